From an optimization exercise on the open Yosys and OpenROAD flow, aimed at small area, a short achievable clock period and few clock cycles per item; shortcuts taken in it are not production practice. At most, simulation tests tie the RTL to the original design; equivalence was not proved. Runs are listed by start time; runs that overlapped did not see each other's results, and the first one shown may already differ from the original design. Some runs may be left out. An edit can pass the tests and still lose a function that they never use. No functional check of the RTL was part of runs 3 to 8, 10, 12 and 13.

==> flow/design.v <==
module chunk_decoder (
    input  wire        clk,
    input  wire        rst,         
    input  wire        in_valid,
    input  wire [7:0]  in_data,
    output wire        in_ready,
    output wire        out_valid,
    input  wire        out_ready,
    output wire        out_hdr,
    output wire [3:0]  out_kind,
    output wire [23:0] out_value,
    output wire [8:0]  out_len,
    output wire [7:0]  out_data,
    output wire        fault,
    output wire [7:0]  fault_tag
);
    localparam [7:0] TAG_RSSI       = 8'h31;
    localparam [7:0] TAG_FREQOFFS   = 8'h52;
    localparam [7:0] TAG_ANTRSSI2   = 8'h55;
    localparam [7:0] TAG_TIMER      = 8'h70;
    localparam [7:0] TAG_RFFREQOFFS = 8'h73;
    localparam [7:0] TAG_DATARATE   = 8'h74;
    localparam [7:0] TAG_ANTRSSI3   = 8'h75;
    localparam [7:0] TAG_DATA       = 8'hE1;
    localparam [3:0] K_RSSI       = 4'd0;
    localparam [3:0] K_FREQOFFS   = 4'd1;
    localparam [3:0] K_ANTRSSI2   = 4'd2;
    localparam [3:0] K_TIMER      = 4'd3;
    localparam [3:0] K_RFFREQOFFS = 4'd4;
    localparam [3:0] K_DATARATE   = 4'd5;
    localparam [3:0] K_ANTRSSI3   = 4'd6;
    localparam [3:0] K_DATA       = 4'd7;
    localparam [3:0] K_UNKNOWN    = 4'd8;
    localparam [1:0] S_RECV  = 2'd0;
    localparam [1:0] S_HDR   = 2'd1;
    localparam [1:0] S_BYTES = 2'd2;
    localparam [1:0] S_FAULT = 2'd3;
    reg  [1:0] state;
    reg  [7:0] chunk_buf [0:256];    
    reg  [8:0] wr_cnt;               
    reg  [8:0] chunk_len;            
    reg  [8:0] rd_ptr;               
    reg  [7:0] fault_tag_r;
    wire       in_fire = in_valid && in_ready;
    wire [2:0] in_cls  = in_data[7:5];
    wire [2:0] cur_cls = chunk_buf[0][7:5];
    wire       bad_tag = (in_cls == 3'd4) || (in_cls == 3'd5) || (in_cls == 3'd6);
    reg  [8:0] len_now;
    reg        len_known;
    always @(*) begin
        len_now   = chunk_len;
        len_known = 1'b1;
        if (wr_cnt == 9'd0) begin
            case (in_cls)
                3'd0:    len_now = 9'd1;
                3'd1:    len_now = 9'd2;
                3'd2:    len_now = 9'd3;
                3'd3:    len_now = 9'd4;
                default: begin len_now = 9'd0; len_known = 1'b0; end
            endcase
        end else if (wr_cnt == 9'd1 && cur_cls == 3'd7) begin
            len_now = {1'b0, in_data} + 9'd2;
        end
    end
    wire chunk_done = len_known && (wr_cnt + 9'd1 == len_now);
    wire [7:0] tag = chunk_buf[0];
    wire [7:0] b1  = chunk_buf[1];
    wire [7:0] b2  = chunk_buf[2];
    wire [7:0] b3  = chunk_buf[3];
    reg  [3:0]  rec_kind;
    reg  [23:0] rec_value;
    reg  [8:0]  rec_len;
    reg  [8:0]  rec_start;
    always @(*) begin
        rec_kind  = K_UNKNOWN;
        rec_value = 24'd0;
        rec_len   = chunk_len;
        rec_start = 9'd0;
        if (tag == TAG_RSSI) begin
            rec_kind  = K_RSSI;
            rec_value = {{16{b1[7]}}, b1};
            rec_len   = 9'd0;
        end else if (tag == TAG_FREQOFFS) begin
            rec_kind  = K_FREQOFFS;
            rec_value = {8'h00, b1, b2};
            rec_len   = 9'd0;
        end else if (tag == TAG_ANTRSSI2) begin
            rec_kind  = K_ANTRSSI2;
            rec_value = {8'h00, b1, b2};
            rec_len   = 9'd0;
        end else if (tag == TAG_TIMER) begin
            rec_kind  = K_TIMER;
            rec_value = {b1, b2, b3};
            rec_len   = 9'd0;
        end else if (tag == TAG_RFFREQOFFS) begin
            rec_kind  = K_RFFREQOFFS;
            rec_value = {b1, b2, b3};
            rec_len   = 9'd0;
        end else if (tag == TAG_DATARATE) begin
            rec_kind  = K_DATARATE;
            rec_value = {b1, b2, b3};
            rec_len   = 9'd0;
        end else if (tag == TAG_ANTRSSI3) begin
            rec_kind  = K_ANTRSSI3;
            rec_value = {b1, b2, b3};
            rec_len   = 9'd0;
        end else if (tag == TAG_DATA && b1 != 8'd0) begin
            rec_kind  = K_DATA;
            rec_value = {16'h0000, b2};
            rec_len   = {1'b0, b1} - 9'd1;
            rec_start = 9'd3;
        end
    end
    wire out_fire = out_valid && out_ready;
    always @(posedge clk) begin
        if (rst) begin
            state       <= S_RECV;
            wr_cnt      <= 9'd0;
            chunk_len   <= 9'd0;
            rd_ptr      <= 9'd0;
            fault_tag_r <= 8'h00;
        end else begin
            case (state)
                S_RECV: begin
                    if (in_fire) begin
                        if (wr_cnt == 9'd0 && bad_tag) begin
                            fault_tag_r <= in_data;
                            state       <= S_FAULT;
                        end else begin
                            chunk_len <= len_now;
                            if (chunk_done) begin
                                wr_cnt <= 9'd0;
                                state  <= S_HDR;
                            end else begin
                                wr_cnt <= wr_cnt + 9'd1;
                            end
                        end
                    end
                end
                S_HDR: begin
                    if (out_fire) begin
                        rd_ptr <= rec_start;
                        if (rec_len == 9'd0)
                            state <= S_RECV;
                        else
                            state <= S_BYTES;
                    end
                end
                S_BYTES: begin
                    if (out_fire) begin
                        rd_ptr <= rd_ptr + 9'd1;
                        if (rd_ptr + 9'd1 == chunk_len)
                            state <= S_RECV;
                    end
                end
                default: ;   
            endcase
        end
    end
    always @(posedge clk) begin
        if (state == S_RECV && in_fire)
            chunk_buf[wr_cnt] <= in_data;
    end
    assign in_ready  = (state == S_RECV);
    assign out_valid = (state == S_HDR) || (state == S_BYTES);
    assign out_hdr   = (state == S_HDR);
    assign out_kind  = rec_kind;
    assign out_value = rec_value;
    assign out_len   = rec_len;
    assign out_data  = chunk_buf[rd_ptr];
    assign fault     = (state == S_FAULT);
    assign fault_tag = fault_tag_r;
endmodule
==> flow/run.sh <==
#!/bin/bash
# synth_recipe.tcl (not shown) runs the flow's synth.tcl, then flattens the netlist and writes it again
# the make line also repeats each setting of config.mk as NAME=value (left out here)
make -C /OpenROAD-flow-scripts/flow DESIGN_CONFIG=/design/flow/config.mk WORK_HOME=/design/flow/orfs CLKGATE_MAP_FILE= SYNTH_SCRIPT=/design/flow/synth_recipe.tcl finish
==> flow/config.mk <==
export PLATFORM = sky130hd
export DESIGN_NAME = chunk_decoder
export DESIGN_NICKNAME = chunk_decoder
export VERILOG_FILES = /design/flow/design.v
export SDC_FILE = /design/flow/constraint.sdc
export NUM_CORES = 4
export LEC_CHECK = 0
export CAP_MARGIN = 20
export CORE_MARGIN = 2
export CORE_UTILIZATION = 40
export SLEW_MARGIN = 20
==> flow/constraint.sdc <==
create_clock -name core_clock -period 7.0 [get_ports {clk}]
set_input_delay 1.4000 -clock core_clock [delete_from_list [all_inputs] [get_ports {clk}]]
set_output_delay 1.4000 -clock core_clock [all_outputs]
set_load 0.01 [all_outputs]
==> out/metrics.sh, run 1 <==
RUN_STATUS='no timing/DRC/antenna violations'
SEQ_AREA_FRAC_SYNTH=0.7571
NFILLCELLS=17040
FINAL_ANTENNA_NET_COUNT=0
CRITPATHMAXSTAGEDELAY_NS=0.77
POST_DRT_VIA_CELL_RATIO=5.708
DRT_PASS1_ITERATIONS=6
CRIT_PATH_SLOWEST_CELL='dfxtp_4'
FINALNETCOUNT=4021
WORST_SETUP_HOLD_PATH_CLK_SLEW_NS=0.06
YOSYS.AREA_SHARE.SIMPLE=0.02741
POST_SYNTH.CELL_AREA_AVG_UM2=21.90
ROWS=167
CTS_HOLD_BUF=0
DIE_HEIGHT_UM=461.5
CRIT_TYPE='reg2out'
HTREE_LEVELS=4
NUMBER_OF_HOLD_VIOLATIONS_IN_THE_FINAL_REPORT=0
SYNTHESIS.AREA_UM2=83710
SYNTH_TOP_AREA_SHARE=0.7461
MAIN_COMBINATIONAL_CELL_FAMILY_BY_AREA_AFTER_SYNTHESIS='multiplexers'
LARGEST_REGISTER='chunk_buf'
TRITONCTS='done'
CTS.ROOT.BUFFER_CELL='clkbuf_16'
SYNTH_CELLS=3822
CLOCK_BUFFERS_CREATED_BY_TRITONCTS=208
YOSYS.AREA_SHARE.ADDER=0.001794
CRIT_PATH_START_KIND='register'
RSZ_0062_RAISED_AFTER_GLOBAL_ROUTING='no'
CRIT_FAMILY='buffers and inverters'
POST_CTS_RESIZE_COUNT=0
SETUP_SKEW_NS=0.05985
LAYOUT_MIN_CYCLE_TIME_NS=6.754
FINALMAXSLEWVIOLATIONS=0
POST-ROUTE-UTIL=0.4583
PLACE.DETAILED.HPWL_UM=123500
DRIVE_ABOVE_1_SHARE=0.2681
WORST_HOLD_CLASS='reg2reg'
NUMBER_OF_MAXIMUM_CAPACITANCE_CONSTRAINT_VIOLATIONS=0
SYNTH_AREA_LEADERS='edfxtp_1 (75%), mux4_2 (18%), nor2_1 (1.4%)'
MAXCLOCKFREQUENCY_GHz=0.1481
YOSYS.AREA.TOP_TYPE='edfxtp_1'
AGGREGATE_GLOBAL_ROUTE_RESOURCE_USAGE=0.1903
DIE_AREA_UM2=213000
WORST_PIN_SLEW_NS=1.126
DETAIL_ROUTE.DRC_VIOLATIONS=0
SYNTH-XOR-AREA-SHARE=0.003557
CP.REQUIRED_NS=5.60
CTS-ROOT-TO-SINK-BUFFERS=3
IO_BUFFER_COUNT=68
WORSTPATHBUFFERINVERTERCOUNT=4
SYNTH_COMPOUND_AREA_FRAC=0.01465
GRT_PASS1_VIAS=40220
SETUP.WORST_PATH.END_CLASS='output port'
SYNTHARSTFLOPSHARE=0
WL_PER_CELL_UM=29.04
LARGEST_REG_FLOPS=2080
FINAL_ROUTED_WIRELENGTH_ACROSS_ALL_METAL_LAYERS_UM=201800
VIAS=39670
MAX_SLEW_MARGIN=0.2467
TIMING.SETUP.TNS_NS=0
SYNTH_FP_NETS=3846
WORSTPATHCELLLIST='buf_12, buf_12, mux4_2, mux4_2, a211oi_1, a21oi_1, a21oi_1, o211ai_1, buf_4, clkdlybuf4s50_1'
INITIAL_UTILIZATION=0.4035
MULTIPLEXER_AREA_FRACTION_AFTER_SYNTHESIS=0.1824
NUMBER_OF_ANTENNA_VIOLATIONS_AT_THE_FIRST_CHECK_IN_GLOBAL_ROUTING=7
POST_SYNTH_EDFFS=2080
SETUP-VIOLATIONS-FINAL=0
FINALCRITPERIODSHARE=0.9649
GRT_START_MAX_NET_PINS=192
DIE_WIDTH_UM=461.5
MOST_USED_CELLS_IN_THE_LAYOUT_EXCLUDING_FILL_AND_TAP_CELLS='edfxtp_1 (2,080), mux4_2 (664), nor2_1 (315), clkbuf_16 (208), buf_4 (99)'
SYNTH_SEQ_CELLS=2126
CORE_AREA_UM2=207500
TOP_LEVEL_PORTS=69
CP_DATA_ARRIVAL_TIME_NS=5.35
WIRE_LENGTH_OF_THE_FIRST_GLOBAL_ROUTING_PASS_UM=292300
DR.FIRST_ITER.DRC_COUNT=4672
GRT_OVERFLOW_TOTAL=0
SYNTH_WARNINGS=1
SYNTHDISTINCTLIBCELLS=67
CLK-INSERTION-DELAY-LATE_NS=0.86
DOMINANTREGCELLSYNTH='edfxtp_1'
AREA_GROWTH_SYN_TO_LAYOUT_PCT=13.60
LAYOUT_COMMONEST_CELL='edfxtp_1'
PATH_MAX_FANOUT=39
PLACE_CONGESTION=0.8138
NUMCLOCKSINKS=2126
-- routing by layer --
layer  up-vias  GRT usage  part of all wire  wire length [µm]
li1      16430          -                 -                 -
met4         0    0.05942             0.029              5881
met1     21430     0.2734              0.43             86290
met2      1530     0.2994              0.48             96400
met5         -          0                 0                 0
met3       276    0.03044             0.066             13220
-- cell usage after synthesis (all sizes together), types with 27 or more instances --
cell    count
mux2i      28
nor2      320
nand3      29
a211oi     27
edfxtp   2080
buf        89
mux4      664
nand2      58
inv        29
a21oi      40
dfxtp      46
clkbuf    145
-- final timing paths --
check / to / slack (ns) / cells after the start / from
worst max-delay path: out_data[7] / 0.25 / 10 / register
worst min-delay path: fault_tag_r[7] / 0.49 / 2 / fault_tag_r[7]
worst max register to register: state[0] / 2.99 / 8 / wr_cnt[4]
worst min register to register: fault_tag_r[7] / 0.49 / 2 / fault_tag_r[7]
-- stage by stage --
step	hold slack [ns]	cells	instance area [µm²]	setup slack (ns)
final	0.4916	6949	95100	0.2457
after global routing	0.5208	6948	95100	0.1195
after floorplan	0.4793	3822	83710	2.945
after CTS	0.5036	6947	95080	0.08620
after global placement	0.4652	6573	88330	0.9145
after detailed placement	0.4836	6574	88360	0.8992
-- area by class of cell --
cell class | count | area, µm² | area share
Timing Repair Buffer | 199 | 2103 | 0.02212
Tap cell | 2788 | 3488 | 0.03668
Clock inverter | 117 | 1318 | 0.01385
Clock buffer | 255 | 5381 | 0.05659
Antenna cell | 2 | 5.005 | 0.00005263
Sequential cell | 2126 | 63400 | 0.6667
Multi-Input combinational cell | 1433 | 19300 | 0.2029
Inverter | 29 | 108.9 | 0.001145
-- worst reg2reg max path, delay by kind of cell, from the launching register on --
family	cells	cell delay [ns]
compound gates	4	1.73
flops	1	0.42
xor+xnor	1	0.11
simple gates	3	1.65
-- cell families (layout without fill, tap and decap cells) --
logic type / after synthesis / count (layout)
and+or+nand+nor: 516 / 516
xor gates and xnor gates: 34 / 34
buffers and inverters: 263 / 600
muxes: 695 / 695
AOI/OAI and AO/OA: 176 / 176
DFF: 2126 / 2126
other: 0 / 2
adders and majority gates: 12 / 12
-- timing repair --
action | 4_1_cts | 5_1_grt
setup buffers | 1 | 0
endpoints found under the hold margin | 0 | 0
setup endpoints to repair | 1 | 0
Testbench counts, summed over its fixed seeds: cycles 45,772, items 1,600.
Power of run 1 is not shown: the default activity estimate is doubtful for this run.
==> run 2: changes to the inputs <==
==> flow/design.v (replaced) <==
module chunk_decoder (
    input  wire        clk,
    input  wire        rst,         
    input  wire        in_valid,
    input  wire [7:0]  in_data,
    output wire        in_ready,
    output wire        out_valid,
    input  wire        out_ready,
    output wire        out_hdr,
    output wire [3:0]  out_kind,
    output wire [23:0] out_value,
    output wire [8:0]  out_len,
    output wire [7:0]  out_data,
    output wire        fault,
    output wire [7:0]  fault_tag
);
    localparam integer RING = 256;
    localparam [3:0] K_DATA    = 4'd7;
    localparam [3:0] K_UNKNOWN = 4'd8;
    localparam [2:0] S_TAG = 3'd0;    
    localparam [2:0] S_TLM = 3'd1;    
    localparam [2:0] S_B1  = 3'd2;    
    localparam [2:0] S_B2  = 3'd3;    
    localparam [2:0] S_UT  = 3'd4;    
    localparam [2:0] S_UB1 = 3'd5;    
    localparam [2:0] S_PAY = 3'd6;    
    reg        in_ready_r;
    reg        stop;                  
    reg  [7:0] a_d;
    reg        a_v;
    reg        need_tag;              
    reg        need_len;              
    reg  [7:0] rem_in;                
    reg  [8:0] cin;                   
    reg        fault_r;
    reg  [7:0] fault_tag_r;
    wire       in_fire = in_valid & in_ready_r;
    wire [2:0] a_cls   = a_d[7:5];
    wire       a_bad   = a_d[7] & ~(a_d[6] & a_d[5]);
    reg        p_need_tag, p_need_len, p_done;
    reg  [7:0] p_rem;
    always @(*) begin
        p_need_tag = need_tag;
        p_need_len = need_len;
        p_rem      = rem_in;
        p_done     = 1'b0;
        if (a_v) begin
            if (need_tag) begin
                case (a_cls)
                    3'd0: p_done = 1'b1;
                    3'd1, 3'd2, 3'd3: begin
                        p_need_tag = 1'b0;
                        p_rem      = {6'd0, a_cls[1:0]};
                    end
                    3'd7: begin
                        p_need_tag = 1'b0;
                        p_need_len = 1'b1;
                    end
                    default: p_need_tag = 1'b1;   
                endcase
            end else if (need_len) begin
                p_need_len = 1'b0;
                p_rem      = a_d;
                if (a_d == 8'd0) begin
                    p_done     = 1'b1;
                    p_need_tag = 1'b1;
                end
            end else begin
                p_rem = rem_in - 8'd1;
                if (rem_in == 8'd1) begin
                    p_done     = 1'b1;
                    p_need_tag = 1'b1;
                end
            end
        end
    end
    wire a_is_bad = a_v & need_tag & a_bad;
    wire a_push   = a_v & ~a_is_bad;
    wire in_bad   = in_data[7] & ~(in_data[6] & in_data[5]);
    wire stop_nx  = stop | (in_fire & p_need_tag & in_bad);
    reg  [7:0] w0, w1, w2;
    reg        wf0, wf1, wf2;         
    reg  [1:0] wcnt;
    reg  [7:0] ph;
    reg  [7:0] hbud;
    reg        w_need_len;            
    reg  [RING*8-1:0] ring_d;
    reg  [RING-1:0]   ring_v;
    reg               fl;             
    reg               bk;             
    reg  [7:0]        tcnt;           
    wire [7:0] rd_d = ring_d[RING*8-1 -: 8];
    wire       rd_v = ring_v[RING-1] & ~fl;
    localparam integer QD = 6;
    reg  [7:0] qm [0:QD-1];
    reg  [3:0] qcnt;
    wire [7:0] q0 = qm[0];
    wire [7:0] q1 = qm[1];
    wire       qfull = (qcnt == QD);
    wire take  = rd_v & ~bk & ~qfull;
    wire miss  = rd_v & ~bk & qfull;
    wire [7:0] holes   = ph - 8'd1;
    wire       contig  = (ph == 8'd1);
    wire       hole_ok = ~bk & (wf0 | (~w_need_len & (holes <= hbud)));
    wire wr    = (wcnt != 2'd0) & (~rd_v | take) & (contig | hole_ok);
    wire [7:0] st0_d = wr ? w0 : rd_d;
    wire       st0_v = wr | (rd_v & ~take);
    reg  [2:0]  st;
    reg  [1:0]  need;         
    reg  [2:0]  tk;           
    reg  [23:0] val;          
    reg  [7:0]  t_reg;        
    reg  [7:0]  b1_reg;       
    reg         u7;           
    reg  [7:0]  rem;          
    reg  [8:0]  cout;         
    reg         o_valid, o_hdr;
    reg  [3:0]  o_kind;
    reg  [23:0] o_value;      
    reg  [8:0]  o_len;
    wire o_free   = ~o_valid | out_ready;
    wire complete = (cin != cout);
    wire q0v      = (qcnt != 4'd0);
    wire q1v      = (qcnt > 4'd1);
    function [3:0] tlm_kind(input [7:0] t);    
        case (t)
            8'h31: tlm_kind = 4'd0;
            8'h52: tlm_kind = 4'd1;
            8'h55: tlm_kind = 4'd2;
            8'h70: tlm_kind = 4'd3;
            8'h73: tlm_kind = 4'd4;
            8'h74: tlm_kind = 4'd5;
            8'h75: tlm_kind = 4'd6;
            default: tlm_kind = 4'hF;
        endcase
    endfunction
    function [23:0] tlm_val(input [2:0] k, input [23:0] v);
        if (k == 3'd0)
            tlm_val = {{16{v[7]}}, v[7:0]};
        else if (k == 3'd1 || k == 3'd2)
            tlm_val = {8'h00, v[15:0]};
        else
            tlm_val = v;
    endfunction
    wire [3:0] q0_tk   = tlm_kind(q0);
    wire       q0_tlm  = ~q0_tk[3];
    wire [2:0] q0_cls  = q0[7:5];
    wire       t_data  = (t_reg == 8'hE1);
    reg  [1:0] pop;
    reg        beat, beat_hdr;
    reg  [3:0] b_kind;
    reg  [23:0] b_value;
    reg  [8:0] b_len;
    reg  [2:0] st_nx;
    reg  [1:0] need_nx;
    reg  [2:0] tk_nx;
    reg  [23:0] val_nx;
    reg  [7:0] t_nx, b1_nx, rem_nx;
    reg        u7_nx;
    reg  [23:0] sh;
    always @(*) begin
        pop      = 2'd0;
        beat     = 1'b0;
        beat_hdr = 1'b0;
        b_kind   = K_UNKNOWN;
        b_value  = 24'd0;
        b_len    = 9'd0;
        st_nx    = st;
        need_nx  = need;
        tk_nx    = tk;
        val_nx   = val;
        t_nx     = t_reg;
        b1_nx    = b1_reg;
        rem_nx   = rem;
        u7_nx    = u7;
        sh       = 24'd0;
        if (o_free) begin
            case (st)
                S_TAG: if (q0v) begin
                    t_nx = q0;
                    if (q0_tlm) begin
                        tk_nx = q0_tk[2:0];
                        if (q1v) begin
                            sh = {val[15:0], q1};
                            if (q0_cls == 3'd1) begin
                                beat = 1'b1; beat_hdr = 1'b1;
                                b_kind = {1'b0, q0_tk[2:0]};
                                b_value = tlm_val(q0_tk[2:0], sh);
                                pop = 2'd2;
                            end else begin
                                val_nx  = sh;
                                need_nx = q0_cls[1:0] - 2'd1;
                                pop = 2'd2;
                                st_nx = S_TLM;
                            end
                        end else begin
                            need_nx = q0_cls[1:0];
                            pop = 2'd1;
                            st_nx = S_TLM;
                        end
                    end else if (q0_cls != 3'd7) begin
                        if (complete) begin
                            beat = 1'b1; beat_hdr = 1'b1;
                            b_kind = K_UNKNOWN;
                            b_len  = {7'd0, q0_cls[1:0]} + 9'd1;
                            rem_nx = {6'd0, q0_cls[1:0]};
                            u7_nx  = 1'b0;
                            pop = 2'd1;
                            st_nx = S_UT;
                        end
                    end else begin
                        if (q1v && (q0 == 8'hE1) && (q1 != 8'd0)) begin
                            b1_nx = q1;
                            pop = 2'd2;
                            st_nx = S_B2;
                        end else if (q1v && complete) begin
                            beat = 1'b1; beat_hdr = 1'b1;
                            b_kind = K_UNKNOWN;
                            b_len  = {1'b0, q1} + 9'd2;
                            b1_nx  = q1;
                            rem_nx = q1;
                            u7_nx  = 1'b1;
                            pop = 2'd2;
                            st_nx = S_UT;
                        end else begin
                            pop = 2'd1;
                            st_nx = S_B1;
                        end
                    end
                end
                S_B1: if (q0v) begin
                    if (t_data && (q0 != 8'd0)) begin
                        b1_nx = q0;
                        if (q1v && complete) begin
                            beat = 1'b1; beat_hdr = 1'b1;
                            b_kind  = K_DATA;
                            b_value = {16'h0000, q1};
                            b_len   = {1'b0, q0} - 9'd1;
                            rem_nx  = q0 - 8'd1;
                            pop = 2'd2;
                            st_nx = (q0 == 8'd1) ? S_TAG : S_PAY;
                        end else begin
                            pop = 2'd1;
                            st_nx = S_B2;
                        end
                    end else if (complete) begin
                        beat = 1'b1; beat_hdr = 1'b1;
                        b_kind = K_UNKNOWN;
                        b_len  = {1'b0, q0} + 9'd2;
                        b1_nx  = q0;
                        rem_nx = q0;
                        u7_nx  = 1'b1;
                        pop = 2'd1;
                        st_nx = S_UT;
                    end
                end
                S_B2: if (q0v && complete) begin
                    beat = 1'b1; beat_hdr = 1'b1;
                    b_kind  = K_DATA;
                    b_value = {16'h0000, q0};
                    b_len   = {1'b0, b1_reg} - 9'd1;
                    rem_nx  = b1_reg - 8'd1;
                    pop = 2'd1;
                    st_nx = (b1_reg == 8'd1) ? S_TAG : S_PAY;
                end
                S_TLM: if (q0v) begin
                    if (q1v && need != 2'd1) begin
                        sh = {val[7:0], q0, q1};
                        pop = 2'd2;
                        need_nx = need - 2'd2;
                    end else begin
                        sh = {val[15:0], q0};
                        pop = 2'd1;
                        need_nx = need - 2'd1;
                    end
                    val_nx = sh;
                    if (need_nx == 2'd0) begin
                        beat = 1'b1; beat_hdr = 1'b1;
                        b_kind  = {1'b0, tk};
                        b_value = tlm_val(tk, sh);
                        st_nx = S_TAG;
                    end
                end
                S_UT: begin
                    beat = 1'b1;
                    b_value = {16'h0000, t_reg};
                    st_nx = u7 ? S_UB1 : ((rem == 8'd0) ? S_TAG : S_PAY);
                end
                S_UB1: begin
                    beat = 1'b1;
                    b_value = {16'h0000, b1_reg};
                    st_nx = (rem == 8'd0) ? S_TAG : S_PAY;
                end
                S_PAY: if (q0v) begin
                    beat = 1'b1;
                    b_value = {16'h0000, q0};
                    pop = 2'd1;
                    rem_nx = rem - 8'd1;
                    if (rem == 8'd1) st_nx = S_TAG;
                end
                default: st_nx = S_TAG;
            endcase
        end
    end
    always @(posedge clk) begin
        ring_d <= {ring_d[(RING-1)*8-1:0], st0_d};
        ring_v <= {ring_v[RING-2:0], st0_v};
        a_d    <= in_data;
    end
    reg [7:0] qn [0:QD-1];
    wire [3:0] qpos = qcnt - {2'b0, pop};
    integer i;
    always @(*) begin
        for (i = 0; i < QD; i = i + 1) begin
            if (take && qpos == i)
                qn[i] = rd_d;
            else if (pop == 2'd2 && i + 2 < QD)
                qn[i] = qm[i + 2];
            else if (pop == 2'd1 && i + 1 < QD)
                qn[i] = qm[i + 1];
            else
                qn[i] = qm[i];
        end
    end
    reg [7:0] wn0, wn1, wn2;
    reg       wfn0, wfn1, wfn2;
    wire [1:0] wpop = {1'b0, wr};
    always @(*) begin
        if (wr) begin wn0 = w1; wn1 = w2; wn2 = w2; wfn0 = wf1; wfn1 = wf2; wfn2 = wf2; end
        else    begin wn0 = w0; wn1 = w1; wn2 = w2; wfn0 = wf0; wfn1 = wf1; wfn2 = wf2; end
        if (a_push) begin
            case (wcnt - wpop)
                2'd0: begin wn0 = a_d; wfn0 = need_tag; end
                2'd1: begin wn1 = a_d; wfn1 = need_tag; end
                default: begin wn2 = a_d; wfn2 = need_tag; end
            endcase
        end
    end
    wire [1:0] wcnt_nx = wcnt - wpop + {1'b0, a_push};
    wire       room    = ({1'b0, wcnt - wpop} + {2'b0, a_v} + {2'b0, in_ready_r}) <= 3'd2;
    always @(posedge clk) begin
        for (i = 0; i < QD; i = i + 1) qm[i] <= qn[i];
        w0 <= wn0; w1 <= wn1; w2 <= wn2;
        wf0 <= wfn0; wf1 <= wfn1; wf2 <= wfn2;
        val    <= val_nx;
        t_reg  <= t_nx;
        b1_reg <= b1_nx;
        tk     <= tk_nx;
        if (a_is_bad) fault_tag_r <= a_d;
        if (o_free && beat) begin
            o_hdr   <= beat_hdr;
            o_kind  <= b_kind;
            o_value <= b_value;
            o_len   <= b_len;
        end
        if (rst) begin
            in_ready_r <= 1'b1;
            stop       <= 1'b0;
            a_v        <= 1'b0;
            need_tag   <= 1'b1;
            need_len   <= 1'b0;
            rem_in     <= 8'd0;
            cin        <= 9'd0;
            fault_r    <= 1'b0;
            wcnt       <= 2'd0;
            ph         <= 8'd0;
            hbud       <= 8'd0;
            w_need_len <= 1'b0;
            qcnt       <= 4'd0;
            fl         <= 1'b1;
            bk         <= 1'b0;
            tcnt       <= RING - 1;
            st         <= S_TAG;
            need       <= 2'd0;
            rem        <= 8'd0;
            u7         <= 1'b0;
            cout       <= 9'd0;
            o_valid    <= 1'b0;
        end else begin
            stop       <= stop_nx;
            in_ready_r <= ~stop_nx & room;
            a_v        <= in_fire;
            need_tag   <= p_need_tag;
            need_len   <= p_need_len;
            rem_in     <= p_rem;
            cin        <= cin + {8'd0, p_done};
            if (a_is_bad) fault_r <= 1'b1;
            wcnt       <= wcnt_nx;
            if (wr) begin
                ph <= 8'd1;
                if (wf0) begin
                    w_need_len <= (w0[7:5] == 3'd7);
                    hbud       <= (w0[7:5] == 3'd7) ? 8'd0 : 8'd248;
                end else if (w_need_len) begin
                    w_need_len <= 1'b0;
                    hbud       <= (w0 >= 8'd254) ? 8'd0 : (8'd254 - w0);
                end else if (!contig)
                    hbud <= hbud - holes;
            end else
                ph <= ph + 8'd1;
            qcnt       <= qcnt - {2'b0, pop} + {3'b0, take};
            if (fl | bk) begin
                if (tcnt == 8'd0) begin
                    fl <= 1'b0;
                    bk <= 1'b0;
                end else
                    tcnt <= tcnt - 8'd1;
            end else if (miss) begin
                bk   <= 1'b1;
                tcnt <= RING - 2;
            end
            st   <= st_nx;
            need <= need_nx;
            rem  <= rem_nx;
            u7   <= u7_nx;
            cout <= cout + {8'd0, o_free & beat & beat_hdr};
            if (o_free) o_valid <= beat;
        end
    end
    assign in_ready  = in_ready_r;
    assign out_valid = o_valid;
    assign out_hdr   = o_hdr;
    assign out_kind  = o_kind;
    assign out_value = o_value;
    assign out_len   = o_len;
    assign out_data  = o_value[7:0];
    assign fault     = fault_r;
    assign fault_tag = fault_tag_r;
endmodule
==> out/metrics.sh, run 2 <==
CTS.REPAIR_TIMING.SETUP_BUFFER_COUNT=0  # -1
HTREE_LEVELS=4  # unchanged
CRIT_PATH_SLOWEST_CELL='a311oi_1'
FINALMAXSLEWVIOLATIONS=0  # unchanged
CRIT_PATH_START_KIND='register'
TRITONCTS='done'
POST_DRT_VIA_CELL_RATIO=4.183  # -27%
CP.REQUIRED_NS=7.47  # +1.87 ns
DETAIL_ROUTE.DRC_VIOLATIONS=0  # unchanged
MAX_SLEW_MARGIN=0.2928  # +0.04612
SYNTH.CELLS.MOST_FREQUENT='dfxtp_1 (2,410), nor2_1 (185), nand2_1 (147), edfxtp_1 (138), a21oi_1 (130)'
YOSYS.CELL_COUNT.TOP_TYPE='dfxtp_1'
GRT_OVERFLOW_TOTAL=0  # unchanged
CP_DATA_ARRIVAL_TIME_NS=5.97  # +0.62 ns
FINAL_ANTENNA_NET_COUNT=0  # unchanged
NUMBER_OF_MAXIMUM_CAPACITANCE_CONSTRAINT_VIOLATIONS=0  # unchanged
DRT_PASS1_ITERATIONS=6  # unchanged
POST_CTS_RESIZE_COUNT=0  # unchanged
SYNTH_SEQ_CELLS=2548  # +20%
WL_PER_CELL_UM=14.19  # -51%
MAXCLOCKFREQUENCY_GHz=0.1819  # +23%
RSZ_0062_RAISED_AFTER_GLOBAL_ROUTING='no'
CLOCK_BUFFERS_CREATED_BY_TRITONCTS=220  # +5.8%
ROWS=142  # -15%
IO_BUFFER_COUNT=68  # unchanged
NUMBER_OF_ANTENNA_VIOLATIONS_AT_THE_FIRST_CHECK_IN_GLOBAL_ROUTING=1  # -6
WORSTPATHCELLLIST='inv_1, ha_1, a21oi_1, a311oi_1, a211oi_2, nand2_1, o221ai_1, a22o_1, ha_1, fa_1, xor2_1, nor3_1, nand3_1, nand2_1'
WORSTREG2REGSTART='qm[0][1]'
SYNTH_AREA_LEADERS='dfxtp_1 (80%), edfxtp_1 (6.9%), nor2_1 (1.2%)'
LARGEST_REGISTER='ring_d'
NUMBER_OF_HOLD_VIOLATIONS_IN_THE_FINAL_REPORT=0  # unchanged
SEQ_AREA_FRAC_SYNTH=0.8733  # +0.1162
WORSTHOLDSTART='ring_d[795]'
WORST_SETUP_HOLD_PATH_CLK_SLEW_NS=0.07  # about the same
SYNTH_FP_NETS=3862  # +0.42%
SETUP.WORST_PATH.START='qm[0][1]'
CRIT_FAMILY='simple AND/OR/NAND/NOR gates'
SYNTHARSTFLOPSHARE=0  # unchanged
WIRE_LENGTH_OF_THE_FIRST_GLOBAL_ROUTING_PASS_UM=143500  # -51%
CTS.ROOT.BUFFER_CELL='clkbuf_16'
LARGEST_REG_FLOPS=2048  # -1.5%
DIE_WIDTH_UM=391.3  # -15%
SYNTH_TOP_AREA_SHARE=0.8042  # +0.05809
GRT_PASS1_VIAS=25920  # -36%
N_ANTENNA_CELL=0  # -2
PLACE_CONGESTION=0.8643  # +6.2%
YOSYS.AREA.TOP_TYPE='dfxtp_1'
SYNTHESIS.AREA_UM2=59990  # -28%
PATH_MAX_FANOUT=17  # -56%
CRITPATHMAXSTAGEDELAY_NS=0.58  # -0.19 ns
NFILLCELLS=12770  # -25%
CRIT_TYPE='reg2reg'
SYNTH_WARNINGS=3  # +2
CLK-INSERTION-DELAY-LATE_NS=0.81  # -0.05 ns
FINALNETCOUNT=4081  # +1.5%
INITIAL_UTILIZATION=0.4015  # -0.001964
DOMINANTREGCELLSYNTH='dfxtp_1'
DRIVE_ABOVE_1_SHARE=0.1030  # -0.1651
CORE_AREA_UM2=149400  # -28%
LAYOUT_MIN_CYCLE_TIME_NS=5.498  # -1.256 ns
WORSTPATHBUFFERINVERTERCOUNT=1  # -3
SETUP_SKEW_NS=0.02351  # -0.03634 ns
WORST_PIN_SLEW_NS=1.056  # -0.06966 ns
TOP_LEVEL_PORTS=69  # unchanged
DIE_AREA_UM2=153100  # -28%
POST_SYNTH.CELL_AREA_AVG_UM2=15.79  # -28%
SYNTH_CELLS=3799  # -0.60%
DIE_HEIGHT_UM=391.3  # -15%
WORST_HOLD_CLASS='reg2reg'
POST_SYNTH_EDFFS=138  # -93%
FINISH.INSTANCE_AREA_UM2=70510  # -26%
BIGGESTREGSBYFLOPS='ring_d (2048), ring_v (256), qm (48)'
FINAL_ROUTED_WIRELENGTH_ACROSS_ALL_METAL_LAYERS_UM=88250  # -56%
MOST_USED_CELLS_IN_THE_LAYOUT_EXCLUDING_FILL_AND_TAP_CELLS='dfxtp_1 (2,410), clkbuf_16 (223), nor2_1 (184), nand2_1 (147), edfxtp_1 (138)'
AGGREGATE_GLOBAL_ROUTE_RESOURCE_USAGE=0.1178  # -0.07244
FINALCRITPERIODSHARE=0.7855  # -0.1794
TIMING.SETUP.TNS_NS=0  # unchanged
PLACE.DETAILED.HPWL_UM=50720  # -59%
PLACED_CELL_AREA_UM2=62980  # -29%
CTS-ROOT-TO-SINK-BUFFERS=3  # unchanged
SETUP.WORST_PATH.END_CLASS='register'
CTS_HOLD_BUF=0  # unchanged
SYNTHDISTINCTLIBCELLS=81  # +21%
SETUP-VIOLATIONS-FINAL=0  # unchanged
LAYOUT_COMMONEST_CELL='dfxtp_1'
NUMCLOCKSINKS=2548  # +20%
AREA_GROWTH_SYN_TO_LAYOUT_PCT=17.53
GRT_START_MAX_NET_PINS=68  # -65%
VIAS=26020  # -34%
DR.FIRST_ITER.DRC_COUNT=1674  # -64%
RUN_STATUS='no timing/DRC/antenna violations'
run 2: cells by family (layout without fill, tap and decap cells):
| logic type | Yosys count | after routing | synth area share |
|---|---|---|---|
| AND/OR/NAND/NOR | 537 | 537 | 0.04275 |
| AO/OA/AOI/OAI | 351 | 351 | 0.03564 |
| buffers and inverters | 135 | 541 | 0.009343 |
| flip-flops | 2548 | 2548 | 0.8733 |
| XOR/XNOR | 90 | 90 | 0.01314 |
| multiplexers | 86 | 86 | 0.01479 |
| adder cells (fa/ha/maj) | 52 | 52 | 0.01105 |
run 2: per-layer routing:
layer | vias to the layer above | share of wire | track usage
li1 | 12970 | - | -
met1 | 12300 | 0.51 | 0.1705
met2 | 546 | 0.40 | 0.1656
met3 | 202 | 0.054 | 0.03260
met4 | 2 | 0.029 | 0.04739
met5 | - | 0.00015 | 0
run 2: stage by stage:
step	util	hold slack [ns]	setup WS [ns]	instances
finish	0.4719	0.3061	1.502	6221
detailed placement	0.4215	0.3121	1.526	5812
global route	0.4719	0.3146	1.017	6221
global placement	0.4215	0.3107	1.527	5812
CTS	0.4719	0.3080	1.510	6221
floorplan	-	0.3096	2.578	3799
run 2: layout make-up:
| class | instances | area [µm²] | area share |
|---|---|---|---|
| flip-flops and latches | 2548 | 52390 | 0.7431 |
| clock inverters | 103 | 1252 | 0.01776 |
| clock buffers | 306 | 6272 | 0.08896 |
| repair buffers | 83 | 788.3 | 0.01118 |
| inverters | 49 | 183.9 | 0.002609 |
| well taps | 2016 | 2522 | 0.03578 |
| multi-input cells | 1116 | 7097 | 0.1007 |
run 2: worst reg2reg max path: cells and delay by family, from the launching register on:
| kind | cells | cell delay [ns] |
|---|---|---|
| buffers and inverters | 1 | 0.32 |
| adder cells (fa/ha/maj) | 3 | 1.02 |
| AO/OA/AOI/OAI | 5 | 1.52 |
| XOR/XNOR | 1 | 0.21 |
| flip-flops | 1 | 0.57 |
| AND/OR/NAND/NOR | 4 | 1.53 |
run 2: path summary, 6_finish.rpt:
path	slack, ns	endpoint	cells after the start
min	0.31	ring_d[803]	0
max reg2reg	1.50	qm[0][2]	14
min reg2reg	0.31	ring_d[803]	0
max	1.50	qm[0][2]	14
Testbench counts for the RTL of run 2, summed over its fixed seeds: cycles 26,375, items 1,600.
Power of run 2 is not shown: the default activity estimate is doubtful for this run.
==> run 3: changes to the inputs <==
==> flow/design.v (replaced) <==
module chunk_decoder (
    input  wire        clk,
    input  wire        rst,         
    input  wire        in_valid,
    input  wire [7:0]  in_data,
    output wire        in_ready,
    output wire        out_valid,
    input  wire        out_ready,
    output wire        out_hdr,
    output wire [3:0]  out_kind,
    output wire [23:0] out_value,
    output wire [8:0]  out_len,
    output wire [7:0]  out_data,
    output wire        fault,
    output wire [7:0]  fault_tag
);
    localparam integer RING = 256;
    localparam integer QD   = 6;
    localparam [3:0] K_DATA    = 4'd7;
    localparam [3:0] K_UNKNOWN = 4'd8;
    integer i;
    reg        in_ready_r;
    reg        stop;                  
    reg  [7:0] a_d;
    reg        a_v;
    reg        need_tag;              
    reg        need_len;              
    reg  [7:0] rem_in;                
    reg  [8:0] cin;                   
    reg        fault_r;
    reg  [7:0] fault_tag_r;
    wire       in_fire = in_valid & in_ready_r;
    wire [2:0] a_cls   = a_d[7:5];
    wire       a_bad   = a_d[7] & ~(a_d[6] & a_d[5]);
    reg        p_need_tag, p_need_len, p_done;
    reg  [7:0] p_rem;
    always @(*) begin
        p_need_tag = need_tag;
        p_need_len = need_len;
        p_rem      = rem_in;
        p_done     = 1'b0;
        if (a_v) begin
            if (need_tag) begin
                case (a_cls)
                    3'd0: p_done = 1'b1;
                    3'd1, 3'd2, 3'd3: begin
                        p_need_tag = 1'b0;
                        p_rem      = {6'd0, a_cls[1:0]};
                    end
                    3'd7: begin
                        p_need_tag = 1'b0;
                        p_need_len = 1'b1;
                    end
                    default: p_need_tag = 1'b1;   
                endcase
            end else if (need_len) begin
                p_need_len = 1'b0;
                p_rem      = a_d;
                if (a_d == 8'd0) begin
                    p_done     = 1'b1;
                    p_need_tag = 1'b1;
                end
            end else begin
                p_rem = rem_in - 8'd1;
                if (rem_in == 8'd1) begin
                    p_done     = 1'b1;
                    p_need_tag = 1'b1;
                end
            end
        end
    end
    wire a_is_bad = a_v & need_tag & a_bad;
    wire a_push   = a_v & ~a_is_bad;
    wire in_bad   = in_data[7] & ~(in_data[6] & in_data[5]);
    wire stop_nx  = stop | (in_fire & p_need_tag & in_bad);
    reg  [7:0] w0, w1, w2;
    reg        wf0, wf1, wf2;         
    reg  [1:0] wcnt;
    reg  [7:0] ph;
    reg  [8:0] hs;
    reg        w_need_len;            
    reg  [RING*8-1:0] ring_d;
    reg  [RING-1:0]   ring_v;
    reg               fl;             
    reg               bk;             
    reg  [7:0]        tcnt;           
    wire [7:0] rd_d = ring_d[RING*8-1 -: 8];
    wire       rd_v = ring_v[RING-1] & ~fl;
    reg  [7:0]    qm [0:QD-1];
    reg  [QD-1:0] qv;
    wire [7:0]    q0 = qm[0];
    wire [7:0]    q1 = qm[1];
    wire          q0v = qv[0];
    wire          q1v = qv[1];
    wire take  = rd_v & ~bk & ~qv[QD-1];
    wire miss  = rd_v & ~bk & qv[QD-1];
    wire contig  = (ph == 8'd1);
    wire hole_ok = ~bk & (wf0 | (~w_need_len & ~hs[8]));
    wire wr      = (wcnt != 2'd0) & (~rd_v | take) & (contig | hole_ok);
    wire [7:0] st0_d = wr ? w0 : rd_d;
    wire       st0_v = wr | (rd_v & ~take);
    function [6:0] dec(input [7:0] b);
        reg [3:0] k;
        begin
            case (b)
                8'h31: k = 4'd0;
                8'h52: k = 4'd1;
                8'h55: k = 4'd2;
                8'h70: k = 4'd3;
                8'h73: k = 4'd4;
                8'h74: k = 4'd5;
                8'h75: k = 4'd6;
                default: k = 4'hF;
            endcase
            dec = {~k[3], k[2:0], b == 8'hE1, b != 8'd0, b == 8'd1};
        end
    endfunction
    reg  [6:0] f0;            
    reg        f1nz;          
    wire       f0_tlm = f0[6];
    wire [2:0] f0_tk  = f0[5:3];
    wire       f0_e1  = f0[2];
    wire       f0_nz  = f0[1];
    wire       f0_one = f0[0];
    wire [2:0] q0_cls = q0[7:5];
    reg  s_tag;    
    reg  s_tlm;    
    reg  s_b1;     
    reg  s_b2;     
    reg  s_ut;     
    reg  s_ub1;    
    reg  s_pay;    
    reg  [1:0]  need;         
    reg  [2:0]  tk;           
    reg  [23:0] val;          
    reg  [7:0]  t_reg;        
    reg  [7:0]  b1_reg;       
    reg         u7;           
    reg  [7:0]  rem;          
    reg  [8:0]  cout;         
    reg         o_valid, o_hdr;
    reg  [3:0]  o_kind;
    reg  [23:0] o_value;      
    reg  [8:0]  o_len;
    wire o_free   = ~o_valid | out_ready;
    wire complete = (cin != cout);
    function [23:0] tlm_val(input [2:0] k, input [23:0] v);
        if (k == 3'd0)
            tlm_val = {{16{v[7]}}, v[7:0]};
        else if (k == 3'd1 || k == 3'd2)
            tlm_val = {8'h00, v[15:0]};
        else
            tlm_val = v;
    endfunction
    reg  [1:0]  pop;
    reg         beat, beat_hdr;
    reg  [3:0]  b_kind;
    reg  [23:0] b_value;
    reg  [8:0]  b_len;
    reg         n_tag, n_tlm, n_b1, n_b2, n_ut, n_ub1, n_pay;
    reg  [1:0]  need_nx;
    reg  [2:0]  tk_nx;
    reg  [23:0] val_nx;
    reg  [7:0]  t_nx, b1_nx, rem_nx;
    reg         u7_nx;
    reg  [23:0] sh;
    wire [8:0] q0_p2 = {1'b0, q0} + 9'd2;
    wire [8:0] q1_p2 = {1'b0, q1} + 9'd2;
    wire [7:0] q0_m1 = q0 - 8'd1;
    wire [7:0] b1_m1 = b1_reg - 8'd1;
    wire [7:0] rem_m1 = rem - 8'd1;
    always @(*) begin
        pop      = 2'd0;
        beat     = 1'b0;
        beat_hdr = 1'b0;
        b_kind   = K_UNKNOWN;
        b_value  = 24'd0;
        b_len    = 9'd0;
        {n_tag, n_tlm, n_b1, n_b2, n_ut, n_ub1, n_pay} =
            {s_tag, s_tlm, s_b1, s_b2, s_ut, s_ub1, s_pay};
        need_nx  = need;
        tk_nx    = tk;
        val_nx   = val;
        t_nx     = t_reg;
        b1_nx    = b1_reg;
        rem_nx   = rem;
        u7_nx    = u7;
        sh       = 24'd0;
        if (s_tag && q0v) begin
            t_nx  = q0;
            tk_nx = f0_tk;
            if (f0_tlm) begin
                if (q1v) begin
                    sh = {val[15:0], q1};
                    if (q0_cls == 3'd1) begin
                        beat = 1'b1; beat_hdr = 1'b1;
                        b_kind  = {1'b0, f0_tk};
                        b_value = tlm_val(f0_tk, sh);
                        pop = 2'd2;
                    end else begin
                        val_nx  = sh;
                        need_nx = q0_cls[1:0] - 2'd1;
                        pop = 2'd2;
                        n_tag = 1'b0; n_tlm = 1'b1;
                    end
                end else begin
                    need_nx = q0_cls[1:0];
                    pop = 2'd1;
                    n_tag = 1'b0; n_tlm = 1'b1;
                end
            end else if (q0_cls != 3'd7) begin
                rem_nx = {6'd0, q0_cls[1:0]};
                u7_nx  = 1'b0;
                if (complete) begin
                    beat = 1'b1; beat_hdr = 1'b1;
                    b_kind = K_UNKNOWN;
                    b_len  = {7'd0, q0_cls[1:0]} + 9'd1;
                    pop = 2'd1;
                    n_tag = 1'b0; n_ut = 1'b1;
                end
            end else begin
                b1_nx  = q1;
                rem_nx = q1;
                u7_nx  = 1'b1;
                if (q1v && f0_e1 && f1nz) begin
                    pop = 2'd2;
                    n_tag = 1'b0; n_b2 = 1'b1;
                end else if (q1v && complete) begin
                    beat = 1'b1; beat_hdr = 1'b1;
                    b_kind = K_UNKNOWN;
                    b_len  = q1_p2;
                    pop = 2'd2;
                    n_tag = 1'b0; n_ut = 1'b1;
                end else begin
                    pop = 2'd1;
                    n_tag = 1'b0; n_b1 = 1'b1;
                end
            end
        end
        if (s_b1 && q0v) begin
            b1_nx = q0;
            if (t_reg == 8'hE1 && f0_nz) begin
                rem_nx = q0_m1;
                if (q1v && complete) begin
                    beat = 1'b1; beat_hdr = 1'b1;
                    b_kind  = K_DATA;
                    b_value = {16'h0000, q1};
                    b_len   = {1'b0, q0_m1};
                    pop = 2'd2;
                    n_b1 = 1'b0;
                    if (f0_one) n_tag = 1'b1; else n_pay = 1'b1;
                end else begin
                    pop = 2'd1;
                    n_b1 = 1'b0; n_b2 = 1'b1;
                end
            end else begin
                rem_nx = q0;
                u7_nx  = 1'b1;
                if (complete) begin
                    beat = 1'b1; beat_hdr = 1'b1;
                    b_kind = K_UNKNOWN;
                    b_len  = q0_p2;
                    pop = 2'd1;
                    n_b1 = 1'b0; n_ut = 1'b1;
                end
            end
        end
        if (s_b2 && q0v) begin
            rem_nx = b1_m1;
            if (complete) begin
                beat = 1'b1; beat_hdr = 1'b1;
                b_kind  = K_DATA;
                b_value = {16'h0000, q0};
                b_len   = {1'b0, b1_m1};
                pop = 2'd1;
                n_b2 = 1'b0;
                if (b1_reg == 8'd1) n_tag = 1'b1; else n_pay = 1'b1;
            end
        end
        if (s_tlm && q0v) begin
            if (q1v && need != 2'd1) begin
                sh = {val[7:0], q0, q1};
                pop = 2'd2;
                need_nx = need - 2'd2;
            end else begin
                sh = {val[15:0], q0};
                pop = 2'd1;
                need_nx = need - 2'd1;
            end
            val_nx = sh;
            if (need_nx == 2'd0) begin
                beat = 1'b1; beat_hdr = 1'b1;
                b_kind  = {1'b0, tk};
                b_value = tlm_val(tk, sh);
                n_tlm = 1'b0; n_tag = 1'b1;
            end
        end
        if (s_ut) begin
            beat = 1'b1;
            b_value = {16'h0000, t_reg};
            n_ut = 1'b0;
            if (u7) n_ub1 = 1'b1;
            else if (rem == 8'd0) n_tag = 1'b1;
            else n_pay = 1'b1;
        end
        if (s_ub1) begin
            beat = 1'b1;
            b_value = {16'h0000, b1_reg};
            n_ub1 = 1'b0;
            if (rem == 8'd0) n_tag = 1'b1; else n_pay = 1'b1;
        end
        if (s_pay && q0v) begin
            beat = 1'b1;
            b_value = {16'h0000, q0};
            pop = 2'd1;
            rem_nx = rem_m1;
            if (rem == 8'd1) begin n_pay = 1'b0; n_tag = 1'b1; end
        end
    end
    wire [1:0] pop_g = o_free ? pop : 2'd0;
    reg [7:0]    qn [0:QD-1];
    reg [QD-1:0] qvn;
    reg [7:0]    c0, c1, c2;
    reg [QD-1:0] v0, v1, v2;
    wire [QD:0]  qvp = {qv, 1'b1};     
    always @(*) begin
        for (i = 0; i < QD; i = i + 1) begin
            c0 = (take && qvp[i] && !qv[i]) ? rd_d : qm[i];
            c1 = (i + 1 < QD) ? ((take && qv[i] && !qvp[i+2]) ? rd_d : qm[(i+1)%QD]) : rd_d;
            c2 = (i + 2 < QD) ? ((take && qvp[i+2] && !qvp[i+3]) ? rd_d : qm[(i+2)%QD]) : rd_d;
            case (pop_g)
                2'd1:    qn[i] = c1;
                2'd2:    qn[i] = c2;
                default: qn[i] = c0;
            endcase
        end
        v0 = qv | (take ? {qv[QD-2:0], 1'b1} : {QD{1'b0}});
        v1 = {1'b0, qv[QD-1:1]} | (take ? qv : {QD{1'b0}});
        v2 = {2'b0, qv[QD-1:2]} | (take ? {1'b0, qv[QD-1:1]} : {QD{1'b0}});
        case (pop_g)
            2'd1:    qvn = v1;
            2'd2:    qvn = v2;
            default: qvn = v0;
        endcase
    end
    wire [6:0] dec_rd = dec(rd_d);
    wire [6:0] dec_q1 = dec(qm[1]);
    wire [6:0] dec_q2 = dec(qm[2]);
    wire       ins0_0 = take & ~qv[0];
    wire       ins1_0 = take & qv[0] & ~qv[1];
    wire       ins2_0 = take & qv[1] & ~qv[2];
    wire       ins0_1 = take & qv[0] & ~qv[1];
    wire       ins1_1 = take & qv[1] & ~qv[2];
    wire       ins2_1 = take & qv[2] & ~qv[3];
    wire [6:0] f0_c0 = ins0_0 ? dec_rd : f0;
    wire [6:0] f0_c1 = ins1_0 ? dec_rd : dec_q1;
    wire [6:0] f0_c2 = ins2_0 ? dec_rd : dec_q2;
    wire       nz1_c0 = ins0_1 ? dec_rd[1] : f1nz;
    wire       nz1_c1 = ins1_1 ? dec_rd[1] : dec_q2[1];
    wire       nz1_c2 = ins2_1 ? dec_rd[1] : (qm[3] != 8'd0);
    wire [6:0] f0_n  = (pop_g == 2'd1) ? f0_c1 : (pop_g == 2'd2) ? f0_c2 : f0_c0;
    wire       f1nz_n = (pop_g == 2'd1) ? nz1_c1 : (pop_g == 2'd2) ? nz1_c2 : nz1_c0;
    reg [7:0] wn0, wn1, wn2;
    reg       wfn0, wfn1, wfn2;
    wire [1:0] wpop = {1'b0, wr};
    always @(*) begin
        if (wr) begin wn0 = w1; wn1 = w2; wn2 = w2; wfn0 = wf1; wfn1 = wf2; wfn2 = wf2; end
        else    begin wn0 = w0; wn1 = w1; wn2 = w2; wfn0 = wf0; wfn1 = wf1; wfn2 = wf2; end
        if (a_push) begin
            case (wcnt - wpop)
                2'd0: begin wn0 = a_d; wfn0 = need_tag; end
                2'd1: begin wn1 = a_d; wfn1 = need_tag; end
                default: begin wn2 = a_d; wfn2 = need_tag; end
            endcase
        end
    end
    wire [1:0] wcnt_nx = wcnt - wpop + {1'b0, a_push};
    wire       room    = ({1'b0, wcnt - wpop} + {2'b0, a_v} + {2'b0, in_ready_r}) <= 3'd2;
    always @(posedge clk) begin
        ring_d <= {ring_d[(RING-1)*8-1:0], st0_d};
        ring_v <= {ring_v[RING-2:0], st0_v};
        a_d    <= in_data;
        for (i = 0; i < QD; i = i + 1) qm[i] <= qn[i];
        f0   <= f0_n;
        f1nz <= f1nz_n;
        w0 <= wn0; w1 <= wn1; w2 <= wn2;
        wf0 <= wfn0; wf1 <= wfn1; wf2 <= wfn2;
        if (o_free) begin
            val    <= val_nx;
            t_reg  <= t_nx;
            b1_reg <= b1_nx;
            tk     <= tk_nx;
            need   <= need_nx;
            rem    <= rem_nx;
            u7     <= u7_nx;
        end
        if (a_is_bad) fault_tag_r <= a_d;
        if (o_free && beat) begin
            o_hdr   <= beat_hdr;
            o_kind  <= b_kind;
            o_value <= b_value;
            o_len   <= b_len;
        end
        if (rst) begin
            in_ready_r <= 1'b1;
            stop       <= 1'b0;
            a_v        <= 1'b0;
            need_tag   <= 1'b1;
            need_len   <= 1'b0;
            rem_in     <= 8'd0;
            cin        <= 9'd0;
            fault_r    <= 1'b0;
            wcnt       <= 2'd0;
            ph         <= 8'd0;
            hs         <= 9'd0;
            w_need_len <= 1'b0;
            qv         <= {QD{1'b0}};
            fl         <= 1'b1;
            bk         <= 1'b0;
            tcnt       <= RING - 1;
            {s_tag, s_tlm, s_b1, s_b2, s_ut, s_ub1, s_pay} <= 7'b1000000;
            cout       <= 9'd0;
            o_valid    <= 1'b0;
        end else begin
            stop       <= stop_nx;
            in_ready_r <= ~stop_nx & room;
            a_v        <= in_fire;
            need_tag   <= p_need_tag;
            need_len   <= p_need_len;
            rem_in     <= p_rem;
            cin        <= cin + {8'd0, p_done};
            if (a_is_bad) fault_r <= 1'b1;
            wcnt       <= wcnt_nx;
            if (wr) begin
                ph <= 8'd1;
                if (wf0) begin
                    w_need_len <= (w0[7:5] == 3'd7);
                    hs         <= (w0[7:5] == 3'd7) ? 9'h1FF : 9'd248;
                end else if (w_need_len) begin
                    w_need_len <= 1'b0;
                    hs         <= 9'd254 - {1'b0, w0};
                end
            end else begin
                ph <= ph + 8'd1;
                if (!hs[8]) hs <= hs - 9'd1;
            end
            qv <= qvn;
            if (fl | bk) begin
                if (tcnt == 8'd0) begin
                    fl <= 1'b0;
                    bk <= 1'b0;
                end else
                    tcnt <= tcnt - 8'd1;
            end else if (miss) begin
                bk   <= 1'b1;
                tcnt <= RING - 2;
            end
            if (o_free)
                {s_tag, s_tlm, s_b1, s_b2, s_ut, s_ub1, s_pay} <=
                    {n_tag, n_tlm, n_b1, n_b2, n_ut, n_ub1, n_pay};
            cout <= cout + {8'd0, o_free & beat_hdr};
            if (o_free) o_valid <= beat;
        end
    end
    assign in_ready  = in_ready_r;
    assign out_valid = o_valid;
    assign out_hdr   = o_hdr;
    assign out_kind  = o_kind;
    assign out_value = o_value;
    assign out_len   = o_len;
    assign out_data  = o_value[7:0];
    assign fault     = fault_r;
    assign fault_tag = fault_tag_r;
endmodule
==> out/metrics.sh, run 3 <==
RUN_STATUS='no timing/DRC/antenna violations'
WL_PER_CELL_UM=14.08  # -0.72%
FINALNETCOUNT=4246  # +4.0%
GLOBALROUTEMET3UTIL=0.02995  # -0.002654
SYNTH_AREA_LEADERS='dfxtp_1 (80%), edfxtp_1 (5.7%), nand2_1 (1.2%)'
NUMBER_OF_ANTENNA_VIOLATIONS_AT_THE_FIRST_CHECK_IN_GLOBAL_ROUTING=1  # unchanged
TIMING.SETUP.TNS_NS=0  # unchanged
REGISTER_AREA_UM2=52480  # +0.17%
MULTI_INPUT_COMBINATIONAL_CELL_AREA_UM2=7905  # +11%
SYNTHDISTINCTLIBCELLS=83  # +2.5%
SYNTHESIS.AREA_UM2=61200  # +2.0%
DRIVE_ABOVE_1_SHARE=0.1121  # +0.009098
CTS.ROOT.BUFFER_CELL='clkbuf_16'
POST-ROUTE-UTIL=0.4757  # +0.003809
WORST_PIN_SLEW_NS=1.056  # -0.0004559 ns
CP.REQUIRED_NS=7.69  # +0.22 ns
N_ANTENNA_CELL=0  # unchanged
WORST_HOLD_CLASS='reg2reg'
TOP_LEVEL_PORTS=69  # unchanged
POST_CTS_RESIZE_COUNT=0  # unchanged
SYNTH_TOP_AREA_SHARE=0.8002  # -0.004041
DP_SLACK_NS=2.038  # +0.5127 ns
VIAS=27860  # +7.1%
YOSYS.CELL_COUNT.TOP_TYPE='dfxtp_1'
MAXCLOCKFREQUENCY_GHz=0.2241  # +23%
NUMBER_OF_HOLD_VIOLATIONS_IN_THE_FINAL_REPORT=0  # unchanged
POST_SYNTH.CELL_AREA_AVG_UM2=15.23  # -3.5%
CLK-INSERTION-DELAY-LATE_NS=0.82  # about the same
SETUP_SKEW_NS=0.04734  # +0.02382 ns
LAYOUT_MIN_CYCLE_TIME_NS=4.462  # -1.036 ns
HOLDWS_NS=0.2982  # -0.007888 ns
IO_BUFFER_COUNT=68  # unchanged
LAYOUT_COMMONEST_CELL='dfxtp_1'
SETUP.WORST_PATH.END_CLASS='register'
CTS_HOLD_BUF=0  # unchanged
HTREE_LEVELS=4  # unchanged
DIE_WIDTH_UM=395.1  # +0.99%
SYNTH_WARNINGS=3  # unchanged
INITIAL_UTILIZATION=0.4029  # +0.001359
SETUP-VIOLATIONS-FINAL=0  # unchanged
LAYOUT_SETUP_WS_NS=2.538  # +1.036 ns
SYNTH_SEQ_CELLS=2563  # +0.59%
DOMINANTREGCELLSYNTH='dfxtp_1'
MAX_SLEW_MARGIN=0.2924  # -0.0004320
WORST_SETUP_HOLD_PATH_CLK_SLEW_NS=0.06  # about the same
SYNTH.CELLS.MOST_FREQUENT='dfxtp_1 (2,446), nand2_1 (197), nor2_1 (177), edfxtp_1 (117), o21ai_0 (114)'
DRT_PASS1_ITERATIONS=6  # unchanged
DETAIL_ROUTE.DRC_VIOLATIONS=0  # unchanged
LARGEST_REG_FLOPS=2048  # unchanged
WIRE_LENGTH_OF_THE_FIRST_GLOBAL_ROUTING_PASS_UM=147400  # +2.8%
DR.FIRST_ITER.DRC_COUNT=2205  # +32%
DIE_AREA_UM2=156100  # +2.0%
GRT_BUSIEST_LAYER='met1'
FINALMAXSLEWVIOLATIONS=0  # unchanged
DIE_HEIGHT_UM=395.1  # +0.99%
POST_DRT_VIA_CELL_RATIO=4.334  # +3.6%
PATH_MAX_FANOUT=31  # +14
SYNTH_CELLS=4017  # +5.7%
MOST_USED_CELLS_IN_THE_LAYOUT_EXCLUDING_FILL_AND_TAP_CELLS='dfxtp_1 (2,446), clkbuf_16 (231), nand2_1 (197), nor2_1 (177), edfxtp_1 (117)'
FINAL_ROUTED_WIRELENGTH_ACROSS_ALL_METAL_LAYERS_UM=90540  # +2.6%
NUMBER_OF_MAXIMUM_CAPACITANCE_CONSTRAINT_VIOLATIONS=0  # unchanged
NUMCLOCKSINKS=2563  # +0.59%
FINAL_ANTENNA_NET_COUNT=0  # unchanged
POST_SYNTH_EDFFS=117  # -15%
CTS-ROOT-TO-SINK-BUFFERS=3  # unchanged
TRITONCTS='done'
CRIT_PATH_START_KIND='register'
CORE_AREA_UM2=151900  # +1.7%
ROWS=143  # +0.70%
MET1_USAGE=0.1729  # +0.002434
GROUTE.LAYER.MET2.USAGE=0.1581  # -0.007483
SEQ_AREA_FRAC_SYNTH=0.8576  # -0.01570
FINALCRITPERIODSHARE=0.6375  # -0.1480
SYNTHARSTFLOPSHARE=0  # unchanged
LARGEST_REGISTER='ring_d'
RSZ_0062_RAISED_AFTER_GLOBAL_ROUTING='no'
CLOCK_BUFFERS_CREATED_BY_TRITONCTS=224  # +1.8%
GRT_PASS1_VIAS=27320  # +5.4%
SYNTH_FP_NETS=4062  # +5.2%
AGGREGATE_GLOBAL_ROUTE_RESOURCE_USAGE=0.1161  # -0.001720
GRT_START_MAX_NET_PINS=66  # -2.9%
NFILLCELLS=13020  # +2.0%
AREA_GROWTH_SYN_TO_LAYOUT_PCT=18.07
GRT_OVERFLOW_TOTAL=0  # unchanged
PLACE.DETAILED.HPWL_UM=50520  # -0.39%
PLACE_CONGESTION=0.9051  # +4.7%
YOSYS.AREA.TOP_TYPE='dfxtp_1'
CRIT_TYPE='reg2reg'
BIGGESTREGSBYFLOPS='ring_d (2048), ring_v (256), qm (48)'
CP_DATA_ARRIVAL_TIME_NS=5.15  # -0.82 ns
CTS.REPAIR_TIMING.SETUP_BUFFER_COUNT=0  # unchanged
==> run 3: critical path, cell delays in order (launching register included) <==
cell and delay, ns:
edfxtp_1 0.42, nor3b_1 0.77, nand3_1 0.65, nor2_1 0.22, a2111oi_0 0.11, a211oi_1 0.28
ha_1 0.75, buf_4 0.48, a21oi_1 0.15, o21ai_0 0.19, nor2_1 0.06, a211oi_1 0.25
==> run 3: path summary, 6_finish.rpt <==
path	startpoint	slack (ns)	cells past startpoint	endpoint
hold / removal	ring_d[801]	0.30	0	ring_d[809]
setup reg to reg	t_reg[1]	2.54	11	qv[2]
setup / recovery	t_reg[1]	2.54	11	qv[2]
hold reg to reg	ring_d[801]	0.30	0	ring_d[809]
==> run 3: final cells by class <==
type | count | area share
Tap cell | 2030 | 0.03515
Clock inverter | 107 | 0.02249
Timing Repair Buffer | 96 | 0.01226
Inverter | 63 | 0.003273
Sequential cell | 2563 | 0.7263
Clock buffer | 317 | 0.09112
Multi-Input combinational cell | 1253 | 0.1094
==> run 3: per-stage QoR <==
stage / cells / cell area (µm²)
after CTS: 6429 / 72250
after detailed placement: 6005 / 64040
after global placement: 6005 / 64040
final: 6429 / 72260
after global routing: 6429 / 72260
after floorplan: 4017 / 61200
==> run 3: logic make-up after synthesis <==
family,share of synthesized area
flops,0.8576
xor+xnor,0.01030
simple gates,0.04989
fa+ha+maj,0.007033
mux,0.01302
compound gates,0.04852
buf+inv,0.01366
==> run 3: routing by layer <==
| layer | vias up | wire length, µm |
|---|---|---|
| met2 | 675 | 36170 |
| met3 | 200 | 5147 |
| met1 | 13190 | 46550 |
| li1 | 13800 | - |
| met5 | - | 0 |
| met4 | 0 | 2671 |
Power of run 3 is not shown: the default activity estimate is doubtful for this run.
==> run 4: changes to the inputs <==
--- a/flow/config.mk
+++ b/flow/config.mk
@@ -7,2 +7,3 @@
 export LEC_CHECK = 0
+export ABC_CLOCK_PERIOD_IN_PS = 2500
 export CAP_MARGIN = 20
@@ -10,2 +11,3 @@
 export CORE_UTILIZATION = 40
+export SETUP_SLACK_MARGIN = 4.0
 export SLEW_MARGIN = 20
==> out/metrics.sh, run 4 <==
SYNTH.CELLS.MOST_FREQUENT='dfxtp_1 (2,446), nand2_1 (197), nor2_1 (177), edfxtp_1 (117), o21ai_0 (114)'
SYNTH_SEQ_CELLS=2563  # unchanged
CORE_AREA_UM2=151900  # unchanged
SEQ_AREA_FRAC_SYNTH=0.8576  # unchanged
YOSYS.AREA.TOP_TYPE='dfxtp_1'
YOSYS.CELL_COUNT.TOP_TYPE='dfxtp_1'
CRIT_PATH_START_KIND='register'
CLK-INSERTION-DELAY-LATE_NS=0.83  # about the same
MAXCLOCKFREQUENCY_GHz=0.3302  # +47%
DETAIL_ROUTE.DRC_VIOLATIONS=0  # unchanged
DIE_AREA_UM2=156100  # unchanged
CRITPATHMAXSTAGEDELAY_NS=0.61  # -0.16 ns
NUMCLOCKSINKS=2563  # unchanged
DRT_PASS1_ITERATIONS=5  # -1
SYNTHESIS.AREA_UM2=61200  # unchanged
WL_PER_CELL_UM=14.80  # +5.1%
GRT_OVERFLOW_TOTAL=0  # unchanged
SYNTH_CELLS=4017  # unchanged
NUMBER_OF_MAXIMUM_CAPACITANCE_CONSTRAINT_VIOLATIONS=0  # unchanged
FINALNETCOUNT=4304  # +1.4%
RSZ_0062_RAISED_AFTER_GLOBAL_ROUTING='yes'
AREA_GROWTH_SYN_TO_LAYOUT_PCT=19.57
LAYOUT_MIN_CYCLE_TIME_NS=3.029  # -1.433 ns
GRT_START_MAX_NET_PINS=54  # -18%
DOMINANTREGCELLSYNTH='dfxtp_1'
NUMBER_OF_ANTENNA_VIOLATIONS_AT_THE_FIRST_CHECK_IN_GLOBAL_ROUTING=2  # +1
WORST_SETUP_HOLD_PATH_CLK_SLEW_NS=0.07  # about the same
SYNTHARSTFLOPSHARE=0  # unchanged
WORST_HOLD_PATH.NUM_CELLS=0  # unchanged
PATH_MAX_FANOUT=1  # -97%
SETUP-VIOLATIONS-FINAL=0  # unchanged
DIE_HEIGHT_UM=395.1  # unchanged
CP_DATA_ARRIVAL_TIME_NS=1.63  # -3.52 ns
POST_SYNTH.CELL_AREA_AVG_UM2=15.23  # unchanged
SYNTH_AREA_LEADERS='dfxtp_1 (80%), edfxtp_1 (5.7%), nand2_1 (1.2%)'
BIGGESTREGSBYFLOPS='ring_d (2048), ring_v (256), qm (48)'
WORSTSETUPPATHDEPTH=1  # -10
SYNTH_TOP_AREA_SHARE=0.8002  # unchanged
CTS-ROOT-TO-SINK-BUFFERS=3  # unchanged
CTS_HOLD_BUF=0  # unchanged
IO_BUFFER_COUNT=68  # unchanged
GRT_PASS1_VIAS=27870  # +2.0%
LARGEST_REGISTER='ring_d'
VIAS=28460  # +2.1%
SYNTH_WARNINGS=3  # unchanged
NFILLCELLS=12930  # -0.68%
WORSTPATHCELLLIST='buf_2'
PLACE.DETAILED.HPWL_UM=51810  # +2.5%
MOST_USED_CELLS_IN_THE_LAYOUT_EXCLUDING_FILL_AND_TAP_CELLS='dfxtp_1 (2,444), clkbuf_16 (227), nand2_1 (194), nor2_1 (170), edfxtp_1 (117)'
PLACE_CONGESTION=0.8887  # -1.8%
WORSTPATHBUFFERINVERTERCOUNT=1  # unchanged
WIRE_LENGTH_OF_THE_FIRST_GLOBAL_ROUTING_PASS_UM=153500  # +4.1%
SETUP_SKEW_NS=0.04575  # -0.001586 ns
CTS.ROOT.BUFFER_CELL='clkbuf_16'
FINAL_ANTENNA_NET_COUNT=0  # unchanged
FINAL_ROUTED_WIRELENGTH_ACROSS_ALL_METAL_LAYERS_UM=95910  # +5.9%
TRITONCTS='done'
ROWS=143  # unchanged
CRIT_TYPE='reg2out'
DR.FIRST_ITER.DRC_COUNT=1954  # -11%
DRIVE_ABOVE_1_SHARE=0.1440  # +0.03194
CRIT_FAMILY='flip-flops'
TIMING.SETUP.TNS_NS=0  # unchanged
DIE_WIDTH_UM=395.1  # unchanged
N_ANTENNA_CELL=0  # unchanged
WORST_HOLD_CLASS='reg2reg'
MAX_SLEW_MARGIN=0.2167  # -0.07575
POST_SYNTH_EDFFS=117  # unchanged
POST_DRT_VIA_CELL_RATIO=4.391  # +1.3%
CRIT_PATH_SLOWEST_CELL='edfxtp_1'
TIMING.REG2REG.WORST_PATH_DEPTH=10  # -1
WORST_PIN_SLEW_NS=1.173  # +0.1178 ns
SYNTH_FP_NETS=4062  # unchanged
RUN_STATUS='no timing/DRC/antenna violations'
INITIAL_UTILIZATION=0.4029  # unchanged
LARGEST_REG_FLOPS=2048  # unchanged
HTREE_LEVELS=4  # unchanged
SYNTHDISTINCTLIBCELLS=83  # unchanged
NUMBER_OF_HOLD_VIOLATIONS_IN_THE_FINAL_REPORT=0  # unchanged
CP.REQUIRED_NS=5.60  # -2.09 ns
CLOCK_BUFFERS_CREATED_BY_TRITONCTS=220  # -1.8%
AGGREGATE_GLOBAL_ROUTE_RESOURCE_USAGE=0.1219  # +0.005778
FINALMAXSLEWVIOLATIONS=0  # unchanged
TOP_LEVEL_PORTS=69  # unchanged
LAYOUT_COMMONEST_CELL='dfxtp_1'
FINALCRITPERIODSHARE=0.4327  # -0.2048
SETUP.WORST_PATH.END_CLASS='output port'
run 4: changes by cell type in the layout (fill, tap and decap cells not counted), moves of 12 or more:
cell / before / now
a221oi_2: 4 / 27
clkdlybuf4s15_1: 0 / 17
dlygate4sd2_1: 0 / 34
clkdlybuf4s50_1: 67 / 10
clkinv_2: 36 / 48
buf_4: 28 / 61
buf_6: 0 / 13
a221oi_1: 41 / 15
run 4: cell type report:
class,instances,area (µm²),share of cell area
Clock inverter,109,1455,0.01989
Timing Repair inverter,2,17.52,0.0002394
Inverter,63,264.0,0.003608
Sequential cell,2563,52480,0.7172
Tap cell,2030,2540,0.03471
Timing Repair Buffer,152,1493,0.02040
Multi-Input combinational cell,1257,8574,0.1172
Clock buffer,305,6349,0.08676
run 4: layer usage:
layer | share of wire | vias to the layer above | GRT usage
met5 | 0.00010 | - | 0
met1 | 0.51 | 13570 | 0.1804
met4 | 0.032 | 2 | 0.05521
met2 | 0.39 | 745 | 0.1662
li1 | - | 13920 | -
met3 | 0.063 | 217 | 0.03052
run 4: logic make-up (layout without fill, tap and decap cells):
| group | after synthesis | in the layout | synth area share |
|---|---|---|---|
| flip-flops | 2563 | 2563 | 0.8576 |
| AND/OR/NAND/NOR | 636 | 639 | 0.04989 |
| AO/OA/AOI/OAI | 439 | 440 | 0.04852 |
| buffers and inverters | 201 | 631 | 0.01366 |
| XOR/XNOR | 72 | 72 | 0.01030 |
| multiplexers | 72 | 72 | 0.01302 |
| adder cells (fa/ha/maj) | 34 | 34 | 0.007033 |
run 4: final timing paths:
kind | start | end | slack (ns)
setup / recovery | o_len[1] | out_len[1] | 3.97
hold / removal | ring_v[80] | ring_v[81] | 0.29
setup reg to reg | t_reg[2] | f0[0] | 3.98
hold reg to reg | ring_v[80] | ring_v[81] | 0.29
run 4: timing repair:
| item | CTS | global route |
|---|---|---|
| setup buffers | 34 | 22 |
| gates resized for setup | 146 | 67 |
| cloned | 6 | 5 |
| pin swaps | 10 | 21 |
| setup endpoints to repair | 238 | 149 |
run 4: metrics by stage:
step           hold WS (ns)  instance area [µm²]    util  setup WS [ns]  std cells
2_1_floorplan        0.3096                61540       -          3.861       4017
3_3_place_gp         0.3100                64180  0.4225          1.701       6000
3_5_place_dp         0.3121                64180  0.4225          1.657       6000
4_1_cts              0.2920                72580  0.4778          3.899       6454
5_1_grt              0.2936                73180  0.4817          3.897       6481
6_report             0.2926                73180  0.4817          3.971       6481
Power of run 4 is not shown: the default activity estimate is doubtful for this run.
==> run 5: changes to the inputs <==
--- a/flow/design.v
+++ b/flow/design.v
@@ -76,14 +76,12 @@
     reg  [7:0] w0, w1, w2;
-    reg        wf0, wf1, wf2;         
     reg  [1:0] wcnt;
-    reg  [7:0] ph;
-    reg  [8:0] hs;
-    reg        w_need_len;            
     reg  [RING*8-1:0] ring_d;
-    reg  [RING-1:0]   ring_v;
-    reg               fl;             
-    reg               bk;             
-    reg  [7:0]        tcnt;           
+    reg  [8:0]        rcnt;           
+    reg               rempty;         
+    reg               rone;           
+    reg               rfull;          
+    reg  [7:0]        ph;
+    reg  [7:0]        hd;
     wire [7:0] rd_d = ring_d[RING*8-1 -: 8];
-    wire       rd_v = ring_v[RING-1] & ~fl;
+    wire       rd_v = ~rempty & (hd == 8'd0);
     reg  [7:0]    qm [0:QD-1];
@@ -94,9 +92,7 @@
     wire          q1v = qv[1];
-    wire take  = rd_v & ~bk & ~qv[QD-1];
-    wire miss  = rd_v & ~bk & qv[QD-1];
-    wire contig  = (ph == 8'd1);
-    wire hole_ok = ~bk & (wf0 | (~w_need_len & ~hs[8]));
-    wire wr      = (wcnt != 2'd0) & (~rd_v | take) & (contig | hole_ok);
+    wire take  = rd_v & ~qv[QD-1];
+    wire wr    = (wcnt != 2'd0) &
+                 (rempty | (rone & take) | ((ph == 8'd1) & (~rfull | take)));
     wire [7:0] st0_d = wr ? w0 : rd_d;
-    wire       st0_v = wr | (rd_v & ~take);
+    wire [8:0] rcnt_nx = rcnt + {8'd0, wr} - {8'd0, take};
     function [6:0] dec(input [7:0] b);
@@ -363,12 +359,11 @@
     reg [7:0] wn0, wn1, wn2;
-    reg       wfn0, wfn1, wfn2;
     wire [1:0] wpop = {1'b0, wr};
     always @(*) begin
-        if (wr) begin wn0 = w1; wn1 = w2; wn2 = w2; wfn0 = wf1; wfn1 = wf2; wfn2 = wf2; end
-        else    begin wn0 = w0; wn1 = w1; wn2 = w2; wfn0 = wf0; wfn1 = wf1; wfn2 = wf2; end
+        if (wr) begin wn0 = w1; wn1 = w2; wn2 = w2; end
+        else    begin wn0 = w0; wn1 = w1; wn2 = w2; end
         if (a_push) begin
             case (wcnt - wpop)
-                2'd0: begin wn0 = a_d; wfn0 = need_tag; end
-                2'd1: begin wn1 = a_d; wfn1 = need_tag; end
-                default: begin wn2 = a_d; wfn2 = need_tag; end
+                2'd0: wn0 = a_d;
+                2'd1: wn1 = a_d;
+                default: wn2 = a_d;
             endcase
@@ -380,3 +375,2 @@
         ring_d <= {ring_d[(RING-1)*8-1:0], st0_d};
-        ring_v <= {ring_v[RING-2:0], st0_v};
         a_d    <= in_data;
@@ -386,3 +380,2 @@
         w0 <= wn0; w1 <= wn1; w2 <= wn2;
-        wf0 <= wfn0; wf1 <= wfn1; wf2 <= wfn2;
         if (o_free) begin
@@ -413,9 +406,9 @@
             wcnt       <= 2'd0;
+            rcnt       <= 9'd0;
+            rempty     <= 1'b1;
+            rone       <= 1'b0;
+            rfull      <= 1'b0;
             ph         <= 8'd0;
-            hs         <= 9'd0;
-            w_need_len <= 1'b0;
+            hd         <= 8'd0;
             qv         <= {QD{1'b0}};
-            fl         <= 1'b1;
-            bk         <= 1'b0;
-            tcnt       <= RING - 1;
             {s_tag, s_tlm, s_b1, s_b2, s_ut, s_ub1, s_pay} <= 7'b1000000;
@@ -433,26 +426,12 @@
             wcnt       <= wcnt_nx;
-            if (wr) begin
-                ph <= 8'd1;
-                if (wf0) begin
-                    w_need_len <= (w0[7:5] == 3'd7);
-                    hs         <= (w0[7:5] == 3'd7) ? 9'h1FF : 9'd248;
-                end else if (w_need_len) begin
-                    w_need_len <= 1'b0;
-                    hs         <= 9'd254 - {1'b0, w0};
-                end
-            end else begin
-                ph <= ph + 8'd1;
-                if (!hs[8]) hs <= hs - 9'd1;
-            end
+            rcnt   <= rcnt_nx;
+            rempty <= (rcnt_nx == 9'd0);
+            rone   <= (rcnt_nx == 9'd1);
+            rfull  <= (rcnt_nx == RING);
+            ph     <= wr ? 8'd1 : ph + 8'd1;
+            if (wr && (rempty || (rone && take)))
+                hd <= RING - 1;
+            else if (!take)
+                hd <= hd - 8'd1;
             qv <= qvn;
-            if (fl | bk) begin
-                if (tcnt == 8'd0) begin
-                    fl <= 1'b0;
-                    bk <= 1'b0;
-                end else
-                    tcnt <= tcnt - 8'd1;
-            end else if (miss) begin
-                bk   <= 1'b1;
-                tcnt <= RING - 2;
-            end
             if (o_free)
--- a/flow/config.mk
+++ b/flow/config.mk
@@ -7,6 +7,5 @@
 export LEC_CHECK = 0
-export ABC_CLOCK_PERIOD_IN_PS = 2500
 export CAP_MARGIN = 20
 export CORE_MARGIN = 2
-export CORE_UTILIZATION = 40
+export CORE_UTILIZATION = 65
 export SETUP_SLACK_MARGIN = 4.0
==> out/metrics.sh, run 5 <==
AGGREGATE_GLOBAL_ROUTE_RESOURCE_USAGE=0.3168  # +0.1949
CRIT_PATH_START_KIND='register'
POST_SYNTH.CELL_AREA_AVG_UM2=15.07  # -1.1%
NUMBER_OF_ANTENNA_VIOLATIONS_AT_THE_FIRST_CHECK_IN_GLOBAL_ROUTING=9  # +7
LARGEST_REGISTER='ring_d'
CRIT_TYPE='reg2reg'
SETUP.WORST_PATH.END_CLASS='register'
CTS-ROOT-TO-SINK-BUFFERS=3  # unchanged
WORST_SETUP_HOLD_PATH_CLK_SLEW_NS=0.07  # about the same
NFILLCELLS=4133  # -68%
FINISH.INSTANCE_AREA_UM2=67090  # -8.3%
LAYOUT_COMMONEST_CELL='dfxtp_1'
PLACED_CELL_AREA_UM2=58170  # -9.4%
SYNTHARSTFLOPSHARE=0  # unchanged
TOP_LEVEL_PORTS=69  # unchanged
ROWS=107  # -25%
PLACE.DETAILED.HPWL_UM=59790  # +15%
BIGGESTREGSBYFLOPS='ring_d (2048), qm (48), o_value (24)'
CRITPATHMAXSTAGEDELAY_NS=0.46  # -0.15 ns
YOSYS.AREA.TOP_TYPE='dfxtp_1'
WORST_HOLD_CLASS='reg2reg'
DOMINANTREGCELLSYNTH='dfxtp_1'
WL_PER_CELL_UM=28.03  # +89%
DRT_PASS1_ITERATIONS=7  # +2
WIRE_LENGTH_OF_THE_FIRST_GLOBAL_ROUTING_PASS_UM=209500  # +36%
SYNTHDISTINCTLIBCELLS=90  # +8.4%
NUMCLOCKSINKS=2304  # -10%
FINALNETCOUNT=4065  # -5.6%
PLACE_CONGESTION=0.8776  # -1.2%
LARGEST_REG_FLOPS=2048  # unchanged
MOST_USED_CELLS_IN_THE_LAYOUT_EXCLUDING_FILL_AND_TAP_CELLS='dfxtp_1 (2,174), clkbuf_16 (197), nor2_1 (144), nand2_1 (138)'
SYNTH_SEQ_CELLS=2304  # -10%
SEQ_AREA_FRAC_SYNTH=0.8430  # -0.01453
DIE_HEIGHT_UM=297.8  # -25%
DRIVE_ABOVE_1_SHARE=0.1757  # +0.03167
TIMING.SETUP.TNS_NS=0  # unchanged
HTREE_LEVELS=4  # unchanged
NUMBER_OF_HOLD_VIOLATIONS_IN_THE_FINAL_REPORT=0  # unchanged
DIE_WIDTH_UM=297.8  # -25%
WORSTPATHCELLLIST='inv_2, ha_4, or4b_4, o31a_1, o22ai_4, buf_12, inv_6, ha_4, inv_4, ha_4, inv_2, fa_2, nor2b_4, buf_6, o21a_4, o2bb2ai_2, o311ai_2, buf_4, o31ai_4'
TRITONCTS='done'
DIE_AREA_UM2=88660  # -43%
SYNTH.CELLS.MOST_FREQUENT='dfxtp_1 (2,188), nor2_1 (156), nand2_1 (145), edfxtp_1 (116), clkbuf_1 (105)'
LAYOUT_MIN_CYCLE_TIME_NS=4.004  # +0.9749 ns
DP_SLACK_NS=1.735  # +0.07783 ns
CP_DATA_ARRIVAL_TIME_NS=4.65  # +3.02 ns
SYNTH_CELLS=3721  # -7.4%
SYNTHESIS.AREA_UM2=56090  # -8.3%
CRITPATHMOSTFREQUENTCELL='ha_4'
PATH_MAX_FANOUT=3  # +2
MAX_SLEW_MARGIN=0.1436  # -0.07303
NUMBER_OF_MAXIMUM_CAPACITANCE_CONSTRAINT_VIOLATIONS=0  # unchanged
DR.FIRST_ITER.DRC_COUNT=3282  # +68%
CRIT_PATH_SLOWEST_CELL='or4b_4'
DETAIL_ROUTE.DRC_VIOLATIONS=0  # unchanged
FINALMAXSLEWVIOLATIONS=0  # unchanged
YOSYS.CELL_COUNT.TOP_TYPE='dfxtp_1'
SETUP-VIOLATIONS-FINAL=0  # unchanged
MAXCLOCKFREQUENCY_GHz=0.2498  # -24%
LAYOUT_SETUP_WS_NS=2.996  # -0.9749 ns
FINALCRITPERIODSHARE=0.5720  # +0.1393
POST_SYNTH_EDFFS=116  # -0.85%
RSZ_0062_RAISED_AFTER_GLOBAL_ROUTING='yes'
FINAL_ANTENNA_NET_COUNT=0  # unchanged
CLK-INSERTION-DELAY-LATE_NS=0.85  # +0.02 ns
VIAS=30610  # +7.6%
IO_BUFFER_COUNT=68  # unchanged
POST_DRT_VIA_CELL_RATIO=5.748  # +31%
INITIAL_UTILIZATION=0.6577  # +0.2548
SETUP_SKEW_NS=0.06677  # +0.02102 ns
SYNTH_WARNINGS=3  # unchanged
GRT_OVERFLOW_TOTAL=0  # unchanged
FINAL_ROUTED_WIRELENGTH_ACROSS_ALL_METAL_LAYERS_UM=149200  # +56%
WORST_PIN_SLEW_NS=1.252  # +0.07877 ns
CP.REQUIRED_NS=7.64  # +2.04 ns
CORE_AREA_UM2=85280  # -44%
CLOCK_BUFFERS_CREATED_BY_TRITONCTS=192  # -13%
CTS.ROOT.BUFFER_CELL='clkbuf_16'
SYNTH_TOP_AREA_SHARE=0.7809  # -0.01922
AREA_GROWTH_SYN_TO_LAYOUT_PCT=19.61  # about the same
GRT_PASS1_VIAS=31930  # +15%
SYNTH_FP_NETS=3774  # -7.1%
RUN_STATUS='no timing/DRC/antenna violations'
SYNTH_AREA_LEADERS='dfxtp_1 (78%), edfxtp_1 (6.2%), nor2_1 (1.0%)'
GRT_START_MAX_NET_PINS=63  # +17%
run 5: kinds of logic (layout without fill, tap and decap cells):
| group | count (synthesis) | in the layout | synth area share |
|---|---|---|---|
| AOI/OAI and AO/OA | 454 | 455 | 0.05483 |
| adders and majority gates | 42 | 42 | 0.009592 |
| muxes | 87 | 87 | 0.01662 |
| xor gates and xnor gates | 71 | 71 | 0.01109 |
| DFF | 2304 | 2304 | 0.8430 |
| buffers and inverters | 195 | 646 | 0.01428 |
| other | 0 | 3 | 0 |
| and+or+nand+nor | 568 | 573 | 0.05055 |
run 5: area by class of cell:
class	instances	area [µm²]	area share
Timing Repair Buffer	221	2034	0.03032
Multi-Input combinational cell	1228	9250	0.1379
Inverter	64	297.8	0.004439
Clock inverter	80	1099	0.01637
Timing Repair inverter	1	11.26	0.0001678
Sequential cell	2304	47310	0.7051
Clock buffer	280	5650	0.08422
Antenna cell	3	7.507	0.0001119
Tap cell	1144	1431	0.02134
run 5: through the flow:
step | instances | utilization | hold slack, ns
2_1_floorplan | 3721 | - | 0.3096
3_3_place_gp | 4826 | 0.6820 | 0.3095
3_5_place_dp | 4826 | 0.6821 | 0.3121
4_1_cts | 5260 | 0.7740 | 0.2853
5_1_grt | 5322 | 0.7866 | 0.2953
6_report | 5325 | 0.7867 | 0.2836
run 5: path summary, 6_finish.rpt:
| check | from | end | slack (ns) | cells past startpoint |
|---|---|---|---|---|
| setup reg to reg | hd[1] | rempty | 3.00 | 19 |
| setup / recovery | hd[1] | rempty | 3.00 | 19 |
| hold reg to reg | ring_d[1348] | ring_d[1356] | 0.28 | 0 |
| hold / removal | ring_d[1348] | ring_d[1356] | 0.28 | 0 |
run 5: critical path: cells and delay by family, from the launching register on:
kind | cells | cell delay (ns)
and+or+nand+nor | 2 | 0.63
adders and majority gates | 4 | 0.88
DFF | 1 | 0.35
AOI/OAI and AO/OA | 6 | 1.22
buffers and inverters | 7 | 0.74
run 5: per-layer routing:
metal / track usage / up-vias / share of wire
met3: 0.06724 / 672 / 0.074
li1: - / 13150 / -
met1: 0.3738 / 14910 / 0.36
met5: 0 / - / 0.00038
met4: 0.1614 / 10 / 0.065
met2: 0.5475 / 1857 / 0.50
run 5: timing repair:
item	in CTS	in global routing
hold endpoints to repair	0	0
cloned	6	3
resized for setup	187	122
pin swaps	38	49
hold buffers	0	0
endpoints found under the setup margin	261	169
setup buffers	68	59
Power of run 5 is not shown: the default activity estimate is doubtful for this run.
==> run 6: changes to the inputs <==
--- a/flow/config.mk
+++ b/flow/config.mk
@@ -9,3 +9,3 @@
 export CORE_MARGIN = 2
-export CORE_UTILIZATION = 65
+export CORE_UTILIZATION = 40
 export SETUP_SLACK_MARGIN = 4.0
==> out/metrics.sh, run 6 <==
DRIVE_ABOVE_1_SHARE=0.1596  # -0.01604
DOMINANTREGCELLSYNTH='dfxtp_1'
MAX_SLEW_MARGIN=0.2509  # +0.1073
SYNTHARSTFLOPSHARE=0  # unchanged
TIMING.SETUP.TNS_NS=0  # unchanged
CLK-INSERTION-DELAY-LATE_NS=0.80  # -0.05 ns
WORSTPATHCELLLIST='inv_4, ha_4, or4b_4, o31a_1, o22ai_4, buf_12, inv_6, ha_4, inv_2, ha_4, buf_6, a211oi_4, o21ai_1, a211oi_2, o211ai_1, nor4_2'
CRIT_PATH_SLOWEST_CELL='or4b_4'
NUMCLOCKSINKS=2304  # unchanged
DETAIL_ROUTE.DRC_VIOLATIONS=0  # unchanged
LARGEST_REGISTER='ring_d'
INITIAL_UTILIZATION=0.4025  # -0.2552
GRT_PASS1_VIAS=25970  # -19%
YOSYS.CELL_COUNT.TOP_TYPE='dfxtp_1'
NUMBER_OF_MAXIMUM_CAPACITANCE_CONSTRAINT_VIOLATIONS=0  # unchanged
IO_BUFFER_COUNT=68  # unchanged
POST_SYNTH_EDFFS=116  # unchanged
SYNTH_WARNINGS=3  # unchanged
TOP_LEVEL_PORTS=69  # unchanged
SYNTHDISTINCTLIBCELLS=90  # unchanged
DIE_WIDTH_UM=378.5  # +27%
WIRE_LENGTH_OF_THE_FIRST_GLOBAL_ROUTING_PASS_UM=142700  # -32%
SETUP.WORST_PATH.END_CLASS='register'
LAYOUT_COMMONEST_CELL='dfxtp_1'
DIE_HEIGHT_UM=378.5  # +27%
SYNTH_FP_NETS=3774  # unchanged
NUMBER_OF_HOLD_VIOLATIONS_IN_THE_FINAL_REPORT=0  # unchanged
ROWS=137  # +28%
N_ANTENNA_CELL=0  # -3
AGGREGATE_GLOBAL_ROUTE_RESOURCE_USAGE=0.1254  # -0.1913
WORSTPATHBUFFERINVERTERCOUNT=5  # -2
SYNTH.CELLS.MOST_FREQUENT='dfxtp_1 (2,188), nor2_1 (156), nand2_1 (145), edfxtp_1 (116), clkbuf_1 (105)'
NUMBER_OF_ANTENNA_VIOLATIONS_AT_THE_FIRST_CHECK_IN_GLOBAL_ROUTING=7  # -2
NFILLCELLS=11860  # +190%
YOSYS.AREA.TOP_TYPE='dfxtp_1'
FINALNETCOUNT=4010  # -1.4%
CP_DATA_ARRIVAL_TIME_NS=4.15  # -0.50 ns
DR.FIRST_ITER.DRC_COUNT=1799  # -45%
WL_PER_CELL_UM=14.83  # -47%
POST_SYNTH.CELL_AREA_AVG_UM2=15.07  # unchanged
CP.REQUIRED_NS=7.67  # +0.03 ns
TRITONCTS='done'
PATH_MAX_FANOUT=5  # +2
DRT_PASS1_ITERATIONS=5  # -2
WORST_SETUP_HOLD_PATH_CLK_SLEW_NS=0.06  # about the same
HTREE_LEVELS=4  # unchanged
GRT_START_MAX_NET_PINS=62  # -1.6%
FINALCRITPERIODSHARE=0.4979  # -0.07408
CRITPATHMAXSTAGEDELAY_NS=0.46  # about the same
SYNTH_TOP_AREA_SHARE=0.7809  # unchanged
SEQ_AREA_FRAC_SYNTH=0.8430  # unchanged
CTS.ROOT.BUFFER_CELL='clkbuf_16'
RUN_STATUS='no timing/DRC/antenna violations'
FINALMAXSLEWVIOLATIONS=0  # unchanged
BIGGESTREGSBYFLOPS='ring_d (2048), qm (48), o_value (24)'
PLACE.DETAILED.HPWL_UM=49920  # -16%
FINAL_ANTENNA_NET_COUNT=0  # unchanged
CTS-ROOT-TO-SINK-BUFFERS=3  # unchanged
POST_DRT_VIA_CELL_RATIO=4.447  # -23%
CLOCK_BUFFERS_CREATED_BY_TRITONCTS=201  # +4.7%
AREA_GROWTH_SYN_TO_LAYOUT_PCT=19.97
LAYOUT_MIN_CYCLE_TIME_NS=3.485  # -0.5186 ns
WORST_PIN_SLEW_NS=1.115  # -0.1372 ns
CTS_HOLD_BUF=0  # unchanged
CRIT_FAMILY='compound AO/OA/AOI/OAI gates'
DIE_AREA_UM2=143200  # +62%
WORST_HOLD_CLASS='reg2reg'
SYNTH_AREA_LEADERS='dfxtp_1 (78%), edfxtp_1 (6.2%), nor2_1 (1.0%)'
CRIT_PATH_START_KIND='register'
RSZ_0062_RAISED_AFTER_GLOBAL_ROUTING='yes'
LARGEST_REG_FLOPS=2048  # unchanged
GRT_OVERFLOW_TOTAL=0  # unchanged
SYNTH_SEQ_CELLS=2304  # unchanged
VIAS=26700  # -13%
CORE_AREA_UM2=139400  # +63%
MOST_USED_CELLS_IN_THE_LAYOUT_EXCLUDING_FILL_AND_TAP_CELLS='dfxtp_1 (2,182), clkbuf_16 (204), nor2_1 (146), nand2_1 (139), edfxtp_1 (116)'
SETUP_SKEW_NS=0.05272  # -0.01405 ns
MAXCLOCKFREQUENCY_GHz=0.2869  # +15%
CRITPATHMOSTFREQUENTCELL='ha_4'
PLACE_CONGESTION=0.8987  # +2.4%
SYNTH_CELLS=3721  # unchanged
CRIT_TYPE='reg2reg'
SYNTHESIS.AREA_UM2=56090  # unchanged
SETUP-VIOLATIONS-FINAL=0  # unchanged
FINAL_ROUTED_WIRELENGTH_ACROSS_ALL_METAL_LAYERS_UM=89050  # -40%
-- run 6: layer usage --
metal	part of all wire	global-route usage	routed length [µm]
met5	0.00013	0	12
met4	0.036	0.05796	3186
met3	0.062	0.03329	5500
met2	0.41	0.1777	36430
met1	0.49	0.1778	43920
-- run 6: area by class of cell --
cell class                      count  area, µm²  area share
Multi-Input combinational cell   1226       8890      0.1321
Clock buffer                      279       5877     0.08734
Clock inverter                     95       1124     0.01670
Tap cell                         1876       2347     0.03488
Timing Repair Buffer              160       1485     0.02207
Sequential cell                  2304      47290      0.7028
Inverter                           64      274.0    0.004072
-- run 6: repair_timing --
item                                    4_1_cts  5_1_grt
setup buffers                                47       19
pin swaps                                    36       36
endpoints found under the setup margin      246      164
cloned                                        4        2
gates resized for setup                     155       67
-- run 6: stage by stage --
step	worst slack (ns)	hold slack [ns]	utilization	instances	cell area (µm²)
CTS	3.545	0.2734	0.4797	5983	66850
detailed placement	1.950	0.3121	0.4239	5558	59080
finish	3.515	0.2760	0.4828	6004	67290
global route	3.364	0.2823	0.4828	6004	67290
floorplan	3.408	0.3096	-	3721	56620
global placement	1.998	0.3100	0.4239	5558	59070
-- run 6: logic make-up after synthesis --
| kind of cell | synth area share |
|---|---|
| mux | 0.01662 |
| compound gates | 0.05483 |
| buf+inv | 0.01428 |
| simple gates | 0.05055 |
| flops | 0.8430 |
| xor+xnor | 0.01109 |
| fa+ha+maj | 0.009592 |
-- run 6: worst paths after layout --
path,startpoint,endpoint,slack [ns],depth (start not counted)
min reg2reg,ring_d[2031],ring_d[2039],0.28,0
max,hd[0],rfull,3.51,16
min,ring_d[2031],ring_d[2039],0.28,0
max reg2reg,hd[0],rfull,3.51,16
-- run 6: worst reg2reg max path, delay by kind of cell (launching register included) --
family / cells / cell delay (ns)
and+or+nand+nor: 2 / 0.72
buffers and inverters: 5 / 0.38
DFF: 1 / 0.33
adders and majority gates: 3 / 0.54
AOI/OAI and AO/OA: 6 / 1.43
Power of run 6 is not shown: the default activity estimate is doubtful for this run.
==> run 7: changes to the inputs <==
--- a/flow/design.v
+++ b/flow/design.v
@@ -16,3 +16,3 @@
 );
-    localparam integer RING = 256;
+    localparam integer RING = 248;    
     localparam integer QD   = 6;
@@ -83,5 +83,6 @@
     reg  [7:0]        ph;
+    reg               contig;
     reg  [7:0]        hd;
+    reg               rd_v;
     wire [7:0] rd_d = ring_d[RING*8-1 -: 8];
-    wire       rd_v = ~rempty & (hd == 8'd0);
     reg  [7:0]    qm [0:QD-1];
@@ -94,5 +95,8 @@
     wire wr    = (wcnt != 2'd0) &
-                 (rempty | (rone & take) | ((ph == 8'd1) & (~rfull | take)));
+                 (rempty | (rone & take) | (contig & (~rfull | take)));
+    wire newhead = wr & (rempty | (rone & take));    
+    wire r_inc   = wr & ~take;
+    wire r_dec   = take & ~wr;
+    wire r_same  = ~(r_inc | r_dec);
     wire [7:0] st0_d = wr ? w0 : rd_d;
-    wire [8:0] rcnt_nx = rcnt + {8'd0, wr} - {8'd0, take};
     function [6:0] dec(input [7:0] b);
@@ -130,4 +134,5 @@
     reg  [2:0]  tk;           
-    reg  [23:0] val;          
+    wire [23:0] val;          
     reg  [7:0]  t_reg;        
+    reg         t_e1;         
     reg  [7:0]  b1_reg;       
@@ -159,2 +164,4 @@
     reg  [23:0] val_nx;
+    reg         vload;
+    reg         t_e1_nx;
     reg  [7:0]  t_nx, b1_nx, rem_nx;
@@ -179,2 +186,4 @@
         val_nx   = val;
+        vload    = 1'b0;
+        t_e1_nx  = t_e1;
         t_nx     = t_reg;
@@ -186,2 +195,3 @@
             t_nx  = q0;
+            t_e1_nx = f0_e1;
             tk_nx = f0_tk;
@@ -197,2 +207,3 @@
                         val_nx  = sh;
+                        vload   = 1'b1;
                         need_nx = q0_cls[1:0] - 2'd1;
@@ -237,3 +248,3 @@
             b1_nx = q0;
-            if (t_reg == 8'hE1 && f0_nz) begin
+            if (t_e1 && f0_nz) begin
                 rem_nx = q0_m1;
@@ -286,2 +297,3 @@
             val_nx = sh;
+            vload  = 1'b1;
             if (need_nx == 2'd0) begin
@@ -381,3 +393,3 @@
         if (o_free) begin
-            val    <= val_nx;
+            t_e1   <= t_e1_nx;
             t_reg  <= t_nx;
@@ -393,5 +405,8 @@
             o_kind  <= b_kind;
-            o_value <= b_value;
             o_len   <= b_len;
         end
+        if (o_free && beat)
+            o_value <= b_value;
+        else if (o_free && vload)
+            o_value <= val_nx;
         if (rst) begin
@@ -411,3 +426,5 @@
             ph         <= 8'd0;
+            contig     <= 1'b0;
             hd         <= 8'd0;
+            rd_v       <= 1'b0;
             qv         <= {QD{1'b0}};
@@ -426,11 +443,13 @@
             wcnt       <= wcnt_nx;
-            rcnt   <= rcnt_nx;
-            rempty <= (rcnt_nx == 9'd0);
-            rone   <= (rcnt_nx == 9'd1);
-            rfull  <= (rcnt_nx == RING);
-            ph     <= wr ? 8'd1 : ph + 8'd1;
-            if (wr && (rempty || (rone && take)))
+            rcnt   <= rcnt + {8'd0, wr} - {8'd0, take};
+            rempty <= (rempty & r_same) | (rone & r_dec);
+            rone   <= (rempty & r_inc) | (rone & r_same) | ((rcnt == 9'd2) & r_dec);
+            rfull  <= (rfull & r_same) | ((rcnt == RING - 1) & r_inc);
+            ph     <= wr ? 8'd1 : (ph == RING - 1) ? 8'd0 : ph + 8'd1;
+            contig <= wr | (ph == 8'd0);
+            if (newhead)
                 hd <= RING - 1;
             else if (!take)
-                hd <= hd - 8'd1;
+                hd <= (hd == 8'd0) ? RING - 1 : hd - 8'd1;
+            rd_v <= ~newhead & ((take & ~(rone & ~wr)) | (~take & ~rempty & (hd == 8'd1)));
             qv <= qvn;
@@ -450,2 +469,3 @@
     assign out_data  = o_value[7:0];
+    assign val       = o_value;
     assign fault     = fault_r;
==> out/metrics.sh, run 7 <==
YOSYS.AREA.TOP_TYPE='dfxtp_1'
CRIT_TYPE='reg2out'
ROWS=134  # -2.2%
GRT_START_MAX_NET_PINS=74  # +19%
SEQ_AREA_FRAC_SYNTH=0.8434  # about the same
DRT_PASS1_ITERATIONS=6  # +1
NUMBER_OF_ANTENNA_VIOLATIONS_AT_THE_FIRST_CHECK_IN_GLOBAL_ROUTING=1  # -6
AGGREGATE_GLOBAL_ROUTE_RESOURCE_USAGE=0.1169  # -0.008551
LARGEST_REG_FLOPS=1984  # -3.1%
MAIN_COMBINATIONAL_CELL_FAMILY_BY_AREA_AFTER_SYNTHESIS='compound AO/OA/AOI/OAI gates'
RUN_STATUS='no timing/DRC/antenna violations'
CLOCK_BUFFERS_CREATED_BY_TRITONCTS=201  # unchanged
WORSTPATHCELLLIST='buf_4, dlygate4sd2_1'
SETUP.WORST_PATH.END_CLASS='output port'
CP_DATA_ARRIVAL_TIME_NS=1.60  # -2.55 ns
CRIT_PATH_SLOWEST_CELL='edfxtp_1'
LAYOUT_COMMONEST_CELL='dfxtp_1'
PLACE.DETAILED.HPWL_UM=42670  # -15%
SYNTH_TOP_AREA_SHARE=0.7873  # +0.006394
HTREE_LEVELS=4  # unchanged
PATH_MAX_FANOUT=2  # -3
WORSTHOLDSTART='ring_d[52]'
SYNTH.CELLS.MOST_FREQUENT='dfxtp_1 (2,126), nand2_1 (188), nor2_1 (180), a21oi_1 (132), o21ai_0 (114)'
NUMCLOCKSINKS=2227  # -3.3%
CTS-ROOT-TO-SINK-BUFFERS=3  # unchanged
POST_SYNTH.CELL_AREA_AVG_UM2=14.92  # -1.0%
SYNTH_WARNINGS=3  # unchanged
GRT_OVERFLOW_TOTAL=0  # unchanged
TRITONCTS='done'
MULTIPLEXER_AREA_FRACTION_AFTER_SYNTHESIS=0.01623  # -0.0003937
DR.FIRST_ITER.DRC_COUNT=1743  # -3.1%
MAXCLOCKFREQUENCY_GHz=0.3328  # +16%
PLACE_CONGESTION=0.8709  # -3.1%
SYNTHESIS.AREA_UM2=54060  # -3.6%
FINAL_ANTENNA_NET_COUNT=0  # unchanged
TIMING.SETUP.TNS_NS=0  # unchanged
CTS_HOLD_BUF=0  # unchanged
FINALCRITPERIODSHARE=0.4293  # -0.06860
LAYOUT_MIN_CYCLE_TIME_NS=3.005  # -0.4802 ns
BIGGESTREGSBYFLOPS='ring_d (1984), qm (48), o_value (24)'
WORST_PIN_SLEW_NS=1.049  # -0.06563 ns
WL_PER_CELL_UM=13.84  # -6.7%
SYNTH_CELLS=3623  # -2.6%
CORE_AREA_UM2=133800  # -4.0%
WORST_HOLD_CLASS='reg2reg'
WORSTREG2REGSTART='qm[0][2]'
SYNTH-XOR-AREA-SHARE=0.01229  # +0.001204
NUMBER_OF_MAXIMUM_CAPACITANCE_CONSTRAINT_VIOLATIONS=0  # unchanged
NUMBER_OF_HOLD_VIOLATIONS_IN_THE_FINAL_REPORT=0  # unchanged
YOSYS.AREA_SHARE.ADDER=0.01157  # +0.001981
POST_SYNTH_EDFFS=101  # -13%
SYNTHARSTFLOPSHARE=0  # unchanged
WORST_SETUP_HOLD_PATH_CLK_SLEW_NS=0.07  # about the same
YOSYS.AREA_SHARE.SIMPLE=0.04856  # -0.001988
SYNTH_COMPOUND_AREA_FRAC=0.05386  # -0.0009710
REGTOREGSETUPSLACK_NS=4.10  # +0.59 ns
AREA_GROWTH_SYN_TO_LAYOUT_PCT=19.31
SYNTHDISTINCTLIBCELLS=92  # +2.2%
SYNTH_FP_NETS=3683  # -2.4%
DOMINANTREGCELLSYNTH='dfxtp_1'
DRIVE_ABOVE_1_SHARE=0.1424  # -0.01725
VIAS=25180  # -5.7%
MOST_USED_CELLS_IN_THE_LAYOUT_EXCLUDING_FILL_AND_TAP_CELLS='dfxtp_1 (2,112), clkbuf_16 (205), nand2_1 (183), nor2_1 (172), a21oi_1 (123)'
RSZ_0062_RAISED_AFTER_GLOBAL_ROUTING='yes'
DIE_WIDTH_UM=371.6  # -1.8%
CP.REQUIRED_NS=5.60  # -2.07 ns
MAX_SLEW_MARGIN=0.3004  # +0.04948
FINALNETCOUNT=3916  # -2.3%
POST_DRT_VIA_CELL_RATIO=4.347  # -2.3%
CTS.ROOT.BUFFER_CELL='clkbuf_16'
DETAIL_ROUTE.DRC_VIOLATIONS=0  # unchanged
N_ANTENNA_CELL=0  # unchanged
TOP_LEVEL_PORTS=69  # unchanged
IO_BUFFER_COUNT=68  # unchanged
GRT_PASS1_VIAS=24630  # -5.2%
CRIT_PATH_START_KIND='register'
YOSYS.CELL_COUNT.TOP_TYPE='dfxtp_1'
SYNTH_SEQ_CELLS=2227  # -3.3%
SYNTH_AREA_LEADERS='dfxtp_1 (79%), edfxtp_1 (5.6%), nand2_1 (1.3%)'
SETUP-VIOLATIONS-FINAL=0  # unchanged
SETUP.WORST_PATH.START='o_value[0]'
DIE_HEIGHT_UM=371.6  # -1.8%
SETUP_SKEW_NS=0.02859  # -0.02413 ns
DIE_AREA_UM2=138100  # -3.6%
CRITPATHMAXSTAGEDELAY_NS=0.41  # -0.05 ns
FINAL_ROUTED_WIRELENGTH_ACROSS_ALL_METAL_LAYERS_UM=80150  # -10%
CLK-INSERTION-DELAY-LATE_NS=0.78  # -0.02 ns
INITIAL_UTILIZATION=0.4040  # +0.001558
LARGEST_REGISTER='ring_d'
WIRE_LENGTH_OF_THE_FIRST_GLOBAL_ROUTING_PASS_UM=130900  # -8.2%
FINALMAXSLEWVIOLATIONS=0  # unchanged
-- run 7: final cells by class --
class                      instances  area (µm²)
multi-input combinational       1219        8102
fill                           11520       69300
clock inverter                    83        1016
inverter                          58       236.5
sequential                      2227       45620
clock buffer                     288        5911
timing repair buffer             149        1404
tap                             1768        2212
-- run 7: final timing paths --
path                       to  cells past startpoint
setup / recovery  out_data[0]                      2
hold / removal     ring_d[60]                      0
setup reg to reg     o_len[7]                      9
hold reg to reg    ring_d[60]                      0
-- run 7: cells by family (layout without fill, tap and decap cells) --
kind of cell,Yosys count,after routing
flip-flops,2227,2227
AND/OR/NAND/NOR,564,564
AO/OA/AOI/OAI,448,449
buffers and inverters,178,578
multiplexers,82,82
XOR/XNOR,75,75
adder cells (fa/ha/maj),49,49
-- run 7: what timing repair did --
| action | 4_1_cts | 5_1_grt |
|---|---|---|
| resized for setup | 155 | 44 |
| gates cloned | 4 | 1 |
| pin swaps | 23 | 21 |
| setup endpoints to repair | 242 | 106 |
| setup buffers | 41 | 22 |
-- run 7: metrics by stage --
stage	area [µm²]	instances	hold WS (ns)	setup slack, ns	utilization
floorplan	54270	3623	0.3096	3.981	-
global placement	56630	5353	0.3107	2.563	0.4233
detailed placement	56630	5353	0.3121	2.532	0.4233
CTS	64180	5769	0.3057	3.847	0.4797
global route	64500	5792	0.3173	3.881	0.4821
finish	64500	5792	0.3066	3.995	0.4821
-- run 7: metal layers --
metal  wire (µm)  track usage  vias to the layer above
li1            -            -                    12520
met1       40720       0.1694                    11860
met2       32040       0.1619                      584
met3        4579      0.02912                      214
met4        2812      0.05614                        0
met5           0            0                        -
-- run 7: critical path, delay by kind of cell (launching register included) --
kind / cells / cell delay (ns)
flip-flops: 1 / 0.41
buffers and inverters: 2 / 0.43
Power of run 7 is not shown: the default activity estimate is doubtful for this run.
==> run 8: changes to the inputs <==
--- a/flow/config.mk
+++ b/flow/config.mk
@@ -10,2 +10,3 @@
 export CORE_UTILIZATION = 40
+export CTS_BUF_LIST = sky130_fd_sc_hd__clkbuf_8
 export SETUP_SLACK_MARGIN = 4.0
==> out/metrics.sh, run 8 <==
REGTOREGSETUPSLACK_NS=4.11  # about the same
FINAL_CELL_COUNT_NO_FILL=6017  # +3.9%
SYNTH_AREA_LEADERS='dfxtp_1 (79%), edfxtp_1 (5.6%), nand2_1 (1.3%)'
MAXCLOCKFREQUENCY_GHz=0.3293  # -1.1%
PLACE_CONGESTION=0.8709  # unchanged
FINALNETCOUNT=4070  # +3.9%
SYNTHESIS.AREA_UM2=54060  # unchanged
SYNTH.CELLS.MOST_FREQUENT='dfxtp_1 (2,126), nand2_1 (188), nor2_1 (180), a21oi_1 (132), o21ai_0 (114)'
CRITPATHMAXSTAGEDELAY_NS=0.44  # +0.03 ns
DIE_WIDTH_UM=371.6  # unchanged
RUN_STATUS='no timing/DRC/antenna violations'
YOSYS.CELL_COUNT.TOP_TYPE='dfxtp_1'
WORSTHOLDSTART='ring_d[822]'
IO_BUFFER_COUNT=68  # unchanged
ROWS=134  # unchanged
DR.FIRST_ITER.DRC_COUNT=1714  # -1.7%
TIMING.REG2REG.WORST_PATH_DEPTH=13  # +4
CTS-ROOT-TO-SINK-BUFFERS=4  # +1
NUMBER_OF_MAXIMUM_CAPACITANCE_CONSTRAINT_VIOLATIONS=0  # unchanged
WORST_PIN_SLEW_NS=1.017  # -0.03195 ns
DOMINANTREGCELLSYNTH='dfxtp_1'
SYNTHDISTINCTLIBCELLS=92  # unchanged
MAX_SLEW_MARGIN=0.3217  # +0.02130
TOP_LEVEL_PORTS=69  # unchanged
SYNTH_TOP_AREA_SHARE=0.7873  # unchanged
WORSTPATHCELLLIST='buf_6, buf_6'
SYNTHARSTFLOPSHARE=0  # unchanged
SEQ_AREA_FRAC_SYNTH=0.8434  # unchanged
POST_SYNTH.CELL_AREA_AVG_UM2=14.92  # unchanged
HTREE_LEVELS=5  # +1
SETUP-VIOLATIONS-FINAL=0  # unchanged
CRITPATHMOSTFREQUENTCELL='buf_6'
SETUP_SKEW_NS=0.06384  # +0.03524 ns
POST_DRT_VIA_CELL_RATIO=4.342  # about the same
FINAL_ROUTED_WIRELENGTH_ACROSS_ALL_METAL_LAYERS_UM=82550  # +3.0%
NUMBER_OF_HOLD_VIOLATIONS_IN_THE_FINAL_REPORT=0  # unchanged
NUMCLOCKSINKS=2227  # unchanged
CRITICAL_PATH.REG2REG.ENDPOINT='qv[3]'
GRT_OVERFLOW_TOTAL=0  # unchanged
DRT_PASS1_ITERATIONS=5  # -1
DIE_AREA_UM2=138100  # unchanged
CRIT_TYPE='reg2out'
BIGGESTREGSBYFLOPS='ring_d (1984), qm (48), o_value (24)'
RSZ_0062_RAISED_AFTER_GLOBAL_ROUTING='yes'
PLACE.DETAILED.HPWL_UM=42670  # unchanged
AGGREGATE_GLOBAL_ROUTE_RESOURCE_USAGE=0.1206  # +0.003741
NUMBER_OF_ANTENNA_VIOLATIONS_AT_THE_FIRST_CHECK_IN_GLOBAL_ROUTING=2  # +1
DETAIL_ROUTE.DRC_VIOLATIONS=0  # unchanged
WORST_HOLD_PATH.ENDPOINT='ring_d[830]'
CORE_AREA_UM2=133800  # unchanged
WORST_SETUP_HOLD_PATH_CLK_SLEW_NS=0.06  # about the same
LAYOUT_MIN_CYCLE_TIME_NS=3.037  # +0.03217 ns
SYNTH_WARNINGS=3  # unchanged
DRIVE_ABOVE_1_SHARE=0.1813  # +0.03887
GRT_START_MAX_NET_PINS=74  # unchanged
CELL_TOTAL_AFTER_PLACEMENT=5353  # unchanged
DIE_HEIGHT_UM=371.6  # unchanged
VIAS=26130  # +3.8%
INITIAL_UTILIZATION=0.4040  # unchanged
GRT_PASS1_VIAS=25950  # +5.4%
CRIT_PATH_START_KIND='register'
CRIT_PATH_SLOWEST_CELL='edfxtp_1'
FINAL_ANTENNA_NET_COUNT=0  # unchanged
CLOCK_BUFFERS_CREATED_BY_TRITONCTS=343  # +71%
WORST_HOLD_CLASS='reg2reg'
MOST_USED_CELLS_IN_THE_LAYOUT_EXCLUDING_FILL_AND_TAP_CELLS='dfxtp_1 (2,111), clkbuf_8 (425), nand2_1 (183), nor2_1 (172), inv_1 (167)'
POST_SYNTH_EDFFS=101  # unchanged
CP_DATA_ARRIVAL_TIME_NS=1.64  # +0.04 ns
YOSYS.AREA.TOP_TYPE='dfxtp_1'
CLK-INSERTION-DELAY-LATE_NS=0.94  # +0.16 ns
SYNTH_CELLS=3623  # unchanged
CTS_HOLD_BUF=0  # unchanged
SETUP.WORST_PATH.END_CLASS='output port'
LARGEST_REG_FLOPS=1984  # unchanged
AREA_GROWTH_SYN_TO_LAYOUT_PCT=18.80
FINALCRITPERIODSHARE=0.4339  # +0.004596
PATH_MAX_FANOUT=2  # unchanged
WORSTREG2REGSTART='qv[0]'
WL_PER_CELL_UM=13.72  # -0.86%
POST-ROUTE-UTIL=0.4800  # -0.002085
HOLDWS_NS=0.2870  # -0.01959 ns
CTS.ROOT.BUFFER_CELL='clkbuf_8'
TIMING.SETUP.TNS_NS=0  # unchanged
LAYOUT_COMMONEST_CELL='dfxtp_1'
WIRE_LENGTH_OF_THE_FIRST_GLOBAL_ROUTING_PASS_UM=135100  # +3.2%
SYNTH_FP_NETS=3683  # unchanged
WORST_HOLD_PATH.NUM_CELLS=0  # unchanged
TRITONCTS='done'
SYNTH_SEQ_CELLS=2227  # unchanged
CP.REQUIRED_NS=5.60  # about the same
FINALMAXSLEWVIOLATIONS=0  # unchanged
LARGEST_REGISTER='ring_d'
-- run 8: cell families after synthesis --
| kind of cell | share of synthesized area |
|---|---|
| flops | 0.8434 |
| simple gates | 0.04856 |
| compound gates | 0.05386 |
| buf+inv | 0.01405 |
| mux | 0.01623 |
| xor+xnor | 0.01229 |
| fa+ha+maj | 0.01157 |
-- run 8: per-layer routing --
layer | GRT usage | share of wire | wire [µm]
met3 | 0.03346 | 0.058 | 4803
met1 | 0.1702 | 0.50 | 41240
met4 | 0.06971 | 0.040 | 3271
met5 | 0 | 0 | 0
met2 | 0.1645 | 0.40 | 33230
-- run 8: repair_timing --
item	4_1_cts	5_1_grt
gates resized for setup	318	44
setup buffers	50	25
pin swaps	21	27
endpoints found under the setup margin	242	120
cloned	5	0
-- run 8: how the worst max path moves through the flow --
stage          startpoint      endpoint  slack (ns)  depth (start not counted)
2_1_floorplan   out_ready         f0[0]        3.98                         11
3_5_place_dp    out_ready         f0[3]        2.53                         12
6_report       o_value[6]  out_value[6]        3.96                          2
4_1_cts        o_value[6]  out_value[6]        3.86                          2
3_3_place_gp    out_ready         f0[3]        2.56                         12
5_1_grt        o_value[6]  out_value[6]        3.86                          2
-- run 8: cell type report --
class | instances | area [µm²]
Clock buffer | 425 | 5849
Inverter | 58 | 234.0
Fill cell | 11640 | 69580
Multi-Input combinational cell | 1219 | 8112
Clock inverter | 158 | 813.3
Tap cell | 1768 | 2212
Antenna cell | 1 | 2.502
Sequential cell | 2227 | 45620
Timing Repair Buffer | 161 | 1380
-- run 8: worst max-delay path, delay by kind of cell (launching register included) --
family   cells  cell delay [ns]
buf+inv      2             0.27
flops        1             0.44
-- run 8: per-stage QoR --
step	setup slack [ns]	cell area (µm²)
after floorplan	3.981	54270
after global placement	2.563	56630
after detailed placement	2.532	56630
after CTS	3.857	63870
after global routing	3.860	64220
final	3.963	64220
Power of run 8 is not shown: the default activity estimate is doubtful for this run.
==> run 9: changes to the inputs <==
--- a/flow/design.v
+++ b/flow/design.v
@@ -328,2 +328,4 @@
     wire [1:0] pop_g = o_free ? pop : 2'd0;
+    wire       o_ld  = o_free & beat;
+    wire       o_vl  = o_free & vload & ~beat;
     reg [7:0]    qn [0:QD-1];
@@ -401,12 +403,8 @@
         end
-        if (a_is_bad) fault_tag_r <= a_d;
-        if (o_free && beat) begin
-            o_hdr   <= beat_hdr;
-            o_kind  <= b_kind;
-            o_len   <= b_len;
-        end
-        if (o_free && beat)
-            o_value <= b_value;
-        else if (o_free && vload)
-            o_value <= val_nx;
+        fault_tag_r <= ({8{a_is_bad}} & a_d) | ({8{fault_r}} & fault_tag_r);
+        {o_kind, o_len} <= ({13{o_ld}} & {b_kind, b_len}) |
+                           ({13{~o_free}} & {o_kind, o_len});
+        o_hdr <= ~rst & ((o_ld & beat_hdr) | (~o_free & o_hdr));
+        o_value <= ({24{o_ld}} & b_value) | ({24{o_vl}} & val_nx) |
+                   ({24{~(o_ld | o_vl)}} & o_value);
         if (rst) begin
--- a/flow/config.mk
+++ b/flow/config.mk
@@ -10,3 +10,2 @@
 export CORE_UTILIZATION = 40
-export CTS_BUF_LIST = sky130_fd_sc_hd__clkbuf_8
 export SETUP_SLACK_MARGIN = 4.0
==> out/metrics.sh, run 9 <==
FINAL_CELL_COUNT_NO_FILL=5844  # -2.9%
SYNTHDISTINCTLIBCELLS=91  # -1.1%
FINAL_ROUTED_WIRELENGTH_ACROSS_ALL_METAL_LAYERS_UM=84530  # +2.4%
GRT_START_MAX_NET_PINS=52  # -30%
MULTI_INPUT_COMBINATIONAL_CELL_AREA_UM2=8382  # +3.3%
POST_SYNTH.CELL_AREA_AVG_UM2=14.66  # -1.7%
VIAS=25840  # -1.1%
PLACE.DETAILED.HPWL_UM=45550  # +6.8%
PLACED_CELL_AREA_UM2=56440  # -0.33%
IO_BUFFER_COUNT=68  # unchanged
SETUP.WORST_PATH.END_CLASS='register'
SYNTHARSTFLOPSHARE=0  # unchanged
DIE_AREA_UM2=137800  # -0.19%
LAYOUT_COMMONEST_CELL='dfxtp_1'
MOST_USED_CELLS_IN_THE_LAYOUT_EXCLUDING_FILL_AND_TAP_CELLS='dfxtp_1 (2,152), nand2_1 (217), clkbuf_16 (205), o21ai_0 (130), nor2_1 (126)'
WORSTREG2REGSTART='cin[3]'
AGGREGATE_GLOBAL_ROUTE_RESOURCE_USAGE=0.1225  # +0.001923
SETUP-VIOLATIONS-FINAL=0  # unchanged
RSZ_0062_RAISED_AFTER_GLOBAL_ROUTING='yes'
SYNTH_TOP_AREA_SHARE=0.8060  # +0.01862
NUMBER_OF_ANTENNA_VIOLATIONS_AT_THE_FIRST_CHECK_IN_GLOBAL_ROUTING=1  # -1
SEQ_AREA_FRAC_SYNTH=0.8366  # -0.006872
SYNTH_WARNINGS=3  # unchanged
CRIT_TYPE='reg2reg'
REGISTER_AREA_UM2=45180  # -0.95%
CLOCK_BUFFERS_CREATED_BY_TRITONCTS=197  # -43%
HOLDWS_NS=0.3094  # +0.02239 ns
MAX_SLEW_MARGIN=0.3416  # +0.01987
CRIT_PATH_START_KIND='register'
NUMCLOCKSINKS=2227  # unchanged
WIRE_LENGTH_OF_THE_FIRST_GLOBAL_ROUTING_PASS_UM=136700  # +1.2%
SYNTH_AREA_LEADERS='dfxtp_1 (81%), edfxtp_1 (3.1%), nand2_1 (1.5%)'
WORST_SETUP_HOLD_PATH_CLK_SLEW_NS=0.06  # about the same
SYNTHESIS.AREA_UM2=53950  # -0.20%
POST_SYNTH_EDFFS=55  # -46%
WORSTHOLDSTART='ring_d[164]'
YOSYS.AREA.TOP_TYPE='dfxtp_1'
HTREE_LEVELS=4  # -1
FINALMAXSLEWVIOLATIONS=0  # unchanged
FINISH.INSTANCE_AREA_UM2=64460  # +0.38%
NUMBER_OF_HOLD_VIOLATIONS_IN_THE_FINAL_REPORT=0  # unchanged
CTS_HOLD_BUF=0  # unchanged
DRT_PASS1_ITERATIONS=6  # +1
DIE_HEIGHT_UM=371.3  # about the same
CLK-INSERTION-DELAY-LATE_NS=0.79  # -0.15 ns
RUN_STATUS='no timing/DRC/antenna violations'
DIE_WIDTH_UM=371.3  # about the same
TIMING.SETUP.TNS_NS=0  # unchanged
PLACE_CONGESTION=0.8687  # -0.25%
WORST_HOLD_CLASS='reg2reg'
CTS-ROOT-TO-SINK-BUFFERS=3  # -1
NUMBER_OF_MAXIMUM_CAPACITANCE_CONSTRAINT_VIOLATIONS=0  # unchanged
MAXCLOCKFREQUENCY_GHz=0.3252  # -1.2%
GRT_OVERFLOW_TOTAL=0  # unchanged
FINAL_ANTENNA_NET_COUNT=0  # unchanged
LAYOUT_MIN_CYCLE_TIME_NS=3.075  # +0.03755 ns
TOP_LEVEL_PORTS=69  # unchanged
LARGEST_REG_FLOPS=1984  # unchanged
FINALNETCOUNT=3969  # -2.5%
SYNTH.CELLS.MOST_FREQUENT='dfxtp_1 (2,172), nand2_1 (218), o21ai_0 (146), nor2_1 (135), a21oi_1 (124)'
SYNTH_SEQ_CELLS=2227  # unchanged
N_ANTENNA_CELL=0  # -1
SETUP_SKEW_NS=0.03918  # -0.02465 ns
FINALCRITPERIODSHARE=0.4392  # +0.005364
CORE_AREA_UM2=133600  # -0.12%
DOMINANTREGCELLSYNTH='dfxtp_1'
CP_DATA_ARRIVAL_TIME_NS=3.58  # +1.94 ns
AREA_GROWTH_SYN_TO_LAYOUT_PCT=19.48
WL_PER_CELL_UM=14.46  # +5.4%
SYNTH_FP_NETS=3740  # +1.5%
TRITONCTS='done'
SYNTH_CELLS=3679  # +1.5%
BIGGESTREGSBYFLOPS='ring_d (1984), qm (48), o_value (24)'
NFILLCELLS=11400  # -2.1%
POST_DRT_VIA_CELL_RATIO=4.421  # +1.8%
LARGEST_REGISTER='ring_d'
GRT_PASS1_VIAS=25210  # -2.9%
YOSYS.CELL_COUNT.TOP_TYPE='dfxtp_1'
DETAIL_ROUTE.DRC_VIOLATIONS=0  # unchanged
WORST_PIN_SLEW_NS=0.9876  # -0.02981 ns
CTS.ROOT.BUFFER_CELL='clkbuf_16'
SETUP.WORST_PATH.START='cin[3]'
CP.REQUIRED_NS=7.50  # +1.90 ns
DRIVE_ABOVE_1_SHARE=0.1376  # -0.04363
PATH_MAX_FANOUT=6  # +4
DR.FIRST_ITER.DRC_COUNT=1717  # +0.18%
CELL_TOTAL_AFTER_PLACEMENT=5407  # +1.0%
INITIAL_UTILIZATION=0.4037  # about the same
ROWS=134  # unchanged
[run 9: cell types whose count changed in the layout (fill, tap and decap cells not counted), moves of 34 or more]
cell,change
nor2_1,-46
edfxtp_1,-46
dlygate4sd2_1,+57
dfxtp_1,+41
clkbuf_16,+205
nand2_1,+34
buf_2,-46
clkbuf_8,-373
inv_1,-112
clkbuf_1,+41
[run 9: final timing paths]
| kind | to | slack (ns) | depth (start not counted) |
|---|---|---|---|
| worst max-delay path | f0[5] | 3.93 | 14 |
| worst min-delay path | ring_d[172] | 0.31 | 0 |
| worst max register to register | f0[5] | 3.93 | 14 |
| worst min register to register | ring_d[172] | 0.31 | 0 |
[run 9: cell type report]
cell class                 count  area share
clock buffer                 294     0.09152
clock inverter                73     0.01559
inverter                      64    0.003921
multi-input combinational   1266      0.1300
sequential                  2227      0.7010
tap                         1768     0.03432
timing repair buffer         152     0.02366
[run 9: critical path, stage by stage, from the launching register on]
cell      delay (ns)
dfxtp_4         0.36
xor2_2          0.18
nor4_4          0.25
buf_4           0.19
a31oi_4         0.09
buf_6           0.15
a311oi_4        0.30
a21boi_2        0.23
o21a_1          0.17
ha_4            0.16
buf_12          0.11
nor2b_4         0.20
o21ai_2         0.10
o221ai_1        0.20
o21ai_1         0.12
[run 9: cells by family after synthesis]
| logic type | after synthesis | share of synthesized area |
|---|---|---|
| AO/OA/AOI/OAI | 492 | 0.05870 |
| XOR/XNOR | 76 | 0.01234 |
| adder cells (fa/ha/maj) | 50 | 0.01183 |
| buffers and inverters | 188 | 0.01528 |
| flip-flops | 2227 | 0.8366 |
| multiplexers | 76 | 0.01538 |
| AND/OR/NAND/NOR | 570 | 0.04991 |
[run 9: per-stage QoR]
step,utilization,setup slack (ns)
after floorplan,-,3.950
after global placement,0.4224,2.317
final,0.4824,3.925
after detailed placement,0.4224,2.272
after global routing,0.4824,3.737
after CTS,0.4783,3.997
[run 9: what timing repair did]
action,4_1_cts,5_1_grt
cloned,5,4
setup buffers,29,32
pin swaps,13,24
endpoints found under the setup margin,205,80
gates resized for setup,131,56
[run 9: per-layer routing]
layer  share of wire  vias up  GRT usage  wire length, µm
li1                -    12730          -                -
met1            0.51    12310     0.1769            42710
met2            0.41      616     0.1732            34700
met3           0.052      182    0.02732             4423
met4           0.032        0    0.05832             2701
met5               0        -          0                0
Testbench counts for the RTL of run 9, summed over its fixed seeds: cycles 26,311, items 1,600.
Power of run 9 is not shown: the default activity estimate is doubtful for this run.
==> run 10: changes to the inputs <==
--- a/flow/design.v
+++ b/flow/design.v
@@ -328,2 +328,5 @@
     wire [1:0] pop_g = o_free ? pop : 2'd0;
+    wire       p_1   = o_free & (pop == 2'd1);
+    wire       p_2   = o_free & (pop == 2'd2);
+    wire       p_0   = ~(p_1 | p_2);
     wire       o_ld  = o_free & beat;
@@ -340,7 +343,3 @@
             c2 = (i + 2 < QD) ? ((take && qvp[i+2] && !qvp[i+3]) ? rd_d : qm[(i+2)%QD]) : rd_d;
-            case (pop_g)
-                2'd1:    qn[i] = c1;
-                2'd2:    qn[i] = c2;
-                default: qn[i] = c0;
-            endcase
+            qn[i] = ({8{p_0}} & c0) | ({8{p_1}} & c1) | ({8{p_2}} & c2);
         end
@@ -370,4 +369,4 @@
     wire       nz1_c2 = ins2_1 ? dec_rd[1] : (qm[3] != 8'd0);
-    wire [6:0] f0_n  = (pop_g == 2'd1) ? f0_c1 : (pop_g == 2'd2) ? f0_c2 : f0_c0;
-    wire       f1nz_n = (pop_g == 2'd1) ? nz1_c1 : (pop_g == 2'd2) ? nz1_c2 : nz1_c0;
+    wire [6:0] f0_n   = ({7{p_0}} & f0_c0) | ({7{p_1}} & f0_c1) | ({7{p_2}} & f0_c2);
+    wire       f1nz_n = (p_0 & nz1_c0) | (p_1 & nz1_c1) | (p_2 & nz1_c2);
     reg [7:0] wn0, wn1, wn2;
==> out/metrics.sh, run 10 <==
RUN_STATUS='no timing/DRC/antenna violations'
DRT_PASS1_ITERATIONS=5  # -1
CLOCK_BUFFERS_CREATED_BY_TRITONCTS=200  # +1.5%
RSZ_0062_RAISED_AFTER_GLOBAL_ROUTING='yes'
SYNTH-XOR-AREA-SHARE=0.01253  # +0.0001908
SYNTH_AREA_LEADERS='dfxtp_1 (81%), edfxtp_1 (2.2%), mux2i_1 (1.3%)'
SEQ_AREA_FRAC_SYNTH=0.8355  # -0.001070
HTREE_LEVELS=4  # unchanged
GRT_OVERFLOW_TOTAL=0  # unchanged
MULTIPLEXER_AREA_FRACTION_AFTER_SYNTHESIS=0.01655  # +0.001174
FINALCRITPERIODSHARE=0.4515  # +0.01227
NUMCLOCKSINKS=2227  # unchanged
SYNTHARSTFLOPSHARE=0  # unchanged
WORSTREG2REGSTART='cout[8]'
YOSYS.AREA_SHARE.ADDER=0.01185  # +0.00002694
FINISH.INSTANCE_AREA_UM2=64350  # -0.17%
AGGREGATE_GLOBAL_ROUTE_RESOURCE_USAGE=0.1276  # +0.005111
SETUP-VIOLATIONS-FINAL=0  # unchanged
WORST_SETUP_HOLD_PATH_CLK_SLEW_NS=0.06  # about the same
LARGEST_REG_FLOPS=1984  # unchanged
SYNTHDISTINCTLIBCELLS=73  # -20%
NUMBER_OF_MAXIMUM_CAPACITANCE_CONSTRAINT_VIOLATIONS=0  # unchanged
PLACED_CELL_AREA_UM2=56480  # about the same
SYNTHESIS.AREA_UM2=53830  # -0.23%
YOSYS.AREA.TOP_TYPE='dfxtp_1'
NFILLCELLS=11450  # +0.47%
SETUP_SKEW_NS=0.03116  # -0.008022 ns
INITIAL_UTILIZATION=0.4033  # -0.0004116
CRIT_PATH_START_KIND='input pin'
CTS.ROOT.BUFFER_CELL='clkbuf_16'
PLACE_CONGESTION=0.8757  # +0.81%
WORST_PIN_SLEW_NS=1.166  # +0.1781 ns
SETUP.WORST_PATH.START='out_ready'
LAYOUT_COMMONEST_CELL='dfxtp_1'
DIE_WIDTH_UM=370.8  # -0.11%
GRT_START_MAX_NET_PINS=60  # +15%
ROWS=134  # unchanged
WORST_HOLD_CLASS='reg2reg'
LAYOUT_MIN_CYCLE_TIME_NS=3.161  # +0.08586 ns
MOST_USED_CELLS_IN_THE_LAYOUT_EXCLUDING_FILL_AND_TAP_CELLS='dfxtp_1 (2,162), clkbuf_16 (204), nand2_1 (173), nor2_1 (164), a21oi_1 (128)'
SYNTH_TOP_AREA_SHARE=0.8137  # +0.007787
SYNTH_CELLS=3685  # +0.16%
SYNTH_WARNINGS=3  # unchanged
FINAL_ROUTED_WIRELENGTH_ACROSS_ALL_METAL_LAYERS_UM=87050  # +3.0%
LAYOUT_SETUP_WS_NS=3.839  # -0.08586 ns
CLK-INSERTION-DELAY-LATE_NS=0.80  # about the same
FINALMAXSLEWVIOLATIONS=0  # unchanged
WL_PER_CELL_UM=14.93  # +3.2%
LARGEST_REGISTER='ring_d'
ROUTED-WL-MET3_UM=5738  # +30%
FINALNETCOUNT=3951  # -0.45%
TIMING.SETUP.TNS_NS=0  # unchanged
GRT_PASS1_VIAS=25300  # +0.36%
NUMBER_OF_HOLD_VIOLATIONS_IN_THE_FINAL_REPORT=0  # unchanged
DETAIL_ROUTE.DRC_VIOLATIONS=0  # unchanged
TRITONCTS='done'
FINAL_ANTENNA_NET_COUNT=0  # unchanged
CP.REQUIRED_NS=7.62  # +0.12 ns
MAIN_COMBINATIONAL_CELL_FAMILY_BY_AREA_AFTER_SYNTHESIS='compound AO/OA/AOI/OAI gates'
SYNTH_COMPOUND_AREA_FRAC=0.05930  # +0.0005986
DIE_AREA_UM2=137500  # -0.23%
SYNTH_FP_NETS=3746  # +0.16%
POST_SYNTH.CELL_AREA_AVG_UM2=14.61  # -0.39%
WL_MET1_UM=42820  # +0.24%
PATH_MAX_FANOUT=17  # +11
YOSYS.CELL_COUNT.TOP_TYPE='dfxtp_1'
NUMBER_OF_ANTENNA_VIOLATIONS_AT_THE_FIRST_CHECK_IN_GLOBAL_ROUTING=4  # +3
DIE_HEIGHT_UM=370.8  # -0.11%
TOP_LAYER_USED='met5'
DP_SLACK_NS=2.456  # +0.1844 ns
WIRE_LENGTH_OF_THE_FIRST_GLOBAL_ROUTING_PASS_UM=139300  # +1.8%
VIAS=25860  # +0.074%
MAX_SLEW_MARGIN=0.2186  # -0.1230
WORSTHOLDSTART='ring_d[1792]'
CTS-ROOT-TO-SINK-BUFFERS=3  # unchanged
CRIT_TYPE='in2reg'
IO_BUFFER_COUNT=68  # unchanged
DR_WL_MET2_UM=35490  # +2.3%
AREA_GROWTH_SYN_TO_LAYOUT_PCT=19.55  # about the same
DRIVE_ABOVE_1_SHARE=0.1268  # -0.01079
MAXCLOCKFREQUENCY_GHz=0.3164  # -2.7%
DR.FIRST_ITER.DRC_COUNT=1829  # +6.5%
TOP_LEVEL_PORTS=69  # unchanged
SYNTH_SEQ_CELLS=2227  # unchanged
DOMINANTREGCELLSYNTH='dfxtp_1'
YOSYS.AREA_SHARE.SIMPLE=0.05021  # +0.0002996
POST_SYNTH_EDFFS=39  # -29%
POST_DRT_VIA_CELL_RATIO=4.436  # +0.33%
CORE_AREA_UM2=133500  # -0.13%
SETUP.WORST_PATH.END_CLASS='register'
BIGGESTREGSBYFLOPS='ring_d (1984), qm (48), o_value (24)'
SYNTH.CELLS.MOST_FREQUENT='dfxtp_1 (2,188), nand2_1 (178), nor2_1 (172), a21oi_1 (135), clkbuf_1 (99)'
CP_DATA_ARRIVAL_TIME_NS=3.78  # +0.20 ns
PLACE.DETAILED.HPWL_UM=49540  # +8.7%
CTS_HOLD_BUF=0  # unchanged
[run 10: through the flow]
stage / hold slack (ns) / std cells / utilization
after CTS: 0.3057 / 5811 / 0.4796
after floorplan: 0.3096 / 3685 / -
after global routing: 0.3081 / 5828 / 0.4822
final: 0.3013 / 5829 / 0.4822
after detailed placement: 0.3121 / 5414 / 0.4232
after global placement: 0.3096 / 5414 / 0.4232
[run 10: worst paths after layout]
kind	end	slack, ns	depth (start not counted)
setup / recovery	qv[4]	3.84	14
hold / removal	ring_d[1800]	0.30	0
setup reg to reg	qv[0]	3.85	14
hold reg to reg	ring_d[1800]	0.30	0
[run 10: final cells by class]
class                   count  area [µm²]  area share
inverters                  58       237.7    0.003694
clock inverters            95        1340     0.02082
flip-flops and latches   2227       45030      0.6998
clock buffers             277        5769     0.08965
multi-input cells        1270        8473      0.1317
diodes                      1       2.502  0.00003889
repair buffers            133        1286     0.01999
well taps                1768        2212     0.03438
[run 10: critical path: stages]
cell and delay, ns:
clkdlybuf4s50_1 0.50, nor2b_4 0.05, buf_12 0.14, clkinv_4 0.15, nand2_4 0.09, o31ai_4 0.28, buf_12 0.20, inv_2 0.06
ha_4 0.26, buf_12 0.13, buf_4 0.14, a21o_1 0.15, a32oi_1 0.14, a21oi_1 0.08
[run 10: cell families after synthesis]
family	after synthesis
simple gates	577
buf+inv	189
fa+ha+maj	50
compound gates	478
mux	87
xor+xnor	77
flops	2227
[run 10: per-layer routing]
metal,vias up,global-route usage
li1,12720,-
met1,12250,0.1801
met2,659,0.1801
met3,222,0.03785
met4,2,0.05676
met5,-,0
[run 10: timing repair]
action | in CTS | in global routing
pin swaps | 10 | 20
cloned | 5 | 0
resized for setup | 133 | 44
setup buffers | 20 | 16
endpoints found under the setup margin | 183 | 31
Power of run 10 is not shown: the default activity estimate is doubtful for this run.
==> run 11: changes to the inputs <==
--- a/flow/design.v
+++ b/flow/design.v
@@ -31,2 +31,3 @@
     reg  [7:0] fault_tag_r;
+    reg        in_e1;                 
     wire       in_fire = in_valid & in_ready_r;
@@ -71,2 +72,6 @@
     end
+    wire a_tlm = (a_d == 8'h31) | (a_d == 8'h52) | (a_d == 8'h55) | (a_d == 8'h70) |
+                 (a_d == 8'h73) | (a_d == 8'h74) | (a_d == 8'h75);
+    wire a_unk = (need_tag & ~a_cls[2] & ~a_tlm) |
+                 (need_len & (~in_e1 | (a_d == 8'd0)));
     wire a_is_bad = a_v & need_tag & a_bad;
@@ -76,3 +81,5 @@
     reg  [7:0] w0, w1, w2;
+    reg        wu0, wu1, wu2;         
     reg  [1:0] wcnt;
+    reg        fill;                  
     reg  [RING*8-1:0] ring_d;
@@ -94,4 +101,5 @@
     wire take  = rd_v & ~qv[QD-1];
-    wire wr    = (wcnt != 2'd0) &
-                 (rempty | (rone & take) | (contig & (~rfull | take)));
+    wire wr_ok = rempty | (rone & take) | (contig & (~rfull | take));
+    wire wr    = ((wcnt != 2'd0) | fill) & wr_ok;    
+    wire wpp   = wr & ~fill;                         
     wire newhead = wr & (rempty | (rone & take));    
@@ -305,3 +313,4 @@
         end
-        if (s_ut) begin
+        if (s_ut && q0v) begin
+            pop  = 2'd1;
             beat = 1'b1;
@@ -372,11 +381,12 @@
     reg [7:0] wn0, wn1, wn2;
-    wire [1:0] wpop = {1'b0, wr};
+    reg       wun0, wun1, wun2;
+    wire [1:0] wpop = {1'b0, wpp};
     always @(*) begin
-        if (wr) begin wn0 = w1; wn1 = w2; wn2 = w2; end
-        else    begin wn0 = w0; wn1 = w1; wn2 = w2; end
+        if (wpp) begin wn0 = w1; wn1 = w2; wn2 = w2; wun0 = wu1; wun1 = wu2; wun2 = wu2; end
+        else     begin wn0 = w0; wn1 = w1; wn2 = w2; wun0 = wu0; wun1 = wu1; wun2 = wu2; end
         if (a_push) begin
             case (wcnt - wpop)
-                2'd0: wn0 = a_d;
-                2'd1: wn1 = a_d;
-                default: wn2 = a_d;
+                2'd0: begin wn0 = a_d; wun0 = a_unk; end
+                2'd1: begin wn1 = a_d; wun1 = a_unk; end
+                default: begin wn2 = a_d; wun2 = a_unk; end
             endcase
@@ -393,2 +403,3 @@
         w0 <= wn0; w1 <= wn1; w2 <= wn2;
+        wu0 <= wun0; wu1 <= wun1; wu2 <= wun2;
         if (o_free) begin
@@ -418,2 +429,3 @@
             wcnt       <= 2'd0;
+            fill       <= 1'b0;
             rcnt       <= 9'd0;
@@ -440,2 +452,4 @@
             wcnt       <= wcnt_nx;
+            if (wr) fill <= ~fill & wu0;
+            if (a_v & need_tag) in_e1 <= (a_d == 8'hE1);
             rcnt   <= rcnt + {8'd0, wr} - {8'd0, take};
==> out/metrics.sh, run 11 <==
RUN_STATUS='no timing/DRC/antenna violations'
GRT_START_MAX_NET_PINS=51  # -15%
NUMCLOCKSINKS=2232  # +0.22%
AREA_GROWTH_SYN_TO_LAYOUT_PCT=18.68
YOSYS.CELL_COUNT.TOP_TYPE='dfxtp_1'
MAXCLOCKFREQUENCY_GHz=0.3401  # +7.5%
DETAIL_ROUTE.DRC_VIOLATIONS=0  # unchanged
YOSYS.AREA.TOP_TYPE='dfxtp_1'
REGTOREGSETUPSLACK_NS=4.08  # +0.23 ns
CTS.ROOT.BUFFER_CELL='clkbuf_16'
DRIVE_ABOVE_1_SHARE=0.1238  # -0.003061
TRITONCTS='done'
SYNTHARSTFLOPSHARE=0  # unchanged
HTREE_LEVELS=4  # unchanged
CRIT_TYPE='in2reg'
MAX_SLEW_MARGIN=0.2836  # +0.06501
CLOCK_BUFFERS_CREATED_BY_TRITONCTS=196  # -2.0%
GRT_OVERFLOW_TOTAL=0  # unchanged
CTS-ROOT-TO-SINK-BUFFERS=3  # unchanged
SEQ_AREA_FRAC_SYNTH=0.8295  # -0.006021
WL_PER_CELL_UM=14.56  # -2.5%
GRT_BUSIEST_LAYER='met1'
AGGREGATE_GLOBAL_ROUTE_RESOURCE_USAGE=0.1240  # -0.003585
WIRE_LENGTH_OF_THE_FIRST_GLOBAL_ROUTING_PASS_UM=140700  # +1.0%
DOMINANTREGCELLSYNTH='dfxtp_1'
CELL_TOTAL_AFTER_PLACEMENT=5501  # +1.6%
SYNTHESIS.AREA_UM2=54360  # +0.99%
DIE_AREA_UM2=138900  # +0.98%
GLOBALROUTEMET3UTIL=0.03217  # -0.005681
GRT_PASS1_VIAS=26020  # +2.8%
CRIT_PATH_START_KIND='input pin'
LARGEST_REG_FLOPS=1984  # unchanged
PLACE_CONGESTION=0.8747  # -0.11%
SETUP-VIOLATIONS-FINAL=0  # unchanged
WORST_PIN_SLEW_NS=1.071  # -0.09512 ns
CORE_AREA_UM2=135100  # +1.3%
LAYOUT_COMMONEST_CELL='dfxtp_1'
BIGGESTREGSBYFLOPS='ring_d (1984), qm (48), o_value (24)'
TOP_LEVEL_PORTS=69  # unchanged
DR.FIRST_ITER.DRC_COUNT=1937  # +5.9%
RSZ_0062_RAISED_AFTER_GLOBAL_ROUTING='yes'
PATH_MAX_FANOUT=13  # -4
SYNTH.CELLS.MOST_FREQUENT='dfxtp_1 (2,191), nand2_1 (201), nor2_1 (171), a21oi_1 (145), clkbuf_1 (100)'
NUMBER_OF_ANTENNA_VIOLATIONS_AT_THE_FIRST_CHECK_IN_GLOBAL_ROUTING=4  # unchanged
WORST_SETUP_HOLD_PATH_CLK_SLEW_NS=0.07  # about the same
WORST_HOLD_CLASS='reg2reg'
MET1_USAGE=0.1826  # +0.002487
NUMBER_OF_HOLD_VIOLATIONS_IN_THE_FINAL_REPORT=0  # unchanged
POST_SYNTH_EDFFS=41  # +5.1%
FINALCRITPERIODSHARE=0.4201  # -0.03142
VIAS=26500  # +2.5%
SYNTH_SEQ_CELLS=2232  # +0.22%
CP_DATA_ARRIVAL_TIME_NS=3.56  # -0.22 ns
POST_SYNTH.CELL_AREA_AVG_UM2=14.46  # -0.99%
SETUP_SKEW_NS=0.06300  # +0.03184 ns
FINALNETCOUNT=4020  # +1.7%
LARGEST_REGISTER='ring_d'
INITIAL_UTILIZATION=0.4023  # -0.001026
DP_SLACK_NS=2.651  # +0.1943 ns
NUMBER_OF_MAXIMUM_CAPACITANCE_CONSTRAINT_VIOLATIONS=0  # unchanged
N_ANTENNA_CELL=0  # -1
SYNTHDISTINCTLIBCELLS=85  # +16%
POST_DRT_VIA_CELL_RATIO=4.490  # +1.2%
FINAL_CELL_COUNT_NO_FILL=5901  # +1.2%
TIMING.SETUP.TNS_NS=0  # unchanged
SYNTH_FP_NETS=3820  # +2.0%
CTS_HOLD_BUF=0  # unchanged
FINALMAXSLEWVIOLATIONS=0  # unchanged
IO_BUFFER_COUNT=68  # unchanged
SYNTH_TOP_AREA_SHARE=0.8068  # -0.006911
DIE_WIDTH_UM=372.7  # +0.49%
SYNTH_AREA_LEADERS='dfxtp_1 (81%), edfxtp_1 (2.3%), nand2_1 (1.4%)'
FINAL_ROUTED_WIRELENGTH_ACROSS_ALL_METAL_LAYERS_UM=85920  # -1.3%
ROWS=135  # +0.75%
CP.REQUIRED_NS=7.61  # about the same
LAYOUT_SETUP_WS_NS=4.059  # +0.2199 ns
GROUTE.LAYER.MET2.USAGE=0.1671  # -0.01297
HOLDWS_NS=0.2749  # -0.02646 ns
SETUP.WORST_PATH.END_CLASS='register'
LAYOUT_MIN_CYCLE_TIME_NS=2.941  # -0.2199 ns
DIE_HEIGHT_UM=372.7  # +0.49%
FINAL_ANTENNA_NET_COUNT=0  # unchanged
SYNTH_WARNINGS=3  # unchanged
DRT_PASS1_ITERATIONS=6  # +1
PLACE.DETAILED.HPWL_UM=48330  # -2.4%
MOST_USED_CELLS_IN_THE_LAYOUT_EXCLUDING_FILL_AND_TAP_CELLS='dfxtp_1 (2,165), clkbuf_16 (202), nand2_1 (195), nor2_1 (164), a21oi_1 (142)'
CLK-INSERTION-DELAY-LATE_NS=0.80  # about the same
SYNTH_CELLS=3759  # +2.0%
## run 11: cell types whose count changed in the layout (fill, tap and decap cells not counted), sizes merged, moves of 10 or more
cell and change:
nand2 +23, o21ai +14, clkbuf +12, o22ai +12
bufinv -11, a21oi +10
## run 11: layer usage
layer	routed length, µm	vias to the layer above
met5	10	-
met4	3070	2
met3	5522	246
met2	33670	770
met1	43640	12470
li1	-	13010
## run 11: kinds of logic after synthesis
kind of cell | share of synthesized area
flops | 0.8295
simple gates | 0.05337
compound gates | 0.06336
buf+inv | 0.01484
mux | 0.01491
xor+xnor | 0.01247
fa+ha+maj | 0.01155
## run 11: final timing paths
path | end | start | cells past startpoint
hold reg to reg | ring_d[288] | ring_d[280] | 0
setup / recovery | qv[0] | out_ready | 12
setup reg to reg | o_value[20] | need[0] | 10
hold / removal | ring_d[288] | ring_d[280] | 0
## run 11: timing repair
action,CTS,global route
pin swaps,11,22
setup buffers,17,20
endpoints found under the setup margin,195,50
cloned,4,0
gates resized for setup,150,56
## run 11: metrics by stage
stage | util | cell area (µm²)
4_1_cts | 0.4748 | 64150
2_1_floorplan | - | 54440
6_report | 0.4775 | 64520
5_1_grt | 0.4775 | 64520
3_5_place_dp | 0.4216 | 56980
3_3_place_gp | 0.4216 | 56970
## run 11: layout make-up
class / count / area [µm²]
Clock inverter: 70 / 878.3
Inverter: 63 / 256.5
Timing Repair Buffer: 135 / 1292
Fill cell: 11710 / 70610
Multi-Input combinational cell: 1331 / 8880
Tap cell: 1781 / 2228
Sequential cell: 2232 / 45150
Clock buffer: 289 / 5832
## run 11: critical path, cell delays in order
cell             delay, ns
clkdlybuf4s50_1       0.51
nor2b_4               0.09
inv_6                 0.13
nand3_1               0.14
a211oi_4              0.28
buf_12                0.19
inv_2                 0.07
ha_4                  0.29
a21oi_1               0.17
o31ai_2               0.09
a21oi_1               0.14
a311oi_1              0.05
Testbench counts for the RTL of run 11, summed over its fixed seeds: cycles 26,564, items 1,600.
Power of run 11 is not shown: the default activity estimate is doubtful for this run.
==> run 12: changes to the inputs <==
--- a/flow/design.v
+++ b/flow/design.v
@@ -28,3 +28,5 @@
     reg  [7:0] rem_in;                
-    reg  [8:0] cin;                   
+    reg  [8:0] pend;                  
+    reg        complete;              
+    reg        pend1;                 
     reg        fault_r;
@@ -148,3 +150,2 @@
     reg  [7:0]  rem;          
-    reg  [8:0]  cout;         
     reg         o_valid, o_hdr;
@@ -154,3 +155,2 @@
     wire o_free   = ~o_valid | out_ready;
-    wire complete = (cin != cout);
     function [23:0] tlm_val(input [2:0] k, input [23:0] v);
@@ -337,2 +337,4 @@
     wire [1:0] pop_g = o_free ? pop : 2'd0;
+    wire       p_inc = p_done;
+    wire       p_dec = o_free & beat_hdr;
     wire       p_1   = o_free & (pop == 2'd1);
@@ -357,7 +359,3 @@
         v2 = {2'b0, qv[QD-1:2]} | (take ? {1'b0, qv[QD-1:1]} : {QD{1'b0}});
-        case (pop_g)
-            2'd1:    qvn = v1;
-            2'd2:    qvn = v2;
-            default: qvn = v0;
-        endcase
+        qvn = ({QD{p_0}} & v0) | ({QD{p_1}} & v1) | ({QD{p_2}} & v2);
     end
@@ -426,3 +424,5 @@
             rem_in     <= 8'd0;
-            cin        <= 9'd0;
+            pend       <= 9'd0;
+            complete   <= 1'b0;
+            pend1      <= 1'b0;
             fault_r    <= 1'b0;
@@ -440,3 +440,2 @@
             {s_tag, s_tlm, s_b1, s_b2, s_ut, s_ub1, s_pay} <= 7'b1000000;
-            cout       <= 9'd0;
             o_valid    <= 1'b0;
@@ -449,3 +448,6 @@
             rem_in     <= p_rem;
-            cin        <= cin + {8'd0, p_done};
+            pend       <= pend + {8'd0, p_inc} - {8'd0, p_dec};
+            complete   <= (complete & ~(pend1 & p_dec & ~p_inc)) | p_inc;
+            pend1      <= (~complete & p_inc) | (pend1 & (p_inc ~^ p_dec)) |
+                          ((pend == 9'd2) & p_dec & ~p_inc);
             if (a_is_bad) fault_r <= 1'b1;
@@ -469,3 +471,2 @@
                     {n_tag, n_tlm, n_b1, n_b2, n_ut, n_ub1, n_pay};
-            cout <= cout + {8'd0, o_free & beat_hdr};
             if (o_free) o_valid <= beat;
==> out/metrics.sh, run 12 <==
RUN_STATUS='no timing/DRC/antenna violations'
DIE_AREA_UM2=138200  # -0.46%
CRITPATHMAXSTAGEDELAY_NS=0.55  # +0.04 ns
VIAS=26170  # -1.2%
YOSYS.CELL_COUNT.TOP_TYPE='dfxtp_1'
NUMBER_OF_HOLD_VIOLATIONS_IN_THE_FINAL_REPORT=0  # unchanged
AGGREGATE_GLOBAL_ROUTE_RESOURCE_USAGE=0.1225  # -0.001552
POST_SYNTH.CELL_AREA_AVG_UM2=14.62  # +1.1%
CP_DATA_ARRIVAL_TIME_NS=3.88  # +0.32 ns
CTS.ROOT.BUFFER_CELL='clkbuf_16'
WORST_HOLD_CLASS='reg2reg'
FINAL_ROUTED_WIRELENGTH_ACROSS_ALL_METAL_LAYERS_UM=84350  # -1.8%
SYNTH_SEQ_CELLS=2225  # -0.31%
MAXCLOCKFREQUENCY_GHz=0.3161  # -7.0%
FINALCRITPERIODSHARE=0.4519  # +0.03182
WORST_SETUP_HOLD_PATH_CLK_SLEW_NS=0.06  # about the same
SYNTH_CELLS=3700  # -1.6%
FINAL_ANTENNA_NET_COUNT=0  # unchanged
WORSTPATHCELLLIST='or4_4, nor4b_4, o21a_1, nor2_4, ha_4, inv_4, ha_4, fa_2, a21oi_2, o21bai_2, a21oi_2, o21ai_2, and3_1, nor3_2'
DIE_HEIGHT_UM=371.8  # -0.23%
CRIT_PATH_START_KIND='register'
MOST_USED_CELLS_IN_THE_LAYOUT_EXCLUDING_FILL_AND_TAP_CELLS='dfxtp_1 (2,152), clkbuf_16 (204), nand2_1 (190), nor2_1 (141), o21ai_0 (125)'
CTS-ROOT-TO-SINK-BUFFERS=3  # unchanged
WORST_PIN_SLEW_NS=0.9781  # -0.09250 ns
FINALMAXSLEWVIOLATIONS=0  # unchanged
CELL_TOTAL_AFTER_PLACEMENT=5426  # -1.4%
CRIT_TYPE='reg2reg'
POST_DRT_VIA_CELL_RATIO=4.487  # about the same
SYNTH_TOP_AREA_SHARE=0.8080  # +0.001179
TRITONCTS='done'
YOSYS.AREA.TOP_TYPE='dfxtp_1'
LARGEST_REG_FLOPS=1984  # unchanged
SETUP-VIOLATIONS-FINAL=0  # unchanged
SYNTHARSTFLOPSHARE=0  # unchanged
LAYOUT_COMMONEST_CELL='dfxtp_1'
GRT_PASS1_VIAS=25420  # -2.3%
PATH_MAX_FANOUT=2  # -11
SYNTH_FP_NETS=3768  # -1.4%
WIRE_LENGTH_OF_THE_FIRST_GLOBAL_ROUTING_PASS_UM=136500  # -3.0%
POST_SYNTH_EDFFS=41  # unchanged
PLACE.DETAILED.HPWL_UM=46360  # -4.1%
DOMINANTREGCELLSYNTH='dfxtp_1'
TIMING.SETUP.TNS_NS=0  # unchanged
WL_PER_CELL_UM=14.46  # -0.68%
TOP_LEVEL_PORTS=69  # unchanged
AREA_GROWTH_SYN_TO_LAYOUT_PCT=18.57  # about the same
CRIT_FAMILY='simple AND/OR/NAND/NOR gates'
DR.FIRST_ITER.DRC_COUNT=1892  # -2.3%
DRIVE_ABOVE_1_SHARE=0.1296  # +0.005857
HTREE_LEVELS=4  # unchanged
CLOCK_BUFFERS_CREATED_BY_TRITONCTS=198  # +1.0%
GRT_START_MAX_NET_PINS=49  # -3.9%
WORST_HOLD_PATH.ENDPOINT='ring_d[702]'
SETUP_SKEW_NS=0.02182  # -0.04119 ns
CRIT_PATH_SLOWEST_CELL='or4_4'
TIMING.REG2REG.WORST_PATH_DEPTH=14  # +4
NUMCLOCKSINKS=2225  # -0.31%
SYNTH.CELLS.MOST_FREQUENT='dfxtp_1 (2,184), nand2_1 (193), nor2_1 (143), o21ai_0 (128), a21oi_1 (107)'
SYNTHDISTINCTLIBCELLS=94  # +11%
SYNTH_WARNINGS=3  # unchanged
N_ANTENNA_CELL=0  # unchanged
IO_BUFFER_COUNT=68  # unchanged
WORSTPATHBUFFERINVERTERCOUNT=1  # -3
FINALNETCOUNT=3967  # -1.3%
ROWS=134  # -0.74%
CORE_AREA_UM2=133800  # -0.99%
LAYOUT_MIN_CYCLE_TIME_NS=3.163  # +0.2228 ns
DETAIL_ROUTE.DRC_VIOLATIONS=0  # unchanged
LARGEST_REGISTER='ring_d'
RSZ_0062_RAISED_AFTER_GLOBAL_ROUTING='yes'
NUMBER_OF_ANTENNA_VIOLATIONS_AT_THE_FIRST_CHECK_IN_GLOBAL_ROUTING=5  # +1
CP.REQUIRED_NS=7.72  # +0.11 ns
SETUP.WORST_PATH.END_CLASS='register'
INITIAL_UTILIZATION=0.4044  # +0.002129
DIE_WIDTH_UM=371.8  # -0.23%
GRT_OVERFLOW_TOTAL=0  # unchanged
SYNTH_AREA_LEADERS='dfxtp_1 (81%), edfxtp_1 (2.3%), mux2i_1 (1.4%)'
DRT_PASS1_ITERATIONS=6  # unchanged
CRITICAL_PATH.REG2REG.ENDPOINT='pend[8]'
WORSTHOLDSTART='ring_d[694]'
SYNTHESIS.AREA_UM2=54110  # -0.46%
BIGGESTREGSBYFLOPS='ring_d (1984), qm (48), o_value (24)'
SEQ_AREA_FRAC_SYNTH=0.8308  # +0.001285
PLACE_CONGESTION=0.8632  # -1.3%
CLK-INSERTION-DELAY-LATE_NS=0.80  # about the same
FINAL_CELL_COUNT_NO_FILL=5833  # -1.2%
REGTOREGSETUPSLACK_NS=3.84  # -0.24 ns
NUMBER_OF_MAXIMUM_CAPACITANCE_CONSTRAINT_VIOLATIONS=0  # unchanged
WORST_HOLD_PATH.NUM_CELLS=0  # unchanged
MAX_SLEW_MARGIN=0.3472  # +0.06360
WORSTREG2REGSTART='a_d[4]'
run 12: how the worst max path moves through the flow:
stage / from / to / depth (start not counted)
final: a_d[4] / pend[8] / 14
after global routing: a_d[4] / pend[8] / 14
after CTS: a_d[3] / pend[8] / 14
after detailed placement: out_ready / pend[8] / 16
after global placement: out_ready / pend[8] / 16
after floorplan: out_ready / pend[8] / 15
run 12: repair_timing:
item	CTS	global route
pin swaps	23	26
hold buffers	0	0
setup endpoints to repair	142	86
gates cloned	1	1
setup buffers	26	12
resized for setup	155	40
run 12: layout make-up:
cell class / count / area (µm²)
Timing Repair Buffer: 128 / 1141
Clock inverter: 78 / 905.9
Sequential cell: 2225 / 45030
Tap cell: 1768 / 2212
Clock buffer: 288 / 5831
Multi-Input combinational cell: 1289 / 8815
Fill cell: 11560 / 69630
Inverter: 57 / 229.0
run 12: through the flow:
stage | hold WS [ns] | setup slack [ns] | area [µm²] | util
global route | 0.3116 | 3.715 | 64160 | 0.4796
finish | 0.3135 | 3.837 | 64160 | 0.4796
floorplan | 0.3096 | 3.562 | 54250 | -
CTS | 0.3103 | 3.863 | 63880 | 0.4775
detailed placement | 0.3121 | 2.145 | 56720 | 0.4239
global placement | 0.3106 | 2.170 | 56720 | 0.4239
run 12: cell families after synthesis:
logic type,synth area share
AO/OA/AOI/OAI,0.06345
XOR/XNOR,0.009712
adder cells (fa/ha/maj),0.01337
buffers and inverters,0.01503
flip-flops,0.8308
multiplexers,0.01496
AND/OR/NAND/NOR,0.05272
run 12: metal layers:
layer	track usage	vias to the layer above	routed length [µm]
li1	-	12820	-
met1	0.1755	12400	41670
met2	0.1682	704	33460
met3	0.03672	253	6068
met4	0.05707	0	3153
met5	0	-	0
Power of run 12 is not shown: the default activity estimate is doubtful for this run.
==> run 13: changes to the inputs <==
--- a/flow/design.v
+++ b/flow/design.v
@@ -31,2 +31,3 @@
     reg        pend1;                 
+    reg        done_r;                
     reg        fault_r;
@@ -337,3 +338,3 @@
     wire [1:0] pop_g = o_free ? pop : 2'd0;
-    wire       p_inc = p_done;
+    wire       p_inc = done_r;
     wire       p_dec = o_free & beat_hdr;
@@ -427,2 +428,3 @@
             pend1      <= 1'b0;
+            done_r     <= 1'b0;
             fault_r    <= 1'b0;
@@ -448,3 +450,4 @@
             rem_in     <= p_rem;
-            pend       <= pend + {8'd0, p_inc} - {8'd0, p_dec};
+            done_r     <= p_done;
+            pend       <= p_dec ? pend + {8'd0, p_inc} - 9'd1 : pend + {8'd0, p_inc};
             complete   <= (complete & ~(pend1 & p_dec & ~p_inc)) | p_inc;
@@ -456,3 +459,3 @@
             if (a_v & need_tag) in_e1 <= (a_d == 8'hE1);
-            rcnt   <= rcnt + {8'd0, wr} - {8'd0, take};
+            rcnt   <= r_inc ? rcnt + 9'd1 : r_dec ? rcnt - 9'd1 : rcnt;
             rempty <= (rempty & r_same) | (rone & r_dec);
--- a/flow/config.mk
+++ b/flow/config.mk
@@ -10,3 +10,3 @@
 export CORE_UTILIZATION = 40
-export SETUP_SLACK_MARGIN = 4.0
+export SETUP_SLACK_MARGIN = 4.3
 export SLEW_MARGIN = 20
==> out/metrics.sh, run 13 <==
FINISH.INSTANCE_AREA_UM2=64410  # +0.39%
SYNTH_TOP_AREA_SHARE=0.8112  # +0.003165
FINAL_CELL_COUNT_NO_FILL=5850  # +0.29%
SYNTH_AREA_LEADERS='dfxtp_1 (81%), edfxtp_1 (2.3%), mux2i_1 (1.4%)'
GRT_OVERFLOW_TOTAL=0  # unchanged
FINALMAXSLEWVIOLATIONS=0  # unchanged
SYNTH_CELLS=3709  # +0.24%
DIE_WIDTH_UM=371.2  # -0.17%
AGGREGATE_GLOBAL_ROUTE_RESOURCE_USAGE=0.1229  # +0.0004426
CRIT_PATH_SLOWEST_CELL='dfxtp_4'
SYNTH_FP_NETS=3761  # -0.19%
WORST_HOLD_CLASS='reg2reg'
WORST_SETUP_HOLD_PATH_CLK_SLEW_NS=0.06  # about the same
DIE_AREA_UM2=137800  # -0.34%
SEQ_AREA_FRAC_SYNTH=0.8340  # +0.003243
HOLDWS_NS=0.2944  # -0.01904 ns
MAX_SLEW_MARGIN=0.3267  # -0.02055
DOMINANTREGCELLSYNTH='dfxtp_1'
SYNTH.CELLS.MOST_FREQUENT='dfxtp_1 (2,185), nand2_1 (192), nor2_1 (168), o21ai_0 (145), a21oi_1 (142)'
IO_BUFFER_COUNT=68  # unchanged
CORE_AREA_UM2=133600  # -0.12%
INITIAL_UTILIZATION=0.4035  # -0.0008877
FINALNETCOUNT=3968  # +0.025%
SYNTHDISTINCTLIBCELLS=84  # -11%
HTREE_LEVELS=4  # unchanged
NUMBER_OF_HOLD_VIOLATIONS_IN_THE_FINAL_REPORT=0  # unchanged
BIGGESTREGSBYFLOPS='ring_d (1984), qm (48), o_value (24)'
TIMING.SETUP.TNS_NS=0  # unchanged
DR.FIRST_ITER.DRC_COUNT=1780  # -5.9%
PLACED_CELL_AREA_UM2=56480  # -0.41%
WORSTPATHCELLLIST='buf_6'
CTS.ROOT.BUFFER_CELL='clkbuf_16'
LAYOUT_MIN_CYCLE_TIME_NS=2.754  # -0.4092 ns
NUMBER_OF_ANTENNA_VIOLATIONS_AT_THE_FIRST_CHECK_IN_GLOBAL_ROUTING=2  # -3
TRITONCTS='done'
MOST_USED_CELLS_IN_THE_LAYOUT_EXCLUDING_FILL_AND_TAP_CELLS='dfxtp_1 (2,125), clkbuf_16 (205), nand2_1 (188), nor2_1 (164), o21ai_0 (141)'
CELL_TOTAL_AFTER_PLACEMENT=5424  # -0.037%
MAXCLOCKFREQUENCY_GHz=0.3631  # +15%
SYNTH_SEQ_CELLS=2226  # +0.045%
FINALCRITPERIODSHARE=0.3934  # -0.05846
LARGEST_REG_FLOPS=1984  # unchanged
CRIT_FAMILY='flip-flops'
CTS_HOLD_BUF=0  # unchanged
SETUP-VIOLATIONS-FINAL=0  # unchanged
AREA_GROWTH_SYN_TO_LAYOUT_PCT=19.45
CLK-INSERTION-DELAY-LATE_NS=0.81  # about the same
SETUP_SKEW_NS=0.03435  # +0.01253 ns
SYNTHESIS.AREA_UM2=53920  # -0.34%
GRT_START_MAX_NET_PINS=63  # +29%
DRT_PASS1_ITERATIONS=6  # unchanged
POST_DRT_VIA_CELL_RATIO=4.445  # -0.93%
DRIVE_ABOVE_1_SHARE=0.1480  # +0.01836
NUMBER_OF_MAXIMUM_CAPACITANCE_CONSTRAINT_VIOLATIONS=0  # unchanged
CLOCK_BUFFERS_CREATED_BY_TRITONCTS=198  # unchanged
FINAL_ANTENNA_NET_COUNT=0  # unchanged
CRIT_PATH_START_KIND='register'
LARGEST_REGISTER='ring_d'
WIRE_LENGTH_OF_THE_FIRST_GLOBAL_ROUTING_PASS_UM=136500  # about the same
POST_SYNTH.CELL_AREA_AVG_UM2=14.54  # -0.59%
RSZ_0062_RAISED_AFTER_GLOBAL_ROUTING='yes'
NUMCLOCKSINKS=2226  # +0.045%
CRIT_TYPE='reg2out'
CP.REQUIRED_NS=5.60  # -2.12 ns
VIAS=26010  # -0.65%
POST_SYNTH_EDFFS=41  # unchanged
GRT_PASS1_VIAS=25630  # +0.83%
WL_PER_CELL_UM=14.47  # about the same
DETAIL_ROUTE.DRC_VIOLATIONS=0  # unchanged
SYNTHARSTFLOPSHARE=0  # unchanged
LAYOUT_COMMONEST_CELL='dfxtp_1'
YOSYS.AREA.TOP_TYPE='dfxtp_1'
CTS-ROOT-TO-SINK-BUFFERS=3  # unchanged
YOSYS.CELL_COUNT.TOP_TYPE='dfxtp_1'
FINAL_ROUTED_WIRELENGTH_ACROSS_ALL_METAL_LAYERS_UM=84670  # +0.38%
WORST_PIN_SLEW_NS=1.002  # +0.02416 ns
SETUP.WORST_PATH.END_CLASS='output port'
PATH_MAX_FANOUT=2  # unchanged
CRITPATHMAXSTAGEDELAY_NS=0.43  # -0.12 ns
SYNTH_WARNINGS=3  # unchanged
RUN_STATUS='no timing/DRC/antenna violations'
CP_DATA_ARRIVAL_TIME_NS=1.35  # -2.53 ns
DIE_HEIGHT_UM=371.2  # -0.17%
TOP_LEVEL_PORTS=69  # unchanged
PLACE.DETAILED.HPWL_UM=46460  # +0.20%
WORSTPATHBUFFERINVERTERCOUNT=1  # unchanged
ROWS=134  # unchanged
PLACE_CONGESTION=0.8709  # +0.89%
-- run 13: cell count changes in the layout (fill, tap and decap cells not counted), moves of 12 or more --
cell / before / now
dfxtp_2: 18 / 30
o221ai_1: 36 / 15
buf_6: 1 / 59
dfxtp_4: 14 / 30
dfxtp_1: 2152 / 2125
ha_1: 45 / 33
a21oi_1: 98 / 136
xnor2_1: 39 / 51
dlygate4sd2_1: 49 / 0
o21ai_0: 125 / 141
nor2_1: 141 / 164
buf_4: 53 / 67
-- run 13: what timing repair did --
| action | 4_1_cts | 5_1_grt |
|---|---|---|
| setup buffers | 47 | 10 |
| gates cloned | 0 | 3 |
| endpoints found under the setup margin | 192 | 170 |
| pin swaps | 20 | 17 |
| resized for setup | 433 | 40 |
-- run 13: metrics by stage --
step                utilization  worst slack [ns]
global placement         0.4227             2.842
floorplan                     -             4.129
finish                   0.4820             4.246
CTS                      0.4797             4.173
global route             0.4820             4.120
detailed placement       0.4227             2.820
-- run 13: kinds of logic (layout without fill, tap and decap cells) --
kind of cell,Yosys count,after routing,synth area share
muxes,79,79,0.01478
adders and majority gates,40,40,0.009560
xor gates and xnor gates,72,72,0.01169
other,0,1,0
buffers and inverters,186,558,0.01443
DFF,2226,2226,0.8340
AOI/OAI and AO/OA,539,539,0.06643
and+or+nand+nor,567,567,0.04910
-- run 13: worst paths after layout --
| path | slack [ns] | start | cells after the start | end |
|---|---|---|---|---|
| setup reg to reg | 4.26 | wcnt[0] | 14 | rcnt[7] |
| hold / removal | 0.29 | ring_d[151] | 0 | ring_d[159] |
| hold reg to reg | 0.29 | ring_d[151] | 0 | ring_d[159] |
| setup / recovery | 4.25 | o_valid | 1 | out_valid |
-- run 13: cell type report --
cell class,count,area (µm²)
fill,11510,69210
antenna,1,2.502
multi-input combinational,1297,8552
clock inverter,76,1028
tap,1768,2212
inverter,48,210.2
sequential,2226,45120
clock buffer,289,5842
timing repair buffer,145,1443
-- run 13: metal layers --
metal / up-vias / wire, µm / global-route usage
met2: 651 / 34180 / 0.1707
li1: 12810 / - / -
met5: - / 9 / 0
met3: 200 / 5447 / 0.03511
met4: 2 / 2803 / 0.05645
met1: 12340 / 42240 / 0.1759
Power of run 13 is not shown: the default activity estimate is doubtful for this run.
==> run 14: changes to the inputs <==
--- a/flow/design.v
+++ b/flow/design.v
@@ -33,3 +33,2 @@
     reg        fault_r;
-    reg  [7:0] fault_tag_r;
     reg        in_e1;                 
@@ -397,3 +396,3 @@
         ring_d <= {ring_d[(RING-1)*8-1:0], st0_d};
-        a_d    <= in_data;
+        a_d    <= ({8{~stop}} & in_data) | ({8{a_is_bad | fault_r}} & a_d);
         for (i = 0; i < QD; i = i + 1) qm[i] <= qn[i];
@@ -412,3 +411,2 @@
         end
-        fault_tag_r <= ({8{a_is_bad}} & a_d) | ({8{fault_r}} & fault_tag_r);
         {o_kind, o_len} <= ({13{o_ld}} & {b_kind, b_len}) |
@@ -486,3 +484,3 @@
     assign fault     = fault_r;
-    assign fault_tag = fault_tag_r;
+    assign fault_tag = a_d;
 endmodule
--- a/flow/config.mk
+++ b/flow/config.mk
@@ -10,2 +10,4 @@
 export CORE_UTILIZATION = 40
+export CTS_CLUSTER_DIAMETER = 100
+export CTS_CLUSTER_SIZE = 24
 export SETUP_SLACK_MARGIN = 4.3
==> out/metrics.sh, run 14 <==
RUN_STATUS='no timing/DRC/antenna violations'
CTS-ROOT-TO-SINK-BUFFERS=3  # unchanged
DRIVE_ABOVE_1_SHARE=0.1048  # -0.04316
NUMBER_OF_HOLD_VIOLATIONS_IN_THE_FINAL_REPORT=0  # unchanged
WORSTHOLDSTART='ring_d[1867]'
CTS_HOLD_BUF=0  # unchanged
MAXCLOCKFREQUENCY_GHz=0.3603  # -0.76%
HTREE_LEVELS=3  # -1
SYNTH_FP_NETS=3753  # -0.21%
AGGREGATE_GLOBAL_ROUTE_RESOURCE_USAGE=0.1174  # -0.005549
SETUP.WORST_PATH.END_CLASS='output port'
FINALCRITPERIODSHARE=0.3964  # +0.003001
SYNTH_TOP_AREA_SHARE=0.8084  # -0.002801
PLACE_CONGESTION=0.8594  # -1.3%
FINALMAXSLEWVIOLATIONS=0  # unchanged
CRIT_PATH_START_KIND='register'
PLACE.DETAILED.HPWL_UM=45600  # -1.8%
SYNTH_AREA_LEADERS='dfxtp_1 (81%), edfxtp_1 (2.3%), nand2_1 (1.5%)'
SYNTHDISTINCTLIBCELLS=89  # +6.0%
SETUP.WORST_PATH.START='o_value[3]'
FINAL_ANTENNA_NET_COUNT=0  # unchanged
INITIAL_UTILIZATION=0.4035  # about the same
GRT_START_MAX_NET_PINS=64  # +1.6%
NFILLCELLS=11800  # +2.6%
CRIT_TYPE='reg2out'
ROWS=134  # unchanged
YOSYS.CELL_COUNT.TOP_TYPE='dfxtp_1'
FINALNETCOUNT=3880  # -2.2%
NUMBER_OF_ANTENNA_VIOLATIONS_AT_THE_FIRST_CHECK_IN_GLOBAL_ROUTING=0  # -2
MOST_USED_CELLS_IN_THE_LAYOUT_EXCLUDING_FILL_AND_TAP_CELLS='dfxtp_1 (2,125), nand2_1 (211), nor2_1 (138), o21ai_0 (121), clkbuf_16 (106)'
LARGEST_REGISTER='ring_d'
WIRE_LENGTH_OF_THE_FIRST_GLOBAL_ROUTING_PASS_UM=131600  # -3.5%
CP_DATA_ARRIVAL_TIME_NS=1.38  # +0.03 ns
SYNTH_SEQ_CELLS=2218  # -0.36%
GRT_OVERFLOW_TOTAL=0  # unchanged
POST_SYNTH_EDFFS=41  # unchanged
TIMING.SETUP.TNS_NS=0  # unchanged
SYNTHESIS.AREA_UM2=53910  # about the same
DRT_PASS1_ITERATIONS=6  # unchanged
CORE_AREA_UM2=133600  # unchanged
SETUP_SKEW_NS=0.05485  # +0.02050 ns
WORST_SETUP_HOLD_PATH_CLK_SLEW_NS=0.11  # +0.05 ns
DR.FIRST_ITER.DRC_COUNT=1771  # -0.51%
DETAIL_ROUTE.DRC_VIOLATIONS=0  # unchanged
VIAS=25650  # -1.4%
SETUP-VIOLATIONS-FINAL=0  # unchanged
NUMCLOCKSINKS=2218  # -0.36%
DIE_AREA_UM2=137700  # about the same
N_ANTENNA_CELL=0  # -1
LAYOUT_COMMONEST_CELL='dfxtp_1'
TOP_LEVEL_PORTS=69  # unchanged
MAX_SLEW_MARGIN=0.2478  # -0.07884
IO_BUFFER_COUNT=68  # unchanged
POST_SYNTH.CELL_AREA_AVG_UM2=14.57  # +0.20%
BIGGESTREGSBYFLOPS='ring_d (1984), qm (48), o_value (24)'
SYNTHARSTFLOPSHARE=0  # unchanged
SEQ_AREA_FRAC_SYNTH=0.8312  # -0.002796
WORST_HOLD_CLASS='reg2reg'
DOMINANTREGCELLSYNTH='dfxtp_1'
WORSTREG2REGSTART='wcnt[0]'
GRT_PASS1_VIAS=24320  # -5.1%
PATH_MAX_FANOUT=2  # unchanged
AREA_GROWTH_SYN_TO_LAYOUT_PCT=11.98
SYNTH_CELLS=3701  # -0.22%
YOSYS.AREA.TOP_TYPE='dfxtp_1'
DIE_HEIGHT_UM=371.1  # about the same
WORST_PIN_SLEW_NS=1.124  # +0.1218 ns
WL_PER_CELL_UM=14.56  # +0.58%
DIE_WIDTH_UM=371.1  # about the same
FINAL_ROUTED_WIRELENGTH_ACROSS_ALL_METAL_LAYERS_UM=81700  # -3.5%
SYNTH.CELLS.MOST_FREQUENT='dfxtp_1 (2,177), nand2_1 (217), nor2_1 (145), o21ai_0 (125), a21oi_1 (108)'
SYNTH_WARNINGS=3  # unchanged
CLK-INSERTION-DELAY-LATE_NS=0.76  # -0.05 ns
LARGEST_REG_FLOPS=1984  # unchanged
CLOCK_BUFFERS_CREATED_BY_TRITONCTS=103  # -48%
TRITONCTS='done'
CTS.ROOT.BUFFER_CELL='clkbuf_16'
LAYOUT_MIN_CYCLE_TIME_NS=2.775  # +0.02101 ns
RSZ_0062_RAISED_AFTER_GLOBAL_ROUTING='yes'
POST_DRT_VIA_CELL_RATIO=4.571  # +2.8%
NUMBER_OF_MAXIMUM_CAPACITANCE_CONSTRAINT_VIOLATIONS=0  # unchanged
CP.REQUIRED_NS=5.60  # about the same
==> run 14: cell types whose count changed in the layout (fill, tap and decap cells not counted), moves of 33 or more <==
| cell | previous run | this run |
|---|---|---|
| clkinv_2 | 36 | 1 |
| o221ai_1 | 15 | 48 |
| a21oi_1 | 136 | 101 |
| clkbuf_1 | 41 | 7 |
| clkbuf_16 | 205 | 106 |
| clkbuf_8 | 46 | 1 |
==> run 14: cells by family after synthesis <==
logic type | synth area share
simple gates | 0.05150
buf+inv | 0.01485
compound gates | 0.06677
flops | 0.8312
xor+xnor | 0.01072
mux | 0.01539
fa+ha+maj | 0.009562
==> run 14: path summary, 6_finish.rpt <==
kind / endpoint / slack (ns) / cells past startpoint
worst min-delay path: ring_d[1875] / 0.30 / 0
worst max-delay path: out_value[3] / 4.22 / 2
worst min register to register: ring_d[1875] / 0.30 / 0
worst max register to register: rcnt[8] / 4.27 / 13
==> run 14: critical path: stages (launching register included) <==
cell     delay [ns]
dfxtp_4        0.38
buf_8          0.12
buf_6          0.11
==> run 14: what timing repair did <==
| item | in CTS | in global routing |
|---|---|---|
| setup buffers | 52 | 5 |
| cloned | 5 | 3 |
| hold endpoints to repair | 0 | 0 |
| setup endpoints to repair | 201 | 168 |
| pin swaps | 15 | 4 |
| gates resized for setup | 419 | 35 |
==> run 14: stage by stage <==
stage | worst slack (ns) | util | instances | area [µm²] | hold WS (ns)
after floorplan | 4.221 | - | 3701 | 54020 | 0.3096
after global placement | 2.600 | 0.4231 | 5426 | 56530 | 0.3102
after detailed placement | 2.564 | 0.4231 | 5426 | 56530 | 0.3121
after CTS | 4.149 | 0.4498 | 5604 | 60110 | 0.3045
after global routing | 4.150 | 0.4518 | 5612 | 60370 | 0.3128
final | 4.225 | 0.4518 | 5612 | 60370 | 0.2968
==> run 14: metal layers <==
| metal | track usage | up-vias | wire length [µm] |
|---|---|---|---|
| met4 | 0.04913 | 0 | 3046 |
| li1 | - | 12610 | - |
| met1 | 0.1715 | 12160 | 40670 |
| met3 | 0.02765 | 211 | 5107 |
| met2 | 0.1655 | 669 | 32880 |
| met5 | 0 | - | 0 |
==> run 14: area by class of cell <==
class | instances | area (µm²) | share of cell area
Clock inverter | 9 | 133.9 | 0.002217
Multi-Input combinational cell | 1296 | 8811 | 0.1459
Sequential cell | 2218 | 44940 | 0.7444
Tap cell | 1768 | 2212 | 0.03664
Inverter | 56 | 256.5 | 0.004248
Timing Repair Buffer | 152 | 1366 | 0.02263
Timing Repair inverter | 1 | 11.26 | 0.0001865
Clock buffer | 112 | 2643 | 0.04377
Testbench counts for the RTL of run 14, summed over its fixed seeds: cycles 26,564, items 1,600.
Power of run 14 is not shown: the default activity estimate is doubtful for this run.
==> run 15: changes to the inputs <==
--- a/flow/config.mk
+++ b/flow/config.mk
@@ -12,3 +12,3 @@
 export CTS_CLUSTER_SIZE = 24
-export SETUP_SLACK_MARGIN = 4.3
+export SETUP_SLACK_MARGIN = 4.5
 export SLEW_MARGIN = 20
==> out/metrics.sh, run 15 <==
SYNTHARSTFLOPSHARE=0  # unchanged
POST_SYNTH.CELL_AREA_AVG_UM2=14.57  # unchanged
YOSYS.AREA.TOP_TYPE='dfxtp_1'
NUMBER_OF_HOLD_VIOLATIONS_IN_THE_FINAL_REPORT=0  # unchanged
VIAS=25860  # +0.83%
LAYOUT_COMMONEST_CELL='dfxtp_1'
CLOCK_BUFFERS_CREATED_BY_TRITONCTS=103  # unchanged
SYNTH_AREA_LEADERS='dfxtp_1 (81%), edfxtp_1 (2.3%), nand2_1 (1.5%)'
LAYOUT_MIN_CYCLE_TIME_NS=2.741  # -0.03362 ns
YOSYS.AREA_SHARE.ADDER=0.009562  # unchanged
DETAIL_ROUTE.DRC_VIOLATIONS=0  # unchanged
CRIT_PATH_SLOWEST_CELL='dfxtp_4'
CRIT_TYPE='reg2out'
WL_MET1_UM=43440  # +6.8%
DIE_AREA_UM2=137700  # unchanged
SYNTH-XOR-AREA-SHARE=0.01072  # unchanged
TIMING.REG2REG.WORST_PATH_DEPTH=14  # +1
ROUTED-WL-MET3_UM=5316  # +4.1%
TOP_LEVEL_PORTS=69  # unchanged
FINAL_ROUTED_WIRELENGTH_ACROSS_ALL_METAL_LAYERS_UM=86270  # +5.6%
CRIT_PATH_START_KIND='register'
SYNTHESIS.AREA_UM2=53910  # unchanged
REGISTER_AREA_UM2=44970  # about the same
CORE_AREA_UM2=133600  # unchanged
AGGREGATE_GLOBAL_ROUTE_RESOURCE_USAGE=0.1235  # +0.006107
PLACE_CONGESTION=0.8816  # +2.6%
YOSYS.CELL_COUNT.TOP_TYPE='dfxtp_1'
CRITPATHMAXSTAGEDELAY_NS=0.38  # about the same
SYNTH_COMPOUND_AREA_FRAC=0.06677  # unchanged
WL_PER_CELL_UM=15.29  # +5.0%
SEQ_AREA_FRAC_SYNTH=0.8312  # unchanged
GRT_START_MAX_NET_PINS=69  # +7.8%
CLK-INSERTION-DELAY-LATE_NS=0.72  # -0.04 ns
TIMING.SETUP.TNS_NS=0  # unchanged
MAIN_COMBINATIONAL_CELL_FAMILY_BY_AREA_AFTER_SYNTHESIS='compound AO/OA/AOI/OAI gates'
ROWS=134  # unchanged
NUMBER_OF_MAXIMUM_CAPACITANCE_CONSTRAINT_VIOLATIONS=0  # unchanged
MOST_USED_CELLS_IN_THE_LAYOUT_EXCLUDING_FILL_AND_TAP_CELLS='dfxtp_1 (2,117), nand2_1 (210), nor2_1 (137), o21ai_0 (121), clkbuf_16 (106)'
WORSTREG2REGSTART='qv[5]'
WORST_HOLD_PATH.ENDPOINT='ring_d[415]'
NUMCLOCKSINKS=2218  # unchanged
SYNTH_CELLS=3701  # unchanged
REGTOREGSETUPSLACK_NS=4.26  # about the same
MULTI_INPUT_COMBINATIONAL_CELL_AREA_UM2=9015  # +2.3%
WIRE_LENGTH_OF_THE_FIRST_GLOBAL_ROUTING_PASS_UM=136700  # +3.8%
NFILLCELLS=11720  # -0.70%
DR.FIRST_ITER.DRC_COUNT=1947  # +9.9%
PLACE.DETAILED.HPWL_UM=48720  # +6.8%
CP_DATA_ARRIVAL_TIME_NS=1.34  # -0.04 ns
HTREE_LEVELS=3  # unchanged
FINALMAXSLEWVIOLATIONS=0  # unchanged
MULTIPLEXER_AREA_FRACTION_AFTER_SYNTHESIS=0.01539  # unchanged
SYNTH.CELLS.MOST_FREQUENT='dfxtp_1 (2,177), nand2_1 (217), nor2_1 (145), o21ai_0 (125), a21oi_1 (108)'
IO_BUFFER_COUNT=68  # unchanged
SETUP-VIOLATIONS-FINAL=0  # unchanged
FINALCRITPERIODSHARE=0.3916  # -0.004803
DIE_WIDTH_UM=371.1  # unchanged
SYNTH_TOP_AREA_SHARE=0.8084  # unchanged
POST_DRT_VIA_CELL_RATIO=4.582  # +0.25%
SYNTH_FP_NETS=3753  # unchanged
SETUP_SKEW_NS=0.03701  # -0.01785 ns
INITIAL_UTILIZATION=0.4035  # unchanged
N_ANTENNA_CELL=0  # unchanged
LARGEST_REG_FLOPS=1984  # unchanged
FINALNETCOUNT=3913  # +0.85%
MAX_SLEW_MARGIN=0.3276  # +0.07974
DOMINANTREGCELLSYNTH='dfxtp_1'
WORST_PIN_SLEW_NS=1.001  # -0.1232 ns
DRIVE_ABOVE_1_SHARE=0.1220  # +0.01719
GRT_PASS1_VIAS=24640  # +1.3%
WORSTHOLDSTART='ring_d[407]'
DR_WL_MET2_UM=34680  # +5.5%
WORST_HOLD_CLASS='reg2reg'
SYNTHDISTINCTLIBCELLS=89  # unchanged
PATH_MAX_FANOUT=2  # unchanged
DRT_PASS1_ITERATIONS=6  # unchanged
TRITONCTS='done'
LARGEST_REGISTER='ring_d'
GRT_OVERFLOW_TOTAL=0  # unchanged
CP.REQUIRED_NS=5.60  # about the same
NUMBER_OF_ANTENNA_VIOLATIONS_AT_THE_FIRST_CHECK_IN_GLOBAL_ROUTING=0  # unchanged
RUN_STATUS='no timing/DRC/antenna violations'
POST_SYNTH_EDFFS=41  # unchanged
TOP_LAYER_USED='met4'
SETUP.WORST_PATH.END_CLASS='output port'
RSZ_0062_RAISED_AFTER_GLOBAL_ROUTING='yes'
YOSYS.AREA_SHARE.SIMPLE=0.05150  # unchanged
WORST_HOLD_PATH.NUM_CELLS=0  # unchanged
WORSTPATHCELLLIST='buf_8, buf_6'
WORST_SETUP_HOLD_PATH_CLK_SLEW_NS=0.11  # about the same
CTS-ROOT-TO-SINK-BUFFERS=3  # unchanged
AREA_GROWTH_SYN_TO_LAYOUT_PCT=13.18
FINAL_ANTENNA_NET_COUNT=0  # unchanged
MAXCLOCKFREQUENCY_GHz=0.3648  # +1.2%
CRITICAL_PATH.REG2REG.ENDPOINT='rcnt[8]'
CTS.ROOT.BUFFER_CELL='clkbuf_16'
DIE_HEIGHT_UM=371.1  # unchanged
SYNTH_SEQ_CELLS=2218  # unchanged
SYNTH_WARNINGS=3  # unchanged
BIGGESTREGSBYFLOPS='ring_d (1984), qm (48), o_value (24)'
## run 15: changes by cell type in the layout (fill, tap and decap cells not counted), sizes merged
| cell | before | now |
|---|---|---|
| buf | 140 | 175 |
| inv | 58 | 56 |
| clkinvlp | 0 | 1 |
| bufinv | 0 | 1 |
| clkinv | 8 | 5 |
## run 15: how the worst max path moves through the flow
| stage | to | start | slack [ns] |
|---|---|---|---|
| floorplan | o_value[14] | out_ready | 4.22 |
| global placement | o_value[22] | out_ready | 3.10 |
| detailed placement | o_value[19] | out_ready | 3.04 |
| CTS | out_value[6] | o_value[6] | 4.18 |
| global route | rcnt[8] | qv[5] | 4.15 |
| finish | out_value[6] | o_value[6] | 4.26 |
## run 15: kinds of logic after synthesis
family                   after synthesis
XOR/XNOR                              66
AO/OA/AOI/OAI                        519
adder cells (fa/ha/maj)               40
flip-flops                          2218
buffers and inverters                191
multiplexers                          82
AND/OR/NAND/NOR                      585
## run 15: critical path: cells and delay by family, from the launching register on
kind	cells	cell delay (ns)
flip-flops	1	0.38
buffers and inverters	2	0.23
## run 15: routing by layer
layer | up-vias | GRT usage
met2 | 674 | 0.1730
met1 | 12320 | 0.1849
met4 | 0 | 0.04508
met3 | 198 | 0.02794
li1 | 12670 | -
met5 | - | 0
## run 15: layout make-up
class                           instances  share of cell area
Clock buffer                          114             0.04396
Clock inverter                          6            0.001763
Inverter                               56            0.003999
Multi-Input combinational cell       1296              0.1477
Sequential cell                      2218              0.7371
Tap cell                             1768             0.03625
Timing Repair Buffer                  185             0.02912
Timing Repair inverter                  1           0.0001025
## run 15: repair_timing
item,CTS,global route
hold buffers,0,0
resized for setup,489,60
pin swaps,20,27
setup endpoints to repair,234,166
gates cloned,6,0
setup buffers,66,27
## run 15: through the flow
step	area [µm²]	hold slack [ns]	util	setup slack (ns)	instances
finish	61020	0.3063	0.4566	4.259	5644
global route	61020	0.3116	0.4566	4.148	5644
CTS	60570	0.2976	0.4533	4.181	5616
detailed placement	56530	0.3121	0.4231	3.039	5424
global placement	56530	0.3099	0.4231	3.097	5424
floorplan	54040	0.3096	-	4.221	3701
Power of run 15 is not shown: the default activity estimate is doubtful for this run.
==> run 16: changes to the inputs <==
--- a/flow/config.mk
+++ b/flow/config.mk
@@ -7,2 +7,3 @@
 export LEC_CHECK = 0
+export ABC_AREA = 1
 export CAP_MARGIN = 20
@@ -12,3 +13,3 @@
 export CTS_CLUSTER_SIZE = 24
-export SETUP_SLACK_MARGIN = 4.5
+export SETUP_SLACK_MARGIN = 4.3
 export SLEW_MARGIN = 20
==> out/metrics.sh, run 16 <==
CTS-ROOT-TO-SINK-BUFFERS=3  # unchanged
CELL_TOTAL_AFTER_PLACEMENT=6071  # +12%
TRITONCTS='done'
TOP_LEVEL_PORTS=69  # unchanged
CP_DATA_ARRIVAL_TIME_NS=1.36  # +0.02 ns
PLACE_CONGESTION=0.9075  # +2.9%
REGTOREGSETUPSLACK_NS=4.41  # +0.15 ns
SYNTHESIS.AREA_UM2=54820  # +1.7%
IO_BUFFER_COUNT=68  # unchanged
FINALNETCOUNT=4506  # +15%
NUMBER_OF_MAXIMUM_CAPACITANCE_CONSTRAINT_VIOLATIONS=0  # unchanged
DETAIL_ROUTE.DRC_VIOLATIONS=0  # unchanged
AGGREGATE_GLOBAL_ROUTE_RESOURCE_USAGE=0.1259  # +0.002376
FINAL_ROUTED_WIRELENGTH_ACROSS_ALL_METAL_LAYERS_UM=89310  # +3.5%
FINALMAXSLEWVIOLATIONS=0  # unchanged
WORST_HOLD_CLASS='reg2reg'
CRIT_PATH_SLOWEST_CELL='dfxtp_4'
SETUP-VIOLATIONS-FINAL=0  # unchanged
FINALCRITPERIODSHARE=0.3948  # +0.003209
DRT_PASS1_ITERATIONS=5  # -1
LAYOUT_COMMONEST_CELL='dfxtp_1'
WORST_SETUP_HOLD_PATH_CLK_SLEW_NS=0.12  # about the same
YOSYS.CELL_COUNT.TOP_TYPE='dfxtp_1'
WORSTPATHBUFFERINVERTERCOUNT=2  # unchanged
HTREE_LEVELS=3  # unchanged
POST_SYNTH.CELL_AREA_AVG_UM2=12.70  # -13%
WL_MET1_UM=45460  # +4.7%
ROUTED-WL-MET3_UM=5520  # +3.8%
CRIT_PATH_START_KIND='register'
POST_SYNTH_EDFFS=41  # unchanged
DRIVE_ABOVE_1_SHARE=0.08729  # -0.03475
GRT_START_MAX_NET_PINS=61  # -12%
FINAL_ANTENNA_NET_COUNT=0  # unchanged
SYNTH_AREA_LEADERS='dfxtp_1 (79%), nand2_1 (4.4%), edfxtp_1 (2.2%)'
DIE_HEIGHT_UM=374.2  # +0.83%
WORSTPATHCELLLIST='buf_12, buf_6'
WL_PER_CELL_UM=14.29  # -6.5%
LAYOUT_SETUP_WS_NS=4.236  # -0.02246 ns
MAXCLOCKFREQUENCY_GHz=0.3618  # -0.81%
SYNTHARSTFLOPSHARE=0  # unchanged
SYNTH_TOP_AREA_SHARE=0.7950  # -0.01338
SYNTHDISTINCTLIBCELLS=51  # -43%
DR.FIRST_ITER.DRC_COUNT=2085  # +7.1%
INITIAL_UTILIZATION=0.4037  # about the same
CORE_AREA_UM2=135800  # +1.6%
DP_SLACK_NS=2.737  # -0.3014 ns
NFILLCELLS=12300  # +4.9%
CLK-INSERTION-DELAY-LATE_NS=0.76  # +0.04 ns
LARGEST_REGISTER='ring_d'
SETUP.WORST_PATH.END_CLASS='output port'
VIAS=28160  # +8.9%
DIE_AREA_UM2=140000  # +1.7%
SEQ_AREA_FRAC_SYNTH=0.8175  # -0.01375
LAYOUT_MIN_CYCLE_TIME_NS=2.764  # +0.02246 ns
FINAL_CELL_COUNT_NO_FILL=6250  # +11%
RUN_STATUS='no timing/DRC/antenna violations'
SYNTH.CELLS.MOST_FREQUENT='dfxtp_1 (2,177), nand2_1 (643), inv_1 (238), nand3_1 (238), o21ai_0 (231)'
CRIT_FAMILY='flip-flops'
DR_WL_MET2_UM=35650  # +2.8%
NUMCLOCKSINKS=2218  # unchanged
POST_DRT_VIA_CELL_RATIO=4.506  # -1.7%
CP.REQUIRED_NS=5.60  # about the same
WORST_PIN_SLEW_NS=0.9386  # -0.06238 ns
CTS.ROOT.BUFFER_CELL='clkbuf_16'
SYNTH_CELLS=4317  # +17%
ROWS=135  # +0.75%
AREA_GROWTH_SYN_TO_LAYOUT_PCT=11.34
PLACE.DETAILED.HPWL_UM=52160  # +7.1%
DOMINANTREGCELLSYNTH='dfxtp_1'
CLOCK_BUFFERS_CREATED_BY_TRITONCTS=104  # +0.97%
SYNTH_FP_NETS=4369  # +16%
LARGEST_REG_FLOPS=1984  # unchanged
TIMING.SETUP.TNS_NS=0  # unchanged
MOST_USED_CELLS_IN_THE_LAYOUT_EXCLUDING_FILL_AND_TAP_CELLS='dfxtp_1 (2,123), nand2_1 (632), nand3_1 (235), inv_1 (231), o21ai_0 (229)'
SYNTH_SEQ_CELLS=2218  # unchanged
SETUP_SKEW_NS=0.05435  # +0.01735 ns
BIGGESTREGSBYFLOPS='ring_d (1984), qm (48), o_value (24)'
WIRE_LENGTH_OF_THE_FIRST_GLOBAL_ROUTING_PASS_UM=144000  # +5.3%
MAX_SLEW_MARGIN=0.3714  # +0.04380
PATH_MAX_FANOUT=2  # unchanged
TOP_LAYER_USED='met4'
RSZ_0062_RAISED_AFTER_GLOBAL_ROUTING='yes'
NUMBER_OF_ANTENNA_VIOLATIONS_AT_THE_FIRST_CHECK_IN_GLOBAL_ROUTING=3  # +3
NUMBER_OF_HOLD_VIOLATIONS_IN_THE_FINAL_REPORT=0  # unchanged
CRIT_TYPE='reg2out'
POST-ROUTE-UTIL=0.4494  # -0.007190
SYNTH_WARNINGS=3  # unchanged
CRITPATHMAXSTAGEDELAY_NS=0.37  # about the same
GRT_OVERFLOW_TOTAL=0  # unchanged
YOSYS.AREA.TOP_TYPE='dfxtp_1'
GRT_PASS1_VIAS=26680  # +8.3%
DIE_WIDTH_UM=374.2  # +0.83%
==> run 16: final timing paths <==
check / from / to / depth (start not counted)
setup / recovery: o_value[3] / out_data[3] / 2
hold / removal: ring_d[1957] / ring_d[1965] / 0
setup reg to reg: qm[0][6] / o_len[2] / 13
hold reg to reg: ring_d[1957] / ring_d[1965] / 0
==> run 16: area by class of cell <==
class | count | area, µm² | share of cell area
tap | 1781 | 2228 | 0.03651
timing repair buffer | 129 | 1111 | 0.01820
multi-input combinational | 1732 | 8801 | 0.1442
antenna | 1 | 2.502 | 0.00004100
clock buffer | 110 | 2668 | 0.04370
timing repair inverter | 2 | 17.52 | 0.0002870
clock inverter | 10 | 196.4 | 0.003218
inverter | 267 | 1066 | 0.01747
sequential | 2218 | 44950 | 0.7364
==> run 16: repair_timing <==
action / in CTS / in global routing
gates resized for setup: 390 / 40
setup endpoints to repair: 217 / 137
cloned: 5 / 3
setup buffers: 45 / 5
pin swaps: 10 / 6
hold buffers: 0 / 0
==> run 16: metal layers <==
metal  GRT usage  up-vias
li1            -    14040
met1      0.1886    13200
met2      0.1797      761
met3     0.02547      161
met4     0.04276        0
met5           0        -
==> run 16: per-stage QoR <==
stage | hold slack, ns | instance area, µm²
finish | 0.3037 | 61040
global route | 0.3098 | 61030
CTS | 0.3006 | 60790
detailed placement | 0.3121 | 57280
global placement | 0.3103 | 57280
floorplan | 0.3096 | 54830
==> run 16: cell families (layout without fill, tap and decap cells) <==
| group | Yosys count | in the layout | share of synthesized area |
|---|---|---|---|
| AO/OA/AOI/OAI | 482 | 482 | 0.04861 |
| XOR/XNOR | 29 | 29 | 0.004633 |
| adder cells (fa/ha/maj) | 40 | 40 | 0.009403 |
| buffers and inverters | 373 | 518 | 0.02807 |
| flip-flops | 2218 | 2218 | 0.8175 |
| other | 0 | 1 | 0 |
| AND/OR/NAND/NOR | 1175 | 1181 | 0.09182 |
Power of run 16 is not shown: the default activity estimate is doubtful for this run.
==> run 17: changes to the inputs <==
--- a/flow/config.mk
+++ b/flow/config.mk
@@ -7,6 +7,5 @@
 export LEC_CHECK = 0
-export ABC_AREA = 1
 export CAP_MARGIN = 20
 export CORE_MARGIN = 2
-export CORE_UTILIZATION = 40
+export CORE_UTILIZATION = 50
 export CTS_CLUSTER_DIAMETER = 100
==> out/metrics.sh, run 17 <==
TIMING.REG2REG.WORST_PATH_DEPTH=7  # -6
CRITICAL_PATH.ENDPOINT='done_r'
CRIT_TYPE='reg2reg'
SYNTHARSTFLOPSHARE=0  # unchanged
GRT_PASS1_VIAS=24220  # -9.2%
CP.REQUIRED_NS=7.49  # +1.89 ns
FINAL_ANTENNA_NET_COUNT=0  # unchanged
IO_BUFFER_COUNT=68  # unchanged
WORST_HOLD_CLASS='reg2reg'
LAYOUT_MIN_CYCLE_TIME_NS=2.737  # -0.02652 ns
LARGEST_REG_FLOPS=1984  # unchanged
INITIAL_UTILIZATION=0.5036  # +0.09994
TIMING.SETUP.TNS_NS=0  # unchanged
LAYOUT_SETUP_WS_NS=4.263  # +0.02652 ns
DRIVE_ABOVE_1_SHARE=0.1109  # +0.02359
ROWS=120  # -11%
CLK-INSERTION-DELAY-LATE_NS=0.71  # -0.05 ns
SYNTH_TOP_AREA_SHARE=0.8084  # +0.01338
LARGEST_REGISTER='ring_d'
TRITONCTS='done'
CRIT_PATH_START_KIND='register'
DIE_WIDTH_UM=332.4  # -11%
LAYOUT_COMMONEST_CELL='dfxtp_1'
AREA_GROWTH_SYN_TO_LAYOUT_PCT=11.02
SETUP_SKEW_NS=0.03323  # -0.02112 ns
NUMBER_OF_HOLD_VIOLATIONS_IN_THE_FINAL_REPORT=0  # unchanged
DOMINANTREGCELLSYNTH='dfxtp_1'
HTREE_LEVELS=3  # unchanged
DETAIL_ROUTE.DRC_VIOLATIONS=0  # unchanged
WL_PER_CELL_UM=15.69  # +9.8%
SETUP-VIOLATIONS-FINAL=0  # unchanged
CTS.ROOT.BUFFER_CELL='clkbuf_16'
DR.FIRST_ITER.DRC_COUNT=1859  # -11%
RUN_STATUS='no timing/DRC/antenna violations'
CP_DATA_ARRIVAL_TIME_NS=3.22  # +1.86 ns
SYNTH_WARNINGS=3  # unchanged
RSZ_0062_RAISED_AFTER_GLOBAL_ROUTING='yes'
YOSYS.CELL_COUNT.TOP_TYPE='dfxtp_1'
HOLDWS_NS=0.3080  # +0.004330 ns
WORST_SETUP_HOLD_PATH_CLK_SLEW_NS=0.10  # -0.02 ns
PLACE_CONGESTION=0.8850  # -2.5%
SYNTH_FP_NETS=3753  # -14%
BIGGESTREGSBYFLOPS='ring_d (1984), qm (48), o_value (24)'
DIE_HEIGHT_UM=332.4  # -11%
TOP_LEVEL_PORTS=69  # unchanged
POST_DRT_VIA_CELL_RATIO=4.855  # +7.7%
SYNTH.CELLS.MOST_FREQUENT='dfxtp_1 (2,177), nand2_1 (217), nor2_1 (145), o21ai_0 (125), a21oi_1 (108)'
REGTOREGSETUPSLACK_NS=4.26  # -0.15 ns
YOSYS.AREA.TOP_TYPE='dfxtp_1'
FINALMAXSLEWVIOLATIONS=0  # unchanged
NUMBER_OF_ANTENNA_VIOLATIONS_AT_THE_FIRST_CHECK_IN_GLOBAL_ROUTING=1  # -2
VIAS=25550  # -9.3%
SYNTH_CELLS=3701  # -14%
POST_SYNTH_EDFFS=41  # unchanged
GRT_START_MAX_NET_PINS=69  # +13%
SYNTH_AREA_LEADERS='dfxtp_1 (81%), edfxtp_1 (2.3%), nand2_1 (1.5%)'
SEQ_AREA_FRAC_SYNTH=0.8312  # +0.01375
FINALNETCOUNT=3897  # -14%
DP_SLACK_NS=2.540  # -0.1978 ns
CORE_AREA_UM2=107100  # -21%
WORST_PIN_SLEW_NS=1.144  # +0.2050 ns
CLOCK_BUFFERS_CREATED_BY_TRITONCTS=102  # -1.9%
POST_SYNTH.CELL_AREA_AVG_UM2=14.57  # +15%
FINAL_ROUTED_WIRELENGTH_ACROSS_ALL_METAL_LAYERS_UM=82560  # -7.6%
SETUP.WORST_PATH.START='a_d[4]'
MAX_SLEW_MARGIN=0.2317  # -0.1396
CTS-ROOT-TO-SINK-BUFFERS=3  # unchanged
NUMCLOCKSINKS=2218  # unchanged
FINALCRITPERIODSHARE=0.3911  # -0.003789
SYNTH_SEQ_CELLS=2218  # unchanged
CTS_HOLD_BUF=0  # unchanged
AGGREGATE_GLOBAL_ROUTE_RESOURCE_USAGE=0.1478  # +0.02195
WIRE_LENGTH_OF_THE_FIRST_GLOBAL_ROUTING_PASS_UM=133100  # -7.6%
CRITICAL_PATH.REG2REG.ENDPOINT='done_r'
N_ANTENNA_CELL=0  # -1
SETUP.WORST_PATH.END_CLASS='register'
SYNTHESIS.AREA_UM2=53910  # -1.7%
DIE_AREA_UM2=110500  # -21%
PATH_MAX_FANOUT=7  # +5
GRT_OVERFLOW_TOTAL=0  # unchanged
PLACE.DETAILED.HPWL_UM=46180  # -11%
MAXCLOCKFREQUENCY_GHz=0.3653  # +0.97%
MOST_USED_CELLS_IN_THE_LAYOUT_EXCLUDING_FILL_AND_TAP_CELLS='dfxtp_1 (2,121), nand2_1 (213), nor2_1 (137), o21ai_0 (121), clkbuf_16 (105)'
DRT_PASS1_ITERATIONS=5  # unchanged
WORSTREG2REGSTART='a_d[4]'
NUMBER_OF_MAXIMUM_CAPACITANCE_CONSTRAINT_VIOLATIONS=0  # unchanged
SYNTHDISTINCTLIBCELLS=89  # +75%
==> run 17: cell count changes after synthesis, sizes merged, moves of 17 or more <==
cell	before	now
o221ai	6	48
o21ai	254	130
a221o	0	31
o211ai	45	20
and3	0	17
inv	258	54
a21oi	131	108
xnor2	7	42
nand4	34	13
nor2	183	147
nand3	241	43
nand2	660	218
mux2i	0	75
clkbuf	55	94
==> run 17: logic make-up after synthesis <==
family	Yosys count	synth area share
mux	82	0.01539
compound gates	519	0.06677
fa+ha+maj	40	0.009562
buf+inv	191	0.01485
xor+xnor	66	0.01072
simple gates	585	0.05150
flops	2218	0.8312
==> run 17: final cells by class <==
cell class                      count  area [µm²]
Fill cell                        8651       47200
Clock buffer                      110        2614
Clock inverter                      9       150.1
Timing Repair Buffer              170        1370
Timing Repair inverter              1       8.758
Sequential cell                  2218       44940
Tap cell                         1403        1755
Multi-Input combinational cell   1296        8776
Inverter                           56       239.0
==> run 17: critical path: stages, from the launching register on <==
cell and delay [ns]:
dfxtp_4 0.35, buf_4 0.17, or4_1 0.54, nand4bb_1 0.26, o31a_1 0.17, nor2_1 0.09
a21oi_1 0.05, nor3_1 0.88
==> run 17: metal layers <==
metal / part of all wire / vias up / GRT usage
li1: - / 12630 / -
met1: 0.52 / 12080 / 0.2291
met2: 0.39 / 656 / 0.2062
met3: 0.060 / 177 / 0.02676
met4: 0.032 / 0 / 0.05097
met5: 0 / - / 0
==> run 17: timing repair <==
item,in CTS,in global routing
cloned,6,2
resized for setup,374,38
pin swaps,14,11
setup buffers,62,16
endpoints found under the setup margin,217,110
==> run 17: how the worst min path moves through the flow <==
stage / end / slack (ns) / cells after the start / startpoint
after global placement: ring_d[8] / 0.31 / 0 / ring_d[0]
after CTS: ring_d[972] / 0.31 / 0 / ring_d[964]
final: ring_d[1928] / 0.31 / 0 / ring_d[1920]
after global routing: ring_d[1982] / 0.31 / 0 / ring_d[1974]
after floorplan: ring_d[1000] / 0.31 / 0 / ring_d[992]
after detailed placement: ring_d[1420] / 0.31 / 0 / ring_d[1412]
==> run 17: stage by stage <==
stage               instance area [µm²]    util  instances
floorplan                         54020       -       3701
global route                      59860  0.5591       5263
detailed placement                56060  0.5236       5058
global placement                  56060  0.5236       5058
CTS                               59560  0.5564       5245
finish                            59860  0.5591       5263
Power of run 17 is not shown: the default activity estimate is doubtful for this run.
==> run 18: changes to the inputs <==
--- a/flow/design.v
+++ b/flow/design.v
@@ -87,6 +87,4 @@
     reg  [RING*8-1:0] ring_d;
-    reg  [8:0]        rcnt;           
     reg               rempty;         
-    reg               rone;           
-    reg               rfull;          
+    reg               tl;             
     reg  [7:0]        ph;
@@ -103,9 +101,7 @@
     wire take  = rd_v & ~qv[QD-1];
-    wire wr_ok = rempty | (rone & take) | (contig & (~rfull | take));
+    wire last  = take & tl;                          
+    wire wr_ok = rempty | last | (contig & (~rd_v | take));
     wire wr    = ((wcnt != 2'd0) | fill) & wr_ok;    
     wire wpp   = wr & ~fill;                         
-    wire newhead = wr & (rempty | (rone & take));    
-    wire r_inc   = wr & ~take;
-    wire r_dec   = take & ~wr;
-    wire r_same  = ~(r_inc | r_dec);
+    wire newhead = wr & (rempty | last);    
     wire [7:0] st0_d = wr ? w0 : rd_d;
@@ -430,6 +426,4 @@
             fill       <= 1'b0;
-            rcnt       <= 9'd0;
             rempty     <= 1'b1;
-            rone       <= 1'b0;
-            rfull      <= 1'b0;
+            tl         <= 1'b0;
             ph         <= 8'd0;
@@ -457,6 +451,4 @@
             if (a_v & need_tag) in_e1 <= (a_d == 8'hE1);
-            rcnt   <= r_inc ? rcnt + 9'd1 : r_dec ? rcnt - 9'd1 : rcnt;
-            rempty <= (rempty & r_same) | (rone & r_dec);
-            rone   <= (rempty & r_inc) | (rone & r_same) | ((rcnt == 9'd2) & r_dec);
-            rfull  <= (rfull & r_same) | ((rcnt == RING - 1) & r_inc);
+            rempty <= ~wr & (rempty | last);
+            tl     <= ~wr & (ph == RING - 1);
             ph     <= wr ? 8'd1 : (ph == RING - 1) ? 8'd0 : ph + 8'd1;
@@ -467,3 +459,3 @@
                 hd <= (hd == 8'd0) ? RING - 1 : hd - 8'd1;
-            rd_v <= ~newhead & ((take & ~(rone & ~wr)) | (~take & ~rempty & (hd == 8'd1)));
+            rd_v <= ~newhead & ((take & ~last) | (~take & ~rempty & (hd == 8'd1)));
             qv <= qvn;
--- a/flow/config.mk
+++ b/flow/config.mk
@@ -9,3 +9,3 @@
 export CORE_MARGIN = 2
-export CORE_UTILIZATION = 50
+export CORE_UTILIZATION = 40
 export CTS_CLUSTER_DIAMETER = 100
==> out/metrics.sh, run 18 <==
SYNTH_TOP_AREA_SHARE=0.8128  # +0.004474
TIMING.REG2REG.WORST_PATH_DEPTH=11  # +4
DP_SLACK_NS=2.729  # +0.1895 ns
YOSYS.AREA_SHARE.SIMPLE=0.04942  # -0.002078
TRITONCTS='done'
LAYOUT_MIN_CYCLE_TIME_NS=2.732  # -0.005880 ns
DIE_HEIGHT_UM=369.3  # +11%
MULTIPLEXER_AREA_FRACTION_AFTER_SYNTHESIS=0.01854  # +0.003157
NUMCLOCKSINKS=2208  # -0.45%
SYNTH_COMPOUND_AREA_FRAC=0.06367  # -0.003095
POST_SYNTH.CELL_AREA_AVG_UM2=14.71  # +0.96%
CRIT_FAMILY='flip-flops'
POST_SYNTH_EDFFS=41  # unchanged
WORST_PIN_SLEW_NS=0.9945  # -0.1491 ns
LARGEST_REG_FLOPS=1984  # unchanged
CTS.ROOT.BUFFER_CELL='clkbuf_16'
AREA_GROWTH_SYN_TO_LAYOUT_PCT=11.64
FINAL_ROUTED_WIRELENGTH_ACROSS_ALL_METAL_LAYERS_UM=81920  # -0.77%
WIRE_LENGTH_OF_THE_FIRST_GLOBAL_ROUTING_PASS_UM=132000  # -0.77%
SYNTH_WARNINGS=3  # unchanged
CTS-ROOT-TO-SINK-BUFFERS=3  # unchanged
N_ANTENNA_CELL=0  # unchanged
SYNTHDISTINCTLIBCELLS=103  # +16%
WL_PER_CELL_UM=14.81  # -5.6%
NUMBER_OF_ANTENNA_VIOLATIONS_AT_THE_FIRST_CHECK_IN_GLOBAL_ROUTING=3  # +2
MAXCLOCKFREQUENCY_GHz=0.3661  # +0.22%
CLOCK_BUFFERS_CREATED_BY_TRITONCTS=102  # unchanged
SYNTHESIS.AREA_UM2=53370  # -1.0%
LAYOUT_SETUP_WS_NS=4.268  # +0.005880 ns
SYNTH_FP_NETS=3671  # -2.2%
PLACE_CONGESTION=0.8349  # -5.7%
VIAS=24960  # -2.3%
CTS_HOLD_BUF=0  # unchanged
FINALNETCOUNT=3791  # -2.7%
WORSTPATHBUFFERINVERTERCOUNT=2  # +1
DRT_PASS1_ITERATIONS=5  # unchanged
DRIVE_ABOVE_1_SHARE=0.1084  # -0.002514
GRT_OVERFLOW_TOTAL=0  # unchanged
POST_DRT_VIA_CELL_RATIO=4.512  # -7.1%
ROWS=134  # +12%
CLK-INSERTION-DELAY-LATE_NS=0.73  # +0.02 ns
REGTOREGSETUPSLACK_NS=4.35  # +0.09 ns
FINALMAXSLEWVIOLATIONS=0  # unchanged
PLACE.DETAILED.HPWL_UM=46610  # +0.95%
SYNTHARSTFLOPSHARE=0  # unchanged
CRITPATHMAXSTAGEDELAY_NS=0.38  # -0.50 ns
PATH_MAX_FANOUT=3  # -4
DETAIL_ROUTE.DRC_VIOLATIONS=0  # unchanged
DR.FIRST_ITER.DRC_COUNT=1993  # +7.2%
CORE_AREA_UM2=133000  # +24%
SETUP-VIOLATIONS-FINAL=0  # unchanged
HOLDWS_NS=0.3140  # +0.006011 ns
TIMING.SETUP.TNS_NS=0  # unchanged
IO_BUFFER_COUNT=68  # unchanged
GRT_START_MAX_NET_PINS=48  # -30%
LARGEST_REGISTER='ring_d'
SYNTH_CELLS=3629  # -1.9%
WORST_HOLD_CLASS='reg2reg'
WORSTREG2REGSTART='wcnt[1]'
MAX_SLEW_MARGIN=0.3363  # +0.1046
CRIT_PATH_SLOWEST_CELL='dfxtp_4'
GRT_PASS1_VIAS=23690  # -2.2%
LAYOUT_COMMONEST_CELL='dfxtp_1'
WORSTSETUPPATHDEPTH=2  # -5
RSZ_0062_RAISED_AFTER_GLOBAL_ROUTING='yes'
FINAL_ANTENNA_NET_COUNT=0  # unchanged
BIGGESTREGSBYFLOPS='ring_d (1984), qm (48), o_value (24)'
SYNTH-XOR-AREA-SHARE=0.009518  # -0.001204
MAIN_COMBINATIONAL_CELL_FAMILY_BY_AREA_AFTER_SYNTHESIS='compound AO/OA/AOI/OAI gates'
RUN_STATUS='no timing/DRC/antenna violations'
NUMBER_OF_MAXIMUM_CAPACITANCE_CONSTRAINT_VIOLATIONS=0  # unchanged
CP.REQUIRED_NS=5.60  # -1.89 ns
SYNTH_SEQ_CELLS=2208  # -0.45%
CRITICAL_PATH.ENDPOINT='out_data[4]'
NUMBER_OF_HOLD_VIOLATIONS_IN_THE_FINAL_REPORT=0  # unchanged
WORST_SETUP_HOLD_PATH_CLK_SLEW_NS=0.11  # about the same
INITIAL_UTILIZATION=0.4014  # -0.1022
CP_DATA_ARRIVAL_TIME_NS=1.33  # -1.89 ns
FINALCRITPERIODSHARE=0.3902  # -0.0008400
DOMINANTREGCELLSYNTH='dfxtp_1'
SETUP.WORST_PATH.START='o_value[4]'
SETUP.WORST_PATH.END_CLASS='output port'
YOSYS.AREA_SHARE.ADDER=0.007174  # -0.002388
SYNTH_AREA_LEADERS='dfxtp_1 (81%), edfxtp_1 (2.3%), mux2i_1 (1.6%)'
WORSTPATHCELLLIST='buf_12, buf_6'
TOP_LEVEL_PORTS=69  # unchanged
SEQ_AREA_FRAC_SYNTH=0.8359  # +0.004706
HTREE_LEVELS=3  # unchanged
YOSYS.AREA.TOP_TYPE='dfxtp_1'
MOST_USED_CELLS_IN_THE_LAYOUT_EXCLUDING_FILL_AND_TAP_CELLS='dfxtp_1 (2,115), nand2_1 (170), nor2_1 (139), o21ai_0 (136), a21oi_1 (125)'
SETUP_SKEW_NS=0.03247  # -0.0007683 ns
CRIT_PATH_START_KIND='register'
YOSYS.CELL_COUNT.TOP_TYPE='dfxtp_1'
DIE_WIDTH_UM=369.3  # +11%
DIE_AREA_UM2=136400  # +23%
AGGREGATE_GLOBAL_ROUTE_RESOURCE_USAGE=0.1198  # -0.02803
POST-ROUTE-UTIL=0.4481  # -0.1110
CRITICAL_PATH.REG2REG.ENDPOINT='in_ready_r'
SYNTH.CELLS.MOST_FREQUENT='dfxtp_1 (2,167), nand2_1 (174), nor2_1 (144), o21ai_0 (137), a21oi_1 (128)'
CRIT_TYPE='reg2out'
-- run 18: cell types whose count changed in the layout (fill, tap and decap cells not counted), sizes merged, moves of 11 or more --
cell	previous run	this run
nand2	218	175
o221ai	48	22
o22ai	5	28
a21oi	110	130
buf	158	140
o21ai	130	147
o22a	15	31
a221o	31	16
a31oi	18	7
xor2	24	13
-- run 18: routing by layer --
metal	wire length, µm	share of wire	track usage
met1	42260	0.52	0.1815
met2	31850	0.39	0.1629
met3	5550	0.068	0.03253
met4	2262	0.028	0.03925
met5	0	0	0
-- run 18: timing repair --
item	in CTS	in global routing
cloned	4	0
resized for setup	383	43
pin swaps	9	11
endpoints found under the setup margin	194	132
endpoints found under the hold margin	0	0
setup buffers	49	14
-- run 18: layout make-up --
type | count | area [µm²]
fill | 11770 | 73370
sequential | 2208 | 44750
multi-input combinational | 1234 | 8275
clock buffer | 109 | 2589
tap | 1768 | 2212
timing repair buffer | 152 | 1363
inverter | 51 | 203.9
clock inverter | 11 | 186.4
-- run 18: per-stage QoR --
| step | cell area, µm² | cells |
|---|---|---|
| finish | 59580 | 5533 |
| global route | 59580 | 5533 |
| CTS | 59290 | 5519 |
| detailed placement | 55880 | 5346 |
| global placement | 55880 | 5346 |
| floorplan | 53520 | 3629 |
-- run 18: logic make-up (layout without fill, tap and decap cells) --
group,after synthesis,after routing
flip-flops,2208,2208
AND/OR/NAND/NOR,541,542
AO/OA/AOI/OAI,506,507
buffers and inverters,189,323
multiplexers,97,97
XOR/XNOR,58,58
adder cells (fa/ha/maj),30,30
-- run 18: worst min path at each step --
| stage | start | endpoint | depth (start not counted) |
|---|---|---|---|
| 2_1_floorplan | ring_d[992] | ring_d[1000] | 0 |
| 3_3_place_gp | ring_d[869] | ring_d[877] | 0 |
| 3_5_place_dp | ring_d[1142] | ring_d[1150] | 0 |
| 4_1_cts | ring_d[1217] | ring_d[1225] | 0 |
| 5_1_grt | ring_d[1217] | ring_d[1225] | 0 |
| 6_report | ring_d[1217] | ring_d[1225] | 0 |
Testbench counts for the RTL of run 18, summed over its fixed seeds: cycles 26,564, items 1,600.
Power of run 18 is not shown: the default activity estimate is doubtful for this run.
==> run 19: changes to the inputs <==
--- a/flow/config.mk
+++ b/flow/config.mk
@@ -12,3 +12,3 @@
 export CTS_CLUSTER_SIZE = 24
-export SETUP_SLACK_MARGIN = 4.3
+export SETUP_SLACK_MARGIN = 4.15
 export SLEW_MARGIN = 20
==> out/metrics.sh, run 19 <==
GRT_PASS1_VIAS=23740  # +0.23%
WIRE_LENGTH_OF_THE_FIRST_GLOBAL_ROUTING_PASS_UM=130500  # -1.1%
LARGEST_REGISTER='ring_d'
CELL_TOTAL_AFTER_PLACEMENT=5344  # -0.037%
ROWS=134  # unchanged
SYNTH_WARNINGS=3  # unchanged
SYNTH_AREA_LEADERS='dfxtp_1 (81%), edfxtp_1 (2.3%), mux2i_1 (1.6%)'
BIGGESTREGSBYFLOPS='ring_d (1984), qm (48), o_value (24)'
FINAL_ROUTED_WIRELENGTH_ACROSS_ALL_METAL_LAYERS_UM=80990  # -1.1%
MAX_SLEW_MARGIN=0.3545  # +0.01825
CRIT_FAMILY='buffers and inverters'
MAXCLOCKFREQUENCY_GHz=0.3548  # -3.1%
CORE_AREA_UM2=133000  # unchanged
PLACE_CONGESTION=0.8502  # +1.8%
TRITONCTS='done'
GRT_OVERFLOW_TOTAL=0  # unchanged
FINALNETCOUNT=3764  # -0.71%
WORSTPATHCELLLIST='clkdlybuf4s50_1, nor2b_4, buf_12, buf_6, inv_16, o211ai_4, mux2_1, a31o_1, mux2_4'
SYNTH_SEQ_CELLS=2208  # unchanged
YOSYS.CELL_COUNT.TOP_TYPE='dfxtp_1'
PATH_MAX_FANOUT=19  # +16
POST-ROUTE-UTIL=0.4456  # -0.002551
REGTOREGSETUPSLACK_NS=4.23  # -0.12 ns
SYNTH.CELLS.MOST_FREQUENT='dfxtp_1 (2,167), nand2_1 (174), nor2_1 (144), o21ai_0 (137), a21oi_1 (128)'
NUMBER_OF_ANTENNA_VIOLATIONS_AT_THE_FIRST_CHECK_IN_GLOBAL_ROUTING=4  # +1
SYNTH_FP_NETS=3671  # unchanged
DRT_PASS1_ITERATIONS=6  # +1
SETUP.WORST_PATH.END_CLASS='register'
LARGEST_REG_FLOPS=1984  # unchanged
FINALCRITPERIODSHARE=0.4026  # +0.01242
CTS.ROOT.BUFFER_CELL='clkbuf_16'
DR.FIRST_ITER.DRC_COUNT=1812  # -9.1%
TIMING.REG2REG.WORST_PATH_DEPTH=9  # -2
POST_DRT_VIA_CELL_RATIO=4.479  # -0.72%
GRT_START_MAX_NET_PINS=48  # unchanged
POST_SYNTH_EDFFS=41  # unchanged
CRITPATHMAXSTAGEDELAY_NS=0.44  # +0.06 ns
PLACE.DETAILED.HPWL_UM=47080  # +1.0%
DIE_HEIGHT_UM=369.3  # unchanged
SETUP-VIOLATIONS-FINAL=0  # unchanged
CLOCK_BUFFERS_CREATED_BY_TRITONCTS=103  # +0.98%
CP.REQUIRED_NS=7.60  # +2.00 ns
NUMBER_OF_MAXIMUM_CAPACITANCE_CONSTRAINT_VIOLATIONS=0  # unchanged
YOSYS.AREA.TOP_TYPE='dfxtp_1'
SEQ_AREA_FRAC_SYNTH=0.8359  # unchanged
CP_DATA_ARRIVAL_TIME_NS=3.42  # +2.09 ns
SYNTHDISTINCTLIBCELLS=103  # unchanged
CRIT_PATH_START_KIND='input pin'
FINAL_ANTENNA_NET_COUNT=0  # unchanged
RSZ_0062_RAISED_AFTER_GLOBAL_ROUTING='yes'
WORSTREG2REGSTART='qm[0][6]'
TIMING.SETUP.TNS_NS=0  # unchanged
CRIT_TYPE='in2reg'
DIE_AREA_UM2=136400  # unchanged
DIE_WIDTH_UM=369.3  # unchanged
POST_SYNTH.CELL_AREA_AVG_UM2=14.71  # unchanged
NUMBER_OF_HOLD_VIOLATIONS_IN_THE_FINAL_REPORT=0  # unchanged
CLK-INSERTION-DELAY-LATE_NS=0.72  # about the same
AGGREGATE_GLOBAL_ROUTE_RESOURCE_USAGE=0.1183  # -0.001485
CTS-ROOT-TO-SINK-BUFFERS=3  # unchanged
WORST_HOLD_CLASS='reg2reg'
SYNTHESIS.AREA_UM2=53370  # unchanged
WORSTHOLDSTART='ring_d[1619]'
LAYOUT_SETUP_WS_NS=4.182  # -0.08695 ns
DRIVE_ABOVE_1_SHARE=0.08402  # -0.02434
DOMINANTREGCELLSYNTH='dfxtp_1'
LAYOUT_COMMONEST_CELL='dfxtp_1'
NUMCLOCKSINKS=2208  # unchanged
IO_BUFFER_COUNT=68  # unchanged
INITIAL_UTILIZATION=0.4014  # unchanged
CRIT_PATH_SLOWEST_CELL='clkdlybuf4s50_1'
FINAL_CELL_COUNT_NO_FILL=5506  # -0.49%
WORST_HOLD_PATH.NUM_CELLS=0  # unchanged
SYNTH_CELLS=3629  # unchanged
AREA_GROWTH_SYN_TO_LAYOUT_PCT=11.00
WORST_HOLD_PATH.ENDPOINT='ring_d[1627]'
WORSTPATHBUFFERINVERTERCOUNT=4  # +2
VIAS=24660  # -1.2%
DP_SLACK_NS=2.804  # +0.07444 ns
WL_PER_CELL_UM=14.71  # -0.65%
SYNTHARSTFLOPSHARE=0  # unchanged
WORST_SETUP_HOLD_PATH_CLK_SLEW_NS=0.09  # -0.02 ns
HTREE_LEVELS=3  # unchanged
FINALMAXSLEWVIOLATIONS=0  # unchanged
LAYOUT_MIN_CYCLE_TIME_NS=2.818  # +0.08695 ns
SYNTH_TOP_AREA_SHARE=0.8128  # unchanged
DETAIL_ROUTE.DRC_VIOLATIONS=0  # unchanged
TOP_LEVEL_PORTS=69  # unchanged
MOST_USED_CELLS_IN_THE_LAYOUT_EXCLUDING_FILL_AND_TAP_CELLS='dfxtp_1 (2,129), nand2_1 (170), nor2_1 (140), o21ai_0 (136), a21oi_1 (126)'
CRITICAL_PATH.REG2REG.ENDPOINT='pend[4]'
RUN_STATUS='no timing/DRC/antenna violations'
WORST_PIN_SLEW_NS=0.9671  # -0.02734 ns
SETUP_SKEW_NS=0.04419  # +0.01173 ns
CTS_HOLD_BUF=0  # unchanged
==> run 19: cell counts after synthesis <==
No cell type changed its count.
==> run 19: how the worst max path moves through the flow <==
stage                         start      endpoint  slack [ns]  cells after the start
after floorplan           out_ready       pend[4]        4.08                      7
after global placement    out_ready         qv[2]        2.80                      9
after detailed placement  out_ready    o_value[7]        2.80                      8
after CTS                    a_d[5]  fault_tag[5]        3.95                      1
after global routing      out_ready         qv[2]        4.10                     10
final                     out_ready       pend[4]        4.18                      9
==> run 19: cell families after synthesis <==
group / Yosys count / share of synthesized area
xor+xnor: 58 / 0.009518
simple gates: 541 / 0.04942
fa+ha+maj: 30 / 0.007174
buf+inv: 189 / 0.01575
compound gates: 506 / 0.06367
mux: 97 / 0.01854
flops: 2208 / 0.8359
==> run 19: timing repair <==
| action | in CTS | in global routing |
|---|---|---|
| setup buffers | 22 | 15 |
| cloned | 1 | 3 |
| hold endpoints to repair | 0 | 0 |
| endpoints found under the setup margin | 186 | 71 |
| pin swaps | 5 | 6 |
| resized for setup | 191 | 32 |
==> run 19: routing by layer <==
| metal | up-vias | wire length [µm] | track usage |
|---|---|---|---|
| met3 | 178 | 5232 | 0.02936 |
| met2 | 633 | 31350 | 0.1626 |
| met5 | - | 26 | 0 |
| met4 | 4 | 2663 | 0.04262 |
| li1 | 12190 | - | - |
| met1 | 11660 | 41720 | 0.1782 |
==> run 19: stage by stage <==
step	hold slack [ns]	instance area, µm²
floorplan	0.3096	53450
global placement	0.3097	55810
detailed placement	0.3121	55810
CTS	0.3058	58990
global route	0.3098	59240
finish	0.3072	59240
==> run 19: area by class of cell <==
| class | instances | area (µm²) |
|---|---|---|
| clock inverters | 10 | 177.7 |
| well taps | 1768 | 2212 |
| inverters | 51 | 207.7 |
| flip-flops and latches | 2208 | 44730 |
| clock buffers | 110 | 2625 |
| repair buffers | 124 | 1112 |
| fillers | 11730 | 73710 |
| multi-input cells | 1234 | 8180 |
| diodes | 1 | 2.502 |
==> run 19: worst register-to-register path, stage by stage, from the launching register on <==
cell and delay (ns):
dfxtp_2 0.52, inv_1 0.25, ha_1 0.25, and2b_2 0.26, nand2b_4 0.13, nand3_2 0.16, o211ai_4 0.26, mux2_1 0.34
a31o_1 0.23, mux2_4 0.29
Power of run 19 is not shown: the default activity estimate is doubtful for this run.

afterwards: timing with drivers on the ports:
The results above use ideal ports. As a check the final layouts listed here were re-extracted and re-timed, cells and wires unchanged.
Step 1, drivers: a clkbuf_16 drives clk and a buf_2 each remaining input, both assumed.
Step 2 adds t to the input delays and takes it off the output delays; t is the mean of the earliest and latest rising clock arrival at the registers after step 1. Input paths then give back, and output paths get back, about the clock's delay inside the block.
Three values: ideal, step 1, step 2; two values: the first two.
| run | t, ns | slack for setup (ns) | hold WS [ns] |
|---|---|---|---|
| run 1 | 0.919 | 0.246 / 0.162 / 1.081 | 0.492 / 0.492 / 0.492 |
| run 2 | 0.868 | 1.502 / 1.502 / 1.502 | 0.306 / 0.306 / 0.306 |
| run 3 | 0.865 | 2.538 / 2.538 / 1.936 | 0.298 / 0.298 / 0.298 |
| run 4 | 0.883 | 3.971 / 3.898 / 3.044 | 0.293 / 0.293 / 0.293 |
| run 5 | 0.883 | 2.996 / 2.996 / 2.806 | 0.284 / 0.284 / 0.284 |
| run 6 | 0.841 | 3.515 / 3.515 / 3.099 | 0.276 / 0.276 / 0.276 |
| run 7 | 0.829 | 3.995 / 3.931 / 3.308 | 0.307 / 0.307 / 0.307 |
| run 8 | 0.972 | 3.963 / 3.900 / 3.152 | 0.287 / 0.287 / 0.287 |
| run 9 | 0.849 | 3.925 / 3.925 / 3.259 | 0.309 / 0.309 / 0.309 |
| run 10 | 0.847 | 3.839 / 3.771 / 2.924 | 0.301 / 0.301 / 0.301 |
| run 11 | 0.847 | 4.059 / 4.017 / 3.248 | 0.275 / 0.275 / 0.275 |
| run 12 | 0.855 | 3.837 / 3.837 / 3.054 | 0.313 / 0.313 / 0.313 |
| run 13 | 0.855 | 4.246 / 4.176 / 3.458 | 0.294 / 0.294 / 0.294 |
| run 14 | 0.800 | 4.225 / 4.155 / 3.824 | 0.297 / 0.297 / 0.297 |
| run 15 | 0.768 | 4.259 / 4.193 / 3.557 | 0.306 / 0.306 / 0.306 |
| run 16 | 0.795 | 4.236 / 4.167 / 3.542 | 0.304 / 0.304 / 0.304 |
| run 17 | 0.764 | 4.263 / 4.205 / 3.849 | 0.308 / 0.308 / 0.308 |
| run 18 | 0.783 | 4.268 / 4.195 / 3.756 | 0.314 / 0.314 / 0.314 |
| run 19 | 0.758 | 4.182 / 4.145 / 3.451 | 0.307 / 0.307 / 0.307 |
After both steps every run listed still meets setup and hold. The setup slack of run 4, which loses most, moves by -0.073 ns with the drivers and by -0.927 ns with both steps.
